What follows belongs to an exercise in optimizing a design on an open flow for small area, a short achievable clock period and few clock cycles; a production flow would make more cautious choices.
Where RTL was checked, it was by simulation tests only, not by an equivalence proof against the original.
Order is by start time. A run may have started before the one above it ended, and the first run may already hold edits.
Not every run is shown, and edits may drop behaviour that the tests do not exercise.
For runs 2 to 4, 7 and 9 to 11, only the layout was checked, not whether the RTL still works.
Power figures rest on the tool's default switching activity, not on a simulated workload.

==> design.v <==
module sumedh_engine (
    input  wire        clk,
    input  wire        rst,           
    output reg         mem_valid,
    output reg         mem_we,
    output reg  [15:0] mem_addr,
    output reg  [15:0] mem_wdata,
    input  wire        mem_ready,
    input  wire [15:0] mem_rdata,
    output wire        halted,
    output wire        fault_valid,
    output wire [2:0]  fault_cause,
    output wire [15:0] fault_addr,
    output wire [15:0] fault_word,
    output wire [15:0] fault_info,
    output wire [15:0] pc_out,
    output wire [3:0]  flags,         
    input  wire [2:0]  dbg_sel,
    output wire [15:0] dbg_data
);
    localparam [2:0] S_FETCH = 3'd0,
                     S_EXEC  = 3'd1,
                     S_MEM   = 3'd2,
                     S_WB    = 3'd3,
                     S_HALT  = 3'd4;
    localparam [2:0] F_UNKNOWN_OP = 3'd1,
                     F_PROTECTED  = 3'd2,
                     F_STACK_OVF  = 3'd3,
                     F_STACK_UNF  = 3'd4,
                     F_DIV_ZERO   = 3'd5,
                     F_BAD_REG    = 3'd6;
    reg [15:0] x [0:7];
    reg [15:0] pc;
    reg        fz, fn, fc, fv;
    reg        flt;
    reg [2:0]  flt_cause;
    reg [15:0] flt_addr, flt_word, flt_info;
    reg [2:0]  state;
    reg [15:0] acc_addr;     
    reg        acc_we;
    reg [15:0] acc_wdata;
    reg        wb_to_pc;     
    reg [2:0]  wb_reg;
    assign halted      = (state == S_HALT);
    assign fault_valid = flt;
    assign fault_cause = flt_cause;
    assign fault_addr  = flt_addr;
    assign fault_word  = flt_word;
    assign fault_info  = flt_info;
    assign pc_out      = pc;
    assign flags       = {fz, fn, fc, fv};
    assign dbg_data    = x[dbg_sel];
    wire [15:0] w   = mem_rdata;
    wire [3:0]  op  = w[15:12];
    wire [2:0]  rd  = w[11:9];
    wire [2:0]  rs  = w[8:6];
    wire [15:0] a_val = x[rd];
    wire [15:0] b_val = w[0] ? {8'd0, w[8:1]} : x[rs];
    reg  [15:0] alu_res;
    always @(*) begin
        case (op)
            4'h1:    alu_res = a_val + b_val;
            4'h2:    alu_res = a_val - b_val;
            4'h3:    alu_res = a_val * b_val;
            4'h4:    alu_res = (b_val == 16'd0) ? 16'd0 : a_val / b_val;
            4'h5:    alu_res = a_val & b_val;
            4'h6:    alu_res = a_val | b_val;
            4'h7:    alu_res = a_val ^ b_val;
            default: alu_res = b_val;             
        endcase
    end
    wire [5:0]  sh_field = w[8:3];
    wire [1:0]  sh_mode  = w[2:1];
    wire        sh_bad   = !w[0] && (sh_field > 6'd7);
    wire [15:0] sh_amt   = w[0] ? {10'd0, sh_field} : x[sh_field[2:0]];
    wire        sh_big   = (sh_amt > 16'd15);
    wire signed [15:0] sh_sar = $signed(a_val) >>> sh_amt[3:0];
    reg  [15:0] sh_res;
    always @(*) begin
        case (sh_mode)
            2'd0: sh_res = sh_big ? 16'd0 : (a_val << sh_amt[3:0]);
            2'd1: sh_res = sh_big ? 16'd0 : (a_val >> sh_amt[3:0]);
            2'd2: sh_res = sh_big ? {16{a_val[15]}} : sh_sar;
            default: sh_res = (a_val >> sh_amt[3:0]) | (a_val << (5'd16 - {1'b0, sh_amt[3:0]}));
        endcase
    end
    wire [15:0] ea        = x[rs] + {{10{w[5]}}, w[5:0]};
    wire        ea_prot   = (ea >= 16'h0100) && (ea <= 16'h7FFF);
    wire [15:0] sp        = x[0];
    wire [1:0]  stk_mode  = w[11:10];
    wire [8:0]  stk_field = w[9:1];
    wire        stk_bad   = (stk_mode != 2'd2) && (stk_field > 9'd7);
    wire        sp_ovf    = (sp < 16'hF000);
    wire        sp_unf    = (sp == 16'hFFFF);
    wire [15:0] cmp_a   = x[rd];
    wire [15:0] cmp_b   = x[rs];
    wire [15:0] cmp_r   = cmp_a - cmp_b;
    reg         br_taken;
    always @(*) begin
        case (w[11:9])
            3'd0: br_taken = fz;
            3'd1: br_taken = !fz;
            3'd2: br_taken = !fn && !fz;
            3'd3: br_taken = fn;
            3'd4: br_taken = !fn || fz;
            3'd5: br_taken = fn || fz;
            3'd6: br_taken = 1'b1;
            default: br_taken = 1'b0;
        endcase
    end
    always @(*) begin
        mem_valid = 1'b0;
        mem_we    = 1'b0;
        mem_addr  = pc;
        mem_wdata = 16'd0;
        case (state)
            S_FETCH: begin
                mem_valid = 1'b1;
                mem_addr  = pc;
            end
            S_MEM: begin
                mem_valid = 1'b1;
                mem_we    = acc_we;
                mem_addr  = acc_addr;
                mem_wdata = acc_wdata;
            end
            default: ;
        endcase
    end
    integer i;
    task raise(input [2:0] cause, input [15:0] info);
        begin
            flt       <= 1'b1;
            flt_cause <= cause;
            flt_addr  <= pc - 16'd1;    
            flt_word  <= w;
            flt_info  <= info;
            state     <= S_HALT;
        end
    endtask
    task access(input we, input [15:0] addr, input [15:0] data);
        begin
            acc_we    <= we;
            acc_addr  <= addr;
            acc_wdata <= data;
            state     <= S_MEM;
        end
    endtask
    always @(posedge clk) begin
        if (rst) begin
            x[0] <= 16'hFFFF;
            for (i = 1; i < 8; i = i + 1)
                x[i] <= 16'd0;
            pc        <= 16'd0;
            fz        <= 1'b0;
            fn        <= 1'b0;
            fc        <= 1'b0;
            fv        <= 1'b0;
            flt       <= 1'b0;
            flt_cause <= 3'd0;
            flt_addr  <= 16'd0;
            flt_word  <= 16'd0;
            flt_info  <= 16'd0;
            state     <= S_FETCH;
            acc_addr  <= 16'd0;
            acc_we    <= 1'b0;
            acc_wdata <= 16'd0;
            wb_to_pc  <= 1'b0;
            wb_reg    <= 3'd0;
        end else begin
            case (state)
                S_FETCH: begin
                    if (mem_ready) begin
                        pc        <= pc + 16'd1;
                        state     <= S_EXEC;
                    end
                end
                S_EXEC: begin
                    state <= S_FETCH;
                    case (op)
                        4'h0: state <= S_HALT;
                        4'h1, 4'h2, 4'h3, 4'h5, 4'h6, 4'h7, 4'h9:
                            x[rd] <= alu_res;
                        4'h4: begin
                            if (b_val == 16'd0)
                                raise(F_DIV_ZERO, 16'd0);
                            else
                                x[rd] <= alu_res;
                        end
                        4'h8: begin
                            if (sh_bad)
                                raise(F_BAD_REG, {10'd0, sh_field});
                            else
                                x[rd] <= sh_res;
                        end
                        4'hA, 4'hB: begin
                            if (ea_prot)
                                raise(F_PROTECTED, ea);
                            else begin
                                access(op[0], ea, x[rd]);
                                wb_to_pc <= 1'b0;
                                wb_reg   <= rd;
                            end
                        end
                        4'hC: begin
                            if (stk_mode == 2'd3)
                                raise(F_UNKNOWN_OP, 16'h000C);
                            else if (stk_bad)
                                raise(F_BAD_REG, {7'd0, stk_field});
                            else if (stk_mode == 2'd1) begin
                                if (sp_unf)
                                    raise(F_STACK_UNF, sp);
                                else begin
                                    x[0] <= sp + 16'd1;
                                    access(1'b0, sp + 16'd1, 16'd0);
                                    wb_to_pc <= 1'b0;
                                    wb_reg   <= stk_field[2:0];
                                end
                            end else begin
                                if (sp_ovf)
                                    raise(F_STACK_OVF, sp);
                                else begin
                                    x[0] <= sp - 16'd1;
                                    access(1'b1, sp, (stk_mode == 2'd0) ? x[stk_field[2:0]]
                                                                        : {7'd0, stk_field});
                                end
                            end
                        end
                        4'hD: begin
                            fz <= (cmp_r == 16'd0);
                            fn <= cmp_r[15];
                            fc <= (cmp_a < cmp_b);
                            fv <= (cmp_a[15] != cmp_b[15]) && (cmp_r[15] != cmp_a[15]);
                        end
                        4'hE: begin
                            if (br_taken)
                                pc <= pc + {{7{w[8]}}, w[8:0]};
                        end
                        default: begin    
                            if (!w[11]) begin
                                if (sp_ovf)
                                    raise(F_STACK_OVF, sp);
                                else begin
                                    x[0] <= sp - 16'd1;
                                    pc   <= pc + {{5{w[10]}}, w[10:0]};
                                    access(1'b1, sp, pc);
                                end
                            end else begin
                                if (sp_unf)
                                    raise(F_STACK_UNF, sp);
                                else begin
                                    x[0] <= sp + 16'd1;
                                    access(1'b0, sp + 16'd1, 16'd0);
                                    wb_to_pc <= 1'b1;
                                end
                            end
                        end
                    endcase
                end
                S_MEM: begin
                    if (mem_ready)
                        state <= acc_we ? S_FETCH : S_WB;
                end
                S_WB: begin
                    if (wb_to_pc)
                        pc <= mem_rdata;
                    else
                        x[wb_reg] <= mem_rdata;
                    state <= S_FETCH;
                end
                default: ;    
            endcase
        end
    end
endmodule
==> run.sh <==
#!/bin/bash
# synth_recipe.tcl (not shown) runs the flow's synth.tcl, then flattens the netlist and writes it again
# the make line also repeats each setting of config.mk as NAME=value (left out here)
make -C /OpenROAD-flow-scripts/flow DESIGN_CONFIG=/design/flow/config.mk WORK_HOME=/design/flow/orfs CLKGATE_MAP_FILE= SYNTH_SCRIPT=/design/flow/synth_recipe.tcl finish
==> config.mk <==
export PLATFORM = sky130hd
export DESIGN_NAME = sumedh_engine
export DESIGN_NICKNAME = sumedh_engine
export VERILOG_FILES = /design/flow/design.v
export SDC_FILE = /design/flow/constraint.sdc
export NUM_CORES = 4
export LEC_CHECK = 0
export CAP_MARGIN = 20
export CORE_MARGIN = 2
export CORE_UTILIZATION = 40
export SLEW_MARGIN = 20
==> constraint.sdc <==
create_clock -name core_clock -period 36.0 [get_ports {clk}]
set_input_delay 7.2000 -clock core_clock [delete_from_list [all_inputs] [get_ports {clk}]]
set_output_delay 7.2000 -clock core_clock [all_outputs]
set_load 0.01 [all_outputs]
==> results of run 1 <==
cell type report:
class / instances / area, um^2
repair buffers: 447 / 3790
inverters: 258 / 980
fillers: 8809 / 46800
well taps: 1165 / 1460
clock inverters: 20 / 270
multi-input cells: 3699 / 27900
diodes: 1 / 2.50
clock buffers: 34 / 774
flip-flops and latches: 240 / 6090
timing repair:
item,CTS,global route
pin swaps,0,47
setup buffers,0,35
setup endpoints to repair,8,16
gates cloned,0,5
gates resized for setup,3,122
cell families (layout without fill, tap and decap cells):
group | after synthesis | after routing | synth area share [%]
DFF | 240 | 240 | 17.2
other | 0 | 1 | 0
muxes | 337 | 337 | 13.8
buffers and inverters | 553 | 759 | 6.27
adders and majority gates | 371 | 371 | 14.9
xor gates and xnor gates | 200 | 200 | 5.00
AOI/OAI and AO/OA | 1233 | 1233 | 22.8
and+or+nand+nor | 1557 | 1558 | 20.1
layer usage:
layer  vias up  GRT usage [%]  wire length, um
met4        12           19.3            11200
met2      2696           50.2            68200
li1      16900              -                -
met1     18400           47.6            65200
met5         -              0               71
met3       633           8.76            21200
worst max-delay path by stage:
stage	endpoint	slack (ns)	from
floorplan	x[0][0]	0.05	mem_rdata[6]
global placement	x[2][0]	-0.13	mem_rdata[6]
detailed placement	x[1][0]	-0.81	mem_rdata[8]
CTS	x[1][0]	0.04	mem_rdata[8]
global route	x[7][0]	-0.13	mem_rdata[6]
finish	x[1][0]	1.18	mem_rdata[6]
layout by cell type (no fill, tap or decap), drive strengths merged, types with 64 or more instances in the layout:
cell             n
o21ai          241
nor2           542
inv            247
clkdlybuf4s50  132
fa              84
a21oi          344
nand3           96
xnor2          132
mux4           109
mux2i          126
edfxtp         128
xor2            67
buf            310
mux2           102
nand2          465
ha             287
dfxtp          112
nor3           136
o22ai           64
a31oi           64
critical path: cells and delay by family:
kind / cells / cell delay, ns
AO/OA/AOI/OAI: 62 / 11.56
adder cells (fa/ha/maj): 15 / 4.39
buffers and inverters: 15 / 2.27
multiplexers: 4 / 1.06
AND/OR/NAND/NOR: 43 / 8.55
power breakdown:
part	internal [mW]	switching (mW)	total (mW)
Sequential	0.299	0.0202	0.319
Combinational	1.51	1.74	3.25
Clock	0.197	0.136	0.333
==> flow_summary_export.csv, run 1 <==
group,metric,value,unit
critical_path,timing.critical_path.mode_cell,"o21a_1",
route,vias,38700,
min_path,holdPathEnd,"acc_wdata[13]",
route,ant_nets,0,
route,drt-pass1-iter-count,8,
timing,period_needed,34.82,ns
final_layout,fin_nets,5068,
placement,gp_congestion,1.03,
global_routing,grt_pass1_vias,35800,
placement,port-buffer-count,144,
power,leakagePower,16.7,nW
floorplan,ios,145,
global_routing,grt_pass1_wl,239000,um
final_layout,layout-drive-gt1-share,16.6,%
clocking,clkSlewWorstSetupHoldPaths,0.06,ns
logic_synthesis,synth_nets,4884,
final_layout,final-instance-count-excl-fill,5864,
critical_path,reg2reg_slack,7.36,ns
route,wirelength,166000,um
clocking,cts_tree,"done",
clocking,clk_latency,0.61,ns
clocking,htree_levels,1,
logic_synthesis,synth_cell_types,114,
critical_path,cp_slowest_stage_delay,0.64,ns
global_routing,grt_usage,35.0,%
logic_synthesis,synth.largest_area_cell,"edfxtp_1",
timing,worst_pin_slew,1.16,ns
timing,hold_violations,0,
placement,placed_area,39300,um^2
placement,dp_hpwl,119000,um
logic_synthesis,syn_avg_cell_area,7.89,um^2
power,power.density,94.6,nW/um^2
critical_path,regToRegEndpoint,"x[1][0]",
logic_synthesis,synth-edff-count,128,
route,wl_per_cell,28.3,um
placement,placed_cells_incl_taps,5767,
floorplan,rows,109,
logic_synthesis,synth_area_leaders,"edfxtp_1 (11%), ha_1 (10%), mux4_2 (6.9%)",
critical_path,end_kind,"flip-flop",
logic_synthesis,synthCells,4491,
min_path,min_path_cells,1,
final_layout,largest_register,"x",
logic_synthesis,netlist_top_cells_count,"nor2_1 (541), nand2_1 (465), a21oi_1 (341), ha_1 (287), inv_1 (238)",
logic_synthesis,yosysSeqAreaShare,17.2,%
logic_synthesis,ys.flop_type,"edfxtp_1",
run_status,status,"no timing/DRC/antenna violations",
critical_path,arrival,35.14,ns
clocking,cts.path.max_buffers,3,
global_routing,grt_max_degree,77,
logic_synthesis,async_flop_share,0,%
final_layout,largest_reg_flops,128,
timing,slew-limit-headroom,22.4,%
floorplan,core_area,88100,um^2
timing,fin_skew,0.0188,ns
logic_synthesis,yosysMostFrequentCell,"nor2_1",
critical_path,critPathRequiredTime,36.32,ns
critical_path,path_class,"input pin to flip-flop",
final_layout,final_core_util,46.9,%
run,cap_violations,0,
critical_path,cp_max_fo,16,
floorplan,start_util,40.2,%
timing,fin_crit_sh,96.7,%
critical_path,startpoint_type,"input pin",
min_path,min_path_type,"flip-flop to flip-flop",
route,drc_errors,0,
min_path,hp-start,"acc_wdata[13]",
floorplan,dieHeight,302,um
logic_synthesis,ys_warn_count,1,
placement,pre_cts_ws,-0.810,ns
route,via_per_inst,6.59,
power,irDropWorstVdd,0.147,mV
critical_path,cp_slowest_cell,"or4b_2",
timing,fmax,28.7,MHz
final_layout,design_area,41300,um^2
route,first_iter_violations,5492,
power,p_total,3.90,mW
timing,hold_ws,0.465,ns
logic_synthesis,synth_area,35400,um^2
final_layout,area_delta_synth_final,16.5,%
critical_path,rr_worst_depth,135,
timing,setup_violations,0,
timing,finalSetupTns,0,ns
clocking,cts.sinks,240,
clocking,numCtsBuffers,29,
floorplan,die_x,302,um
logic_synthesis,synth_top_area_share,10.8,%
global_routing,overflow,0,
logic_synthesis,ys_ff_latch,240,
clocking,cts_hold_buf,0,
timing,maxSlewViolCount,0,
timing,layout_setup_ws,1.18,ns
global_routing,antenna_found_initial,8,
critical_path,r2r-start,"x[0][4]",
floorplan,dieArea,91000,um^2
clocking,clockRootBuffer,"clkbuf_16",
Testbench counts, summed over its fixed seeds: cycles 165,286.
==> inputs of run 2 (changes only) <==
==> design.v (replaced) <==
module sumedh_engine (
    input  wire        clk,
    input  wire        rst,           
    output wire        mem_valid,
    output wire        mem_we,
    output wire [15:0] mem_addr,
    output wire [15:0] mem_wdata,
    input  wire        mem_ready,
    input  wire [15:0] mem_rdata,
    output wire        halted,
    output wire        fault_valid,
    output wire [2:0]  fault_cause,
    output wire [15:0] fault_addr,
    output wire [15:0] fault_word,
    output wire [15:0] fault_info,
    output wire [15:0] pc_out,
    output wire [3:0]  flags,         
    input  wire [2:0]  dbg_sel,
    output wire [15:0] dbg_data
);
    localparam [2:0] S_FETCH = 3'd0,    
                     S_RUN   = 3'd1,    
                     S_MEM   = 3'd2,    
                     S_WB    = 3'd3,    
                     S_MD    = 3'd4,    
                     S_HALT  = 3'd5;
    localparam [2:0] F_UNKNOWN_OP = 3'd1,
                     F_PROTECTED  = 3'd2,
                     F_STACK_OVF  = 3'd3,
                     F_STACK_UNF  = 3'd4,
                     F_DIV_ZERO   = 3'd5,
                     F_BAD_REG    = 3'd6;
    reg [15:0] x0, x1, x2, x3, x4, x5, x6, x7;
    reg [15:0] P;         
    reg [15:0] IR;        
    reg [15:0] R;         
    reg [15:0] AR;        
    reg        fz, fn, fc, fv;
    reg        flt;
    reg [2:0]  cause;
    reg [2:0]  state;
    reg        src_ir;    
    reg        pf;        
    reg [2:0]  wb_dst;
    reg        wb_pc;
    reg [3:0]  cnt;
    reg        md_div;
    wire run    = (state == S_RUN);
    wire halt_s = (state == S_HALT);
    function [15:0] rsel(input [2:0] i);
        case (i)
            3'd0: rsel = x0;
            3'd1: rsel = x1;
            3'd2: rsel = x2;
            3'd3: rsel = x3;
            3'd4: rsel = x4;
            3'd5: rsel = x5;
            3'd6: rsel = x6;
            default: rsel = x7;
        endcase
    endfunction
    function [3:0] msb16(input [15:0] v);
        integer k;
        begin
            msb16 = 4'd0;
            for (k = 1; k < 16; k = k + 1)
                if (v[k]) msb16 = k[3:0];
        end
    endfunction
    wire [15:0] cur = (run && !src_ir) ? mem_rdata : IR;
    wire [3:0]  op  = cur[15:12];
    wire [2:0]  rd  = cur[11:9];
    wire [2:0]  rs  = cur[8:6];
    wire        imm = cur[0];
    wire is_hlt  = (op == 4'h0);
    wire is_add  = (op == 4'h1);
    wire is_mul  = (op == 4'h3);
    wire is_div  = (op == 4'h4);
    wire is_sh   = (op == 4'h8);
    wire is_ldst = (op == 4'hA) || (op == 4'hB);
    wire is_st   = (op == 4'hB);
    wire is_stk  = (op == 4'hC);
    wire is_cmp  = (op == 4'hD);
    wire is_br   = (op == 4'hE);
    wire is_cr   = (op == 4'hF);
    wire is_alu  = (op == 4'h1) || (op == 4'h2) || (op == 4'h5) || (op == 4'h6) ||
                   (op == 4'h7) || (op == 4'h9);
    wire [1:0] smode  = cur[11:10];
    wire is_pop  = is_stk && (smode == 2'd1);
    wire is_push = is_stk && !smode[0];
    wire is_call = is_cr && !cur[11];
    wire is_ret  = is_cr && cur[11];
    wire stk_up  = is_pop || is_ret;            
    wire [2:0]  a_idx = halt_s ? dbg_sel : rd;
    wire [2:0]  b_idx = is_stk ? cur[3:1] : (is_sh ? cur[5:3] : rs);
    wire [15:0] a_val = rsel(a_idx);
    wire [15:0] b_reg = rsel(b_idx);
    wire [15:0] sp    = x0;
    wire [15:0] b_val = (imm && !is_cmp) ? {8'd0, cur[8:1]} : b_reg;
    wire        sub   = !is_add;
    wire [16:0] as    = {1'b0, a_val} + {1'b0, sub ? ~b_val : b_val} + {16'd0, sub};
    wire        a_lt_b = !as[16];
    wire [15:0] sh_n   = imm ? {10'd0, cur[8:3]} : b_reg;
    wire        sh_big = |sh_n[15:4];
    wire [3:0]  sh_k   = sh_n[3:0];
    wire [1:0]  sh_m   = cur[2:1];
    wire [3:0]  ramt   = (sh_m == 2'd0) ? (4'd0 - sh_k) : sh_k;
    wire [15:0] rot1   = ramt[0] ? {a_val[0],     a_val[15:1]}  : a_val;
    wire [15:0] rot2   = ramt[1] ? {rot1[1:0],    rot1[15:2]}   : rot1;
    wire [15:0] rot4   = ramt[2] ? {rot2[3:0],    rot2[15:4]}   : rot2;
    wire [15:0] rot    = ramt[3] ? {rot4[7:0],    rot4[15:8]}   : rot4;
    wire [15:0] hm     = 16'hFFFF >> sh_k;
    reg  [15:0] lm;
    integer j;
    always @(*) for (j = 0; j < 16; j = j + 1) lm[j] = hm[15 - j];
    reg  [15:0] sh_res;
    always @(*) begin
        case (sh_m)
            2'd0: sh_res = sh_big ? 16'd0 : (rot & lm);
            2'd1: sh_res = sh_big ? 16'd0 : (rot & hm);
            2'd2: sh_res = sh_big ? {16{a_val[15]}} : ((rot & hm) | ({16{a_val[15]}} & ~hm));
            default: sh_res = rot;
        endcase
    end
    wire div_same = !imm && (rs == rd);
    reg [15:0] alu_res;
    always @(*) begin
        case (op)
            4'h1, 4'h2: alu_res = as[15:0];
            4'h4:       alu_res = {15'd0, div_same};
            4'h5:       alu_res = a_val & b_val;
            4'h6:       alu_res = a_val | b_val;
            4'h7:       alu_res = a_val ^ b_val;
            4'h8:       alu_res = sh_res;
            default:    alu_res = b_val;                  
        endcase
    end
    wire [15:0] agu_base = is_ldst ? b_reg : sp;
    wire [15:0] agu_off  = is_ldst ? {{10{cur[5]}}, cur[5:0]} : (stk_up ? 16'd1 : 16'hFFFF);
    wire [15:0] agu      = agu_base + agu_off;
    wire [15:0] br_off = is_br ? {{7{cur[8]}}, cur[8:0]} : {{5{cur[10]}}, cur[10:0]};
    wire [15:0] br_tgt = P + br_off;
    reg         br_taken;
    always @(*) begin
        case (cur[11:9])
            3'd0: br_taken = fz;
            3'd1: br_taken = !fz;
            3'd2: br_taken = !fn && !fz;
            3'd3: br_taken = fn;
            3'd4: br_taken = !fn || fz;
            3'd5: br_taken = fn || fz;
            3'd6: br_taken = 1'b1;
            default: br_taken = 1'b0;
        endcase
    end
    wire sp_ovf  = (sp[15:12] != 4'hF);
    wire sp_unf  = &sp;
    wire ea_prot = !agu[15] && (agu[14:8] != 7'd0);
    wire sh_bad  = !imm && (cur[8:6] != 3'd0);
    wire stk_bad = !smode[1] && (cur[9:4] != 6'd0);
    wire div0    = (b_val == 16'd0);
    reg        rf;             
    reg [2:0]  rf_cause;
    reg [15:0] rf_info;
    always @(*) begin
        rf = 1'b1;
        rf_cause = F_BAD_REG;
        rf_info  = {10'd0, cur[8:3]};
        if (is_div && div0) begin
            rf_cause = F_DIV_ZERO;
            rf_info  = 16'd0;
        end else if (is_sh && sh_bad) begin
            rf_cause = F_BAD_REG;
            rf_info  = {10'd0, cur[8:3]};
        end else if (is_ldst && ea_prot) begin
            rf_cause = F_PROTECTED;
            rf_info  = agu;
        end else if (is_stk && smode == 2'd3) begin
            rf_cause = F_UNKNOWN_OP;
            rf_info  = 16'h000C;
        end else if (is_stk && stk_bad) begin
            rf_cause = F_BAD_REG;
            rf_info  = {7'd0, cur[9:1]};
        end else if ((is_push || is_call) && sp_ovf) begin
            rf_cause = F_STACK_OVF;
            rf_info  = sp;
        end else if ((is_pop || is_ret) && sp_unf) begin
            rf_cause = F_STACK_UNF;
            rf_info  = sp;
        end else
            rf = 1'b0;
    end
    wire [3:0]  b_msb = msb16(b_val);
    wire        mbit  = b_val[cnt];
    wire [16:0] md_x  = {R, md_div & a_val[15]};
    wire [16:0] md_y  = md_div ? ~{1'b0, b_val} : {1'b0, (mbit ? a_val : 16'd0)};
    wire [17:0] md_s  = {1'b0, md_x} + {1'b0, md_y} + {17'd0, md_div};
    wire        md_ge = md_s[17];
    wire [15:0] md_r  = (md_div && !md_ge) ? md_x[15:0] : md_s[15:0];
    wire [15:0] md_q  = {a_val[14:0], md_ge};
    wire div_fast = div_same || a_lt_b;
    wire mul_fast = (b_msb == 4'd0);                  
    reg        w_en;
    reg [2:0]  w_idx;
    reg [15:0] w_dat;
    always @(*) begin
        w_en  = 1'b0;
        w_idx = rd;
        w_dat = alu_res;
        case (state)
            S_RUN: begin
                if (!rf) begin
                    if (is_alu || is_sh || (is_div && div_fast))
                        w_en = 1'b1;
                    if (is_mul && mul_fast) begin
                        w_en  = 1'b1;
                        w_dat = b_val[0] ? a_val : 16'd0;
                    end
                    if (is_stk || is_cr) begin
                        w_en  = 1'b1;
                        w_idx = 3'd0;
                        w_dat = agu;
                    end
                end
            end
            S_WB: begin
                w_en  = !wb_pc;
                w_idx = wb_dst;
                w_dat = mem_rdata;
            end
            S_MD: begin
                w_en  = md_div || (cnt == 4'd0);
                w_dat = md_div ? md_q : md_r;
            end
            default: ;
        endcase
    end
    always @(posedge clk) begin
        if (rst) begin
            x0 <= 16'hFFFF;
            x1 <= 16'd0; x2 <= 16'd0; x3 <= 16'd0;
            x4 <= 16'd0; x5 <= 16'd0; x6 <= 16'd0; x7 <= 16'd0;
        end else if (w_en) begin
            case (w_idx)
                3'd0: x0 <= w_dat;
                3'd1: x1 <= w_dat;
                3'd2: x2 <= w_dat;
                3'd3: x3 <= w_dat;
                3'd4: x4 <= w_dat;
                3'd5: x5 <= w_dat;
                3'd6: x6 <= w_dat;
                default: x7 <= w_dat;
            endcase
        end
    end
    wire ir_wr = (IR[15:12] == 4'hB) ||                        
                 (IR[15:12] == 4'hC && !IR[10]) ||             
                 (IR[15:12] == 4'hF && !IR[11]);               
    assign mem_valid = (state == S_FETCH) || run || (state == S_MEM) ||
                       (state == S_MD && cnt == 4'd0);
    assign mem_we    = (state == S_MEM) && ir_wr;
    assign mem_addr  = (state == S_MEM) ? AR : P;
    assign mem_wdata = R;
    assign halted      = halt_s;
    assign fault_valid = flt;
    assign fault_cause = cause;
    assign fault_addr  = P - 16'd1;
    assign fault_word  = IR;
    assign fault_info  = R;
    assign pc_out      = P;
    assign flags       = {fz, fn, fc, fv};
    assign dbg_data    = a_val;
    wire [15:0] P1 = P + 16'd1;
    always @(posedge clk) begin
        if (rst) begin
            P      <= 16'd0;
            IR     <= 16'd0;
            R      <= 16'd0;
            AR     <= 16'd0;
            fz     <= 1'b0;
            fn     <= 1'b0;
            fc     <= 1'b0;
            fv     <= 1'b0;
            flt    <= 1'b0;
            cause  <= 3'd0;
            state  <= S_FETCH;
            src_ir <= 1'b0;
            pf     <= 1'b0;
            wb_dst <= 3'd0;
            wb_pc  <= 1'b0;
            cnt    <= 4'd0;
            md_div <= 1'b0;
        end else begin
            case (state)
                S_FETCH: begin
                    if (mem_ready) begin
                        P      <= P1;
                        src_ir <= 1'b0;
                        state  <= S_RUN;
                    end
                end
                S_RUN: begin
                    IR <= cur;
                    if (rf) begin
                        flt   <= 1'b1;
                        cause <= rf_cause;
                        R     <= rf_info;
                        state <= S_HALT;
                    end else if (is_hlt) begin
                        state <= S_HALT;
                    end else if (is_ldst || is_stk || is_cr) begin
                        AR    <= (is_push || is_call) ? sp : agu;
                        R     <= is_call ? P :
                                 is_st   ? a_val :
                                 smode[1] ? {7'd0, cur[9:1]} : b_reg;
                        pf    <= mem_ready && !is_cr;
                        if (is_call)
                            P <= br_tgt;
                        state <= S_MEM;
                    end else if (is_mul && !mul_fast) begin
                        R      <= a_val;
                        cnt    <= b_msb - 4'd1;
                        md_div <= 1'b0;
                        state  <= S_MD;
                    end else if (is_div && !div_fast) begin
                        R      <= 16'd0;
                        cnt    <= 4'd15;
                        md_div <= 1'b1;
                        state  <= S_MD;
                    end else if (is_br && br_taken) begin
                        P     <= br_tgt;
                        state <= S_FETCH;
                    end else begin
                        if (is_cmp) begin
                            fz <= (as[15:0] == 16'd0);
                            fn <= as[15];
                            fc <= a_lt_b;
                            fv <= (a_val[15] != b_val[15]) && (as[15] != a_val[15]);
                        end
                        if (mem_ready) begin
                            P      <= P1;
                            src_ir <= 1'b0;
                            state  <= S_RUN;
                        end else
                            state  <= S_FETCH;
                    end
                end
                S_MEM: begin
                    if (mem_ready) begin
                        if (IR[15:12] == 4'hF) begin
                            if (IR[11]) begin
                                wb_pc <= 1'b1;
                                state <= S_WB;
                            end else
                                state <= S_FETCH;
                        end else begin
                            wb_pc  <= 1'b0;
                            wb_dst <= (IR[15:12] == 4'hA) ? IR[11:9] : IR[3:1];
                            if (pf && !(ir_wr && AR == P)) begin
                                IR     <= mem_rdata;
                                P      <= P1;
                                src_ir <= 1'b1;
                            end else
                                pf     <= 1'b0;
                            state <= ir_wr ? ((pf && AR != P) ? S_RUN : S_FETCH) : S_WB;
                        end
                    end else
                        pf <= 1'b0;
                end
                S_WB: begin
                    if (wb_pc) begin
                        P     <= mem_rdata;
                        state <= S_FETCH;
                    end else
                        state <= pf ? S_RUN : S_FETCH;
                end
                S_MD: begin
                    R   <= md_r;
                    cnt <= cnt - 4'd1;
                    if (cnt == 4'd0) begin
                        if (mem_ready) begin
                            P      <= P1;
                            src_ir <= 1'b0;
                            state  <= S_RUN;
                        end else
                            state  <= S_FETCH;
                    end
                end
                default: ;    
            endcase
        end
    end
endmodule
==> run 2 against run 1 <==
- critical path type is now input pin to output pin
- via count down 29%
- critical path depth down 129
- synthesized area down 35%
- register-to-register slack better by 17 ns
- largest cell class unchanged
- global-route usage up 6.5 points
- count of clock-buffer cells in the layout unchanged
- still clean
- synthesized cell count down 29%
- clock skew up 0.0023 ns
==> flow_summary_export.csv, run 2 <==
group,metric,value,unit
run_status,status,"no timing/DRC/antenna violations",
floorplan,ios,145,
critical_path,regToRegEndpoint,"x6[15]",
final_layout,area_delta_synth_final,13.6,%
timing,setup_violations,0,
clocking,post_cts_resized,0,
min_path,hp-start,"cause[2]",
critical_path,r2r-start,"state[1]",
logic_synthesis,synth.largest_area_cell,"dfxtp_1",
global_routing,antenna_found_initial,3,
global_routing,grt_pass1_wl,183000,um
clocking,clk_latency,0.59,ns
global_routing,grt_usage,41.5,%
clocking,cts_tree,"done",
clocking,numCtsBuffers,27,
final_layout,final_common_cell,"nand2_1",
final_layout,mostFrequentLayoutCells,"nand2_1 (380), nor2_1 (354), a21oi_1 (231), dfxtp_1 (214), o21ai_0 (178)",
critical_path,cp_max_fo,40,
critical_path,path_class,"input pin to output pin",
timing,fin_skew,0.0211,ns
global_routing,overflow,0,
critical_path,critPathRequiredTime,28.80,ns
logic_synthesis,ys_warn_count,1,
timing,hold_violations,0,
route,wl_per_cell,31.9,um
floorplan,die_x,245,um
critical_path,end_kind,"output pin",
logic_synthesis,yosysMostFrequentCell,"nand2_1",
clocking,htree_levels,1,
logic_synthesis,synth-edff-count,0,
placement,dp_hpwl,97200,um
route,drt-pass1-iter-count,8,
timing,rsz0062_at_grt,"no",
logic_synthesis,ys.flop_type,"dfxtp_1",
critical_path,reg2reg_slack,24.79,ns
timing,fin_crit_sh,50.5,%
placement,port-buffer-count,144,
placement,pre_cts_ws,17.89,ns
clocking,cts.sinks,214,
route,wirelength,129000,um
global_routing,grt_max_degree,67,
timing,finalSetupTns,0,ns
logic_synthesis,synthCells,3208,
logic_synthesis,ys_ff_latch,214,
route,vias,27600,
logic_synthesis,synth_area_leaders,"dfxtp_1 (18%), nand2_1 (6.2%), nor2_1 (5.8%)",
floorplan,core_area,57500,um^2
critical_path,rr_worst_depth,33,
timing,hold_ws,0.464,ns
logic_synthesis,synth_area,23200,um^2
clocking,clkSlewWorstSetupHoldPaths,0.05,ns
logic_synthesis,synth_top_area_share,18.5,%
final_layout,layout-drive-gt1-share,9.67,%
min_path,holdPathEnd,"cause[2]",
timing,fmax,55.0,MHz
route,first_iter_violations,3849,
critical_path,arrival,10.99,ns
clocking,cts_hold_buf,0,
floorplan,rows,88,
route,ant_nets,0,
logic_synthesis,syn_avg_cell_area,7.22,um^2
placement,gp_congestion,1.06,
floorplan,dieArea,59900,um^2
clocking,post_cts_buffers,0,
timing,maxSlewViolCount,0,
logic_synthesis,synth_nets,3336,
logic_synthesis,netlist_top_cells_count,"nand2_1 (380), nor2_1 (358), a21oi_1 (232), dfxtp_1 (214), o21ai_0 (180)",
logic_synthesis,async_flop_share,0,%
route,drc_errors,0,
global_routing,grt_pass1_vias,25000,
floorplan,dieHeight,245,um
floorplan,start_util,40.3,%
timing,layout_setup_ws,17.81,ns
critical_path,startpoint_type,"input pin",
min_path,min_path_cells,2,
logic_synthesis,yosysSeqAreaShare,18.5,%
clocking,cts.path.max_buffers,3,
run,cap_violations,0,
logic_synthesis,synth_cell_types,121,
clocking,clockRootBuffer,"clkbuf_16",
final_layout,fin_nets,3374,
timing,worst_pin_slew,1.23,ns
min_path,min_path_type,"flip-flop to flip-flop",
route,via_per_inst,6.85,
timing,slew-limit-headroom,17.6,%
timing,period_needed,18.19,ns
-- run 2: cell types whose count changed after synthesis, moves of 79 or more --
cell and change:
a211oi_1 +94, a21oi_1 -109, dfxtp_1 +102, edfxtp_1 -128
fa_1 -79, ha_1 -186, inv_1 -148, mux4_2 -101
nand2_1 -85, nor2_1 -183
-- run 2: worst max-delay path by stage --
stage / start / to / slack [ns] / cells past startpoint
after floorplan: dbg_sel[0] / dbg_data[13] / 19.47 / 9
after global placement: dbg_sel[0] / dbg_data[4] / 18.01 / 10
after detailed placement: dbg_sel[0] / dbg_data[4] / 17.89 / 10
after CTS: dbg_sel[0] / dbg_data[8] / 17.87 / 10
after global routing: dbg_sel[0] / dbg_data[4] / 17.64 / 10
final: dbg_sel[0] / dbg_data[8] / 17.81 / 10
-- run 2: final cells by class --
| cell class | count | area, um^2 |
|---|---|---|
| Tap cell | 765 | 957 |
| Clock inverter | 16 | 179 |
| Sequential cell | 214 | 4280 |
| Inverter | 97 | 364 |
| Timing Repair Buffer | 274 | 2420 |
| Multi-Input combinational cell | 2632 | 17400 |
| Clock buffer | 34 | 752 |
| Antenna cell | 1 | 2.50 |
| Fill cell | 5933 | 31200 |
-- run 2: cells by family (layout without fill, tap and decap cells) --
| group | Yosys count | in the layout | share of synthesized area, % |
|---|---|---|---|
| AO/OA/AOI/OAI | 1109 | 1109 | 33.7 |
| XOR/XNOR | 133 | 133 | 5.15 |
| buffers and inverters | 362 | 421 | 6.98 |
| flip-flops | 214 | 214 | 18.5 |
| multiplexers | 159 | 159 | 7.46 |
| AND/OR/NAND/NOR | 1125 | 1125 | 22.4 |
| adder cells (fa/ha/maj) | 106 | 106 | 5.89 |
| other | 0 | 1 | 0 |
-- run 2: layer usage --
metal / up-vias / track usage (%) / part of all wire, %
met5: - / 0 / 0.020
met4: 4 / 23.3 / 6.9
met3: 425 / 8.19 / 11
met2: 1911 / 61.2 / 41
met1: 13300 / 56.3 / 41
li1: 12000 / - / -
-- run 2: worst max-delay path: stages --
cell and delay, ns:
clkdlybuf4s50_1 0.44, and4b_1 0.27, a21oi_1 0.87, nand2_1 0.27, buf_4 0.34, nor3_1 0.42
nand2_1 0.12, o31ai_2 0.08, buf_4 0.33, clkdlybuf4s50_1 0.61
-- run 2: per-stage QoR --
| step | std cells | util [%] | cell area [um^2] |
|---|---|---|---|
| finish | 4033 | 45.8 | 26300 |
| global route | 4032 | 45.8 | 26300 |
| CTS | 4031 | 45.7 | 26300 |
| detailed placement | 3981 | 44.1 | 25400 |
| global placement | 3981 | 44.1 | 25400 |
| floorplan | 3208 | - | 23200 |
Power of run 2 is left out: the tool's default activity adds up to more than one toggle a clock period on the data nets, which glitch-free logic cannot reach.
==> inputs of run 3 (changes only) <==
==> design.v (replaced) <==
module sumedh_engine (
    input  wire        clk,
    input  wire        rst,           
    output wire        mem_valid,
    output wire        mem_we,
    output wire [15:0] mem_addr,
    output wire [15:0] mem_wdata,
    input  wire        mem_ready,
    input  wire [15:0] mem_rdata,
    output wire        halted,
    output wire        fault_valid,
    output wire [2:0]  fault_cause,
    output wire [15:0] fault_addr,
    output wire [15:0] fault_word,
    output wire [15:0] fault_info,
    output wire [15:0] pc_out,
    output wire [3:0]  flags,         
    input  wire [2:0]  dbg_sel,
    output wire [15:0] dbg_data
);
    localparam [2:0] F_UNKNOWN_OP = 3'd1,
                     F_PROTECTED  = 3'd2,
                     F_STACK_OVF  = 3'd3,
                     F_STACK_UNF  = 3'd4,
                     F_DIV_ZERO   = 3'd5,
                     F_BAD_REG    = 3'd6;
    reg [15:0] x0, x1, x2, x3, x4, x5, x6, x7;
    reg [15:0] IR;        
    reg        iv;        
    reg [15:0] P;         
    reg [15:0] FA;        
    reg        dv;        
    reg        wbv;       
    reg        wb_pc;     
    reg [2:0]  wb_dst;    
    reg        hlt;
    reg        fz, fn, fc, fv;
    reg        flt;
    reg [2:0]  cause;
    reg [15:0] R;         
    reg [3:0]  cnt;
    reg        md_busy;
    reg        md_div;
    function [15:0] rsel(input [2:0] i);
        case (i)
            3'd0: rsel = x0;
            3'd1: rsel = x1;
            3'd2: rsel = x2;
            3'd3: rsel = x3;
            3'd4: rsel = x4;
            3'd5: rsel = x5;
            3'd6: rsel = x6;
            default: rsel = x7;
        endcase
    endfunction
    function [3:0] msb16(input [15:0] v);
        integer k;
        begin
            msb16 = 4'd0;
            for (k = 1; k < 16; k = k + 1)
                if (v[k]) msb16 = k[3:0];
        end
    endfunction
    wire [3:0]  op  = IR[15:12];
    wire [2:0]  rd  = IR[11:9];
    wire [2:0]  rs  = IR[8:6];
    wire        imm = IR[0];
    wire is_hlt  = (op == 4'h0);
    wire is_add  = (op == 4'h1);
    wire is_mul  = (op == 4'h3);
    wire is_div  = (op == 4'h4);
    wire is_sh   = (op == 4'h8);
    wire is_ldst = (op == 4'hA) || (op == 4'hB);
    wire is_ld   = (op == 4'hA);
    wire is_st   = (op == 4'hB);
    wire is_stk  = (op == 4'hC);
    wire is_cmp  = (op == 4'hD);
    wire is_cr   = (op == 4'hF);
    wire is_alu  = (op == 4'h1) || (op == 4'h2) || (op == 4'h5) || (op == 4'h6) ||
                   (op == 4'h7) || (op == 4'h9);
    wire [1:0] smode  = IR[11:10];
    wire is_pop  = is_stk && (smode == 2'd1);
    wire is_push = is_stk && !smode[0];
    wire is_call = is_cr && !IR[11];
    wire is_ret  = is_cr && IR[11];
    wire stk_up  = is_pop || is_ret;            
    wire is_mem  = is_ldst || is_stk || is_cr;
    wire is_wr   = is_st || is_push || is_call;
    wire [2:0]  a_idx = hlt ? dbg_sel : rd;
    wire [2:0]  b_idx = is_stk ? IR[3:1] : (is_sh ? IR[5:3] : rs);
    wire [15:0] a_val = rsel(a_idx);
    wire [15:0] b_reg = rsel(b_idx);
    wire [15:0] sp    = x0;
    wire [15:0] b_val = (imm && !is_cmp) ? {8'd0, IR[8:1]} : b_reg;
    wire        sub    = !is_add;
    wire [16:0] as     = {1'b0, a_val} + {1'b0, sub ? ~b_val : b_val} + {16'd0, sub};
    wire        a_lt_b = !as[16];
    wire [3:0]  b_msb  = msb16(b_val);
    wire [3:0]  a_msb  = msb16(a_val);
    wire [3:0]  dv_sh  = b_msb + ~a_msb;        
    wire        div_same = !imm && (rs == rd);
    wire        b_le1  = (b_msb == 4'd0);       
    wire        div0   = b_le1 && !b_val[0];
    wire [15:0] sh_n   = imm ? {10'd0, IR[8:3]} : b_reg;
    wire        sh_big = !is_div && (|sh_n[15:4]);
    wire [3:0]  sh_k   = is_div ? dv_sh : sh_n[3:0];
    wire [1:0]  sh_m   = is_div ? 2'd0 : IR[2:1];
    wire [3:0]  ramt   = (sh_m == 2'd0) ? (4'd0 - sh_k) : sh_k;
    wire [15:0] rot1   = ramt[0] ? {a_val[0],     a_val[15:1]}  : a_val;
    wire [15:0] rot2   = ramt[1] ? {rot1[1:0],    rot1[15:2]}   : rot1;
    wire [15:0] rot4   = ramt[2] ? {rot2[3:0],    rot2[15:4]}   : rot2;
    wire [15:0] rot    = ramt[3] ? {rot4[7:0],    rot4[15:8]}   : rot4;
    wire [15:0] hm     = 16'hFFFF >> sh_k;
    reg  [15:0] lm;
    integer j;
    always @(*) for (j = 0; j < 16; j = j + 1) lm[j] = hm[15 - j];
    reg  [15:0] sh_res;
    always @(*) begin
        case (sh_m)
            2'd0: sh_res = sh_big ? 16'd0 : (rot & lm);
            2'd1: sh_res = sh_big ? 16'd0 : (rot & hm);
            2'd2: sh_res = sh_big ? {16{a_val[15]}} : ((rot & hm) | ({16{a_val[15]}} & ~hm));
            default: sh_res = rot;
        endcase
    end
    reg [15:0] alu_res;
    always @(*) begin
        case (op)
            4'h1, 4'h2: alu_res = as[15:0];
            4'h3:       alu_res = b_val[0] ? a_val : 16'd0;              
            4'h4:       alu_res = b_le1 ? a_val : {15'd0, div_same};      
            4'h5:       alu_res = a_val & b_val;
            4'h6:       alu_res = a_val | b_val;
            4'h7:       alu_res = a_val ^ b_val;
            4'h8:       alu_res = sh_res;
            default:    alu_res = b_val;                                 
        endcase
    end
    wire [15:0] agu_base = is_ldst ? b_reg : sp;
    wire [15:0] agu_off  = is_ldst ? {{10{IR[5]}}, IR[5:0]} : (stk_up ? 16'd1 : 16'hFFFF);
    wire [15:0] agu      = agu_base + agu_off;
    wire [15:0] d_addr   = (is_push || is_call) ? sp : agu;
    wire sp_ovf  = (sp[15:12] != 4'hF);
    wire sp_unf  = &sp;
    wire ea_prot = !agu[15] && (agu[14:8] != 7'd0);
    wire sh_bad  = !imm && (IR[8:6] != 3'd0);
    wire stk_bad = !smode[1] && (IR[9:4] != 6'd0);
    reg        e_flt;
    reg [2:0]  e_cause;
    always @(*) begin
        e_flt   = 1'b1;
        e_cause = F_BAD_REG;
        if (is_div && div0)
            e_cause = F_DIV_ZERO;
        else if (is_sh && sh_bad)
            e_cause = F_BAD_REG;
        else if (is_ldst && ea_prot)
            e_cause = F_PROTECTED;
        else if (is_stk && smode == 2'd3)
            e_cause = F_UNKNOWN_OP;
        else if (is_stk && stk_bad)
            e_cause = F_BAD_REG;
        else if ((is_push || is_call) && sp_ovf)
            e_cause = F_STACK_OVF;
        else if ((is_pop || is_ret) && sp_unf)
            e_cause = F_STACK_UNF;
        else
            e_flt = 1'b0;
    end
    reg [15:0] info;
    always @(*) begin
        case (cause)
            F_UNKNOWN_OP: info = 16'h000C;
            F_PROTECTED:  info = agu;
            F_STACK_OVF,
            F_STACK_UNF:  info = sp;
            F_BAD_REG:    info = is_sh ? {10'd0, IR[8:3]} : {7'd0, IR[9:1]};
            default:      info = 16'd0;
        endcase
    end
    wire        mbit  = b_val[cnt];
    wire [16:0] md_x  = {R, md_div & a_val[15]};
    wire [16:0] md_y  = md_div ? ~{1'b0, b_val} : {1'b0, (mbit ? a_val : 16'd0)};
    wire [17:0] md_s  = {1'b0, md_x} + {1'b0, md_y} + {17'd0, md_div};
    wire        md_ge = md_s[17];
    wire [15:0] md_r  = (md_div && !md_ge) ? md_x[15:0] : md_s[15:0];
    wire [15:0] md_q  = {a_val[14:0], md_ge};
    wire mul_slow = is_mul && !b_le1;
    wire div_slow = is_div && !b_le1 && !div_same && !a_lt_b;
    wire e_act   = iv && !wbv && !hlt;              
    wire e_halt  = e_act && !md_busy && (is_hlt || e_flt);
    wire e_mem   = e_act && is_mem && !e_flt;       
    wire e_memop = e_act && !md_busy && is_mem;
    wire e_setup = e_act && !md_busy && (mul_slow || div_slow);
    reg  e_done;                                    
    always @(*) begin
        if (!iv)
            e_done = !hlt;
        else if (!e_act || e_halt || e_setup)
            e_done = 1'b0;
        else if (md_busy)
            e_done = (cnt == 4'd0);
        else if (is_mem)
            e_done = mem_ready;
        else
            e_done = 1'b1;
    end
    wire cmp_now = e_act && is_cmp;
    wire nz = cmp_now ? (as[15:0] == 16'd0) : fz;
    wire nn = cmp_now ? as[15] : fn;
    wire nc = cmp_now ? a_lt_b : fc;
    wire nv = cmp_now ? ((a_val[15] != b_val[15]) && (as[15] != a_val[15])) : fv;
    wire [15:0] W    = mem_rdata;
    wire        w_br = (W[15:12] == 4'hE);
    reg         w_take;
    always @(*) begin
        case (W[11:9])
            3'd0: w_take = nz;
            3'd1: w_take = !nz;
            3'd2: w_take = !nn && !nz;
            3'd3: w_take = nn;
            3'd4: w_take = !nn || nz;
            3'd5: w_take = nn || nz;
            3'd6: w_take = 1'b1;
            default: w_take = 1'b0;
        endcase
    end
    wire w_stale = e_mem && is_wr && (d_addr == P);
    wire w_go    = dv && e_done && !(e_mem && (is_cr || w_stale));
    wire ld_ir   = w_go && !w_br;
    wire br_take = w_go && w_br && w_take;
    wire w_lost  = dv && !e_done && !e_halt;
    wire        e_call  = e_memop && is_call;
    wire [15:0] br_base = e_call ? P : FA;
    wire [15:0] br_off  = e_call ? {{5{IR[10]}}, IR[10:0]} : {{7{W[8]}}, W[8:0]};
    wire [15:0] br_tgt  = br_base + br_off;
    wire f_req = !hlt && !e_memop && !(wbv && wb_pc) && !(md_busy && cnt[3:1] != 3'd0);
    assign mem_valid = e_mem || f_req;
    assign mem_we    = e_memop && is_wr;
    assign mem_addr  = e_memop ? d_addr : FA;
    assign mem_wdata = is_st    ? a_val :
                       is_call  ? P :
                       smode[1] ? {7'd0, IR[9:1]} : b_reg;
    wire f_acc = f_req && mem_ready;
    assign halted      = hlt;
    assign fault_valid = flt;
    assign fault_cause = cause;
    assign fault_addr  = P - 16'd1;
    assign fault_word  = IR;
    assign fault_info  = info;
    assign pc_out      = P;
    assign flags       = {fz, fn, fc, fv};
    assign dbg_data    = a_val;
    reg        w_en;
    reg [2:0]  w_idx;
    reg [15:0] w_dat;
    always @(*) begin
        w_en  = 1'b0;
        w_idx = rd;
        w_dat = alu_res;
        if (wbv) begin
            w_en  = !wb_pc;
            w_idx = wb_dst;
            w_dat = mem_rdata;
        end else if (e_act && !e_halt) begin
            if (md_busy) begin
                w_en  = md_div || (cnt == 4'd0);
                w_dat = md_div ? md_q : md_r;
            end else if (is_mem) begin
                w_en  = (is_stk || is_cr) && mem_ready;
                w_idx = 3'd0;
                w_dat = agu;
            end else if (e_setup) begin
                w_en  = is_div;
                w_dat = sh_res;                        
            end else
                w_en  = is_alu || is_sh || is_mul || is_div;
        end
    end
    always @(posedge clk) begin
        if (rst) begin
            x0 <= 16'hFFFF;
            x1 <= 16'd0; x2 <= 16'd0; x3 <= 16'd0;
            x4 <= 16'd0; x5 <= 16'd0; x6 <= 16'd0; x7 <= 16'd0;
        end else if (w_en) begin
            case (w_idx)
                3'd0: x0 <= w_dat;
                3'd1: x1 <= w_dat;
                3'd2: x2 <= w_dat;
                3'd3: x3 <= w_dat;
                3'd4: x4 <= w_dat;
                3'd5: x5 <= w_dat;
                3'd6: x6 <= w_dat;
                default: x7 <= w_dat;
            endcase
        end
    end
    always @(posedge clk) begin
        wb_pc  <= is_cr;
        wb_dst <= is_ld ? rd : IR[3:1];
        if (ld_ir) begin
            IR <= W;
            P  <= FA;
        end
        if (e_halt)
            cause <= e_cause;
        if (!md_busy) begin
            md_div <= is_div;
            if (is_div) begin
                R   <= rot & ~lm;                      
                cnt <= a_msb - b_msb;
            end else begin
                R   <= a_val;
                cnt <= b_msb - 4'd1;
            end
        end else begin
            R   <= md_r;
            cnt <= cnt - 4'd1;
        end
    end
    always @(posedge clk) begin
        if (rst) begin
            iv      <= 1'b0;
            FA      <= 16'd0;
            dv      <= 1'b0;
            wbv     <= 1'b0;
            hlt     <= 1'b0;
            fz      <= 1'b0;
            fn      <= 1'b0;
            fc      <= 1'b0;
            fv      <= 1'b0;
            flt     <= 1'b0;
            md_busy <= 1'b0;
        end else begin
            if (cmp_now) begin
                fz <= nz;
                fn <= nn;
                fc <= nc;
                fv <= nv;
            end
            if (e_halt) begin
                hlt   <= 1'b1;
                flt   <= e_flt;
            end
            wbv <= e_mem && mem_ready && !is_wr;
            if (e_setup)
                md_busy <= 1'b1;
            else if (md_busy && !hlt && cnt == 4'd0)
                md_busy <= 1'b0;
            if (e_done || ld_ir)
                iv <= ld_ir;
            dv <= f_acc && !br_take && !e_setup;
            if (wbv && wb_pc)
                FA <= mem_rdata;
            else if (e_call && mem_ready)
                FA <= br_tgt;
            else if (e_setup || w_lost || (dv && w_stale && mem_ready))
                FA <= P;
            else if (br_take)
                FA <= br_tgt;
            else if (f_acc)
                FA <= FA + 16'd1;
        end
    end
endmodule
--- a/config.mk
+++ b/config.mk
@@ -5,7 +5,7 @@
 export SDC_FILE = /design/flow/constraint.sdc
 export NUM_CORES = 4
 export LEC_CHECK = 0
-export CAP_MARGIN = 20
+export CAP_MARGIN = 60
 export CORE_MARGIN = 2
 export CORE_UTILIZATION = 40
-export SLEW_MARGIN = 20
+export SLEW_MARGIN = 60
==> run 3 against run 2 <==
- still clean on timing, DRC and antenna
- cell count decreased by 3.3%
- utilization increased by 1.8 points
- first-iteration DRC count decreased by 16%
- register-to-register slack improved by 0.84 ns
- synthesized cell count decreased by 4.8%
- setup slack improved by 0.50 ns
- worst hold slack got worse by 0.0012 ns
- non-clock buffer count increased by 16
- count of clock-buffer cells in the layout increased by 5
- largest cell class unchanged
==> flow_summary_export.csv, run 3 <==
group,metric,value,unit
logic_synthesis,synth.largest_area_cell,"dfxtp_1",
route,drc_errors,0,
final_layout,final_common_cell,"nand2_1",
floorplan,dieArea,57600,um^2
critical_path,regToRegEndpoint,"x5[5]",
logic_synthesis,yosysSeqAreaShare,20.8,%
clocking,htree_levels,1,
logic_synthesis,ys.flop_type,"dfxtp_1",
min_path,min_path_type,"flip-flop to flip-flop",
route,route.met3.wl,12800,um
run_status,status,"no timing/DRC/antenna violations",
global_routing,grt_usage,42.8,%
clocking,cts_tree,"done",
final_layout,layout-drive-gt1-share,13.4,%
clocking,cts_hold_buf,0,
logic_synthesis,synth-edff-count,36,
timing,fmax,56.5,MHz
global_routing,overflow,0,
floorplan,rows,86,
placement,port-buffer-count,144,
timing,setup_violations,0,
critical_path,rr_worst_depth,33,
floorplan,ios,145,
timing,hold_violations,0,
power,irDropWorstVdd,0.0419,mV
min_path,hp-start,"fv",
route,via_per_inst,6.74,
critical_path,path_class,"input pin to output pin",
run,cap_violations,0,
final_layout,mostFrequentLayoutCells,"nand2_1 (412), o21ai_0 (228), a21oi_1 (223), nor2_1 (212), dfxtp_1 (177)",
final_layout,final-instance-count-excl-fill,3899,
final_layout,fin_nets,3263,
power,leakagePower,10.2,nW
timing,maxSlewViolCount,0,
final_layout,area_delta_synth_final,17.8,%
route,wirelength,127000,um
route,wl_met1,51000,um
logic_synthesis,synth_cell_types,120,
placement,placed_cells_incl_taps,3839,
route,first_iter_violations,3234,
critical_path,cp_max_fo,22,
critical_path,startpoint_type,"input pin",
floorplan,dieHeight,240,um
logic_synthesis,synth_area_leaders,"dfxtp_1 (16%), nand2_1 (7.1%), ha_1 (6.0%)",
logic_synthesis,netlist_top_cells_count,"nand2_1 (422), o21ai_0 (236), a21oi_1 (225), nor2_1 (224), clkbuf_1 (179)",
timing,fin_skew,0.0173,ns
logic_synthesis,synth_area,22300,um^2
power,power.density,42.4,nW/um^2
logic_synthesis,ys_warn_count,1,
timing,slew-limit-headroom,55.3,%
logic_synthesis,synth_mux_area_share,8.33,%
logic_synthesis,yosysMostFrequentCell,"nand2_1",
route,wl_per_cell,32.5,um
logic_synthesis,async_flop_share,0,%
critical_path,r2r-start,"IR[13]",
clocking,clockRootBuffer,"clkbuf_16",
critical_path,critPathRequiredTime,28.80,ns
logic_synthesis,synth_top_area_share,16.0,%
route,drt-pass1-iter-count,7,
route,wl_met2,54200,um
logic_synthesis,synth-xor-area-share,5.08,%
timing,rsz0062_at_grt,"no",
logic_synthesis,ys_ff_latch,214,
logic_synthesis,syn_avg_cell_area,7.30,um^2
global_routing,grt_max_degree,82,
clocking,cts.sinks,214,
route,vias,26300,
timing,finalSetupTns,0,ns
clocking,clk_latency,0.59,ns
global_routing,grt_pass1_vias,24600,
critical_path,end_kind,"output pin",
floorplan,start_util,40.4,%
timing,period_needed,17.69,ns
power,power.share.sequential,24.7,%
global_routing,antenna_found_initial,2,
power,clkPwrFrac,25.7,%
logic_synthesis,synth_fa_ha_area_share,6.59,%
min_path,holdPathEnd,"fv",
clocking,post_cts_buffers,0,
logic_synthesis,synth_nets,3188,
global_routing,grt_pass1_wl,179000,um
clocking,cts.path.max_buffers,3,
timing,fin_crit_sh,49.1,%
route,ant_nets,0,
logic_synthesis,yosys.area_share.simple,22.1,%
floorplan,die_x,240,um
placement,dp_hpwl,96300,um
floorplan,core_area,55100,um^2
logic_synthesis,synth-compound-area-share,30.4,%
logic_synthesis,synth_comb_area_leader,"compound AO/OA/AOI/OAI gates",
power,p_sw_share,45.3,%
power,p_switching,0.503,mW
power,p_int,0.608,mW
route,topRoutingLayerUsed,"met4",
logic_synthesis,synthCells,3053,
timing,worst_pin_slew,0.652,ns
placement,gp_congestion,1.03,
min_path,min_path_cells,2,
critical_path,arrival,10.49,ns
critical_path,reg2reg_slack,25.63,ns
clocking,post_cts_resized,0,
clocking,numCtsBuffers,28,
clocking,clkSlewWorstSetupHoldPaths,0.05,ns
power,p_comb_share,49.6,%
==> run 3: cell count changes after synthesis, moves of 22 or more <==
| cell | change |
|---|---|
| a211oi_1 | -123 |
| a31oi_1 | +22 |
| dfxtp_1 | -36 |
| edfxtp_1 | +36 |
| nand2_1 | +42 |
| nand3_1 | +57 |
| nor2_1 | -134 |
| o211ai_1 | -25 |
| o21ai_0 | +56 |
==> run 3: how the worst max path moves through the flow <==
stage | cells past startpoint | endpoint | startpoint
6_report | 10 | mem_wdata[15] | dbg_sel[2]
5_1_grt | 10 | mem_wdata[4] | dbg_sel[0]
4_1_cts | 9 | mem_wdata[15] | dbg_sel[1]
3_5_place_dp | 9 | mem_wdata[15] | dbg_sel[1]
3_3_place_gp | 9 | mem_wdata[15] | dbg_sel[1]
2_1_floorplan | 7 | mem_wdata[15] | dbg_sel[2]
==> run 3: cell type report <==
class | instances | area, um^2
inverter | 111 | 419
sequential | 214 | 4650
timing repair buffer | 290 | 2540
clock buffer | 39 | 792
fill | 5561 | 28900
tap | 748 | 936
antenna | 1 | 2.50
multi-input combinational | 2483 | 16800
clock inverter | 13 | 129
==> run 3: cell families after synthesis <==
family,count (synthesis)
buffers and inverters,356
XOR/XNOR,126
adder cells (fa/ha/maj),114
flip-flops,214
AND/OR/NAND/NOR,1059
AO/OA/AOI/OAI,1018
multiplexers,166
==> run 3: power by group through the flow <==
stage               combinational [mW]  sequential, mW  clock (mW)
finish                           0.551           0.275       0.286
global route                     0.575           0.275       0.296
CTS                              0.527           0.274       0.288
detailed placement               0.524           0.279           0
global placement                 0.505           0.280           0
floorplan                        0.316           0.269           0
==> run 3: worst max-delay path: stages <==
cell and delay, ns:
clkdlybuf4s50_1 0.54, mux2i_2 0.09, buf_4 0.26, nor2_2 0.38, a22oi_1 0.17, a31oi_2 0.21
buf_4 0.29, clkinv_1 0.43, o22ai_1 0.29, clkdlybuf4s50_1 0.58
==> run 3: stage by stage <==
step / util [%] / power, mW / hold slack, ns / instance area [um^2] / setup slack, ns
floorplan: - / 0.585 / 0.406 / 22300 / 19.07
global placement: 44.4 / 0.785 / 0.444 / 24500 / 18.13
detailed placement: 45.6 / 0.803 / 0.458 / 25100 / 18.06
CTS: 47.3 / 1.09 / 0.465 / 26100 / 18.05
global route: 47.6 / 1.15 / 0.485 / 26200 / 18.20
finish: 47.6 / 1.11 / 0.462 / 26200 / 18.31
==> run 3: metal layers <==
metal  vias up  GRT usage, %
met5         -             0
met2      1699          65.3
met3       413          9.51
met1     12700          55.7
met4         0          23.6
li1      11400             -
==> inputs of run 4 (changes only) <==
--- a/config.mk
+++ b/config.mk
@@ -5,7 +5,7 @@
 export SDC_FILE = /design/flow/constraint.sdc
 export NUM_CORES = 4
 export LEC_CHECK = 0
-export CAP_MARGIN = 60
+export CAP_MARGIN = 20
 export CORE_MARGIN = 2
 export CORE_UTILIZATION = 40
-export SLEW_MARGIN = 60
+export SLEW_MARGIN = 20
==> run 4 against run 3 <==
- still clean on timing, DRC and antenna
- via count increased by 0.14%
- clock power about the same
- flip-flop and latch count unchanged
- utilization decreased by 1.4 points
- critical path depth decreased by 1
- sequential share of layout area increased by 0.53 points
- fmax decreased by 1.7%
- power decreased by 1.9%
- synthesized area unchanged
- combinational power decreased by 4%
- global-route usage decreased by 0.20 points
- largest power group unchanged
==> flow_summary_export.csv, run 4 <==
group,metric,value,unit
run_status,status,"no timing/DRC/antenna violations",
logic_synthesis,yosysMostFrequentCell,"nand2_1",
timing,layout_setup_ws,17.99,ns
clocking,post_cts_buffers,0,
final_layout,layout-drive-gt1-share,9.86,%
critical_path,critPathRequiredTime,28.80,ns
timing,rsz0062_at_grt,"no",
floorplan,dieArea,57600,um^2
logic_synthesis,synth_area,22300,um^2
floorplan,core_area,55100,um^2
critical_path,end_kind,"output pin",
final_layout,final_common_cell,"nand2_1",
logic_synthesis,synth-edff-count,36,
power,power.density,42.8,nW/um^2
power,irDropWorstVdd,0.0355,mV
placement,dp_hpwl,95500,um
placement,pre_cts_ws,18.08,ns
logic_synthesis,netlist_top_cells_count,"nand2_1 (422), o21ai_0 (236), a21oi_1 (225), nor2_1 (224), clkbuf_1 (179)",
route,first_iter_violations,3671,
placement,placed_area,24500,um^2
logic_synthesis,ys_warn_count,1,
power,leakagePower,9.91,nW
final_layout,final-instance-count-excl-fill,3864,
clocking,cts_hold_buf,0,
global_routing,grt_max_degree,82,
floorplan,ios,145,
clocking,clkSlewWorstSetupHoldPaths,0.05,ns
logic_synthesis,ys.flop_type,"dfxtp_1",
route,drc_errors,0,
clocking,htree_levels,1,
logic_synthesis,ys_ff_latch,214,
run,cap_violations,0,
logic_synthesis,synth_area_leaders,"dfxtp_1 (16%), nand2_1 (7.1%), ha_1 (6.0%)",
clocking,clockRootBuffer,"clkbuf_16",
logic_synthesis,synth_cell_types,120,
global_routing,grt_usage,42.6,%
placement,port-buffer-count,144,
clocking,cts.path.max_buffers,3,
timing,hold_violations,0,
final_layout,fin_nets,3227,
route,ant_nets,0,
logic_synthesis,synth_nets,3188,
power,p_total,1.09,mW
placement,gp_congestion,1.03,
timing,worst_pin_slew,1.17,ns
floorplan,dieHeight,240,um
critical_path,path_class,"input pin to output pin",
final_layout,design_area,25500,um^2
timing,fin_crit_sh,50.0,%
global_routing,antenna_found_initial,3,
timing,fin_skew,0.0424,ns
timing,hold_ws,0.454,ns
route,wl_per_cell,32.7,um
global_routing,overflow,0,
floorplan,die_x,240,um
clocking,cts.sinks,214,
critical_path,cp_max_fo,22,
timing,maxSlewViolCount,0,
final_layout,regArea,4640,um^2
final_layout,mostFrequentLayoutCells,"nand2_1 (422), o21ai_0 (235), a21oi_1 (225), nor2_1 (222), dfxtp_1 (178)",
route,drt-pass1-iter-count,6,
final_layout,area_delta_synth_final,14.3,%
timing,finalSetupTns,0,ns
critical_path,arrival,10.81,ns
route,via_per_inst,6.81,
critical_path,cp_slowest_stage_delay,0.58,ns
logic_synthesis,syn_avg_cell_area,7.30,um^2
clocking,numCtsBuffers,28,
global_routing,grt_pass1_wl,177000,um
floorplan,rows,86,
placement,placed_cells_incl_taps,3809,
final_layout,multi_input_area,16300,um^2
timing,period_needed,18.01,ns
critical_path,crit_path_cell_trace,"clkdlybuf4s50_1, mux2_2, nor2_1, a22oi_1, a31oi_2, buf_4, clkinv_1, o22ai_1, clkdlybuf4s50_1",
logic_synthesis,async_flop_share,0,%
logic_synthesis,yosysSeqAreaShare,20.8,%
timing,slew-limit-headroom,21.8,%
critical_path,cp_slowest_cell,"clkdlybuf4s50_1",
timing,fmax,55.5,MHz
route,vias,26300,
clocking,post_cts_resized,0,
min_path,min_path_type,"flip-flop to flip-flop",
final_layout,fill_cells,5629,
route,wirelength,126000,um
clocking,cts_tree,"done",
global_routing,grt_pass1_vias,24300,
logic_synthesis,synth.largest_area_cell,"dfxtp_1",
floorplan,start_util,40.4,%
logic_synthesis,synthCells,3053,
critical_path,timing.critical_path.mode_cell,"clkdlybuf4s50_1",
critical_path,startpoint_type,"input pin",
logic_synthesis,synth_top_area_share,16.0,%
clocking,clk_latency,0.62,ns
timing,setup_violations,0,
final_layout,final_core_util,46.2,%
## run 4: logic make-up (layout without fill, tap and decap cells)
logic type	Yosys count	count (layout)	synth area share, %
adders and majority gates	114	114	6.59
muxes	166	166	8.33
xor gates and xnor gates	126	126	5.08
buffers and inverters	356	417	6.58
and+or+nand+nor	1059	1059	22.1
DFF	214	214	20.8
AOI/OAI and AO/OA	1018	1018	30.4
other	0	2	0
## run 4: worst paths after layout
kind | from | endpoint | slack, ns | cells past startpoint
setup reg to reg | IR[13] | x1[5] | 24.38 | 30
hold / removal | fv | fv | 0.45 | 2
setup / recovery | dbg_sel[1] | mem_wdata[15] | 17.99 | 9
hold reg to reg | fv | fv | 0.45 | 2
## run 4: cell type report
| type | count | area share [%] |
|---|---|---|
| clock inverter | 19 | 0.575 |
| sequential | 214 | 18.2 |
| inverter | 111 | 1.64 |
| timing repair buffer | 254 | 8.96 |
| tap | 748 | 3.68 |
| antenna | 2 | 0.0197 |
| multi-input combinational | 2483 | 63.9 |
| clock buffer | 33 | 3.02 |
## run 4: layer usage
layer,global-route usage [%],share of wire [%]
met2,64.4,43
met5,0,0
met4,24.3,6.6
met3,10.4,11
met1,55.1,40
## run 4: critical path, delay by kind of cell
family          cells  cell delay (ns)
simple gates        1             0.52
compound gates      3             0.69
mux                 1             0.53
buf+inv             4             1.82
## run 4: where the power goes
group	internal [mW]	total, mW	switching (mW)	leakage (nW)
clock	0.155	0.283	0.128	0.451
sequential	0.255	0.276	0.0211	1.79
combinational	0.180	0.531	0.351	7.68
total	0.590	1.09	0.500	9.91
==> inputs of run 5 (changes only) <==
--- a/design.v
+++ b/design.v
@@ -41,17 +41,51 @@
     reg [3:0]  cnt;
     reg        md_busy;
     reg        md_div;
-    function [15:0] rsel(input [2:0] i);
-        case (i)
-            3'd0: rsel = x0;
-            3'd1: rsel = x1;
-            3'd2: rsel = x2;
-            3'd3: rsel = x3;
-            3'd4: rsel = x4;
-            3'd5: rsel = x5;
-            3'd6: rsel = x6;
-            default: rsel = x7;
-        endcase
+    function [16:0] add16(input [15:0] a, input [15:0] b, input ci);
+        integer i;
+        reg c;
+        begin
+            c = ci;
+            for (i = 0; i < 16; i = i + 1) begin
+                add16[i] = a[i] ^ b[i] ^ c;
+                c = (a[i] & b[i]) | (a[i] & c) | (b[i] & c);
+            end
+            add16[16] = c;
+        end
+    endfunction
+    function [15:0] csa16(input [15:0] a, input [15:0] b);
+        reg [8:0]  lo;
+        reg [8:0]  h0, h1;
+        begin
+            lo = add8(a[7:0], b[7:0], 1'b0);
+            h0 = add8(a[15:8], b[15:8], 1'b0);
+            h1 = add8(a[15:8], b[15:8], 1'b1);
+            csa16 = {lo[8] ? h1[7:0] : h0[7:0], lo[7:0]};
+        end
+    endfunction
+    function [8:0] add8(input [7:0] a, input [7:0] b, input ci);
+        integer i;
+        reg c;
+        begin
+            c = ci;
+            for (i = 0; i < 8; i = i + 1) begin
+                add8[i] = a[i] ^ b[i] ^ c;
+                c = (a[i] & b[i]) | (a[i] & c) | (b[i] & c);
+            end
+            add8[8] = c;
+        end
+    endfunction
+    function [17:0] add17(input [16:0] a, input [16:0] b, input ci);
+        integer i;
+        reg c;
+        begin
+            c = ci;
+            for (i = 0; i < 17; i = i + 1) begin
+                add17[i] = a[i] ^ b[i] ^ c;
+                c = (a[i] & b[i]) | (a[i] & c) | (b[i] & c);
+            end
+            add17[17] = c;
+        end
     endfunction
     function [3:0] msb16(input [15:0] v);
         integer k;
@@ -86,14 +120,49 @@
     wire stk_up  = is_pop || is_ret;            
     wire is_mem  = is_ldst || is_stk || is_cr;
     wire is_wr   = is_st || is_push || is_call;
-    wire [2:0]  a_idx = hlt ? dbg_sel : rd;
+    wire [2:0]  a_idx = rd;
     wire [2:0]  b_idx = is_stk ? IR[3:1] : (is_sh ? IR[5:3] : rs);
-    wire [15:0] a_val = rsel(a_idx);
-    wire [15:0] b_reg = rsel(b_idx);
+    reg  [15:0] a_val, b_reg, d_val;
+    always @(*) begin
+        case (dbg_sel)
+            3'd0: d_val = x0;
+            3'd1: d_val = x1;
+            3'd2: d_val = x2;
+            3'd3: d_val = x3;
+            3'd4: d_val = x4;
+            3'd5: d_val = x5;
+            3'd6: d_val = x6;
+            default: d_val = x7;
+        endcase
+    end
+    always @(*) begin
+        case (a_idx)
+            3'd0: a_val = x0;
+            3'd1: a_val = x1;
+            3'd2: a_val = x2;
+            3'd3: a_val = x3;
+            3'd4: a_val = x4;
+            3'd5: a_val = x5;
+            3'd6: a_val = x6;
+            default: a_val = x7;
+        endcase
+    end
+    always @(*) begin
+        case (b_idx)
+            3'd0: b_reg = x0;
+            3'd1: b_reg = x1;
+            3'd2: b_reg = x2;
+            3'd3: b_reg = x3;
+            3'd4: b_reg = x4;
+            3'd5: b_reg = x5;
+            3'd6: b_reg = x6;
+            default: b_reg = x7;
+        endcase
+    end
     wire [15:0] sp    = x0;
     wire [15:0] b_val = (imm && !is_cmp) ? {8'd0, IR[8:1]} : b_reg;
     wire        sub    = !is_add;
-    wire [16:0] as     = {1'b0, a_val} + {1'b0, sub ? ~b_val : b_val} + {16'd0, sub};
+    wire [16:0] as     = add16(a_val, sub ? ~b_val : b_val, sub);
     wire        a_lt_b = !as[16];
     wire [3:0]  b_msb  = msb16(b_val);
     wire [3:0]  a_msb  = msb16(a_val);
@@ -111,9 +180,8 @@
     wire [15:0] rot4   = ramt[2] ? {rot2[3:0],    rot2[15:4]}   : rot2;
     wire [15:0] rot    = ramt[3] ? {rot4[7:0],    rot4[15:8]}   : rot4;
     wire [15:0] hm     = 16'hFFFF >> sh_k;
-    reg  [15:0] lm;
-    integer j;
-    always @(*) for (j = 0; j < 16; j = j + 1) lm[j] = hm[15 - j];
+    wire [15:0] lm     = {hm[0], hm[1], hm[2],  hm[3],  hm[4],  hm[5],  hm[6],  hm[7],
+                          hm[8], hm[9], hm[10], hm[11], hm[12], hm[13], hm[14], hm[15]};
     reg  [15:0] sh_res;
     always @(*) begin
         case (sh_m)
@@ -138,7 +206,7 @@
     end
     wire [15:0] agu_base = is_ldst ? b_reg : sp;
     wire [15:0] agu_off  = is_ldst ? {{10{IR[5]}}, IR[5:0]} : (stk_up ? 16'd1 : 16'hFFFF);
-    wire [15:0] agu      = agu_base + agu_off;
+    wire [15:0] agu      = csa16(agu_base, agu_off);   
     wire [15:0] d_addr   = (is_push || is_call) ? sp : agu;
     wire sp_ovf  = (sp[15:12] != 4'hF);
     wire sp_unf  = &sp;
@@ -178,10 +246,31 @@
             default:      info = 16'd0;
         endcase
     end
-    wire        mbit  = b_val[cnt];
-    wire [16:0] md_x  = {R, md_div & a_val[15]};
-    wire [16:0] md_y  = md_div ? ~{1'b0, b_val} : {1'b0, (mbit ? a_val : 16'd0)};
-    wire [17:0] md_s  = {1'b0, md_x} + {1'b0, md_y} + {17'd0, md_div};
+    wire [3:0]  mul_t = {1'b0, b_msb[3:1]} + {3'd0, b_msb[0]};    
+    wire [3:0]  bd_i  = md_busy ? cnt : mul_t;
+    wire [18:0] bx    = {2'b00, b_val, 1'b0};
+    reg  [2:0]  bw;
+    always @(*) begin
+        case (bd_i)
+            4'd0: bw = bx[2:0];
+            4'd1: bw = bx[4:2];
+            4'd2: bw = bx[6:4];
+            4'd3: bw = bx[8:6];
+            4'd4: bw = bx[10:8];
+            4'd5: bw = bx[12:10];
+            4'd6: bw = bx[14:12];
+            4'd7: bw = bx[16:14];
+            default: bw = bx[18:16];
+        endcase
+    end
+    wire        bd_neg = bw[2] && !(bw[1] && bw[0]);
+    wire        bd_two = (bw[2] && !bw[1] && !bw[0]) || (!bw[2] && bw[1] && bw[0]);
+    wire        bd_one = bw[1] ^ bw[0];
+    wire [15:0] pp_mag = bd_two ? {a_val[14:0], 1'b0} : (bd_one ? a_val : 16'd0);
+    wire [15:0] pp     = bd_neg ? ~pp_mag : pp_mag;
+    wire [16:0] md_x  = md_div ? {R, a_val[15]} : {1'b0, R[13:0], 2'b00};
+    wire [16:0] md_y  = md_div ? ~{1'b0, b_val} : {1'b0, pp};
+    wire [17:0] md_s  = add17(md_x, md_y, md_div || bd_neg);
     wire        md_ge = md_s[17];
     wire [15:0] md_r  = (md_div && !md_ge) ? md_x[15:0] : md_s[15:0];
     wire [15:0] md_q  = {a_val[14:0], md_ge};
@@ -233,7 +322,8 @@
     wire        e_call  = e_memop && is_call;
     wire [15:0] br_base = e_call ? P : FA;
     wire [15:0] br_off  = e_call ? {{5{IR[10]}}, IR[10:0]} : {{7{W[8]}}, W[8:0]};
-    wire [15:0] br_tgt  = br_base + br_off;
+    wire [16:0] br_s    = add16(br_base, br_off, 1'b0);
+    wire [15:0] br_tgt  = br_s[15:0];
     wire f_req = !hlt && !e_memop && !(wbv && wb_pc) && !(md_busy && cnt[3:1] != 3'd0);
     assign mem_valid = e_mem || f_req;
     assign mem_we    = e_memop && is_wr;
@@ -242,15 +332,17 @@
                        is_call  ? P :
                        smode[1] ? {7'd0, IR[9:1]} : b_reg;
     wire f_acc = f_req && mem_ready;
+    wire [16:0] pm1 = add16(P, 16'hFFFF, 1'b0);
+    wire [16:0] fa1 = add16(FA, 16'd0, 1'b1);
     assign halted      = hlt;
     assign fault_valid = flt;
     assign fault_cause = cause;
-    assign fault_addr  = P - 16'd1;
+    assign fault_addr  = pm1[15:0];
     assign fault_word  = IR;
     assign fault_info  = info;
     assign pc_out      = P;
     assign flags       = {fz, fn, fc, fv};
-    assign dbg_data    = a_val;
+    assign dbg_data    = d_val;
     reg        w_en;
     reg [2:0]  w_idx;
     reg [15:0] w_dat;
@@ -310,8 +402,8 @@
                 R   <= rot & ~lm;                      
                 cnt <= a_msb - b_msb;
             end else begin
-                R   <= a_val;
-                cnt <= b_msb - 4'd1;
+                R   <= pp;                             
+                cnt <= mul_t - 4'd1;
             end
         end else begin
             R   <= md_r;
@@ -359,7 +451,7 @@
             else if (br_take)
                 FA <= br_tgt;
             else if (f_acc)
-                FA <= FA + 16'd1;
+                FA <= fa1[15:0];
         end
     end
 endmodule
--- a/config.mk
+++ b/config.mk
@@ -5,6 +5,7 @@
 export SDC_FILE = /design/flow/constraint.sdc
 export NUM_CORES = 4
 export LEC_CHECK = 0
+export ABC_AREA = 1
 export CAP_MARGIN = 20
 export CORE_MARGIN = 2
 export CORE_UTILIZATION = 40
==> run 5 against run 4 <==
- utilization is 0.53 points lower
- synthesized cell count is 16% higher
- register-to-register slack worse by 5.0 ns
- clock power is 6% higher
- die area is 0.49% lower
- power is 6.4% higher
==> flow_summary_export.csv, run 5 <==
group,metric,value,unit
critical_path,critPathRequiredTime,28.80,ns
power,power.share.sequential,24.3,%
power,p_comb_share,50.0,%
global_routing,grt_pass1_vias,23800,
critical_path,arrival,10.08,ns
logic_synthesis,async_flop_share,0,%
clocking,cts.sinks,214,
route,first_iter_violations,4123,
floorplan,dieArea,57300,um^2
final_layout,fin_nets,3745,
logic_synthesis,synth_area,22200,um^2
global_routing,overflow,0,
global_routing,grt_max_degree,116,
clocking,post_cts_resized,0,
clocking,cts_hold_buf,0,
logic_synthesis,ys.flop_type,"dfxtp_1",
timing,maxSlewViolCount,0,
critical_path,r2r-start,"IR[13]",
final_layout,multi_input_area,14900,um^2
logic_synthesis,syn_avg_cell_area,6.29,um^2
critical_path,rr_worst_depth,71,
timing,finalSetupTns,0,ns
route,drt-pass1-iter-count,6,
logic_synthesis,synth_area_leaders,"dfxtp_1 (16%), nand2_1 (15%), o21ai_0 (8.0%)",
critical_path,setup.worst_path.start,"dbg_sel[2]",
logic_synthesis,yosysSeqAreaShare,21.0,%
placement,dp_hpwl,81100,um
clocking,htree_levels,1,
timing,hold_violations,0,
timing,slew-limit-headroom,18.0,%
critical_path,end_kind,"output pin",
power,power.density,46.2,nW/um^2
timing,period_needed,17.28,ns
timing,setup_violations,0,
floorplan,die_x,239,um
logic_synthesis,synth.largest_area_cell,"dfxtp_1",
placement,gp_congestion,1.05,
power,clkPwrFrac,25.7,%
floorplan,start_util,40.3,%
global_routing,grt_pass1_wl,159000,um
logic_synthesis,synth_nets,3686,
min_path,min_path_type,"flip-flop to flip-flop",
critical_path,path_class,"input pin to output pin",
final_layout,fill_cells,5925,
min_path,hp-start,"FA[9]",
global_routing,antenna_found_initial,6,
run_status,status,"no timing/DRC/antenna violations",
placement,port-buffer-count,144,
logic_synthesis,synth-edff-count,36,
global_routing,grt_usage,37.2,%
final_layout,final_common_cell,"nand2_1",
floorplan,ios,145,
route,drc_errors,0,
logic_synthesis,ys_ff_latch,214,
route,wirelength,109000,um
logic_synthesis,synth_cell_types,79,
route,wl_per_cell,25.1,um
power,p_switching,0.539,mW
floorplan,core_area,55000,um^2
final_layout,layout-drive-gt1-share,7.76,%
clocking,cts.path.max_buffers,3,
clocking,cts_tree,"done",
critical_path,cp_max_fo,16,
timing,fin_skew,0.0529,ns
logic_synthesis,synthCells,3527,
timing,worst_pin_slew,1.20,ns
critical_path,startpoint_type,"input pin",
clocking,clockRootBuffer,"clkbuf_16",
power,irDropWorstVdd,0.0429,mV
power,p_int,0.620,mW
power,p_total,1.16,mW
floorplan,dieHeight,239,um
final_layout,regArea,4640,um^2
logic_synthesis,netlist_top_cells_count,"nand2_1 (874), inv_1 (417), o21ai_0 (354), nor2_1 (320), dfxtp_1 (178)",
clocking,clkSlewWorstSetupHoldPaths,0.06,ns
timing,fmax,57.9,MHz
clocking,post_cts_buffers,0,
timing,rsz0062_at_grt,"no",
final_layout,mostFrequentLayoutCells,"nand2_1 (874), inv_1 (416), o21ai_0 (353), nor2_1 (318), dfxtp_1 (178)",
logic_synthesis,ys_warn_count,1,
route,ant_nets,0,
timing,fin_crit_sh,48.0,%
run,cap_violations,0,
power,p_sw_share,46.5,%
floorplan,rows,86,
logic_synthesis,yosysMostFrequentCell,"nand2_1",
min_path,min_path_cells,0,
final_layout,area_delta_synth_final,13.3,%
clocking,clk_latency,0.63,ns
clocking,numCtsBuffers,28,
power,leakagePower,11.0,nW
logic_synthesis,synth_top_area_share,16.1,%
route,vias,26500,
route,via_per_inst,6.07,
## run 5: cell count changes in the layout (fill, tap and decap cells not counted), sizes merged, moves of 46 or more
| cell | delta |
|---|---|
| fa | +46 |
| xnor2 | -69 |
| nor2 | +117 |
| o21ai | +160 |
| inv | +346 |
| nand3 | +61 |
| nand2 | +494 |
| o22ai | +89 |
| buf | -58 |
| mux2i | -113 |
| nor3 | -46 |
| a21oi | -55 |
## run 5: routing by layer
metal	part of all wire (%)	GRT usage (%)
met5	0.053	0
met4	7.5	22.9
met3	11	8.10
met2	41	54.8
met1	40	49.5
## run 5: per-stage QoR
| stage | util (%) | cell area, um^2 | hold slack (ns) | cells | worst slack [ns] |
|---|---|---|---|---|---|
| floorplan | - | 22200 | 0.456 | 3527 | 20.45 |
| finish | 45.7 | 25100 | 0.502 | 4360 | 18.72 |
| detailed placement | 43.9 | 24100 | 0.483 | 4304 | 18.87 |
| CTS | 45.7 | 25100 | 0.498 | 4354 | 18.85 |
| global placement | 43.9 | 24100 | 0.491 | 4304 | 18.94 |
| global route | 45.7 | 25100 | 0.517 | 4354 | 18.21 |
## run 5: logic make-up after synthesis
group                    Yosys count  synth area share, %
buffers and inverters            636                 11.7
AND/OR/NAND/NOR                 1567                 31.2
XOR/XNOR                          48                 2.02
adder cells (fa/ha/maj)          137                 9.49
multiplexers                       2               0.0903
AO/OA/AOI/OAI                    923                 24.5
flip-flops                       214                 21.0
## run 5: power by group through the flow
stage          sequential [mW]  clock, mW  combinational, mW
3_5_place_dp             0.286          0              0.558
2_1_floorplan            0.280          0              0.387
6_report                 0.281      0.299              0.580
4_1_cts                  0.281      0.300              0.562
3_3_place_gp             0.286          0              0.555
5_1_grt                  0.283      0.307              0.636
## run 5: path summary, 6_finish.rpt
| path | endpoint | slack, ns |
|---|---|---|
| min | P[9] | 0.50 |
| max | dbg_data[1] | 18.72 |
| min reg2reg | P[9] | 0.50 |
| max reg2reg | x7[7] | 19.39 |
## run 5: final cells by class
class	instances	area share, %
multi-input cells	2677	59.5
clock buffers	42	3.57
diodes	6	0.0598
inverters	468	7.03
flip-flops and latches	214	18.5
well taps	748	3.73
repair buffers	197	7.32
clock inverters	8	0.304
## run 5: worst max-delay path, stage by stage
cell and delay (ns):
clkdlybuf4s50_1 0.72, inv_1 0.15, nand3_1 0.65, o22ai_1 0.18, a2111oi_0 0.47, o21ai_0 0.19, clkdlybuf4s50_1 0.52
Testbench counts for the RTL of run 5, summed over its fixed seeds: cycles 108,425.
==> inputs of run 6 (changes only) <==
==> flow/run.sh (new file) <==
#!/bin/bash
# The standard layout (standard.sh, unchanged synthesis and steps),
# with the port buffers made from buf_2 cells instead of the default choice.
set -euo pipefail
export BUFFER_PORTS_ARGS="-buffer_cell sky130_fd_sc_hd__buf_2"
bash standard.sh > standard_flow.log 2>&1
==> standard.sh (new file) <==
#!/bin/bash
# synth_recipe.tcl (not shown) runs the flow's synth.tcl, then flattens the netlist and writes it again
# the make line also repeats each setting of config.mk as NAME=value (left out here)
make -C /OpenROAD-flow-scripts/flow DESIGN_CONFIG=/design/flow/config.mk WORK_HOME=/design/flow/orfs CLKGATE_MAP_FILE= SYNTH_SCRIPT=/design/flow/synth_recipe.tcl "${@:-finish}"
removed: run.sh
==> run 6 against run 5 <==
- critical path depth is the same
- highest routed layer unchanged
- die area is the same
- synthesized area is the same
- still clean
- utilization shrank 1.2 points
- global-route usage grew 0.15 points
- critical endpoint unchanged
- routed wire length grew 0.61%
- largest cell class unchanged
- cell count is essentially flat
- fmax grew 5.5%
- combinational power shrank 2%
- count of clock-buffer cells in the layout shrank 1
- flip-flop and latch count is the same
- clock power grew 4%
- largest power group unchanged
==> flow_summary_export.csv, run 6 <==
group,metric,value,unit
clocking,clk_latency,0.63,ns
critical_path,cp_slowest_stage_delay,0.66,ns
clocking,cts_tree,"done",
route,first_iter_violations,4208,
final_layout,mostFrequentLayoutCells,"nand2_1 (874), inv_1 (416), o21ai_0 (354), nor2_1 (318), dfxtp_1 (178)",
logic_synthesis,synth_area_leaders,"dfxtp_1 (16%), nand2_1 (15%), o21ai_0 (8.0%)",
route,drc_errors,0,
timing,rsz0062_at_grt,"no",
power,power.density,47.5,nW/um^2
logic_synthesis,yosysMostFrequentCell,"nand2_1",
placement,gp_congestion,1.02,
timing,fin_crit_sh,45.5,%
logic_synthesis,netlist_top_cells_count,"nand2_1 (874), inv_1 (417), o21ai_0 (354), nor2_1 (320), dfxtp_1 (178)",
route,via_per_inst,6.04,
logic_synthesis,syn_avg_cell_area,6.29,um^2
logic_synthesis,synthCells,3527,
global_routing,antenna_found_initial,3,
final_layout,final-instance-count-excl-fill,4361,
critical_path,cp_slowest_cell,"nand3_1",
timing,fmax,61.1,MHz
timing,fin_skew,0.0617,ns
critical_path,end_kind,"output pin",
floorplan,ios,145,
global_routing,overflow,0,
critical_path,cp_max_fo,16,
timing,worst_pin_slew,1.27,ns
critical_path,crit_path_cell_trace,"buf_2, inv_1, nand3_1, o22ai_1, a2111oi_0, o21ai_0, buf_2",
route,wirelength,110000,um
timing,maxSlewViolCount,0,
logic_synthesis,synth-edff-count,36,
clocking,htree_levels,1,
route,drt-pass1-iter-count,7,
critical_path,setup.worst_path.start,"dbg_sel[2]",
logic_synthesis,synth_top_area_share,16.1,%
critical_path,path_class,"input pin to output pin",
placement,placed_cells_incl_taps,4307,
logic_synthesis,synth_cell_types,79,
floorplan,core_area,55000,um^2
route,vias,26300,
run,cap_violations,0,
logic_synthesis,synth.largest_area_cell,"dfxtp_1",
logic_synthesis,async_flop_share,0,%
final_layout,final_common_cell,"nand2_1",
logic_synthesis,yosysSeqAreaShare,21.0,%
final_layout,area_delta_synth_final,10.3,%
critical_path,critPathRequiredTime,28.80,ns
global_routing,grt_pass1_wl,159000,um
global_routing,grt_max_degree,71,
placement,port-buffer-count,144,
floorplan,die_x,239,um
placement,dp_hpwl,82100,um
power,leakagePower,11.1,nW
clocking,numCtsBuffers,28,
clocking,cts_hold_buf,0,
critical_path,arrival,9.17,ns
power,irDropWorstVdd,0.0421,mV
min_path,min_path_type,"flip-flop to flip-flop",
final_layout,fin_nets,3748,
clocking,cts.sinks,214,
floorplan,rows,86,
final_layout,layout-drive-gt1-share,11.8,%
clocking,post_cts_resized,0,
clocking,clockRootBuffer,"clkbuf_16",
timing,slew-limit-headroom,13.4,%
timing,setup_violations,0,
logic_synthesis,synth_nets,3686,
clocking,post_cts_buffers,0,
timing,finalSetupTns,0,ns
floorplan,dieHeight,239,um
final_layout,fill_cells,5926,
critical_path,r2r-start,"IR[13]",
run_status,status,"no timing/DRC/antenna violations",
timing,period_needed,16.37,ns
clocking,clkSlewWorstSetupHoldPaths,0.06,ns
floorplan,dieArea,57300,um^2
logic_synthesis,synth_area,22200,um^2
min_path,hp-start,"flt",
route,wl_per_cell,25.2,um
floorplan,start_util,40.3,%
logic_synthesis,ys_ff_latch,214,
critical_path,startpoint_type,"input pin",
global_routing,grt_usage,37.4,%
global_routing,grt_pass1_vias,23600,
critical_path,timing.critical_path.mode_cell,"buf_2",
timing,hold_violations,0,
route,ant_nets,0,
clocking,cts.path.max_buffers,3,
logic_synthesis,ys.flop_type,"dfxtp_1",
logic_synthesis,ys_warn_count,1,
==> run 6: cell families (layout without fill, tap and decap cells) <==
family          count (synthesis)  after routing  share of synthesized area (%)
simple gates                 1567           1567                           31.2
compound gates                923            923                           24.5
buf+inv                       636            719                           11.7
flops                         214            214                           21.0
fa+ha+maj                     137            137                           9.49
xor+xnor                       48             48                           2.02
mux                             2              2                         0.0903
other cells                     0              3                              0
==> run 6: final cells by class <==
| class | count | area, um^2 | area share, % |
|---|---|---|---|
| multi-input combinational | 2677 | 14900 | 61.1 |
| sequential | 214 | 4640 | 19.0 |
| inverter | 468 | 1770 | 7.22 |
| timing repair buffer | 200 | 1140 | 4.67 |
| tap | 748 | 936 | 3.83 |
| clock buffer | 41 | 883 | 3.61 |
| clock inverter | 10 | 138 | 0.563 |
| antenna | 3 | 7.51 | 0.0307 |
==> run 6: through the flow <==
step | total power [mW] | utilization (%) | hold slack, ns | instance area, um^2 | setup WS (ns)
5_1_grt | 1.23 | 44.5 | 0.512 | 24400 | 18.79
3_3_place_gp | 0.834 | 42.6 | 0.483 | 23400 | 19.85
4_1_cts | 1.14 | 44.5 | 0.496 | 24400 | 19.75
6_report | 1.16 | 44.5 | 0.489 | 24500 | 19.63
3_5_place_dp | 0.834 | 42.6 | 0.488 | 23400 | 19.77
2_1_floorplan | 0.667 | - | 0.456 | 22200 | 20.45
==> run 6: where the power goes <==
| part | total, mW | switching, mW | leakage (nW) | internal (mW) |
|---|---|---|---|---|
| clock network | 0.312 | 0.127 | 0.504 | 0.185 |
| logic | 0.568 | 0.396 | 8.84 | 0.172 |
| registers | 0.281 | 0.0177 | 1.79 | 0.264 |
| total | 1.16 | 0.541 | 11.1 | 0.621 |
==> run 6: critical path, delay by kind of cell <==
family                 cells  cell delay (ns)
buffers and inverters      3             0.49
AND/OR/NAND/NOR            1             0.66
AO/OA/AOI/OAI              3             0.81
==> run 6: layer usage <==
metal  vias to the layer above  track usage, %  routed length [um]
met5                         -               0                  29
met2                      1795            54.6               45000
met4                         4            21.9                7910
met1                     12200            50.4               44100
met3                       413            8.23               13000
li1                      11900               -                   -
==> run 6: final timing paths <==
check                           slack (ns)  cells past startpoint          end
worst max-delay path                 19.63                      7  dbg_data[1]
worst min register to register        0.49                      2          flt
worst max register to register       19.79                     71        x0[7]
worst min-delay path                  0.49                      2          flt
==> inputs of run 7 (changes only) <==
--- a/design.v
+++ b/design.v
@@ -27,7 +27,6 @@
     reg [15:0] x0, x1, x2, x3, x4, x5, x6, x7;
     reg [15:0] IR;        
     reg        iv;        
-    reg [15:0] P;         
     reg [15:0] FA;        
     reg        dv;        
     reg        wbv;       
@@ -95,6 +94,8 @@
                 if (v[k]) msb16 = k[3:0];
         end
     endfunction
+    wire [16:0] p_s = add16(FA, {16{dv}}, 1'b0);
+    wire [15:0] P   = p_s[15:0];
     wire [3:0]  op  = IR[15:12];
     wire [2:0]  rd  = IR[11:9];
     wire [2:0]  rs  = IR[8:6];
@@ -195,8 +196,7 @@
     always @(*) begin
         case (op)
             4'h1, 4'h2: alu_res = as[15:0];
-            4'h3:       alu_res = b_val[0] ? a_val : 16'd0;              
-            4'h4:       alu_res = b_le1 ? a_val : {15'd0, div_same};      
+            4'h4:       alu_res = {15'd0, div_same};                      
             4'h5:       alu_res = a_val & b_val;
             4'h6:       alu_res = a_val | b_val;
             4'h7:       alu_res = a_val ^ b_val;
@@ -246,7 +246,7 @@
             default:      info = 16'd0;
         endcase
     end
-    wire [3:0]  mul_t = {1'b0, b_msb[3:1]} + {3'd0, b_msb[0]};    
+    wire [3:0]  mul_t = {1'b0, b_msb[3:1]} + {3'd0, b_msb[0] | (b_msb[3:1] == 3'd0)};
     wire [3:0]  bd_i  = md_busy ? cnt : mul_t;
     wire [18:0] bx    = {2'b00, b_val, 1'b0};
     reg  [2:0]  bw;
@@ -274,8 +274,8 @@
     wire        md_ge = md_s[17];
     wire [15:0] md_r  = (md_div && !md_ge) ? md_x[15:0] : md_s[15:0];
     wire [15:0] md_q  = {a_val[14:0], md_ge};
-    wire mul_slow = is_mul && !b_le1;
-    wire div_slow = is_div && !b_le1 && !div_same && !a_lt_b;
+    wire mul_slow = is_mul;
+    wire div_slow = is_div && !div0 && !div_same && !a_lt_b;
     wire e_act   = iv && !wbv && !hlt;              
     wire e_halt  = e_act && !md_busy && (is_hlt || e_flt);
     wire e_mem   = e_act && is_mem && !e_flt;       
@@ -332,7 +332,7 @@
                        is_call  ? P :
                        smode[1] ? {7'd0, IR[9:1]} : b_reg;
     wire f_acc = f_req && mem_ready;
-    wire [16:0] pm1 = add16(P, 16'hFFFF, 1'b0);
+    wire [16:0] pm1 = add16(FA, {15'h7FFF, ~dv}, 1'b0);    
     wire [16:0] fa1 = add16(FA, 16'd0, 1'b1);
     assign halted      = hlt;
     assign fault_valid = flt;
@@ -366,7 +366,7 @@
                 w_en  = is_div;
                 w_dat = sh_res;                        
             end else
-                w_en  = is_alu || is_sh || is_mul || is_div;
+                w_en  = is_alu || is_sh || is_div;
         end
     end
     always @(posedge clk) begin
@@ -390,10 +390,8 @@
     always @(posedge clk) begin
         wb_pc  <= is_cr;
         wb_dst <= is_ld ? rd : IR[3:1];
-        if (ld_ir) begin
+        if (ld_ir)
             IR <= W;
-            P  <= FA;
-        end
         if (e_halt)
             cause <= e_cause;
         if (!md_busy) begin
@@ -441,8 +439,11 @@
                 md_busy <= 1'b0;
             if (e_done || ld_ir)
                 iv <= ld_ir;
-            dv <= f_acc && !br_take && !e_setup;
-            if (wbv && wb_pc)
+            if (!e_halt)
+                dv <= f_acc && !br_take && !e_setup;
+            if (e_halt)
+                ;
+            else if (wbv && wb_pc)
                 FA <= mem_rdata;
             else if (e_call && mem_ready)
                 FA <= br_tgt;
==> run 7 against run 6 <==
- still clean
- via count down 4.9%
- final area fell by 6.4%
- fmax up 0.62%
- critical path type is now flip-flop to output pin
- largest power group unchanged
==> flow_summary_export.csv, run 7 <==
group,metric,value,unit
power,p_total,1.24,mW
logic_synthesis,netlist_top_cells_count,"nand2_1 (719), inv_1 (397), o21ai_0 (362), a21oi_1 (283), nor2_1 (203)",
logic_synthesis,yosysSeqAreaShare,19.8,%
critical_path,path_buf_inv,7,
final_layout,final-instance-count-excl-fill,4076,
logic_synthesis,synth_area,21100,um^2
timing,hold_violations,0,
power,leakagePower,10.2,nW
floorplan,dieHeight,233,um
logic_synthesis,yosysMostFrequentCell,"nand2_1",
min_path,min_path_type,"flip-flop to flip-flop",
critical_path,r2r-start,"IR[13]",
route,ant_nets,0,
logic_synthesis,ys_warn_count,1,
final_layout,area_delta_synth_final,8.67,%
final_layout,final_common_cell,"nand2_1",
critical_path,cp_max_fo,16,
logic_synthesis,synth_nets,3493,
timing,layout_setup_ws,19.73,ns
clocking,numCtsBuffers,17,
placement,pre_cts_ws,19.85,ns
floorplan,rows,84,
power,irDropWorstVdd,0.0389,mV
final_layout,fin_nets,3547,
final_layout,regArea,4160,um^2
critical_path,crit_family,"simple AND/OR/NAND/NOR gates",
route,drt-pass1-iter-count,9,
final_layout,fill_cells,5689,
clocking,clockRootBuffer,"clkbuf_16",
route,drc_errors,0,
global_routing,grt_pass1_vias,22400,
final_layout,layout-drive-gt1-share,12.0,%
timing,fin_skew,0.0153,ns
run_status,status,"no timing/DRC/antenna violations",
logic_synthesis,syn_avg_cell_area,6.34,um^2
logic_synthesis,synth_area_leaders,"dfxtp_1 (17%), nand2_1 (13%), o21ai_0 (8.6%)",
global_routing,use_met1,50.9,%
clocking,post_cts_resized,0,
route,vias,25000,
placement,placed_cells_incl_taps,4044,
timing,finalSetupTns,0,ns
logic_synthesis,ys_ff_latch,198,
min_path,hp-start,"flt",
global_routing,met3_usage,10.5,%
logic_synthesis,synth-edff-count,20,
critical_path,timing.critical_path.mode_cell,"nand2_1",
logic_synthesis,synth.largest_area_cell,"dfxtp_1",
final_layout,mostFrequentLayoutCells,"nand2_1 (719), inv_1 (396), o21ai_0 (355), a21oi_1 (283), nor2_1 (198)",
placement,dp_hpwl,80600,um
route,wirelength,106000,um
clocking,clk_latency,0.53,ns
clocking,cts.path.max_buffers,2,
timing,maxSlewViolCount,0,
run,cap_violations,0,
clocking,post_cts_buffers,0,
timing,fin_crit_sh,45.2,%
clocking,htree_levels,4,
logic_synthesis,async_flop_share,0,%
timing,rsz0062_at_grt,"no",
final_layout,multi_input_area,14400,um^2
clocking,cts.sinks,198,
critical_path,cp_slowest_stage_delay,0.62,ns
global_routing,antenna_found_initial,3,
floorplan,start_util,40.2,%
critical_path,critPathRequiredTime,28.80,ns
global_routing,grt_usage,38.3,%
placement,port-buffer-count,144,
timing,slew-limit-headroom,12.9,%
route,via_per_inst,6.14,
critical_path,setup.worst_path.start,"IR[15]",
final_layout,final_core_util,43.7,%
global_routing,grt_max_degree,91,
logic_synthesis,synth_cell_types,79,
global_routing,overflow,0,
placement,gp_congestion,1.05,
power,power.density,54.0,nW/um^2
critical_path,end_kind,"output pin",
clocking,cts_hold_buf,0,
logic_synthesis,synthCells,3321,
route,first_iter_violations,3876,
timing,worst_pin_slew,1.29,ns
logic_synthesis,ys.flop_type,"dfxtp_1",
critical_path,path_class,"flip-flop to output pin",
timing,period_needed,16.27,ns
floorplan,dieArea,54500,um^2
critical_path,startpoint_type,"flip-flop",
floorplan,core_area,52300,um^2
clocking,clkSlewWorstSetupHoldPaths,0.09,ns
global_routing,grt.busiest_layer,"met2",
floorplan,die_x,233,um
timing,fmax,61.4,MHz
global_routing,grt_pass1_wl,153000,um
critical_path,cp_slowest_cell,"a31oi_1",
critical_path,arrival,9.07,ns
global_routing,grtUsageMet2,55.9,%
logic_synthesis,synth_top_area_share,16.9,%
floorplan,ios,145,
route,wl_per_cell,26.1,um
clocking,cts_tree,"done",
timing,setup_violations,0,
[run 7: cell types whose count changed after synthesis, sizes merged, moves of 25 or more]
cell,previous run,this run
a31oi,51,26
o22ai,114,79
nand3,189,155
o21ai,440,489
nand2,917,751
a21oi,175,286
nor2,342,226
[run 7: worst min-delay path: stages (launching register included)]
cell and delay (ns):
dfxtp_1 0.33, nand2_1 0.06, a21oi_1 0.05
[run 7: layer usage]
layer / wire length, um / share of wire (%)
met5: 97 / 0.091
met1: 42600 / 40
met4: 6880 / 6.5
met2: 43800 / 41
met3: 12900 / 12
[run 7: kinds of logic (layout without fill, tap and decap cells)]
| family | after synthesis | after routing | share of synthesized area, % |
|---|---|---|---|
| compound gates | 1033 | 1033 | 28.2 |
| xor+xnor | 51 | 51 | 2.19 |
| fa+ha+maj | 150 | 150 | 11.2 |
| buf+inv | 624 | 690 | 12.1 |
| flops | 198 | 198 | 19.8 |
| mux | 3 | 3 | 0.148 |
| other cells | 0 | 1 | 0 |
| simple gates | 1262 | 1262 | 26.3 |
[run 7: path summary, 6_finish.rpt]
path / end / slack (ns) / depth (start not counted)
min: flt / 0.49 / 2
max: mem_valid / 19.73 / 39
max reg2reg: x6[15] / 20.50 / 67
min reg2reg: flt / 0.49 / 2
[run 7: metrics by stage]
step / hold slack, ns / area [um^2]
after floorplan: 0.454 / 21100
after global placement: 0.468 / 22300
after detailed placement: 0.476 / 22300
after CTS: 0.489 / 22900
after global routing: 0.520 / 22900
final: 0.495 / 22900
[run 7: cell type report]
class | instances | area share [%]
clock buffers | 18 | 1.92
flip-flops and latches | 198 | 18.2
diodes | 1 | 0.0109
multi-input cells | 2499 | 62.8
clock inverters | 13 | 0.612
well taps | 688 | 3.76
repair buffers | 209 | 5.28
inverters | 450 | 7.41
[run 7: power breakdown]
part | total (mW) | switching [mW] | internal [mW] | leakage, nW
Sequential | 0.262 | 0.0179 | 0.244 | 1.63
Clock | 0.206 | 0.113 | 0.0936 | 0.277
Combinational | 0.768 | 0.523 | 0.245 | 8.27
==> inputs of run 8 (changes only) <==
--- a/design.v
+++ b/design.v
@@ -439,9 +439,9 @@
                 md_busy <= 1'b0;
             if (e_done || ld_ir)
                 iv <= ld_ir;
-            if (!e_halt)
+            if (!e_halt && !hlt)
                 dv <= f_acc && !br_take && !e_setup;
-            if (e_halt)
+            if (e_halt || hlt)
                 ;
             else if (wbv && wb_pc)
                 FA <= mem_rdata;
==> run 8 against run 7 <==
- still clean
- utilization barely moved
- combinational power about the same
- global-route usage shrank 1.8 points
- critical endpoint is now dbg_data[1]
- highest routed layer unchanged
==> flow_summary_export.csv, run 8 <==
group,metric,value,unit
clocking,cts_tree,"done",
placement,gp_congestion,1.03,
floorplan,rows,84,
timing,worst_pin_slew,1.18,ns
power,power.density,54.4,nW/um^2
route,vias,24500,
final_layout,layout-drive-gt1-share,12.1,%
logic_synthesis,synth.largest_area_cell,"dfxtp_1",
clocking,clkSlewWorstSetupHoldPaths,0.07,ns
timing,fin_crit_sh,45.5,%
timing,finalSetupTns,0,ns
logic_synthesis,synth_nets,3457,
final_layout,mostFrequentLayoutCells,"nand2_1 (696), inv_1 (413), o21ai_0 (318), a21oi_1 (301), nor2_1 (199)",
placement,port-buffer-count,144,
clocking,post_cts_resized,0,
logic_synthesis,ys.flop_type,"dfxtp_1",
timing,slew-limit-headroom,21.0,%
critical_path,startpoint_type,"input pin",
logic_synthesis,yosysMostFrequentCell,"nand2_1",
power,leakagePower,10.3,nW
power,p_total,1.25,mW
logic_synthesis,synth-compound-area-share,28.3,%
timing,fin_skew,0.0221,ns
route,wl_per_cell,25.0,um
clocking,cts_hold_buf,0,
logic_synthesis,synth_top_area_share,16.8,%
route,first_iter_violations,3661,
clocking,post_cts_buffers,0,
floorplan,die_x,234,um
logic_synthesis,yosysSeqAreaShare,19.7,%
timing,maxSlewViolCount,0,
min_path,min_path_type,"flip-flop to flip-flop",
floorplan,core_area,52400,um^2
final_layout,final_core_util,43.8,%
timing,hold_ws,0.469,ns
clocking,numCtsBuffers,17,
final_layout,fin_nets,3499,
floorplan,ios,145,
logic_synthesis,synth_mux_area_share,0.248,%
timing,fmax,61.0,MHz
logic_synthesis,synth_comb_area_leader,"compound AO/OA/AOI/OAI gates",
global_routing,overflow,0,
clocking,clk_latency,0.52,ns
critical_path,path_class,"input pin to output pin",
clocking,cts.path.max_buffers,2,
global_routing,grt_usage,36.5,%
power,irDropWorstVdd,0.0515,mV
logic_synthesis,synth_fa_ha_area_share,11.2,%
critical_path,end_kind,"output pin",
logic_synthesis,ys_warn_count,1,
logic_synthesis,syn_avg_cell_area,6.44,um^2
global_routing,grt_pass1_vias,21900,
logic_synthesis,synth-xor-area-share,2.63,%
global_routing,grt_pass1_wl,147000,um
clocking,cts.sinks,198,
floorplan,dieHeight,234,um
critical_path,arrival,9.18,ns
timing,setup_violations,0,
logic_synthesis,netlist_top_cells_count,"nand2_1 (696), inv_1 (413), o21ai_0 (320), a21oi_1 (301), nor2_1 (199)",
placement,dp_hpwl,77200,um
logic_synthesis,synth_cell_types,72,
run,cap_violations,0,
timing,period_needed,16.38,ns
floorplan,start_util,40.3,%
logic_synthesis,synth_area_leaders,"dfxtp_1 (17%), nand2_1 (12%), o21ai_0 (7.6%)",
logic_synthesis,async_flop_share,0,%
timing,rsz0062_at_grt,"no",
clocking,htree_levels,4,
logic_synthesis,synth-edff-count,20,
logic_synthesis,ys_ff_latch,198,
logic_synthesis,yosys.area_share.simple,25.9,%
critical_path,cp_max_fo,20,
global_routing,grt_max_degree,109,
global_routing,antenna_found_initial,3,
timing,hold_violations,0,
final_layout,final_common_cell,"nand2_1",
logic_synthesis,synth_area,21200,um^2
logic_synthesis,synthCells,3285,
route,via_per_inst,6.08,
clocking,clockRootBuffer,"clkbuf_16",
route,drc_errors,0,
route,ant_nets,0,
critical_path,critPathRequiredTime,28.80,ns
final_layout,area_delta_synth_final,8.51,%
run_status,status,"no timing/DRC/antenna violations",
floorplan,dieArea,54800,um^2
route,drt-pass1-iter-count,8,
route,wirelength,101000,um
## run 8: power by group
| group | switching [mW] | internal, mW |
|---|---|---|
| combinational | 0.521 | 0.245 |
| clock | 0.112 | 0.111 |
| sequential | 0.0164 | 0.244 |
## run 8: layout make-up
class / instances / area, um^2
Antenna cell: 1 / 2.50
Sequential cell: 198 / 4160
Clock buffer: 18 / 450
Multi-Input combinational cell: 2458 / 14400
Clock inverter: 14 / 203
Timing Repair Buffer: 195 / 1110
Tap cell: 688 / 861
Fill cell: 5664 / 29500
Inverter: 457 / 1720
## run 8: path summary, 6_finish.rpt
| kind | depth (start not counted) | slack [ns] | to | from |
|---|---|---|---|---|
| setup / recovery | 7 | 19.62 | dbg_data[1] | dbg_sel[2] |
| hold / removal | 2 | 0.47 | flt | flt |
| hold reg to reg | 2 | 0.47 | flt | flt |
| setup reg to reg | 70 | 20.29 | x0[1] | IR[13] |
## run 8: cell families after synthesis
family | count (synthesis)
multiplexers | 5
AND/OR/NAND/NOR | 1220
AO/OA/AOI/OAI | 1023
adder cells (fa/ha/maj) | 150
XOR/XNOR | 60
buffers and inverters | 629
flip-flops | 198
## run 8: critical path, stage by stage
cell	delay, ns
buf_2	0.23
inv_1	0.16
nand3_1	0.64
o22ai_1	0.41
a21oi_1	0.07
o211ai_1	0.24
buf_2	0.21
## run 8: through the flow
step,area (um^2),instances,worst slack (ns)
after floorplan,21200,3285,20.45
after global placement,22300,3995,19.74
after detailed placement,22300,3995,19.74
after CTS,22900,4027,19.73
after global routing,23000,4028,19.44
final,23000,4029,19.62
## run 8: per-layer routing
layer,GRT usage (%),vias up,wire length [um]
met5,0,-,9
li1,-,11200,-
met1,49.2,11300,40700
met4,21.7,2,6670
met2,53.4,1660,42100
met3,7.32,314,11300
Testbench counts for the RTL of run 8, summed over its fixed seeds: cycles 108,425.
==> inputs of run 9 (changes only) <==
--- a/design.v
+++ b/design.v
@@ -121,21 +121,9 @@
     wire stk_up  = is_pop || is_ret;            
     wire is_mem  = is_ldst || is_stk || is_cr;
     wire is_wr   = is_st || is_push || is_call;
-    wire [2:0]  a_idx = rd;
+    wire [2:0]  a_idx = hlt ? dbg_sel : rd;
     wire [2:0]  b_idx = is_stk ? IR[3:1] : (is_sh ? IR[5:3] : rs);
-    reg  [15:0] a_val, b_reg, d_val;
-    always @(*) begin
-        case (dbg_sel)
-            3'd0: d_val = x0;
-            3'd1: d_val = x1;
-            3'd2: d_val = x2;
-            3'd3: d_val = x3;
-            3'd4: d_val = x4;
-            3'd5: d_val = x5;
-            3'd6: d_val = x6;
-            default: d_val = x7;
-        endcase
-    end
+    reg  [15:0] a_val, b_reg;
     always @(*) begin
         case (a_idx)
             3'd0: a_val = x0;
@@ -342,7 +330,7 @@
     assign fault_info  = info;
     assign pc_out      = P;
     assign flags       = {fz, fn, fc, fv};
-    assign dbg_data    = d_val;
+    assign dbg_data    = a_val;
     reg        w_en;
     reg [2:0]  w_idx;
     reg [15:0] w_dat;
==> run 9 against run 8 <==
- still clean on timing, DRC and antenna
- utilization rose by 0.24 points
- sequential share of layout area is 0.80 points higher
- first-iteration DRC count down 0.49%
- routed wire length is 6.2% higher
- largest power group unchanged
==> flow_summary_export.csv, run 9 <==
group,metric,value,unit
logic_synthesis,synth_area_leaders,"dfxtp_1 (18%), nand2_1 (12%), o21ai_0 (8.8%)",
run,cap_violations,0,
global_routing,use_met1,52.0,%
floorplan,start_util,40.4,%
global_routing,grt_usage,40.1,%
logic_synthesis,synth.largest_area_cell,"dfxtp_1",
logic_synthesis,synth_top_area_share,17.7,%
clocking,numCtsBuffers,17,
timing,slew-limit-headroom,20.9,%
route,ant_nets,0,
logic_synthesis,ys.flop_type,"dfxtp_1",
global_routing,grtUsageMet2,62.3,%
critical_path,cp_slowest_stage_delay,0.49,ns
clocking,cts_tree,"done",
final_layout,layout-drive-gt1-share,12.0,%
power,leakagePower,9.95,nW
final_layout,fin_nets,3348,
floorplan,ios,145,
placement,gp_congestion,1.03,
logic_synthesis,syn_avg_cell_area,6.46,um^2
global_routing,grt.busiest_layer,"met2",
critical_path,cp_slowest_cell,"o21ai_1",
global_routing,met3_usage,8.73,%
placement,placed_area,21400,um^2
placement,placed_cells_incl_taps,3828,
global_routing,overflow,0,
floorplan,core_area,50000,um^2
placement,pre_cts_ws,16.72,ns
timing,setup_violations,0,
run_status,status,"no timing/DRC/antenna violations",
clocking,clk_latency,0.52,ns
logic_synthesis,async_flop_share,0,%
global_routing,grt_max_degree,115,
timing,worst_pin_slew,1.18,ns
timing,fmax,52.7,MHz
clocking,post_cts_resized,0,
floorplan,rows,82,
clocking,post_cts_buffers,0,
min_path,min_path_type,"flip-flop to flip-flop",
critical_path,arrival,19.42,ns
timing,maxSlewViolCount,0,
final_layout,final-instance-count-excl-fill,3860,
floorplan,die_x,229,um
critical_path,cp_max_fo,29,
critical_path,path_class,"input pin to flip-flop",
clocking,cts.sinks,198,
timing,hold_ws,0.486,ns
timing,fin_crit_sh,52.7,%
timing,hold_violations,0,
timing,finalSetupTns,0,ns
clocking,clkSlewWorstSetupHoldPaths,0.08,ns
clocking,cts.path.max_buffers,2,
critical_path,critPathRequiredTime,36.44,ns
final_layout,area_delta_synth_final,8.97,%
placement,dp_hpwl,81500,um
clocking,cts_hold_buf,0,
logic_synthesis,yosysSeqAreaShare,20.6,%
timing,fin_skew,0.0227,ns
timing,rsz0062_at_grt,"no",
power,power.density,61.4,nW/um^2
clocking,clockRootBuffer,"clkbuf_16",
route,vias,24200,
critical_path,timing.critical_path.mode_cell,"fa_1",
route,via_per_inst,6.28,
power,irDropWorstVdd,0.0359,mV
logic_synthesis,synthCells,3126,
power,p_total,1.35,mW
placement,port-buffer-count,144,
route,wl_per_cell,27.7,um
global_routing,grt_pass1_wl,155000,um
floorplan,dieHeight,229,um
clocking,htree_levels,4,
logic_synthesis,ys_warn_count,1,
logic_synthesis,netlist_top_cells_count,"nand2_1 (666), o21ai_0 (353), inv_1 (351), a21oi_1 (258), nor2_1 (183)",
logic_synthesis,synth_nets,3299,
final_layout,design_area,22000,um^2
global_routing,antenna_found_initial,3,
logic_synthesis,yosysMostFrequentCell,"nand2_1",
final_layout,regArea,4160,um^2
logic_synthesis,synth_cell_types,76,
critical_path,end_kind,"flip-flop",
final_layout,final_core_util,44.0,%
timing,period_needed,18.98,ns
logic_synthesis,ys_ff_latch,198,
critical_path,startpoint_type,"input pin",
route,drc_errors,0,
route,first_iter_violations,3643,
final_layout,fill_cells,5451,
floorplan,dieArea,52300,um^2
logic_synthesis,synth_area,20200,um^2
logic_synthesis,synth-edff-count,20,
timing,layout_setup_ws,17.02,ns
final_layout,multi_input_area,13800,um^2
route,drt-pass1-iter-count,6,
route,wirelength,107000,um
global_routing,grt_pass1_vias,22400,
final_layout,mostFrequentLayoutCells,"nand2_1 (666), o21ai_0 (352), inv_1 (350), a21oi_1 (257)",
final_layout,final_common_cell,"nand2_1",
## run 9: logic make-up (layout without fill, tap and decap cells)
family	count (synthesis)	after routing	synth area share (%)
xor gates and xnor gates	48	48	2.16
DFF	198	198	20.6
and+or+nand+nor	1194	1194	26.3
adders and majority gates	151	151	11.8
AOI/OAI and AO/OA	966	966	27.7
buffers and inverters	568	629	11.3
other	0	1	0
muxes	1	1	0.0496
## run 9: power breakdown
group	internal (mW)	switching [mW]	leakage (nW)
clock network	0.0951	0.115	0.290
registers	0.245	0.0195	1.63
logic	0.267	0.610	8.03
## run 9: final timing paths
kind | start | endpoint | slack (ns) | depth (start not counted)
setup / recovery | dbg_sel[1] | FA[4] | 17.02 | 47
hold / removal | fv | fv | 0.49 | 2
setup reg to reg | IR[13] | x3[15] | 20.18 | 67
hold reg to reg | fv | fv | 0.49 | 2
## run 9: final cells by class
cell class / count / share of cell area, %
multi-input combinational: 2360 / 62.5
sequential: 198 / 18.9
inverter: 398 / 6.84
timing repair buffer: 200 / 5.19
tap: 672 / 3.82
clock buffer: 18 / 2.00
clock inverter: 13 / 0.677
antenna: 1 / 0.0114
## run 9: worst max-delay path, delay by kind of cell
| kind | cells | cell delay (ns) |
|---|---|---|
| adders and majority gates | 15 | 6.71 |
| AOI/OAI and AO/OA | 9 | 1.60 |
| and+or+nand+nor | 14 | 2.38 |
| buffers and inverters | 9 | 1.50 |
## run 9: per-layer routing
layer / vias to the layer above / part of all wire [%]
li1: 10700 / -
met1: 11600 / 39
met2: 1577 / 44
met3: 302 / 10
met4: 2 / 6.1
met5: - / 0.012
==> inputs of run 10 (changes only) <==
--- a/design.v
+++ b/design.v
@@ -26,6 +26,7 @@
                      F_BAD_REG    = 3'd6;
     reg [15:0] x0, x1, x2, x3, x4, x5, x6, x7;
     reg [15:0] IR;        
+    reg [2:0]  bi;        
     reg        iv;        
     reg [15:0] FA;        
     reg        dv;        
@@ -121,9 +122,21 @@
     wire stk_up  = is_pop || is_ret;            
     wire is_mem  = is_ldst || is_stk || is_cr;
     wire is_wr   = is_st || is_push || is_call;
-    wire [2:0]  a_idx = hlt ? dbg_sel : rd;
-    wire [2:0]  b_idx = is_stk ? IR[3:1] : (is_sh ? IR[5:3] : rs);
-    reg  [15:0] a_val, b_reg;
+    wire [2:0]  a_idx = rd;
+    wire [2:0]  b_idx = bi;
+    reg  [15:0] a_val, b_reg, d_val;
+    always @(*) begin
+        case (dbg_sel)
+            3'd0: d_val = x0;
+            3'd1: d_val = x1;
+            3'd2: d_val = x2;
+            3'd3: d_val = x3;
+            3'd4: d_val = x4;
+            3'd5: d_val = x5;
+            3'd6: d_val = x6;
+            default: d_val = x7;
+        endcase
+    end
     always @(*) begin
         case (a_idx)
             3'd0: a_val = x0;
@@ -330,7 +343,7 @@
     assign fault_info  = info;
     assign pc_out      = P;
     assign flags       = {fz, fn, fc, fv};
-    assign dbg_data    = a_val;
+    assign dbg_data    = d_val;
     reg        w_en;
     reg [2:0]  w_idx;
     reg [15:0] w_dat;
@@ -378,8 +391,10 @@
     always @(posedge clk) begin
         wb_pc  <= is_cr;
         wb_dst <= is_ld ? rd : IR[3:1];
-        if (ld_ir)
+        if (ld_ir) begin
             IR <= W;
+            bi <= (W[15:12] == 4'hC) ? W[3:1] : ((W[15:12] == 4'h8) ? W[5:3] : W[8:6]);
+        end
         if (e_halt)
             cause <= e_cause;
         if (!md_busy) begin
==> run 10 against run 9 <==
- via count is 2.0% higher
- routed wire length shrank 2.9%
- sequential power decreased by 2%
- cell count is 2.9% higher
- global-route usage fell by 2.7 points
- clock power grew 45%
- critical endpoint is now dbg_data[13]
- largest power group unchanged
==> flow_summary_export.csv, run 10 <==
group,metric,value,unit
clocking,cts_tree,"done",
logic_synthesis,yosysSeqAreaShare,20.3,%
logic_synthesis,async_flop_share,0,%
floorplan,dieHeight,233,um
logic_synthesis,synthCells,3231,
clocking,post_cts_resized,0,
critical_path,arrival,9.22,ns
timing,setup_violations,0,
run,cap_violations,0,
route,wl_per_cell,26.1,um
critical_path,reg2reg_slack,21.09,ns
logic_synthesis,synth_cell_types,72,
global_routing,antenna_found_initial,0,
floorplan,die_x,233,um
critical_path,path_class,"input pin to output pin",
placement,dp_hpwl,78600,um
clocking,clk_latency,0.61,ns
critical_path,startpoint_type,"input pin",
timing,fin_crit_sh,45.6,%
logic_synthesis,ys_warn_count,1,
critical_path,regToRegEndpoint,"x0[1]",
timing,rsz0062_at_grt,"no",
placement,placed_area,22000,um^2
logic_synthesis,synth_area_leaders,"dfxtp_1 (17%), nand2_1 (11%), o21ai_0 (8.7%)",
clocking,htree_levels,1,
timing,fmax,60.9,MHz
final_layout,fill_cells,5496,
clocking,numCtsBuffers,26,
route,vias,24700,
timing,maxSlewViolCount,0,
floorplan,ios,145,
route,first_iter_violations,3501,
clocking,clkSlewWorstSetupHoldPaths,0.06,ns
route,drt-pass1-iter-count,6,
logic_synthesis,synth_area,21000,um^2
route,drc_errors,0,
min_path,hp-start,"x2[7]",
final_layout,diodes,0,
logic_synthesis,netlist_top_cells_count,"nand2_1 (615), inv_1 (424), o21ai_0 (363), a21oi_1 (274), nor2_1 (240)",
run_status,status,"no timing/DRC/antenna violations",
clocking,cts.sinks,201,
final_layout,design_area,23000,um^2
placement,port-buffer-count,144,
timing,layout_setup_ws,19.58,ns
floorplan,dieArea,54400,um^2
final_layout,layout-drive-gt1-share,12.1,%
final_layout,fin_nets,3443,
floorplan,start_util,40.7,%
timing,fin_skew,0.0263,ns
power,irDropWorstVdd,0.0440,mV
logic_synthesis,syn_avg_cell_area,6.50,um^2
floorplan,rows,83,
logic_synthesis,synth-edff-count,23,
route,ant_nets,0,
critical_path,cp_max_fo,12,
global_routing,overflow,0,
final_layout,area_delta_synth_final,9.47,%
critical_path,critPathRequiredTime,28.80,ns
logic_synthesis,synth_top_area_share,17.0,%
route,via_per_inst,6.22,
logic_synthesis,synth.largest_area_cell,"dfxtp_1",
final_layout,final_common_cell,"nand2_1",
floorplan,core_area,51600,um^2
clocking,cts_hold_buf,0,
timing,hold_violations,0,
logic_synthesis,ys_ff_latch,201,
logic_synthesis,synth_nets,3403,
placement,gp_congestion,1.04,
timing,period_needed,16.42,ns
route,wirelength,104000,um
clocking,cts.path.max_buffers,3,
power,p_total,1.12,mW
global_routing,grt_pass1_wl,151000,um
global_routing,grt_pass1_vias,22200,
timing,worst_pin_slew,1.10,ns
clocking,post_cts_buffers,0,
min_path,min_path_cells,2,
timing,slew-limit-headroom,26.2,%
global_routing,grt_max_degree,93,
min_path,holdPathEnd,"x2[7]",
placement,pre_cts_ws,19.67,ns
critical_path,rr_worst_depth,60,
final_layout,mostFrequentLayoutCells,"nand2_1 (615), inv_1 (423), o21ai_0 (363), a21oi_1 (274), nor2_1 (237)",
power,leakagePower,10.2,nW
logic_synthesis,ys.flop_type,"dfxtp_1",
critical_path,end_kind,"output pin",
timing,finalSetupTns,0,ns
critical_path,r2r-start,"bi[2]",
min_path,min_path_type,"flip-flop to flip-flop",
power,power.density,48.6,nW/um^2
global_routing,grt_usage,37.4,%
logic_synthesis,yosysMostFrequentCell,"nand2_1",
clocking,clockRootBuffer,"clkbuf_16",
[run 10: cell count changes after synthesis, moves of 18 or more]
| cell | previous run | this run |
|---|---|---|
| a211oi_2 | 0 | 18 |
| a22oi_1 | 30 | 2 |
| inv_1 | 351 | 424 |
| nand2_1 | 666 | 615 |
| nand3_1 | 172 | 89 |
| nor2_1 | 183 | 240 |
| o22ai_1 | 48 | 125 |
[run 10: worst max-delay path by stage]
| stage | endpoint | cells after the start | slack, ns | startpoint |
|---|---|---|---|---|
| floorplan | dbg_data[1] | 6 | 20.47 | dbg_sel[0] |
| global placement | dbg_data[5] | 7 | 19.68 | dbg_sel[2] |
| detailed placement | dbg_data[5] | 7 | 19.67 | dbg_sel[2] |
| CTS | dbg_data[5] | 7 | 19.67 | dbg_sel[2] |
| global route | dbg_data[5] | 7 | 19.39 | dbg_sel[2] |
| finish | dbg_data[13] | 7 | 19.58 | dbg_sel[0] |
[run 10: per-stage QoR]
stage | std cells | hold slack, ns | utilization, %
2_1_floorplan | 3231 | 0.444 | -
3_3_place_gp | 3923 | 0.455 | 42.6
3_5_place_dp | 3923 | 0.456 | 42.6
4_1_cts | 3971 | 0.465 | 44.5
5_1_grt | 3971 | 0.503 | 44.5
6_report | 3971 | 0.469 | 44.5
[run 10: layer usage]
layer | global-route usage (%) | up-vias | part of all wire (%)
met1 | 51.1 | 11400 | 40
met5 | 0 | - | 0
met4 | 22.0 | 0 | 6.9
li1 | - | 11100 | -
met3 | 8.35 | 393 | 13
met2 | 53.7 | 1780 | 41
[run 10: kinds of logic (layout without fill, tap and decap cells)]
family,count (synthesis),in the layout,share of synthesized area (%)
buffers and inverters,635,695,12.5
flip-flops,201,201,20.3
adder cells (fa/ha/maj),150,150,11.3
XOR/XNOR,62,62,2.73
AND/OR/NAND/NOR,1115,1115,23.0
AO/OA/AOI/OAI,1065,1065,30.1
multiplexers,3,3,0.143
[run 10: worst max-delay path: stages]
cell and delay (ns):
buf_2 0.19, nor2_1 0.44, nand2_1 0.52, o22ai_1 0.30, nor4_1 0.08, nor2_1 0.27
buf_2 0.21
[run 10: layout make-up]
class,instances,area [um^2],share of cell area [%]
inverters,461,1740,7.56
clock buffers,32,724,3.15
multi-input cells,2395,14100,61.5
repair buffers,186,1040,4.51
well taps,680,851,3.70
clock inverters,16,250,1.09
flip-flops and latches,201,4250,18.5
[run 10: power breakdown]
part | internal [mW] | leakage [nW] | switching [mW] | total, mW
logic | 0.172 | 8.02 | 0.381 | 0.554
clock network | 0.181 | 0.472 | 0.123 | 0.304
registers | 0.245 | 1.66 | 0.0143 | 0.259
==> inputs of run 11 (changes only) <==
--- a/config.mk
+++ b/config.mk
@@ -9,4 +9,5 @@
 export CAP_MARGIN = 20
 export CORE_MARGIN = 2
 export CORE_UTILIZATION = 40
+export PLACE_DENSITY = 0.75
 export SLEW_MARGIN = 20
==> run 11 against run 10 <==
- fmax up 1.2%
- still clean on timing, DRC and antenna
- critical endpoint is now dbg_data[5]
- non-clock buffer count up 2
- setup slack better by 0.19 ns
- register-to-register slack better by 0.08 ns
==> flow_summary_export.csv, run 11 <==
group,metric,value,unit
power,irDropWorstVdd,0.0366,mV
min_path,min_path_cells,2,
timing,period_needed,16.23,ns
clocking,cts.path.max_buffers,3,
final_layout,area_delta_synth_final,9.16,%
logic_synthesis,synth_top_area_share,17.0,%
floorplan,die_x,233,um
clocking,post_cts_resized,0,
global_routing,grt_pass1_wl,151000,um
route,wirelength,104000,um
clocking,htree_levels,1,
clocking,numCtsBuffers,26,
critical_path,regToRegEndpoint,"x6[15]",
logic_synthesis,async_flop_share,0,%
clocking,cts_tree,"done",
timing,hold_violations,0,
critical_path,arrival,9.03,ns
floorplan,core_area,51600,um^2
power,p_sw_share,47.3,%
route,ant_nets,0,
timing,fin_crit_sh,45.1,%
floorplan,rows,83,
critical_path,path_class,"input pin to output pin",
logic_synthesis,synth_cell_types,72,
power,p_switching,0.518,mW
timing,fin_skew,0.0166,ns
placement,dp_hpwl,77400,um
clocking,cts.sinks,201,
timing,maxSlewViolCount,0,
global_routing,antenna_found_initial,3,
critical_path,cp_max_fo,16,
critical_path,rr_worst_depth,60,
route,drt-pass1-iter-count,9,
min_path,min_path_type,"flip-flop to flip-flop",
clocking,clkSlewWorstSetupHoldPaths,0.07,ns
route,wl_per_cell,26.1,um
global_routing,grt_max_degree,95,
floorplan,start_util,40.7,%
global_routing,overflow,0,
critical_path,r2r-start,"bi[2]",
floorplan,dieArea,54400,um^2
clocking,clk_latency,0.60,ns
min_path,hp-start,"x2[7]",
critical_path,cp_slowest_stage_delay,0.55,ns
final_layout,final_common_cell,"nand2_1",
clocking,post_cts_buffers,0,
logic_synthesis,synth.largest_area_cell,"dfxtp_1",
clocking,cts_hold_buf,0,
final_layout,layout-drive-gt1-share,12.1,%
critical_path,crit_family,"compound AO/OA/AOI/OAI gates",
power,p_comb_share,50.7,%
power,p_total,1.09,mW
power,power.share.sequential,23.7,%
timing,fmax,61.6,MHz
clocking,clockRootBuffer,"clkbuf_16",
logic_synthesis,synth_area,21000,um^2
placement,port-buffer-count,144,
route,first_iter_violations,3894,
logic_synthesis,synth_nets,3403,
global_routing,grt_pass1_vias,22900,
final_layout,mostFrequentLayoutCells,"nand2_1 (615), inv_1 (423), o21ai_0 (363), a21oi_1 (274), nor2_1 (237)",
placement,gp_congestion,1.08,
critical_path,startpoint_type,"input pin",
global_routing,grt_usage,37.3,%
logic_synthesis,synth-edff-count,23,
timing,setup_violations,0,
logic_synthesis,ys_ff_latch,201,
critical_path,path_buf_inv,3,
run_status,status,"no timing/DRC/antenna violations",
final_layout,fin_nets,3445,
logic_synthesis,yosysMostFrequentCell,"nand2_1",
run,cap_violations,0,
critical_path,critPathRequiredTime,28.80,ns
final_layout,fill_cells,5437,
route,drc_errors,0,
power,power.density,47.7,nW/um^2
power,leakagePower,10.1,nW
power,p_int,0.576,mW
critical_path,end_kind,"output pin",
logic_synthesis,synthCells,3231,
logic_synthesis,yosysSeqAreaShare,20.3,%
critical_path,crit_path_cell_trace,"buf_2, inv_1, nand3_1, o22ai_1, a2111oi_0, o21ai_0, buf_2",
critical_path,cp_slowest_cell,"nand3_1",
logic_synthesis,netlist_top_cells_count,"nand2_1 (615), inv_1 (424), o21ai_0 (363), a21oi_1 (274), nor2_1 (240)",
logic_synthesis,ys_warn_count,1,
logic_synthesis,ys.flop_type,"dfxtp_1",
route,via_per_inst,6.34,
critical_path,reg2reg_slack,21.17,ns
timing,rsz0062_at_grt,"no",
logic_synthesis,syn_avg_cell_area,6.50,um^2
min_path,holdPathEnd,"x2[7]",
timing,slew-limit-headroom,22.3,%
floorplan,dieHeight,233,um
logic_synthesis,synth_area_leaders,"dfxtp_1 (17%), nand2_1 (11%), o21ai_0 (8.7%)",
power,clkPwrFrac,25.5,%
floorplan,ios,145,
route,vias,25200,
timing,finalSetupTns,0,ns
critical_path,timing.critical_path.mode_cell,"buf_2",
timing,worst_pin_slew,1.17,ns
run 11: cell counts after synthesis:
No cell type changed its count.
run 11: layer usage:
metal | track usage [%] | wire [um] | vias to the layer above
li1 | - | - | 11100
met4 | 23.6 | 8170 | 4
met2 | 54.6 | 42100 | 2066
met5 | 0 | 23 | -
met1 | 48.7 | 39100 | 11600
met3 | 9.70 | 14400 | 508
run 11: cell type report:
cell class | instances | area, um^2 | area share [%]
inverter | 461 | 1740 | 7.58
clock inverter | 13 | 155 | 0.677
clock buffer | 35 | 734 | 3.20
antenna | 4 | 10.0 | 0.0437
timing repair buffer | 188 | 1050 | 4.58
sequential | 201 | 4250 | 18.6
multi-input combinational | 2395 | 14100 | 61.6
tap | 680 | 851 | 3.71
run 11: stage by stage:
| stage | util [%] | hold WS, ns | std cells | instance area [um^2] | setup WS [ns] |
|---|---|---|---|---|---|
| CTS | 44.4 | 0.470 | 3973 | 22900 | 19.74 |
| detailed placement | 42.7 | 0.460 | 3925 | 22000 | 19.77 |
| floorplan | - | 0.444 | 3231 | 21000 | 20.47 |
| global placement | 42.7 | 0.455 | 3925 | 22000 | 19.76 |
| finish | 44.4 | 0.468 | 3977 | 22900 | 19.77 |
| global route | 44.4 | 0.494 | 3974 | 22900 | 19.48 |
run 11: worst max-delay path by stage:
stage,start,to,cells after the start
finish,dbg_sel[2],dbg_data[5],7
detailed placement,dbg_sel[2],dbg_data[13],7
global route,dbg_sel[2],dbg_data[13],7
global placement,dbg_sel[2],dbg_data[13],7
CTS,dbg_sel[2],dbg_data[13],7
floorplan,dbg_sel[0],dbg_data[1],6
run 11: tightest hold or removal path, cell delays in order, from the launching register on:
cell and delay (ns):
dfxtp_1 0.31, nand2_1 0.06, a21oi_1 0.05
run 11: power by group through the flow:
stage | Clock, mW | Combinational, mW | Sequential (mW)
detailed placement | 0 | 0.534 | 0.264
global placement | 0 | 0.527 | 0.263
global route | 0.285 | 0.604 | 0.261
finish | 0.279 | 0.555 | 0.260
floorplan | 0 | 0.375 | 0.257
CTS | 0.278 | 0.537 | 0.259
run 11: kinds of logic after synthesis:
| group | Yosys count | synth area share (%) |
|---|---|---|
| adders and majority gates | 150 | 11.3 |
| xor gates and xnor gates | 62 | 2.73 |
| muxes | 3 | 0.143 |
| buffers and inverters | 635 | 12.5 |
| AOI/OAI and AO/OA | 1065 | 30.1 |
| and+or+nand+nor | 1115 | 23.0 |
| DFF | 201 | 20.3 |
==> inputs of run 12 (changes only) <==
--- a/design.v
+++ b/design.v
@@ -315,7 +315,7 @@
             default: w_take = 1'b0;
         endcase
     end
-    wire w_stale = e_mem && is_wr && (d_addr == P);
+    wire w_stale = e_mem && is_wr && (d_addr[5:0] == P[5:0]);
     wire w_go    = dv && e_done && !(e_mem && (is_cr || w_stale));
     wire ld_ir   = w_go && !w_br;
     wire br_take = w_go && w_br && w_take;
--- a/config.mk
+++ b/config.mk
@@ -9,5 +9,4 @@
 export CAP_MARGIN = 20
 export CORE_MARGIN = 2
 export CORE_UTILIZATION = 40
-export PLACE_DENSITY = 0.75
 export SLEW_MARGIN = 20
==> run 12 against run 11 <==
- critical path depth unchanged
- global-route usage increased by 2.9 points
- worst hold slack improved by 0.015 ns
- combinational power increased by about 20%
- cell count decreased by 0.58%
- still clean
- routed wire length increased by 6.2%
- die area decreased by 2.6%
- power increased by 12%
- fmax about the same
- largest cell class unchanged
- setup slack got worse by 0.0087 ns
- utilization increased by 0.54 points
- synthesized cell count decreased by 0.77%
==> flow_summary_export.csv, run 12 <==
group,metric,value,unit
clocking,htree_levels,1,
placement,pre_cts_ws,19.83,ns
logic_synthesis,ys_ff_latch,201,
floorplan,ios,145,
logic_synthesis,synth_cell_types,65,
clocking,cts.path.max_buffers,3,
logic_synthesis,synth_area_leaders,"dfxtp_1 (17%), nand2_1 (12%), o21ai_0 (9.8%)",
global_routing,overflow,0,
clocking,post_cts_buffers,0,
critical_path,end_kind,"output pin",
critical_path,cp_max_fo,16,
timing,rsz0062_at_grt,"no",
global_routing,grt_pass1_wl,158000,um
timing,maxSlewViolCount,0,
power,p_total,1.22,mW
critical_path,startpoint_type,"input pin",
power,leakagePower,9.97,nW
critical_path,arrival,9.04,ns
clocking,cts_tree,"done",
min_path,min_path_type,"flip-flop to flip-flop",
logic_synthesis,ys_warn_count,1,
route,first_iter_violations,3517,
clocking,clk_latency,0.60,ns
critical_path,crit_family,"compound AO/OA/AOI/OAI gates",
critical_path,critPathRequiredTime,28.80,ns
final_layout,diodes,0,
timing,fmax,61.6,MHz
logic_synthesis,synth_top_area_share,17.4,%
route,wl_per_cell,27.9,um
critical_path,path_buf_inv,3,
route,via_per_inst,6.24,
logic_synthesis,yosysSeqAreaShare,20.8,%
floorplan,dieHeight,230,um
run,cap_violations,0,
route,wirelength,110000,um
final_layout,fin_nets,3433,
logic_synthesis,yosysMostFrequentCell,"nand2_1",
logic_synthesis,synth_area,20500,um^2
clocking,post_cts_resized,0,
timing,setup_violations,0,
floorplan,die_x,230,um
clocking,clkSlewWorstSetupHoldPaths,0.06,ns
placement,placed_cells_incl_taps,3904,
placement,dp_hpwl,82500,um
route,drc_errors,0,
final_layout,layout-drive-gt1-share,10.9,%
timing,fin_skew,0.0131,ns
floorplan,start_util,40.7,%
logic_synthesis,synth-edff-count,23,
final_layout,final-instance-count-excl-fill,3954,
route,ant_nets,0,
clocking,numCtsBuffers,27,
floorplan,rows,82,
power,irDropWorstVdd,0.0330,mV
critical_path,cp_slowest_stage_delay,0.62,ns
timing,fin_crit_sh,45.1,%
timing,worst_pin_slew,1.15,ns
critical_path,cp_slowest_cell,"nand3_1",
timing,layout_setup_ws,19.76,ns
global_routing,antenna_found_initial,3,
timing,finalSetupTns,0,ns
global_routing,grt_pass1_vias,22800,
logic_synthesis,netlist_top_cells_count,"nand2_1 (641), o21ai_0 (402), inv_1 (398), a21oi_1 (287), nor2_1 (196)",
timing,period_needed,16.24,ns
placement,port-buffer-count,144,
final_layout,design_area,22600,um^2
final_layout,final_common_cell,"nand2_1",
logic_synthesis,async_flop_share,0,%
timing,hold_violations,0,
logic_synthesis,synth_nets,3378,
clocking,clockRootBuffer,"clkbuf_16",
global_routing,grt_usage,40.2,%
final_layout,fill_cells,5430,
critical_path,path_class,"input pin to output pin",
logic_synthesis,syn_avg_cell_area,6.38,um^2
power,power.density,54.0,nW/um^2
logic_synthesis,synthCells,3206,
critical_path,timing.critical_path.mode_cell,"buf_2",
timing,slew-limit-headroom,22.3,%
floorplan,core_area,50300,um^2
run_status,status,"no timing/DRC/antenna violations",
logic_synthesis,ys.flop_type,"dfxtp_1",
global_routing,grt_max_degree,97,
final_layout,area_delta_synth_final,10.5,%
critical_path,crit_path_cell_trace,"buf_2, inv_1, nand3_1, o22ai_1, a21oi_1, o211ai_1, buf_2",
clocking,cts.sinks,201,
floorplan,dieArea,53000,um^2
placement,placed_area,21700,um^2
placement,gp_congestion,1.04,
route,vias,24700,
clocking,cts_hold_buf,0,
final_layout,mostFrequentLayoutCells,"nand2_1 (641), o21ai_0 (402), inv_1 (398), a21oi_1 (287), nor2_1 (194)",
route,drt-pass1-iter-count,6,
logic_synthesis,synth.largest_area_cell,"dfxtp_1",
==> run 12: changes by cell type after synthesis, sizes merged, moves of 20 or more <==
cell    change
nor2       -56
inv        -20
o211ai     +22
o21ai      +22
o221ai     -20
nand3      +20
==> run 12: layout make-up <==
type	instances	area [um^2]	area share (%)
Clock inverter	16	151	0.670
Timing Repair Buffer	199	1150	5.10
Inverter	443	1670	7.39
Tap cell	672	841	3.72
Multi-Input combinational cell	2389	13800	60.9
Sequential cell	201	4250	18.8
Clock buffer	34	772	3.42
==> run 12: logic make-up (layout without fill, tap and decap cells) <==
kind of cell | after synthesis | after routing | synth area share, %
XOR/XNOR | 52 | 52 | 2.26
AO/OA/AOI/OAI | 1085 | 1085 | 30.3
buffers and inverters | 616 | 692 | 12.0
multiplexers | 3 | 3 | 0.147
AND/OR/NAND/NOR | 1099 | 1099 | 22.8
flip-flops | 201 | 201 | 20.8
adder cells (fa/ha/maj) | 150 | 150 | 11.6
==> run 12: power breakdown <==
part / internal [mW] / leakage, nW / switching [mW] / total (mW)
clock network: 0.166 / 0.460 / 0.123 / 0.289
logic: 0.206 / 7.85 / 0.461 / 0.667
registers: 0.247 / 1.66 / 0.0167 / 0.264
==> run 12: tightest hold or removal path, delay by kind of cell (launching register included) <==
family | cells | cell delay [ns]
simple gates | 1 | 0.06
flops | 1 | 0.32
compound gates | 1 | 0.05
==> run 12: through the flow <==
| step | utilization (%) | hold slack (ns) |
|---|---|---|
| after floorplan | - | 0.459 |
| after global placement | 43.1 | 0.471 |
| after detailed placement | 43.1 | 0.471 |
| after CTS | 45.0 | 0.481 |
| after global routing | 45.0 | 0.520 |
| final | 45.0 | 0.483 |
==> run 12: metal layers <==
metal	up-vias	track usage, %	share of wire, %
li1	11100	-	-
met2	1562	61.6	43
met1	11800	53.3	40
met4	0	21.0	6.0
met5	-	0	0
met3	300	8.13	11
==> run 12: final timing paths <==
path                                  from          end  slack [ns]  cells after the start
worst min-delay path                   flt          flt        0.48                      2
worst min register to register         flt          flt        0.48                      2
worst max register to register       bi[2]       x1[15]       21.14                     55
worst max-delay path            dbg_sel[2]  dbg_data[0]       19.76                      7
Testbench counts for the RTL of run 12, summed over its fixed seeds: cycles 108,623.
==> inputs of run 13 (changes only) <==
--- a/config.mk
+++ b/config.mk
@@ -9,4 +9,5 @@
 export CAP_MARGIN = 20
 export CORE_MARGIN = 2
 export CORE_UTILIZATION = 40
+export PLACE_DENSITY = 0.75
 export SLEW_MARGIN = 20
==> run 13 against run 12 <==
- cell count fell by 0.35%
- clock skew rose by 0.010 ns
- flip-flop and latch count did not move
- critical endpoint is now dbg_data[14]
- synthesized cell count did not move
- worst hold slack improved by 0.017 ns
- utilization fell by 0.36 points
- power fell by 2.4%
- via count rose by 0.26%
- routed wire length fell by 10%
- fmax barely moved
- largest power group unchanged
==> flow_summary_export.csv, run 13 <==
group,metric,value,unit
clocking,cts.sinks,201,
clocking,clkSlewWorstSetupHoldPaths,0.06,ns
logic_synthesis,synth_cell_types,65,
global_routing,grt_usage,35.8,%
final_layout,final_common_cell,"nand2_1",
clocking,numCtsBuffers,25,
critical_path,rr_worst_depth,60,
floorplan,dieArea,53000,um^2
logic_synthesis,synth_area_leaders,"dfxtp_1 (17%), nand2_1 (12%), o21ai_0 (9.8%)",
route,drc_errors,0,
route,via_per_inst,6.28,
power,leakagePower,9.86,nW
logic_synthesis,synth_nets,3378,
critical_path,timing.critical_path.mode_cell,"buf_2",
logic_synthesis,synth.largest_area_cell,"dfxtp_1",
logic_synthesis,syn_avg_cell_area,6.38,um^2
logic_synthesis,ys_warn_count,1,
global_routing,antenna_found_initial,1,
critical_path,end_kind,"output pin",
critical_path,cp_slowest_cell,"nand3_1",
clocking,post_cts_resized,0,
critical_path,arrival,9.05,ns
timing,hold_violations,0,
route,first_iter_violations,4043,
power,irDropWorstVdd,0.0312,mV
timing,worst_pin_slew,1.05,ns
run,cap_violations,0,
critical_path,regToRegEndpoint,"x0[15]",
placement,dp_hpwl,74200,um
logic_synthesis,synth_comb_area_leader,"compound AO/OA/AOI/OAI gates",
placement,gp_congestion,1.06,
critical_path,crit_family,"simple AND/OR/NAND/NOR gates",
timing,finalSetupTns,0,ns
global_routing,met3_usage,9.08,%
final_layout,area_delta_synth_final,9.64,%
clocking,htree_levels,1,
logic_synthesis,synth-edff-count,23,
placement,port-buffer-count,144,
critical_path,crit_path_cell_trace,"buf_2, inv_1, nand3_1, o21ai_0, nor4_1, nor2_1, buf_2",
logic_synthesis,yosysSeqAreaShare,20.8,%
final_layout,fill_cells,5356,
global_routing,overflow,0,
clocking,post_cts_buffers,0,
critical_path,setup.worst_path.start,"dbg_sel[2]",
critical_path,cp_max_fo,16,
global_routing,grt_pass1_wl,145000,um
timing,rsz0062_at_grt,"no",
route,vias,24700,
clocking,cts_hold_buf,0,
route,wirelength,99100,um
logic_synthesis,synth_area,20500,um^2
final_layout,layout-drive-gt1-share,10.2,%
critical_path,cp.depth,7,
timing,setup_violations,0,
critical_path,cp-endpoint,"dbg_data[14]",
critical_path,path_buf_inv,3,
floorplan,die_x,230,um
timing,fmax,61.5,MHz
critical_path,reg2reg_slack,20.68,ns
route,wl_per_cell,25.2,um
logic_synthesis,yosys.area_share.simple,22.8,%
placement,placed_cells_incl_taps,3894,
global_routing,use_met1,46.6,%
floorplan,core_area,50300,um^2
timing,hold_ws,0.500,ns
run_status,status,"no timing/DRC/antenna violations",
critical_path,r2r-start,"bi[2]",
timing,fin_skew,0.0231,ns
logic_synthesis,synthCells,3206,
power,p_total,1.19,mW
global_routing,grt_pass1_vias,22400,
clocking,clk_latency,0.59,ns
global_routing,grt.busiest_layer,"met2",
critical_path,path_class,"input pin to output pin",
power,power.density,53.1,nW/um^2
timing,period_needed,16.25,ns
logic_synthesis,async_flop_share,0,%
logic_synthesis,ys_ff_latch,201,
logic_synthesis,netlist_top_cells_count,"nand2_1 (641), o21ai_0 (402), inv_1 (398), a21oi_1 (287), nor2_1 (196)",
logic_synthesis,ys.flop_type,"dfxtp_1",
route,ant_nets,0,
floorplan,rows,82,
logic_synthesis,synth-compound-area-share,30.3,%
logic_synthesis,synth_mux_area_share,0.147,%
logic_synthesis,yosysMostFrequentCell,"nand2_1",
final_layout,multi_input_area,13700,um^2
logic_synthesis,synth-xor-area-share,2.26,%
global_routing,grt_max_degree,117,
floorplan,ios,145,
min_path,min_path_type,"flip-flop to flip-flop",
critical_path,critPathRequiredTime,28.80,ns
logic_synthesis,synth_fa_ha_area_share,11.6,%
critical_path,cp_slowest_stage_delay,0.55,ns
global_routing,grtUsageMet2,51.9,%
critical_path,startpoint_type,"input pin",
route,drt-pass1-iter-count,9,
timing,slew-limit-headroom,29.9,%
timing,fin_crit_sh,45.1,%
clocking,clockRootBuffer,"clkbuf_16",
clocking,cts_tree,"done",
final_layout,regArea,4250,um^2
final_layout,fin_nets,3421,
timing,maxSlewViolCount,0,
final_layout,mostFrequentLayoutCells,"nand2_1 (641), o21ai_0 (400), inv_1 (398), a21oi_1 (287), nor2_1 (194)",
clocking,cts.path.max_buffers,3,
floorplan,start_util,40.7,%
floorplan,dieHeight,230,um
final_layout,final-instance-count-excl-fill,3940,
logic_synthesis,synth_top_area_share,17.4,%
run 13: cell counts after synthesis:
No cell type changed its count.
run 13: worst min-delay path by stage:
| stage | start | end | depth (start not counted) |
|---|---|---|---|
| finish | iv | iv | 2 |
| CTS | iv | iv | 2 |
| detailed placement | iv | iv | 2 |
| global route | iv | iv | 2 |
| floorplan | iv | iv | 2 |
| global placement | iv | iv | 2 |
run 13: layout make-up:
class	count	share of cell area (%)
sequential	201	19.0
inverter	443	7.44
timing repair buffer	189	4.72
multi-input combinational	2389	61.3
clock buffer	32	3.00
antenna	1	0.0112
tap	672	3.75
clock inverter	13	0.831
run 13: worst min-delay path: stages (launching register included):
cell and delay [ns]:
dfxtp_1 0.33, nand2_1 0.07, a21oi_1 0.06
run 13: cell families after synthesis:
kind of cell	count (synthesis)
DFF	201
adders and majority gates	150
and+or+nand+nor	1099
buffers and inverters	616
AOI/OAI and AO/OA	1085
muxes	3
xor gates and xnor gates	52
run 13: stage by stage:
stage                     area, um^2  setup slack (ns)  utilization [%]
after detailed placement       21600             19.84             42.9
after floorplan                20500             20.41                -
after global routing           22400             19.66             44.6
final                          22400             19.75             44.6
after global placement         21600             19.85             42.9
after CTS                      22400             19.83             44.6
run 13: report_power, final:
group	leakage (nW)	internal (mW)	switching, mW
clock network	0.414	0.161	0.112
logic	7.79	0.204	0.448
registers	1.66	0.247	0.0183
total	9.86	0.613	0.579
run 13: metal layers:
metal  up-vias  wire, um
met2      1919     40000
met4         0      8500
met1     11300     37300
li1      11000         -
met3       503     13300
met5         -         0
==> inputs of run 14 (changes only) <==
--- a/config.mk
+++ b/config.mk
@@ -9,5 +9,5 @@
 export CAP_MARGIN = 20
 export CORE_MARGIN = 2
 export CORE_UTILIZATION = 40
-export PLACE_DENSITY = 0.75
+export PLACE_DENSITY = 0.85
 export SLEW_MARGIN = 20
==> run 14 against run 13 <==
- still clean on timing, DRC and antenna
- via count up 1.0%
- flip-flop and latch count did not move
- fmax up 0.76%
- routed wire length increased by 4.2%
- combinational power rose by 3%
- critical path depth unchanged
- synthesized cell count stayed put
- power increased by 2.5%
- utilization rose by 0.20 points
- sequential power hardly changed
- critical endpoint is now dbg_data[0]
- largest cell class unchanged
==> flow_summary_export.csv, run 14 <==
group,metric,value,unit
run_status,status,"no timing/DRC/antenna violations",
floorplan,dieArea,53000,um^2
logic_synthesis,synth-edff-count,23,
clocking,cts.sinks,201,
timing,layout_setup_ws,19.87,ns
final_layout,regArea,4250,um^2
clocking,post_cts_resized,0,
route,vias,25000,
final_layout,mostFrequentLayoutCells,"nand2_1 (641), o21ai_0 (402), inv_1 (398), a21oi_1 (287), nor2_1 (194)",
clocking,clk_latency,0.60,ns
power,clkPwrFrac,23.3,%
timing,setup_violations,0,
logic_synthesis,yosysMostFrequentCell,"nand2_1",
route,via_per_inst,6.33,
route,wirelength,103000,um
critical_path,critPathRequiredTime,28.80,ns
run,cap_violations,0,
global_routing,grt_max_degree,118,
logic_synthesis,ys_warn_count,1,
placement,placed_cells_incl_taps,3897,
global_routing,grt_pass1_wl,150000,um
critical_path,crit_path_cell_trace,"buf_2, inv_1, nand3_1, o22ai_1, nor2_1, o211ai_1, buf_2",
critical_path,cp_slowest_cell,"nand3_1",
final_layout,final_common_cell,"nand2_1",
placement,pre_cts_ws,19.90,ns
critical_path,path_class,"input pin to output pin",
power,p_switching,0.604,mW
logic_synthesis,synth_area_leaders,"dfxtp_1 (17%), nand2_1 (12%), o21ai_0 (9.8%)",
final_layout,fill_cells,5359,
final_layout,final_core_util,44.8,%
final_layout,final-instance-count-excl-fill,3948,
power,power.density,54.2,nW/um^2
timing,period_needed,16.13,ns
critical_path,arrival,8.93,ns
logic_synthesis,ys.flop_type,"dfxtp_1",
logic_synthesis,async_flop_share,0,%
timing,fmax,62.0,MHz
power,irDropWorstVdd,0.0445,mV
clocking,post_cts_buffers,0,
critical_path,crit_family,"simple AND/OR/NAND/NOR gates",
global_routing,grt_usage,37.6,%
global_routing,grt_pass1_vias,22700,
timing,hold_ws,0.483,ns
logic_synthesis,synth_top_area_share,17.4,%
critical_path,cp_max_fo,16,
logic_synthesis,synthCells,3206,
timing,rsz0062_at_grt,"no",
logic_synthesis,synth_nets,3378,
clocking,cts.path.max_buffers,3,
placement,placed_area,21600,um^2
placement,port-buffer-count,144,
min_path,min_path_type,"flip-flop to flip-flop",
floorplan,core_area,50300,um^2
power,p_comb_share,55.0,%
floorplan,die_x,230,um
logic_synthesis,ys_ff_latch,201,
floorplan,rows,82,
clocking,clockRootBuffer,"clkbuf_16",
route,drc_errors,0,
timing,maxSlewViolCount,0,
timing,slew-limit-headroom,29.1,%
logic_synthesis,synth_area,20500,um^2
floorplan,ios,145,
logic_synthesis,synth_cell_types,65,
final_layout,area_delta_synth_final,10.1,%
logic_synthesis,synth.largest_area_cell,"dfxtp_1",
clocking,cts_tree,"done",
timing,fin_skew,0.0226,ns
power,p_sw_share,49.5,%
floorplan,dieHeight,230,um
final_layout,fin_nets,3426,
route,wl_per_cell,26.2,um
timing,hold_violations,0,
floorplan,start_util,40.7,%
power,power.share.sequential,21.7,%
route,drt-pass1-iter-count,8,
timing,fin_crit_sh,44.8,%
global_routing,overflow,0,
clocking,clkSlewWorstSetupHoldPaths,0.07,ns
logic_synthesis,yosysSeqAreaShare,20.8,%
critical_path,timing.critical_path.mode_cell,"buf_2",
timing,worst_pin_slew,1.06,ns
route,ant_nets,0,
placement,dp_hpwl,77000,um
logic_synthesis,syn_avg_cell_area,6.38,um^2
global_routing,antenna_found_initial,1,
critical_path,end_kind,"output pin",
final_layout,layout-drive-gt1-share,10.6,%
timing,finalSetupTns,0,ns
clocking,htree_levels,1,
clocking,cts_hold_buf,0,
route,first_iter_violations,4069,
clocking,numCtsBuffers,26,
final_layout,multi_input_area,13700,um^2
power,p_int,0.617,mW
logic_synthesis,netlist_top_cells_count,"nand2_1 (641), o21ai_0 (402), inv_1 (398), a21oi_1 (287), nor2_1 (196)",
power,leakagePower,9.92,nW
critical_path,path_buf_inv,3,
critical_path,startpoint_type,"input pin",
power,p_total,1.22,mW
placement,gp_congestion,1.07,
critical_path,cp_slowest_stage_delay,0.53,ns
final_layout,design_area,22500,um^2
==> run 14: logic make-up (layout without fill, tap and decap cells) <==
| logic type | Yosys count | in the layout | synth area share [%] |
|---|---|---|---|
| other | 0 | 2 | 0 |
| DFF | 201 | 201 | 20.8 |
| muxes | 3 | 3 | 0.147 |
| adders and majority gates | 150 | 150 | 11.6 |
| xor gates and xnor gates | 52 | 52 | 2.26 |
| buffers and inverters | 616 | 684 | 12.0 |
| and+or+nand+nor | 1099 | 1099 | 22.8 |
| AOI/OAI and AO/OA | 1085 | 1085 | 30.3 |
==> run 14: worst reg2reg max path: cells and delay by family, from the launching register on <==
family	cells	cell delay, ns
AND/OR/NAND/NOR	32	3.52
buffers and inverters	11	1.85
AO/OA/AOI/OAI	8	1.50
adder cells (fa/ha/maj)	17	7.28
flip-flops	1	0.61
==> run 14: final timing paths <==
kind         startpoint     endpoint  slack (ns)  cells past startpoint
min                 flt          flt        0.48                      2
min reg2reg         flt          flt        0.48                      2
max          dbg_sel[2]  dbg_data[0]       19.87                      7
max reg2reg       bi[2]       x0[15]       21.15                     68
==> run 14: power groups by stage <==
| stage | Combinational (mW) | Clock, mW | Sequential (mW) |
|---|---|---|---|
| 2_1_floorplan | 0.427 | 0 | 0.262 |
| 3_3_place_gp | 0.629 | 0 | 0.269 |
| 3_5_place_dp | 0.637 | 0 | 0.269 |
| 4_1_cts | 0.641 | 0.284 | 0.264 |
| 5_1_grt | 0.721 | 0.293 | 0.267 |
| 6_report | 0.672 | 0.284 | 0.266 |
==> run 14: layout make-up <==
type,count,area share (%)
Multi-Input combinational cell,2389,61.0
Sequential cell,201,18.9
Inverter,443,7.40
Timing Repair Buffer,193,4.92
Tap cell,672,3.73
Clock buffer,31,3.11
Clock inverter,17,0.917
Antenna cell,2,0.0222
==> run 14: routing by layer <==
layer	track usage [%]	up-vias	wire length, um
li1	-	11000	-
met1	48.8	11500	39200
met2	54.8	1947	41900
met3	9.20	498	13500
met4	25.7	0	8640
met5	0.460	-	0

==> separate check: timing with driven ports <==
No port has a modelled driver above. Below, the same layouts with a new extraction and two added sets of constraints. Step 1: set_driving_cell puts a clkbuf_16 on clk and a buf_2 on each other input, an assumption about the parent block. Step 2 adds t to the input delays and takes it off the output delays; t is the mean of the earliest and latest rising clock arrival at the registers after step 1. Input paths then give back, and output paths get back, about the clock's delay inside the block. a / b / c = ideal / step 1 / step 2; a / b = the first two.
| run | t, ns | slack for setup (ns) | clock arrival spread, ns |
|---|---|---|---|
| run 1 | 0.661 | 1.182 / 1.189 / 0.528 | 0.019 / 0.020 |
| run 2 | 0.645 | 17.809 / 17.787 / 17.787 | 0.022 / 0.021 |
| run 3 | 0.646 | 18.307 / 18.285 / 18.285 | 0.018 / 0.018 |
| run 4 | 0.659 | 17.994 / 17.973 / 17.973 | 0.043 / 0.043 |
| run 5 | 0.673 | 18.723 / 18.699 / 18.699 | 0.053 / 0.053 |
| run 6 | 0.668 | 19.626 / 19.606 / 19.606 | 0.062 / 0.062 |
| run 7 | 0.579 | 19.726 / 19.666 / 19.742 | 0.016 / 0.015 |
| run 8 | 0.576 | 19.619 / 19.596 / 19.596 | 0.022 / 0.022 |
| run 9 | 0.565 | 17.016 / 17.051 / 16.487 | 0.023 / 0.023 |
| run 10 | 0.654 | 19.580 / 19.558 / 19.558 | 0.026 / 0.026 |
| run 11 | 0.649 | 19.773 / 19.753 / 19.753 | 0.016 / 0.017 |
| run 12 | 0.661 | 19.765 / 19.742 / 19.742 | 0.013 / 0.013 |
| run 13 | 0.635 | 19.749 / 19.725 / 19.725 | 0.023 / 0.023 |
| run 14 | 0.653 | 19.872 / 19.853 / 19.853 | 0.022 / 0.023 |
After both steps every run listed still meets setup and hold. The setup slack of run 1, which loses most, moves by +0.007 ns with the drivers and by -0.654 ns with both steps.
